Source: an optimization exercise on an open RTL-to-GDS flow (aim: small area, a short achievable clock period and few clock cycles per item). Production flows keep margins and buffers that such runs may drop.
At most, simulation tests tie the RTL to the original design; equivalence was not proved.
The runs stand in the order in which they began. Some may have run side by side, so a run need not build on the results above it, and the first need not be the original design.
The series may have gaps, and a smaller design here may also do less where the tests do not look.
Function not checked in run 10: the RTL went through the layout flow alone.
Power is estimated from default activity; no workload was simulated.

<file path="design/flow/config.mk">
export PLATFORM = sky130hd
export DESIGN_NAME = f16_core
export DESIGN_NICKNAME = f16_core
export VERILOG_FILES = /design/flow/design.v
export SDC_FILE = /design/flow/constraint.sdc
export NUM_CORES = 4
export LEC_CHECK = 0
export CAP_MARGIN = 20
export CORE_MARGIN = 2
export CORE_UTILIZATION = 40
export SLEW_MARGIN = 20
</file>
<file path="design/flow/constraint.sdc">
create_clock -name core_clock -period 8.0 [get_ports {clk}]
set_input_delay 1.6000 -clock core_clock [delete_from_list [all_inputs] [get_ports {clk}]]
set_output_delay 1.6000 -clock core_clock [all_outputs]
set_load 0.01 [all_outputs]
</file>
<file path="design/flow/design.v">
module f16_core (
    input  wire        clk,
    input  wire        rst,         
    input  wire        step,        
    output wire        ready,       
    output wire        mem_req,
    output wire        mem_we,
    output wire [15:0] mem_addr,
    output wire [7:0]  mem_wdata,
    input  wire        mem_gnt,
    input  wire [7:0]  mem_rdata,
    input  wire [3:0]  dbg_sel,
    output wire [15:0] dbg_data
);
    localparam [3:0] S_IDLE  = 4'd0;    
    localparam [3:0] S_FETCH = 4'd1;    
    localparam [3:0] S_LHI   = 4'd2;    
    localparam [3:0] S_LLO   = 4'd3;    
    localparam [3:0] S_JHI   = 4'd4;    
    localparam [3:0] S_JLO   = 4'd5;    
    localparam [3:0] S_REGS  = 4'd6;    
    localparam [3:0] S_ADD   = 4'd7;    
    localparam [3:0] S_AHI   = 4'd8;    
    localparam [3:0] S_ALO   = 4'd9;    
    localparam [3:0] S_REGD  = 4'd10;   
    localparam [3:0] S_WHI   = 4'd11;   
    localparam [3:0] S_WLO   = 4'd12;   
    localparam [3:0] S_RHI   = 4'd13;   
    localparam [3:0] S_RLO   = 4'd14;   
    localparam [3:0] O_MLR = 4'd0;      
    localparam [3:0] O_MRR = 4'd1;      
    localparam [3:0] O_MRM = 4'd2;      
    localparam [3:0] O_MMR = 4'd3;      
    localparam [3:0] O_ADD = 4'd4;      
    localparam [3:0] O_JNE = 4'd5;      
    localparam [3:0] O_PSL = 4'd6;      
    localparam [3:0] O_PSR = 4'd7;      
    localparam [3:0] O_POP = 4'd8;      
    localparam [3:0] O_CLL = 4'd9;      
    localparam [3:0] O_CLR = 4'd10;     
    localparam [3:0] O_RET = 4'd11;     
    reg  [191:0] xr;                    
    reg  [15:0] sfs;
    reg  [3:0]  state;
    reg  [3:0]  op;
    reg  [15:0] t;                      
    reg  [15:0] ma;                     
    reg  [3:0]  c;                      
    reg         ne;                     
    wire [15:0] ip  = xr[16*0 +: 16];
    wire [15:0] acc = xr[16*1 +: 16];
    wire [15:0] sp  = xr[16*10 +: 16];
    wire [15:0] fp  = xr[16*11 +: 16];
    wire [7:0]  b = mem_rdata;
    wire st_idle  = (state == S_IDLE);
    wire st_fetch = (state == S_FETCH);
    wire st_lhi   = (state == S_LHI);
    wire st_llo   = (state == S_LLO);
    wire st_jhi   = (state == S_JHI);
    wire st_jlo   = (state == S_JLO);
    wire st_regs  = (state == S_REGS);
    wire st_add   = (state == S_ADD);
    wire st_ahi   = (state == S_AHI);
    wire st_alo   = (state == S_ALO);
    wire st_regd  = (state == S_REGD);
    wire st_whi   = (state == S_WHI);
    wire st_wlo   = (state == S_WLO);
    wire st_rhi   = (state == S_RHI);
    wire st_rlo   = (state == S_RLO);
    wire dec      = (st_idle & step | st_fetch) & mem_gnt;    
    wire use_ma   = st_whi | st_wlo | st_rhi | st_rlo;
    wire lo_byte  = st_llo | st_jlo | st_alo | st_wlo | st_rlo;
    wire is_cal   = (op == O_CLL) | (op == O_CLR);
    wire is_push  = (op == O_PSL) | (op == O_PSR) | is_cal;
    wire is_pop   = (op == O_POP) | (op == O_RET);
    wire is_ret   = (op == O_RET);
    assign ready    = st_idle;
    assign mem_req  = 1'b1;
    assign mem_addr = use_ma ? ma : ip;
    wire addr_zero = (mem_addr == 16'h0000);
    wire [7:0] bm  = (lo_byte && addr_zero) ? 8'h00 : b;
    wire [15:0] word = {t[15:8], bm};
    function [1:0] mod3_6;
        input [5:0] v;
        reg [3:0] s;
        begin
            s = v[1:0] + v[3:2] + v[5:4];           
            case (s)
                4'd0, 4'd3, 4'd6, 4'd9: mod3_6 = 2'd0;
                4'd1, 4'd4, 4'd7:       mod3_6 = 2'd1;
                default:                mod3_6 = 2'd2;
            endcase
        end
    endfunction
    wire [3:0] bidx = {mod3_6(b[7:2]), b[1:0]};
    wire [3:0] cidx = (c == 4'd10) ? 4'd0 : c;
    wire [3:0] rsel = st_idle ? dbg_sel : ((st_regs | st_add) ? bidx : cidx);
    reg [1:0] ip_rem;                   
    always @(*) begin
        ip_rem = 2'd0;
        if (st_add)
            ip_rem = 2'd1;
        else if (st_regs) begin
            case (op)
                O_MRM:        ip_rem = 2'd3;
                O_MRR, O_ADD: ip_rem = 2'd2;
                default:      ip_rem = 2'd1;
            endcase
        end
    end
    wire [15:0] ipf = ip + {14'd0, ip_rem};
    reg [15:0] rp;
    always @(*) begin
        case (rsel)
            4'd0:  rp = ipf;
            4'd1:  rp = xr[16*1 +: 16];
            4'd2:  rp = xr[16*2 +: 16];
            4'd3:  rp = xr[16*3 +: 16];
            4'd4:  rp = xr[16*4 +: 16];
            4'd5:  rp = xr[16*5 +: 16];
            4'd6:  rp = xr[16*6 +: 16];
            4'd7:  rp = xr[16*7 +: 16];
            4'd8:  rp = xr[16*8 +: 16];
            4'd9:  rp = xr[16*9 +: 16];
            4'd10: rp = xr[16*10 +: 16];
            4'd11: rp = xr[16*11 +: 16];
            4'd12: rp = sfs;
            default: rp = 16'h0000;
        endcase
    end
    assign dbg_data = rp;
    wire        ret_n   = st_rlo & is_ret & (c == 4'd1);    
    wire [15:0] n2      = {word[14:0], 1'b0};
    wire [15:0] ip_inc  = ip + 16'd1;
    wire [15:0] sum     = t + rp;
    wire [15:0] fp_ret  = fp + word;
    wire [15:0] sp_add  = sp + (ret_n ? n2 : 16'hFFFE);
    wire        sfs_sub = ~(st_whi | st_wlo);
    wire [14:0] sfs_op  = ret_n ? ~word[14:0] : (sfs_sub ? 15'h7FFF : 15'h0001);
    wire [15:0] sfs_s   = {sfs[15:1], ret_n} + {sfs_op, ret_n};
    wire [15:0] sfs_pm  = {sfs_s[15:1], sfs[0]};
    wire [15:0] ma_add  = (dec ? ((b == 8'h60) ? fp : sp) : ma) + {14'd0, dec, ~dec};
    wire [15:0] wsrc = is_cal ? ((c == 4'd11) ? sfs_pm : rp) : t;
    assign mem_we    = st_whi | (st_wlo & ~addr_zero);
    assign mem_wdata = st_whi ? wsrc[15:8] : wsrc[7:0];
    reg [3:0] dec_op;
    reg [3:0] dec_st;
    always @(*) begin
        dec_op = O_MLR;
        dec_st = S_IDLE;
        case (b)
            8'h10: begin dec_op = O_MLR; dec_st = S_LHI;  end
            8'h11: begin dec_op = O_MRR; dec_st = S_REGS; end
            8'h12: begin dec_op = O_MRM; dec_st = S_REGS; end
            8'h13: begin dec_op = O_MMR; dec_st = S_AHI;  end
            8'h14: begin dec_op = O_ADD; dec_st = S_REGS; end
            8'h15: begin dec_op = O_JNE; dec_st = S_LHI;  end
            8'h17: begin dec_op = O_PSL; dec_st = S_LHI;  end
            8'h18: begin dec_op = O_PSR; dec_st = S_REGS; end
            8'h1A: begin dec_op = O_POP; dec_st = S_RHI;  end
            8'h5E: begin dec_op = O_CLL; dec_st = S_LHI;  end
            8'h5F: begin dec_op = O_CLR; dec_st = S_REGS; end
            8'h60: begin dec_op = O_RET; dec_st = S_RHI;  end
            default: ;
        endcase
    end
    wire ip_step = mem_gnt & (st_lhi | st_llo | st_jhi | st_regs | st_add |
                              st_ahi | st_alo | st_regd | (st_jlo & ~ne)) | dec;
    wire push_done = mem_gnt & st_wlo & is_push;
    wire pop_hi    = mem_gnt & st_rhi & is_pop;
    wire cal_done  = push_done & is_cal & (c == 4'd11);
    wire ret_mark  = mem_gnt & st_rlo & is_ret & (c == 4'd11);
    wire ret_pop   = mem_gnt & st_rlo & is_ret & (c >= 4'd2) & (c <= 4'd10);
    wire ret_last  = mem_gnt & ret_n;
    wire jmp_take  = mem_gnt & st_jlo & ne;
    wire regd      = mem_gnt & st_regd;
    reg  [11:0] wen;
    always @(*) begin
        wen = 12'd0;
        if (regd)    wen[bidx] = 1'b1;
        if (ret_pop) wen[cidx] = 1'b1;
    end
    wire        nrst    = ~rst;
    wire [15:0] gen_d   = {t[15:8], st_rlo ? bm : t[7:0]} & {16{nrst}};
    wire [15:0] acc_d   = (st_add ? sum : t) & {16{nrst}};
    wire        acc_en  = rst | wen[1] | (mem_gnt & st_add);
    wire        ip_t    = wen[0] & st_regd | cal_done;
    wire        ip_w    = wen[0] & st_rlo  | jmp_take;
    wire        ip_en   = rst | ip_t | ip_w | ip_step;
    wire [15:0] ip_d    = (ip_t ? t : ip_w ? word : ip_inc) & {16{nrst}};
    wire        sp_en   = rst | wen[10] | push_done | pop_hi | ret_last;
    wire [15:0] sp_d    = rst ? 16'hFFFE : wen[10] ? t : pop_hi ? ma : sp_add;
    wire        fp_en   = rst | wen[11] | ret_mark | cal_done;
    wire [15:0] fp_d    = rst ? 16'hFFFE : wen[11] ? t : ret_mark ? fp_ret : sp_add;
    wire        sfs_en  = rst | push_done | pop_hi | ret_last;
    wire [15:0] sfs_d   = sfs_pm & {16{nrst}};
    integer i;
    always @(posedge clk) begin
        if (ip_en)  xr[16*0 +: 16] <= ip_d;
        if (acc_en) xr[16*1 +: 16] <= acc_d;
        for (i = 2; i < 10; i = i + 1)
            if (rst | wen[i]) xr[16*i +: 16] <= gen_d;
        if (sp_en)  xr[16*10 +: 16] <= sp_d;
        if (fp_en)  xr[16*11 +: 16] <= fp_d;
        if (sfs_en) sfs <= sfs_d;
    end
    always @(posedge clk) begin
        if (rst) begin
            state <= S_IDLE;
        end else if (dec) begin
            state <= dec_st;
        end else if (st_idle) begin
            if (step) state <= S_FETCH;
        end else if (mem_gnt) begin
            case (state)
                S_LHI:  state <= S_LLO;
                S_LLO:  state <= (op == O_MLR) ? S_REGD :
                                 (op == O_JNE) ? S_JHI  : S_WHI;
                S_JHI:  state <= S_JLO;
                S_REGS: state <= (op == O_MRR) ? S_REGD :
                                 (op == O_MRM) ? S_AHI  :
                                 (op == O_ADD) ? S_ADD  : S_WHI;
                S_AHI:  state <= S_ALO;
                S_ALO:  state <= (op == O_MRM) ? S_WHI : S_RHI;
                S_WHI:  state <= S_WLO;
                S_WLO:  state <= (is_cal && c != 4'd11) ? S_WHI : S_IDLE;
                S_RHI:  state <= S_RLO;
                S_RLO:  state <= (is_ret && c != 4'd1) ? S_RHI :
                                 is_ret ? S_IDLE : S_REGD;
                default: state <= S_IDLE;       
            endcase
        end
    end
    always @(posedge clk) begin
        if (dec) begin
            op <= dec_op;
            ma <= ma_add;
            c  <= (b == 8'h60) ? 4'd11 : 4'd2;
        end
        if (mem_gnt) begin
            if (st_lhi | st_jhi | st_rhi)
                t[15:8] <= b;
            if (st_llo | st_rlo)
                t[7:0] <= bm;
            if (st_regs)
                t <= rp;
            if (st_llo)
                ne <= (word != acc);
            if (st_lhi | st_llo | st_regs)
                ma <= sp;
            if (st_ahi)
                ma[15:8] <= b;
            if (st_alo)
                ma[7:0] <= bm;
            if (st_whi | st_rhi | st_rlo)
                ma <= ma_add;
            if (st_wlo)
                ma <= sp_add;
            if (st_wlo)
                c <= c + 4'd1;
            if (st_rlo)
                c <= c - 4'd1;
        end
    end
endmodule
</file>
<file path="design/flow/run.sh">
#!/bin/bash
# synth_recipe.tcl (not shown) runs the flow's synth.tcl, then flattens the netlist and writes it again
# the make line also repeats each setting of config.mk as NAME=value (left out here)
make -C /OpenROAD-flow-scripts/flow DESIGN_CONFIG=/design/flow/config.mk WORK_HOME=/design/flow/orfs CLKGATE_MAP_FILE= SYNTH_SCRIPT=/design/flow/synth_recipe.tcl finish
</file>
==> impl_metrics.ini, run 1 <==
[outcome]
outcome = no timing/DRC/antenna violations

[synth]
synth_nets = 2103
synth_seq_cells = 253
yosys_warnings = 1
syn_area_mm2 = 0.0185
ys_top_cells_by_area = edfxtp_1, ha_1, nand2_1
synth_edf_count = 229
async_flop_share_pct = 0
yosysUniqueCellTypes = 105
ys_seq_area_share_pct = 39.8
netlist.area_leader.share_pct = 37.2
synth_ff_type = edfxtp_1
ys_top_cells_by_count = nand2_1, edfxtp_1, nor2_1
syn_avg_cell_area_um2 = 9.24
syn_inst = 2002
synth_most_common_cell = nand2_1
synth_largest_area_cell = edfxtp_1

[hold_path]
hold_depth = 2
hold_class = flop to flop

[timing]
hold_viol = 0
setup_viol = 0
fin_skew_ps = 24.5
post-route-period-util_pct = 98.4
slew_headroom_pct = 20.5
timing.fmax_mhz = 127
period_needed_ps = 7870
final_max_slew_viol_count = 0
final.setup.tns_ps = 0
worst_pin_slew_ps = 1190

[worst_setup_path]
reg2regPathDepth = 22
crit_type = primary input to output pin
crit_path_end_kind = output pin
arrival_ps = 6270
critical_path_peak_fanout = 9
start_kind = primary input
worstPathRequired_ps = 6400

[clock_network]
numClockSinks = 253
cts_buffers = 31
htree_num_levels = 1
clockRootBuffer = clkbuf_16
clock_path_buffers = 3
clk_pin_slew_ps = 70
insertion_delay_ps = 600
cts.hold.buffers_added = 0
cts_tree = done

[floorplan]
start_util_pct = 40.7
die_w_um = 219
core-area_mm2 = 0.0455
die-area_mm2 = 0.0480
die_h_um = 219
num_io_pins = 59
rows = 78

[drt]
ant_nets = 0
drt_iter0_drc = 2791
vias_per_cell = 6.54
post-route-drc-count = 0
num_vias = 18200
drtPass1Iterations = 7
wire_per_inst_um = 30.1
wirelength_um = 83600

[grt]
gr-total-overflow = 0
grt_usage_pct = 34.5
grt_pass1_wl_um = 119000
grt_max_degree = 72
grt_pass1_vias = 16700
antenna_found_initial = 3

[run]
maxCapViolations = 0

[power_and_ir_drop]
p_leak_nw = 8.18
p_sw_share_pct = 46.1
p_switching_mw = 4.31
p_seq_share_pct = 21.5
intPower_mw = 5.05
ir_drop_mv = 0.294
finalPower_mw = 9.35
power_frac_comb_pct = 62.6
powerDensity_mw_per_mm2 = 426
clock_power_share_pct = 15.9

[placement]
hpwl_um = 63900
gp_congestion = 1.03
dpl_cell_area_mm2 = 0.0207
io_buffers = 57

[finish]
fin_area_mm2 = 0.0219
num-nets-final = 2251
drive_gt1_share_pct = 15.6
areaGrowthSynthToFinish_pct = 18.7
[layout make-up]
type / instances / area [µm²]
fill: 4322 / 23500
multi-input combinational: 1567 / 10500
sequential: 253 / 7360
timing repair buffer: 247 / 2100
clock buffer: 32 / 779
tap: 600 / 751
clock inverter: 25 / 277
inverter: 50 / 193
antenna: 3 / 7.51
[power by group through the flow]
stage,clock network (mW),logic [mW],registers (mW)
3_3_place_gp,0,5.57,2.02
6_report,1.48,5.86,2.01
3_5_place_dp,0,5.60,2.02
2_1_floorplan,0,3.21,1.85
4_1_cts,1.49,5.69,2.00
5_1_grt,1.54,6.19,2.02
[routing by layer]
layer,share of wire (%),GRT usage [%]
met4,7.5,21.9
met2,43,51.6
met1,39,46.7
met3,10,5.16
met5,0.0084,0
[cell usage in the layout (no fill, tap or decap), types with 12 or more instances in the layout]
| cell | synthesis | routed |
|---|---|---|
| nand2_1 | 241 | 241 |
| edfxtp_1 | 229 | 229 |
| buf_4 | 1 | 183 |
| nor2_1 | 169 | 168 |
| a21oi_1 | 133 | 132 |
| o21ai_0 | 93 | 93 |
| nand3_1 | 86 | 86 |
| ha_1 | 78 | 77 |
| xnor2_1 | 65 | 65 |
| nor3_1 | 58 | 57 |
| xor2_1 | 48 | 48 |
| inv_1 | 45 | 44 |
| o211ai_1 | 44 | 44 |
| clkdlybuf4s50_1 | 0 | 44 |
| mux2i_1 | 42 | 41 |
| clkbuf_16 | 0 | 31 |
| a211oi_1 | 30 | 30 |
| a31oi_1 | 28 | 28 |
| mux2_2 | 26 | 26 |
| a22oi_1 | 26 | 25 |
| dfxtp_1 | 24 | 24 |
| nand4_1 | 23 | 23 |
| and3_1 | 22 | 22 |
| a222oi_1 | 22 | 22 |
| nor2b_1 | 21 | 21 |
| nor4_1 | 19 | 19 |
| nand2b_1 | 19 | 19 |
| or3_1 | 17 | 16 |
| a21o_1 | 16 | 16 |
| and2_1 | 15 | 15 |
| a221o_1 | 14 | 13 |
| a221oi_1 | 13 | 12 |
[cells by family (layout without fill, tap and decap cells)]
logic type | Yosys count | after routing | synth area share (%)
other | 1 | 4 | 0.0203
AOI/OAI and AO/OA | 551 | 551 | 21.1
and+or+nand+nor | 747 | 747 | 19.5
DFF | 253 | 253 | 39.8
muxes | 70 | 70 | 4.04
adders and majority gates | 85 | 85 | 6.03
xor gates and xnor gates | 113 | 113 | 5.35
buffers and inverters | 182 | 354 | 4.21
[worst paths after layout]
check | slack, ps | endpoint | start
worst min register to register | 580 | ma[1] | ma[1]
worst max register to register | 1800 | xr[30] | state[2]
worst min-delay path | 580 | ma[1] | ma[1]
worst max-delay path | 130 | dbg_data[10] | mem_rdata[2]
[stage by stage]
stage          worst slack, ps  hold WS [ps]  instances  util, %
2_1_floorplan              709           485       2002        -
3_3_place_gp              -500           562       2707     45.5
3_5_place_dp              -472           564       2707     45.5
4_1_cts                   7.14           579       2768     48.0
5_1_grt                  -3.61           629       2774     48.2
6_report                   125           583       2777     48.3
[worst max-delay path, stage by stage]
cell and delay (ps):
clkdlybuf4s50_1 480, inv_1 90, fa_1 420, inv_1 70, ha_2 170, inv_1 40
ha_1 310, and2_1 190, a221o_1 440, o21ai_4 190, buf_12 140, buf_4 130
a2111oi_4 70, buf_4 180, buf_12 140, a222oi_1 410, nor4b_4 340, buf_4 190
buf_4 110, inv_1 60, clkdlybuf4s50_1 480
[state kept, by name, summed over array words and instances (netlist names)]
signal and count:
xr 192, ma 16, sfs 16, t 16, c 4, op 4
state 4, ne 1
[repair_timing]
item                       in CTS  in global routing
cloned                          0                  1
gates resized for setup        10                 20
setup endpoints to repair      11                 14
setup buffers                   4                  5
pin swaps                       6                  5
Testbench counts, summed over its fixed seeds: cycles 112,384, instrs 24,000.
==> run 2: changes to the inputs <==
==> design/flow/design.v (replaced) <==
module f16_core (
    input  wire        clk,
    input  wire        rst,         
    input  wire        step,        
    output wire        ready,       
    output wire        mem_req,
    output wire        mem_we,
    output wire [15:0] mem_addr,
    output wire [7:0]  mem_wdata,
    input  wire        mem_gnt,
    input  wire [7:0]  mem_rdata,
    input  wire [3:0]  dbg_sel,
    output wire [15:0] dbg_data
);
    localparam [3:0] S_IDLE  = 4'd0;    
    localparam [3:0] S_FETCH = 4'd1;    
    localparam [3:0] S_LHI   = 4'd2;    
    localparam [3:0] S_LLO   = 4'd3;    
    localparam [3:0] S_JHI   = 4'd4;    
    localparam [3:0] S_JLO   = 4'd5;    
    localparam [3:0] S_REGS  = 4'd6;    
    localparam [3:0] S_ADD   = 4'd7;    
    localparam [3:0] S_AHI   = 4'd8;    
    localparam [3:0] S_ALO   = 4'd9;    
    localparam [3:0] S_REGD  = 4'd10;   
    localparam [3:0] S_RDD   = 4'd11;   
    localparam [3:0] S_WHI   = 4'd12;   
    localparam [3:0] S_WLO   = 4'd13;   
    localparam [3:0] S_RHI   = 4'd14;   
    localparam [3:0] S_RLO   = 4'd15;   
    localparam [3:0] O_MLR = 4'd0;      
    localparam [3:0] O_MRR = 4'd1;      
    localparam [3:0] O_MRM = 4'd2;      
    localparam [3:0] O_MMR = 4'd3;      
    localparam [3:0] O_ADD = 4'd4;      
    localparam [3:0] O_JNE = 4'd5;      
    localparam [3:0] O_PSL = 4'd6;      
    localparam [3:0] O_PSR = 4'd7;      
    localparam [3:0] O_POP = 4'd8;      
    localparam [3:0] O_CLL = 4'd9;      
    localparam [3:0] O_CLR = 4'd10;     
    localparam [3:0] O_RET = 4'd11;     
    reg  [191:0] xr;                    
    reg  [15:0]  sfs;
    reg  [3:0]   state;
    reg  [3:0]   op;
    reg  [15:0]  t;                     
    reg  [15:0]  ma;                    
    reg  [3:0]   c;                     
    reg          ne;                    
    wire [15:0]  ip  = xr[16*0 +: 16];
    wire [15:0]  acc = xr[16*1 +: 16];
    wire [15:0]  r1  = xr[16*2 +: 16];
    wire [15:0]  sp  = xr[16*10 +: 16];
    wire [15:0]  fp  = xr[16*11 +: 16];
    wire [7:0]   b = mem_rdata;
    wire st_idle  = (state == S_IDLE);
    wire st_fetch = (state == S_FETCH);
    wire st_lhi   = (state == S_LHI);
    wire st_llo   = (state == S_LLO);
    wire st_jhi   = (state == S_JHI);
    wire st_jlo   = (state == S_JLO);
    wire st_regs  = (state == S_REGS);
    wire st_add   = (state == S_ADD);
    wire st_ahi   = (state == S_AHI);
    wire st_alo   = (state == S_ALO);
    wire st_regd  = (state == S_REGD);
    wire st_rdd   = (state == S_RDD);
    wire st_whi   = (state == S_WHI);
    wire st_wlo   = (state == S_WLO);
    wire st_rhi   = (state == S_RHI);
    wire st_rlo   = (state == S_RLO);
    wire is_cal   = (op == O_CLL) | (op == O_CLR);
    wire is_push  = (op == O_PSL) | (op == O_PSR) | is_cal;
    wire is_pop   = (op == O_POP) | (op == O_RET);
    wire is_ret   = (op == O_RET);
    wire dec      = (st_idle & step | st_fetch) & mem_gnt;    
    wire lo_byte  = st_llo | st_jlo | st_alo | st_wlo | st_rlo;
    assign ready    = st_idle;
    assign mem_req  = 1'b1;
    assign mem_addr = (st_idle | st_fetch) ? ip : ma;
    wire ma_zero = (ma == 16'h0000);
    wire [7:0]  bm   = (lo_byte && ma_zero) ? 8'h00 : b;
    wire [15:0] word = {t[15:8], bm};
    function [2:0] res3;                
        input [1:0] d;
        begin
            res3 = {d == 2'd2, d == 2'd1, d == 2'd0 || d == 2'd3};
        end
    endfunction
    function [2:0] add3;                
        input [2:0] x, y;
        begin
            add3[0] = x[0] & y[0] | x[1] & y[2] | x[2] & y[1];
            add3[1] = x[0] & y[1] | x[1] & y[0] | x[2] & y[2];
            add3[2] = x[0] & y[2] | x[2] & y[0] | x[1] & y[1];
        end
    endfunction
    wire [2:0]  bq = add3(add3(res3(b[3:2]), res3(b[5:4])), res3(b[7:6]));
    wire [3:0]  bl = {b[1:0] == 2'd3, b[1:0] == 2'd2, b[1:0] == 2'd1, b[1:0] == 2'd0};
    wire [11:0] boh = {{4{bq[2]}} & bl, {4{bq[1]}} & bl, {4{bq[0]}} & bl};
    wire [3:0]  bidx = {bq[2], bq[1], bl[3] | bl[2], bl[3] | bl[1]};
    wire [11:0] coh = 12'd1 << c;
    reg [3:0] c_next;
    always @(*) begin
        if (is_ret)
            c_next = (c == 4'd11) ? 4'd0 : (c == 4'd0) ? 4'd9 : c - 4'd1;
        else
            c_next = (c == 4'd9) ? 4'd0 : c + 4'd1;
    end
    reg [15:0] dbg;
    always @(*) begin
        case (dbg_sel)
            4'd0:  dbg = xr[16*0 +: 16];
            4'd1:  dbg = xr[16*1 +: 16];
            4'd2:  dbg = xr[16*2 +: 16];
            4'd3:  dbg = xr[16*3 +: 16];
            4'd4:  dbg = xr[16*4 +: 16];
            4'd5:  dbg = xr[16*5 +: 16];
            4'd6:  dbg = xr[16*6 +: 16];
            4'd7:  dbg = xr[16*7 +: 16];
            4'd8:  dbg = xr[16*8 +: 16];
            4'd9:  dbg = xr[16*9 +: 16];
            4'd10: dbg = xr[16*10 +: 16];
            4'd11: dbg = xr[16*11 +: 16];
            4'd12: dbg = sfs;
            default: dbg = 16'h0000;
        endcase
    end
    assign dbg_data = dbg;
    wire        live = st_regs | st_add;
    wire [11:0] roh  = live ? boh : st_rhi ? 12'h800 : coh;
    reg  [15:0] rp;
    integer k;
    always @(*) begin
        rp = 16'h0000;
        for (k = 0; k < 12; k = k + 1)
            rp = rp | (xr[16*k +: 16] & {16{roh[k]}});
    end
    function [15:0] add16;
        input [15:0] x, y;
        reg   [15:0] g, p;
        integer i, d;
        begin
            g = x & y;
            p = x ^ y;
            for (d = 1; d < 16; d = d * 2)
                for (i = 15; i >= d; i = i - 1) begin
                    g[i] = g[i] | (p[i] & g[i - d]);
                    p[i] = p[i] & p[i - d];
                end
            add16 = (x ^ y) ^ {g[14:0], 1'b0};
        end
    endfunction
    reg [2:0] len;
    always @(*) begin
        case (b)
            8'h10, 8'h12, 8'h13:        len = 3'd4;
            8'h11, 8'h14, 8'h17, 8'h5E: len = 3'd3;
            8'h15:                      len = 3'd5;
            8'h18, 8'h1A, 8'h5F:        len = 3'd2;
            default:                    len = 3'd1;
        endcase
    end
    wire        ret_n   = st_rlo & is_ret & (c == 4'd1);    
    wire [15:0] n2      = {word[14:0], 1'b0};
    wire [15:0] ip_len  = ip + {13'd0, len};
    wire [15:0] sum     = add16(t, rp);
    wire [15:0] sp_add  = sp + (ret_n ? n2 : st_rdd ? 16'h0002 : 16'hFFFE);
    wire        sfs_sub = ~(st_whi | st_wlo);
    wire [14:0] sfs_op  = ret_n ? ~word[14:0] :
                          sfs_sub ? 15'h7FFF : (c == 4'd1) ? 15'h0002 : 15'h0001;
    wire [15:0] sfs_s   = {sfs[15:1], ret_n} + {sfs_op, ret_n};
    wire [15:0] sfs_pm  = {sfs_s[15:1], sfs[0]};
    wire        dec_ret = (b == 8'h60);
    wire [15:0] ma_add  = (dec ? (dec_ret ? fp : ip) : ma) + {14'd0, dec & dec_ret, ~(dec & dec_ret)};
    wire [15:0] wsrc = (is_cal & (c == 4'd3)) ? r1 :
                       (is_cal & (c == 4'd2)) ? sfs : t;
    assign mem_we    = st_whi | (st_wlo & ~ma_zero);
    assign mem_wdata = st_whi ? wsrc[15:8] : wsrc[7:0];
    reg [3:0] dec_op;
    reg [3:0] dec_st;
    always @(*) begin
        dec_op = O_MLR;
        dec_st = S_IDLE;
        case (b)
            8'h10: begin dec_op = O_MLR; dec_st = S_LHI;  end
            8'h11: begin dec_op = O_MRR; dec_st = S_REGS; end
            8'h12: begin dec_op = O_MRM; dec_st = S_REGS; end
            8'h13: begin dec_op = O_MMR; dec_st = S_AHI;  end
            8'h14: begin dec_op = O_ADD; dec_st = S_REGS; end
            8'h15: begin dec_op = O_JNE; dec_st = S_LHI;  end
            8'h17: begin dec_op = O_PSL; dec_st = S_LHI;  end
            8'h18: begin dec_op = O_PSR; dec_st = S_REGS; end
            8'h1A: begin dec_op = O_POP; dec_st = S_RDD;  end
            8'h5E: begin dec_op = O_CLL; dec_st = S_LHI;  end
            8'h5F: begin dec_op = O_CLR; dec_st = S_REGS; end
            8'h60: begin dec_op = O_RET; dec_st = S_RHI;  end
            default: ;
        endcase
    end
    wire g         = mem_gnt;
    wire push_done = g & st_wlo & is_push;
    wire pop_hi    = g & st_rhi & is_pop;
    wire cal_tgt   = g & st_whi & is_cal & (c == 4'd3);    
    wire cal_done  = push_done & is_cal & (c == 4'd2);
    wire ret_fp    = g & st_rhi & is_ret & (c == 4'd0);
    wire load_w    = g & st_rlo & (~is_ret | (c != 4'd11) & (c != 4'd1));
    wire ret_last  = g & ret_n;
    wire jmp_take  = g & st_jlo & ne;
    wire regd      = g & st_regd;
    wire [11:0] wen = (regd ? boh : 12'd0) | (load_w ? coh : 12'd0);
    wire        w_word = st_rlo | st_jlo | st_alo;
    wire [15:0] gen   = {t[15:8], w_word ? bm : t[7:0]};
    wire        nrst   = ~rst;
    wire [15:0] gen_d  = gen & {16{nrst}};
    wire        acc_en = rst | wen[1] | (g & st_add);
    wire [15:0] acc_d  = (st_add ? sum : gen) & {16{nrst}};
    wire        ip_en  = rst | wen[0] | jmp_take | cal_done | dec;
    wire [15:0] ip_d   = ((wen[0] | jmp_take) ? gen : cal_done ? fp : ip_len) & {16{nrst}};
    wire        sp_en  = rst | wen[10] | push_done | pop_hi | ret_last;
    wire [15:0] sp_d   = rst ? 16'hFFFE : wen[10] ? gen : pop_hi ? ma : sp_add;
    wire        fp_en  = rst | wen[11] | cal_tgt | ret_fp | cal_done;
    wire [15:0] fp_d   = rst ? 16'hFFFE : (wen[11] | cal_tgt) ? gen :
                         cal_done ? sp_add : sum;
    wire        sfs_en = rst | push_done & ~cal_done | pop_hi | ret_last;
    wire [15:0] sfs_d  = sfs_pm & {16{nrst}};
    integer i;
    always @(posedge clk) begin
        if (ip_en)  xr[16*0 +: 16] <= ip_d;
        if (acc_en) xr[16*1 +: 16] <= acc_d;
        for (i = 2; i < 10; i = i + 1)
            if (rst | wen[i]) xr[16*i +: 16] <= gen_d;
        if (sp_en)  xr[16*10 +: 16] <= sp_d;
        if (fp_en)  xr[16*11 +: 16] <= fp_d;
        if (sfs_en) sfs <= sfs_d;
    end
    always @(posedge clk) begin
        if (rst) begin
            state <= S_IDLE;
        end else if (dec) begin
            state <= dec_st;
        end else if (st_idle) begin
            if (step) state <= S_FETCH;
        end else if (g) begin
            case (state)
                S_LHI:  state <= S_LLO;
                S_LLO:  state <= (op == O_MLR) ? S_REGD :
                                 (op == O_JNE) ? S_JHI  : S_WHI;
                S_JHI:  state <= S_JLO;
                S_REGS: state <= (op == O_MRR) ? S_REGD :
                                 (op == O_MRM) ? S_AHI  :
                                 (op == O_ADD) ? S_ADD  : S_WHI;
                S_AHI:  state <= S_ALO;
                S_ALO:  state <= (op == O_MRM) ? S_WHI : S_RDD;
                S_RDD:  state <= S_RHI;
                S_WHI:  state <= S_WLO;
                S_WLO:  state <= (is_cal && c != 4'd2) ? S_WHI : S_IDLE;
                S_RHI:  state <= S_RLO;
                S_RLO:  state <= (is_ret && c != 4'd1) ? S_RHI : S_IDLE;
                default: state <= S_IDLE;       
            endcase
        end
    end
    wire [7:0] acc_byte = st_lhi ? acc[15:8] : acc[7:0];
    wire       byte_ne  = (st_lhi ? b : bm) != acc_byte;
    always @(posedge clk) begin
        if (dec) begin
            op <= dec_op;
            ma <= ma_add;
            c  <= dec_ret ? 4'd11 : 4'd3;
        end
        if (g) begin
            if (st_lhi | st_jhi | st_ahi | st_rhi)
                t[15:8] <= b;
            if (st_llo | st_alo | st_rlo)
                t[7:0] <= bm;
            if (st_regs | st_wlo | st_alo & (op == O_MRM))
                t <= rp;
            if (st_lhi)
                ne <= byte_ne;
            if (st_llo)
                ne <= ne | byte_ne;
            if (st_lhi | st_llo | st_jhi | st_regs | st_ahi | st_alo |
                st_whi | st_rhi | st_rlo)
                ma <= ma_add;
            if ((st_llo | st_regs) & is_push)
                ma <= sp;
            if (st_alo & (op == O_MRM))
                ma <= word;
            if (st_rdd)
                ma <= (op == O_POP) ? sp_add : t;
            if (st_wlo)
                ma <= sp_add;
            if (st_regs & (op == O_MRM) | st_rdd)
                c <= bidx;
            if (st_wlo | st_rlo)
                c <= c_next;
        end
    end
endmodule
--- a/design/flow/config.mk
+++ b/design/flow/config.mk
@@ -5,7 +5,9 @@
 export SDC_FILE = /design/flow/constraint.sdc
 export NUM_CORES = 4
 export LEC_CHECK = 0
+export ABC_CLOCK_PERIOD_IN_PS = 4500
 export CAP_MARGIN = 20
 export CORE_MARGIN = 2
-export CORE_UTILIZATION = 40
+export CORE_UTILIZATION = 65
+export SETUP_SLACK_MARGIN = 3.5
 export SLEW_MARGIN = 20
==> run 2 against run 1 <==
The run now fails in 5_1_grt. Synthesized cell count is 4.4% higher. Area after synthesis is 1.0% higher.
==> impl_metrics.ini, run 2 <==
[synth]
ys_top_cells_by_area = edfxtp_1, nand2_1, nor2_1
yosysUniqueCellTypes = 94
syn_inst = 2091
syn_avg_cell_area_um2 = 8.94
syn_area_mm2 = 0.0187
async_flop_share_pct = 0
synth_edf_count = 229
synth_nets = 2172
synth_largest_area_cell = edfxtp_1
ys_top_cells_by_count = nand2_1, edfxtp_1, nor2_1
synth_seq_cells = 253
synth_most_common_cell = nand2_1
yosys_warnings = 1
synth_ff_type = edfxtp_1
netlist.area_leader.share_pct = 36.8
ys_seq_area_share_pct = 39.4

[placement]
gp_congestion = 1.04
hpwl_um = 59100
io_buffers = 57
post-place-ws_ps = 785
dp.cells = 2442

[floorplan]
die_w_um = 174
rows = 62
die_h_um = 174
num_io_pins = 59
start_util_pct = 65.6

[outcome]
lastStage = 5_1_grt
outcome = aborted with a tool error
error_line = [ERROR GRT-0232] Routing congestion too high. Check the congestion heatmap in the GUI.

[grt]
gr-total-overflow = 33
grt_max_degree = 62
grt_usage_pct = 79.5

[clock_network]
cts_buffers = 28
htree_num_levels = 1
numClockSinks = 253
clockRootBuffer = clkbuf_16
clock_path_buffers = 3

[timing]
worst_endpoint_kind = sequential cell input
postGrtWorstEndpoint = xr[191]$_SDFFCE_PP1P_/D
==> run 2: changes by cell type after synthesis, moves of 14 or more <==
cell	previous run	this run
xnor2_1	65	39
xor2_1	48	31
ha_1	78	60
a221oi_1	13	62
a22oi_1	26	76
nor3_1	58	44
mux2_2	26	9
clkbuf_1	91	107
a22o_1	12	47
nor2_1	169	212
==> run 2: cell families after synthesis <==
| group | count (synthesis) | synth area share [%] |
|---|---|---|
| simple gates | 767 | 19.4 |
| compound gates | 708 | 27.0 |
| flops | 253 | 39.4 |
| buf+inv | 185 | 4.02 |
| xor+xnor | 70 | 3.28 |
| fa+ha+maj | 65 | 4.55 |
| mux | 42 | 2.38 |
| other cells | 1 | 0.0201 |
==> run 2: timing repair <==
| item | in CTS |
|---|---|
| setup buffers | 99 |
| setup endpoints to repair | 310 |
| pin swaps | 95 |
| resized for setup | 367 |
| gates cloned | 9 |
| hold buffers | 0 |
==> run 2: metal layers <==
layer | overflow | global-route usage (%)
met5 | 0 | 43.3
met4 | 21 | 76.9
met3 | 0 | 68.4
met2 | 11 | 92.6
met1 | 1 | 79.9
==> run 2: per-stage QoR <==
stage | hold slack (ps) | cell area [µm²]
after CTS | 535 | 23000
after detailed placement | 520 | 19900
after global placement | 531 | 19900
after floorplan | 484 | 19100
==> run 2: how the worst min path moves through the flow <==
stage | startpoint | to | cells after the start
2_1_floorplan | ma[2] | ma[2] | 2
3_3_place_gp | ma[2] | ma[2] | 2
3_5_place_dp | ma[2] | ma[2] | 2
4_1_cts | ma[2] | ma[2] | 2
==> run 2: power groups by stage <==
stage,sequential (mW),clock (mW),combinational [mW]
floorplan,1.97,0,2.80
global placement,2.27,0,3.71
detailed placement,2.27,0,3.81
CTS,2.26,1.42,4.54
Testbench counts for the RTL of run 2, summed over its fixed seeds: cycles 112,384, instrs 24,000.
==> run 3: changes to the inputs <==
--- a/design/flow/config.mk
+++ b/design/flow/config.mk
@@ -8,6 +8,6 @@
 export ABC_CLOCK_PERIOD_IN_PS = 4500
 export CAP_MARGIN = 20
 export CORE_MARGIN = 2
-export CORE_UTILIZATION = 65
+export CORE_UTILIZATION = 40
 export SETUP_SLACK_MARGIN = 3.5
 export SLEW_MARGIN = 20
==> run 3 against run 2 <==
The run now finishes clean. Synthesized cell count stayed put. Area after synthesis stayed put.
==> impl_metrics.ini, run 3 <==
[finish]
multi_input_area_mm2 = 0.0127
largest_reg_flops = 192
nFillCells = 4130
num-nets-final = 2421
layout.cells.most_common_list = edfxtp_1, buf_4, nand2_1
fin_util_pct = 55.0
diodes = 0
final_common_cell = edfxtp_1
areaGrowthSynthToFinish_pct = 36.6
drive_gt1_share_pct = 31.1
regArea_mm2 = 0.00737
largest_register = xr

[worst_setup_path]
crit_path_end_kind = flop
cpPeakStageDelay_ps = 490
path_buf_inv = 6
critical_path_peak_fanout = 7
crit_chain = buf_12, inv_6, ha_4, a22o_4, o21ai_2, o211a_4, buf_12, o2bb2ai_4, buf_4, buf_4, a22o_1, a221oi_2, nand3_2, ha_4, nand3_1, a2111oi_4, a2111oi_2, buf_4, a21oi_2, xor2_2, or4_1, o2111ai_1
start_kind = primary input
cp_common_cell = buf_4
worstPathRequired_ps = 8440
critPathTopFamily = compound AO/OA/AOI/OAI gates
crit_type = primary input to flop
arrival_ps = 5820
crit_slowest_cell = or4_1

[clock_network]
cts_tree = done
htree_num_levels = 1
numClockSinks = 253
cts_buffers = 30
clock_path_buffers = 3
insertion_delay_ps = 600
clockRootBuffer = clkbuf_16
cts.hold.buffers_added = 0
clk_pin_slew_ps = 70

[timing]
hold_viol = 0
rsz0062_at_grt = true
setup_viol = 0
final_max_slew_viol_count = 0
period_needed_ps = 5380
timing.fmax_mhz = 186
post-route-period-util_pct = 67.2
fin_skew_ps = 11.9
slew_headroom_pct = 16.2
final.setup.tns_ps = 0
worst_pin_slew_ps = 1250

[drt]
wirelength_um = 100000
post-route-drc-count = 0
met1_length_um = 36400
wire_per_inst_um = 33.8
highest_layer = met4
num_vias = 20900
drtPass1Iterations = 11
drt_iter0_drc = 3292
ant_nets = 0
route.met3.wl_um = 13600
wl_met2_um = 42100
vias_per_cell = 7.04

[synth]
yosys_warnings = 1
syn_avg_cell_area_um2 = 8.94
yosysUniqueCellTypes = 94
netlist.area_leader.share_pct = 36.8
async_flop_share_pct = 0
syn_inst = 2091
synth_seq_cells = 253
synth_nets = 2172
synth_ff_type = edfxtp_1
syn_area_mm2 = 0.0187
synth_most_common_cell = nand2_1
synth_edf_count = 229
ys_top_cells_by_count = nand2_1, edfxtp_1, nor2_1
ys_seq_area_share_pct = 39.4
synth_largest_area_cell = edfxtp_1
ys_top_cells_by_area = edfxtp_1, nand2_1, nor2_1

[floorplan]
die_h_um = 220
start_util_pct = 40.3
die-area_mm2 = 0.0485
die_w_um = 220
num_io_pins = 59
core-area_mm2 = 0.0464
rows = 79

[grt]
grt_pass1_vias = 19100
gr-total-overflow = 0
antenna_found_initial = 2
grt_max_degree = 54
grt_pass1_wl_um = 138000
grt_usage_pct = 39.5

[power_and_ir_drop]
p_leak_nw = 9.58
ir_drop_mv = 0.227
powerDensity_mw_per_mm2 = 364

[placement]
gp_congestion = 0.986
hpwl_um = 66400
io_buffers = 57

[run]
maxCapViolations = 0

[outcome]
outcome = no timing/DRC/antenna violations

[hold_path]
hold_class = flop to flop
## run 3: kinds of logic after synthesis
family | Yosys count | share of synthesized area, %
AOI/OAI and AO/OA | 708 | 27.0
xor gates and xnor gates | 70 | 3.28
adders and majority gates | 65 | 4.55
buffers and inverters | 185 | 4.02
DFF | 253 | 39.4
muxes | 42 | 2.38
other | 1 | 0.0201
and+or+nand+nor | 767 | 19.4
## run 3: final timing paths
check                                   from      end  slack (ps)  cells after the start
worst max-delay path            mem_rdata[4]  xr[191]        2620                     22
worst min-delay path                  ma[15]   ma[15]         540                      2
worst max register to register      state[1]     t[4]        2830                     28
worst min register to register        ma[15]   ma[15]         540                      2
## run 3: layer usage
layer / global-route usage [%] / vias up
met3: 8.95 / 459
met1: 51.7 / 10100
met2: 59.8 / 1784
li1: - / 8594
met4: 23.9 / 0
met5: 0 / -
## run 3: layout make-up
| cell class | instances | share of cell area [%] |
|---|---|---|
| Clock buffer | 30 | 2.94 |
| Clock inverter | 25 | 1.12 |
| Inverter | 42 | 0.794 |
| Multi-Input combinational cell | 1658 | 49.9 |
| Sequential cell | 253 | 28.9 |
| Tap cell | 607 | 2.98 |
| Timing Repair Buffer | 355 | 13.4 |
## run 3: report_power, final
part / switching [mW] / total, mW / internal, mW
Clock: 0.627 / 1.48 / 0.850
Sequential: 0.534 / 2.33 / 1.80
Combinational: 3.04 / 5.48 / 2.44
Total: 4.20 / 9.29 / 5.09
## run 3: worst min-delay path: stages, from the launching register on
cell and delay (ps):
dfxtp_1 360, nor2_1 100, a31oi_1 40
## run 3: metrics by stage
step / hold WS [ps] / instances / setup slack, ps / area, µm² / total power [mW]
4_1_cts: 545 / 2893 / 2580 / 24000 / 8.64
2_1_floorplan: 484 / 2091 / 2300 / 19100 / 4.77
3_3_place_gp: 530 / 2681 / 822 / 20300 / 6.20
3_5_place_dp: 537 / 2681 / 741 / 20300 / 6.23
5_1_grt: 579 / 2970 / 2490 / 25500 / 9.60
6_report: 544 / 2970 / 2620 / 25500 / 9.29
## run 3: repair_timing
item,4_1_cts,5_1_grt
pin swaps,107,102
endpoints found under the hold margin,0,0
gates cloned,7,5
setup endpoints to repair,142,80
resized for setup,385,199
setup buffers,150,72
==> run 4: changes to the inputs <==
--- a/design/flow/design.v
+++ b/design/flow/design.v
@@ -48,6 +48,8 @@
     reg  [15:0]  ma;                    
     reg  [3:0]   c;                     
     reg          ne;                    
+    reg          pend;                  
+    reg          ret_f;                 
     wire [15:0]  ip  = xr[16*0 +: 16];
     wire [15:0]  acc = xr[16*1 +: 16];
     wire [15:0]  r1  = xr[16*2 +: 16];
@@ -108,11 +110,28 @@
         else
             c_next = (c == 4'd9) ? 4'd0 : c + 4'd1;
     end
+    function [15:0] add16;
+        input [15:0] x, y;
+        reg   [15:0] g, p;
+        integer i, d;
+        begin
+            g = x & y;
+            p = x ^ y;
+            for (d = 1; d < 16; d = d * 2)
+                for (i = 15; i >= d; i = i - 1) begin
+                    g[i] = g[i] | (p[i] & g[i - d]);
+                    p[i] = p[i] & p[i - d];
+                end
+            add16 = (x ^ y) ^ {g[14:0], 1'b0};
+        end
+    endfunction
+    wire [15:0] sum     = add16(t, ret_f ? fp : ma);
+    wire [15:0] acc_now = pend ? sum : acc;
     reg [15:0] dbg;
     always @(*) begin
         case (dbg_sel)
             4'd0:  dbg = xr[16*0 +: 16];
-            4'd1:  dbg = xr[16*1 +: 16];
+            4'd1:  dbg = acc_now;
             4'd2:  dbg = xr[16*2 +: 16];
             4'd3:  dbg = xr[16*3 +: 16];
             4'd4:  dbg = xr[16*4 +: 16];
@@ -137,21 +156,6 @@
         for (k = 0; k < 12; k = k + 1)
             rp = rp | (xr[16*k +: 16] & {16{roh[k]}});
     end
-    function [15:0] add16;
-        input [15:0] x, y;
-        reg   [15:0] g, p;
-        integer i, d;
-        begin
-            g = x & y;
-            p = x ^ y;
-            for (d = 1; d < 16; d = d * 2)
-                for (i = 15; i >= d; i = i - 1) begin
-                    g[i] = g[i] | (p[i] & g[i - d]);
-                    p[i] = p[i] & p[i - d];
-                end
-            add16 = (x ^ y) ^ {g[14:0], 1'b0};
-        end
-    endfunction
     reg [2:0] len;
     always @(*) begin
         case (b)
@@ -165,7 +169,6 @@
     wire        ret_n   = st_rlo & is_ret & (c == 4'd1);    
     wire [15:0] n2      = {word[14:0], 1'b0};
     wire [15:0] ip_len  = ip + {13'd0, len};
-    wire [15:0] sum     = add16(t, rp);
     wire [15:0] sp_add  = sp + (ret_n ? n2 : st_rdd ? 16'h0002 : 16'hFFFE);
     wire        sfs_sub = ~(st_whi | st_wlo);
     wire [14:0] sfs_op  = ret_n ? ~word[14:0] :
@@ -214,8 +217,8 @@
     wire [15:0] gen   = {t[15:8], w_word ? bm : t[7:0]};
     wire        nrst   = ~rst;
     wire [15:0] gen_d  = gen & {16{nrst}};
-    wire        acc_en = rst | wen[1] | (g & st_add);
-    wire [15:0] acc_d  = (st_add ? sum : gen) & {16{nrst}};
+    wire        acc_en = rst | wen[1] | pend;
+    wire [15:0] acc_d  = (pend ? sum : gen) & {16{nrst}};
     wire        ip_en  = rst | wen[0] | jmp_take | cal_done | dec;
     wire [15:0] ip_d   = ((wen[0] | jmp_take) ? gen : cal_done ? fp : ip_len) & {16{nrst}};
     wire        sp_en  = rst | wen[10] | push_done | pop_hi | ret_last;
@@ -264,9 +267,12 @@
     end
     wire [7:0] acc_byte = st_lhi ? acc[15:8] : acc[7:0];
     wire       byte_ne  = (st_lhi ? b : bm) != acc_byte;
+    always @(posedge clk)
+        pend <= g & st_add & ~rst;
     always @(posedge clk) begin
         if (dec) begin
             op <= dec_op;
+            ret_f <= dec_ret;
             ma <= ma_add;
             c  <= dec_ret ? 4'd11 : 4'd3;
         end
@@ -275,7 +281,7 @@
                 t[15:8] <= b;
             if (st_llo | st_alo | st_rlo)
                 t[7:0] <= bm;
-            if (st_regs | st_wlo | st_alo & (op == O_MRM))
+            if (st_regs | st_add | st_wlo | st_alo & (op == O_MRM))
                 t <= rp;
             if (st_lhi)
                 ne <= byte_ne;
@@ -288,6 +294,8 @@
                 ma <= sp;
             if (st_alo & (op == O_MRM))
                 ma <= word;
+            if (st_add)
+                ma <= gen;              
             if (st_rdd)
                 ma <= (op == O_POP) ? sp_add : t;
             if (st_wlo)
==> run 4 against run 3 <==
Still clean. Die area is 0.39% lower. Sequential cell count grew 2. Via count shrank 7.8%. Setup slack worse by 160 ps. Power decreased by 18%. Count of clock-buffer cells in the layout up 4. Maximum frequency down 2.8%.
==> impl_metrics.ini, run 4 <==
[clock_network]
clock_path_buffers = 3
clockRootBuffer = clkbuf_16
cts_buffers = 30
insertion_delay_ps = 610
clk_pin_slew_ps = 60
cts_tree = done
htree_num_levels = 1
numClockSinks = 255

[worst_setup_path]
cp_common_cell = a21oi_2
arrival_ps = 3930
critPathTopFamily = compound AO/OA/AOI/OAI gates
path_buf_inv = 1
reg2regPathDepth = 18
critical_path_peak_fanout = 3
crit_chain = mux2_4, ha_4, a21o_1, a21oi_2, o21bai_2, o31a_1, a41o_1, o211ai_1, xnor2_1, nand2_1, a21oi_2, nand4b_1, buf_2
start_kind = flop
worstPathRequired_ps = 6400
cpPeakStageDelay_ps = 450
crit_path_end_kind = output pin
crit_slowest_cell = edfxtp_1
crit_type = flop to output pin
cp_num_cells = 13

[grt]
antenna_found_initial = 0
gr-total-overflow = 0
grt_usage_pct = 34.8
grt_max_degree = 66
grt_pass1_vias = 17900
grt_pass1_wl_um = 123000

[power_and_ir_drop]
power_frac_comb_pct = 51.0
clock_power_share_pct = 18.3
p_leak_nw = 8.38
powerDensity_mw_per_mm2 = 331
p_switching_mw = 3.40
intPower_mw = 4.22
ir_drop_mv = 0.191
p_seq_share_pct = 30.8
p_sw_share_pct = 44.6

[drt]
wire_per_inst_um = 29.9
drt_iter0_drc = 3359
wirelength_um = 85400
ant_nets = 0
post-route-drc-count = 0
drtPass1Iterations = 7
num_vias = 19300
vias_per_cell = 6.75

[timing]
period_needed_ps = 5530
worst_slack_ps = 2470
fin_skew_ps = 24.3
worst_pin_slew_ps = 1140
hold_viol = 0
final.setup.tns_ps = 0
hold_ws_ps = 570
timing.fmax_mhz = 181
slew_headroom_pct = 23.4
setup_viol = 0
rsz0062_at_grt = true
post-route-period-util_pct = 69.2
final_max_slew_viol_count = 0

[finish]
largest_register = xr
regArea_mm2 = 0.00744
largest_reg_flops = 192
layout.cells.most_common_list = nor2_1, edfxtp_1, nand2_1
drive_gt1_share_pct = 21.6
nFillCells = 4353
final_cells = 2858
areaGrowthSynthToFinish_pct = 23.6
num-nets-final = 2308
multi_input_area_mm2 = 0.0117

[synth]
ys_top_cells_by_area = edfxtp_1, a22oi_1, nor2_1
yosys_warnings = 1
syn_inst = 2105
synth_most_common_cell = nor2_1
synth_nets = 2186
syn_area_mm2 = 0.0186
synth_ff_type = edfxtp_1
yosysUniqueCellTypes = 80
synth_edf_count = 230
ys_top_cells_by_count = nor2_1, nand2_1, edfxtp_1
async_flop_share_pct = 0
synth_seq_cells = 255
syn_avg_cell_area_um2 = 8.84
netlist.area_leader.share_pct = 37.1
synth_largest_area_cell = edfxtp_1
ys_seq_area_share_pct = 39.8

[floorplan]
die_h_um = 220
start_util_pct = 40.2
die_w_um = 220
rows = 79
num_io_pins = 59
die-area_mm2 = 0.0483
core-area_mm2 = 0.0463

[placement]
hpwl_um = 61000
io_buffers = 57
dp.cells = 2699
gp_congestion = 1.00
post-place-ws_ps = 1730

[run]
maxCapViolations = 0

[hold_path]
hold_depth = 2
hold_class = flop to flop

[outcome]
outcome = no timing/DRC/antenna violations
## run 4: path summary, 6_finish.rpt
path         start      endpoint  slack (ps)
max          ret_f  dbg_data[13]        2470
min          ma[3]         ma[3]         570
min reg2reg  ma[3]         ma[3]         570
max reg2reg   c[0]       sfs[14]        3630
## run 4: kinds of logic after synthesis
logic type      Yosys count  synth area share [%]
other cells               1                0.0201
fa+ha+maj                65                  4.57
simple gates            771                  19.1
mux                      65                  3.62
buf+inv                 184                  3.99
flops                   255                  39.8
xor+xnor                 76                  3.58
compound gates          688                  25.3
## run 4: layout make-up
| class | instances | area share, % |
|---|---|---|
| clock inverter | 21 | 0.924 |
| timing repair buffer | 232 | 8.42 |
| sequential | 255 | 32.3 |
| multi-input combinational | 1666 | 50.8 |
| antenna | 1 | 0.0109 |
| tap | 607 | 3.30 |
| clock buffer | 34 | 3.33 |
| inverter | 42 | 0.865 |
## run 4: timing repair
| action | CTS | global route |
|---|---|---|
| gates resized for setup | 269 | 111 |
| pin swaps | 50 | 46 |
| setup buffers | 65 | 38 |
| hold buffers | 0 | 0 |
| setup endpoints to repair | 241 | 101 |
## run 4: tightest hold or removal path: cells and delay by family (launching register included)
| family | cells | cell delay, ps |
|---|---|---|
| flip-flops | 1 | 380 |
| AND/OR/NAND/NOR | 1 | 110 |
| AO/OA/AOI/OAI | 1 | 40 |
## run 4: layer usage
metal  up-vias  track usage, %  share of wire, %
met3       272            8.07                13
met5         -               0                 0
met4         0            19.3               6.7
met2      1560            50.5                41
li1       8267               -                 -
met1      9180            47.6                38
## run 4: power groups by stage
stage	logic, mW	registers, mW	clock network (mW)
after floorplan	2.25	1.98	0
after global placement	3.17	2.32	0
after detailed placement	3.21	2.31	0
after CTS	3.59	2.29	1.40
after global routing	4.15	2.35	1.46
final	3.89	2.35	1.39
## run 4: through the flow
stage	power, mW	utilization (%)	instance area, µm²
floorplan	4.23	-	18700
global route	7.95	49.7	23000
detailed placement	5.52	43.4	20100
finish	7.63	49.7	23000
global placement	5.49	43.4	20100
CTS	7.27	48.3	22400
Testbench counts for the RTL of run 4, summed over its fixed seeds: cycles 112,384, instrs 24,000.
==> run 5: changes to the inputs <==
==> design/flow/config.mk (replaced) <==
export PLATFORM = sky130hd
export DESIGN_NAME = f16_core
export DESIGN_NICKNAME = f16_core
export VERILOG_FILES = /design/flow/design.v
export SDC_FILE = /design/flow/constraint.sdc
export NUM_CORES = 4
export LEC_CHECK = 0
export ABC_CLOCK_PERIOD_IN_PS = 5000
export CAP_MARGIN = 20
export CORE_MARGIN = 2
export CORE_UTILIZATION = 40
export SETUP_SLACK_MARGIN = 3.0
export SLEW_MARGIN = 20
==> run 5 against run 4 <==
Sequential share of layout area up 1.3 points. Register-to-register slack worse by 390 ps. Via count down 1.4%. Final area down 4.1%. Sequential power about the same. Setup slack worse by 92 ps. Synthesized cell count unchanged. First-iteration DRC count down 13%. Routed wire length down 0.96%. Maximum frequency down 1.6%. Count of clock-buffer cells in the layout down 2.
==> impl_metrics.ini, run 5 <==
[grt]
gr-total-overflow = 0
antenna_found_initial = 2
grt_pass1_vias = 17500
grt_pass1_wl_um = 122000
use_met2_pct = 50.4
grt_usage_pct = 34.4
grtUsageMet3_pct = 7.92
grt-busiest-layer = met2
grt_max_degree = 65
met1_usage_pct = 47.8

[worst_setup_path]
critPathTopFamily = compound AO/OA/AOI/OAI gates
cp_common_cell = o21ai_2
cpPeakStageDelay_ps = 490
crit_path_end_kind = output pin
worstPathRequired_ps = 6400
critical_path_peak_fanout = 4
crit_type = flop to output pin
path_buf_inv = 3
start_kind = flop
arrival_ps = 4030
crit_slowest_cell = edfxtp_1
crit_chain = buf_6, mux2_4, ha_4, a21o_1, a21oi_2, o21bai_1, o31a_1, a41o_1, o211ai_1, buf_4, o21ai_2, xnor2_2, mux2i_1, o21ai_2, buf_2

[synth]
synth_largest_area_cell = edfxtp_1
synth_edf_count = 230
yosysUniqueCellTypes = 80
ys_top_cells_by_count = nor2_1, nand2_1, edfxtp_1
synth_most_common_cell = nor2_1
async_flop_share_pct = 0
netlist.area_leader.share_pct = 37.1
ys_top_cells_by_area = edfxtp_1, a22oi_1, nor2_1
synthMuxAreaShare_pct = 3.62
synth_xor_area_share_pct = 3.58
synth-simple-area-share_pct = 19.1
ys_seq_area_share_pct = 39.8
synth_fa_ha_area_share_pct = 4.57
synth_comb_area_leader = compound AO/OA/AOI/OAI gates
syn_avg_cell_area_um2 = 8.84
synth_ff_type = edfxtp_1
synth_seq_cells = 255
yosys_warnings = 1
syn_inst = 2105
syn_area_mm2 = 0.0186
synth_compound_area_share_pct = 25.3
synth_nets = 2186

[power_and_ir_drop]
finalPower_mw = 7.64
ir_drop_mv = 0.189
powerDensity_mw_per_mm2 = 346
p_leak_nw = 8.05

[finish]
areaGrowthSynthToFinish_pct = 18.6
largest_register = xr
fin_util_pct = 47.7
largest_reg_flops = 192
nFillCells = 4410
num-nets-final = 2251
final_common_cell = nor2_1
drive_gt1_share_pct = 16.0
layout.cells.most_common_list = nor2_1, edfxtp_1, nand2_1

[floorplan]
num_io_pins = 59
die_w_um = 220
core-area_mm2 = 0.0463
die_h_um = 220
rows = 79
start_util_pct = 40.2
die-area_mm2 = 0.0483

[timing]
slew_headroom_pct = 9.77
setup_viol = 0
period_needed_ps = 5630
post-route-period-util_pct = 70.3
hold_viol = 0
worst_pin_slew_ps = 1330
final_max_slew_viol_count = 0
fin_skew_ps = 75.0
timing.fmax_mhz = 178
final.setup.tns_ps = 0
rsz0062_at_grt = true

[drt]
post-route-drc-count = 0
drt_iter0_drc = 2939
ant_nets = 0
wire_per_inst_um = 30.2
vias_per_cell = 6.78
num_vias = 19000
drtPass1Iterations = 8
wirelength_um = 84500

[clock_network]
cts.hold.buffers_added = 0
insertion_delay_ps = 640
cts_tree = done
cts_buffers = 30
clock_path_buffers = 3
htree_num_levels = 1
clockRootBuffer = clkbuf_16
numClockSinks = 255
clk_pin_slew_ps = 60

[hold_path]
hold_class = flop to flop

[run]
maxCapViolations = 0

[placement]
hpwl_um = 60900
io_buffers = 57
gp_congestion = 1.02

[outcome]
outcome = no timing/DRC/antenna violations
## run 5: changes by cell type in the layout (fill, tap and decap cells not counted), moves of 7 or more
cell / change
ha_1: +10
buf_4: -48
dfxtp_1: +7
o21ai_2: -9
o21ai_0: +12
## run 5: cell families (layout without fill, tap and decap cells)
logic type	Yosys count	after routing
multiplexers	65	65
adder cells (fa/ha/maj)	65	65
buffers and inverters	184	272
other	1	2
flip-flops	255	255
XOR/XNOR	76	76
AO/OA/AOI/OAI	688	688
AND/OR/NAND/NOR	771	771
## run 5: timing repair
item	CTS	global route
endpoints found under the hold margin	0	0
resized for setup	139	83
pin swaps	39	38
endpoints found under the setup margin	123	93
setup buffers	33	17
## run 5: cell type report
class | instances | area, µm² | area share [%]
multi-input cells | 1666 | 11200 | 50.9
flip-flops and latches | 255 | 7420 | 33.6
repair buffers | 175 | 1440 | 6.51
well taps | 607 | 759 | 3.44
clock buffers | 32 | 758 | 3.43
clock inverters | 23 | 293 | 1.33
inverters | 42 | 169 | 0.765
diodes | 1 | 2.50 | 0.0113
## run 5: metal layers
| layer | up-vias | routed length (µm) |
|---|---|---|
| met1 | 9129 | 33100 |
| met5 | - | 0 |
| met3 | 267 | 11000 |
| met4 | 0 | 4950 |
| li1 | 8154 | - |
| met2 | 1453 | 35400 |
## run 5: final timing paths
check,start,slack (ps),end,cells after the start
setup reg to reg,op[1],3240,sfs[14],17
hold / removal,ma[4],600,ma[4],2
hold reg to reg,ma[4],600,ma[4],2
setup / recovery,ret_f,2370,dbg_data[15],15
## run 5: where the power goes
part	switching, mW	total (mW)	internal, mW
sequential	0.546	2.35	1.81
clock	0.611	1.49	0.880
combinational	2.21	3.80	1.58
total	3.37	7.64	4.27
## run 5: per-stage QoR
stage	instances	setup slack (ps)	hold WS (ps)	area [µm²]
after floorplan	2105	3000	518	18600
after global placement	2693	1690	582	20000
after detailed placement	2695	1830	575	20000
after CTS	2783	2450	590	21600
after global routing	2800	2290	626	22100
final	2801	2370	598	22100
## run 5: worst min-delay path: stages (launching register included)
cell and delay [ps]:
dfxtp_1 380, nor2_1 130, a21oi_1 40
==> run 6: changes to the inputs <==
--- a/design/flow/design.v
+++ b/design/flow/design.v
@@ -49,7 +49,6 @@
     reg  [3:0]   c;                     
     reg          ne;                    
     reg          pend;                  
-    reg          ret_f;                 
     wire [15:0]  ip  = xr[16*0 +: 16];
     wire [15:0]  acc = xr[16*1 +: 16];
     wire [15:0]  r1  = xr[16*2 +: 16];
@@ -125,8 +124,8 @@
             add16 = (x ^ y) ^ {g[14:0], 1'b0};
         end
     endfunction
-    wire [15:0] sum     = add16(t, ret_f ? fp : ma);
-    wire [15:0] acc_now = pend ? sum : acc;
+    wire [15:0] sum     = add16(t, rp);
+    wire [15:0] acc_now = pend ? t : acc;
     reg [15:0] dbg;
     always @(*) begin
         case (dbg_sel)
@@ -148,13 +147,21 @@
     end
     assign dbg_data = dbg;
     wire        live = st_regs | st_add;
-    wire [11:0] roh  = live ? boh : st_rhi ? 12'h800 : coh;
+    wire [3:0]  cl   = {c[1:0] == 2'd3, c[1:0] == 2'd2, c[1:0] == 2'd1, c[1:0] == 2'd0};
+    wire [2:0]  ch   = {c[3:2] == 2'd2, c[3:2] == 2'd1, c[3:2] == 2'd0};
+    wire [3:0]  rsl  = live ? bl : st_rhi ? 4'b1000 : cl;
+    wire [2:0]  rsh  = live ? bq : st_rhi ? 3'b100  : ch;
+    reg  [15:0] rg;
     reg  [15:0] rp;
-    integer k;
+    integer j, k;
     always @(*) begin
         rp = 16'h0000;
-        for (k = 0; k < 12; k = k + 1)
-            rp = rp | (xr[16*k +: 16] & {16{roh[k]}});
+        for (j = 0; j < 3; j = j + 1) begin
+            rg = 16'h0000;
+            for (k = 0; k < 4; k = k + 1)
+                rg = rg | (xr[16*(4*j+k) +: 16] & {16{rsl[k]}});
+            rp = rp | (rg & {16{rsh[j]}});
+        end
     end
     reg [2:0] len;
     always @(*) begin
@@ -218,7 +225,7 @@
     wire        nrst   = ~rst;
     wire [15:0] gen_d  = gen & {16{nrst}};
     wire        acc_en = rst | wen[1] | pend;
-    wire [15:0] acc_d  = (pend ? sum : gen) & {16{nrst}};
+    wire [15:0] acc_d  = gen & {16{nrst}};
     wire        ip_en  = rst | wen[0] | jmp_take | cal_done | dec;
     wire [15:0] ip_d   = ((wen[0] | jmp_take) ? gen : cal_done ? fp : ip_len) & {16{nrst}};
     wire        sp_en  = rst | wen[10] | push_done | pop_hi | ret_last;
@@ -272,7 +279,6 @@
     always @(posedge clk) begin
         if (dec) begin
             op <= dec_op;
-            ret_f <= dec_ret;
             ma <= ma_add;
             c  <= dec_ret ? 4'd11 : 4'd3;
         end
@@ -281,8 +287,10 @@
                 t[15:8] <= b;
             if (st_llo | st_alo | st_rlo)
                 t[7:0] <= bm;
-            if (st_regs | st_add | st_wlo | st_alo & (op == O_MRM))
+            if (st_regs | st_wlo | st_alo & (op == O_MRM))
                 t <= rp;
+            if (st_add)
+                t <= sum;
             if (st_lhi)
                 ne <= byte_ne;
             if (st_llo)
@@ -294,8 +302,6 @@
                 ma <= sp;
             if (st_alo & (op == O_MRM))
                 ma <= word;
-            if (st_add)
-                ma <= gen;              
             if (st_rdd)
                 ma <= (op == O_POP) ? sp_add : t;
             if (st_wlo)
==> design/flow/config.mk (replaced) <==
export PLATFORM = sky130hd
export DESIGN_NAME = f16_core
export DESIGN_NICKNAME = f16_core
export VERILOG_FILES = /design/flow/design.v
export SDC_FILE = /design/flow/constraint.sdc
export NUM_CORES = 4
export LEC_CHECK = 0
export ABC_CLOCK_PERIOD_IN_PS = 5400
export CAP_MARGIN = 20
export CORE_MARGIN = 2
export CORE_UTILIZATION = 40
export SETUP_SLACK_MARGIN = 2.6
export SLEW_MARGIN = 20
==> run 6 against run 5 <==
Highest routed layer unchanged. Still clean on timing, DRC and antenna. Die area up 0.80%. Largest cell class unchanged. Largest power group unchanged. Final area shrank 2.9%. Utilization fell by 1.6 points. Sequential power decreased by 4%. Area after synthesis up 0.82%. Clock power is 4% lower.
==> impl_metrics.ini, run 6 <==
[finish]
largest_register = xr
layout.cells.most_common_list = edfxtp_1, nand2_1, nor2_1
drive_gt1_share_pct = 11.7
largest_reg_flops = 192
fin_util_pct = 46.2
areaGrowthSynthToFinish_pct = 14.3
final_common_cell = edfxtp_1
fin_area_mm2 = 0.0214
num-nets-final = 2203

[worst_setup_path]
path_buf_inv = 3
crit_type = primary input to output pin
critPathLaunch = dbg_sel[1]
crit_chain = clkdlybuf4s15_2, nand2b_4, or3_4, buf_4, o21ai_0, a221o_1, a221oi_2, nand3_1, clkdlybuf4s50_1
crit_slowest_cell = clkdlybuf4s50_1
critPathTopFamily = buffers and inverters
cpPeakStageDelay_ps = 560
crit_path_end_kind = output pin
start_kind = primary input
worstPathRequired_ps = 6400
rr_startpoint = ma[5]
critical_path_peak_fanout = 7
arrival_ps = 3810

[floorplan]
die-area_mm2 = 0.0487
die_h_um = 221
core-area_mm2 = 0.0465
num_io_pins = 59
rows = 79
start_util_pct = 40.4
die_w_um = 221

[synth]
synth_largest_area_cell = edfxtp_1
syn_inst = 2100
synth_ff_type = edfxtp_1
netlist.area_leader.share_pct = 36.6
synth_most_common_cell = nand2_1
ys_seq_area_share_pct = 39.3
ys_top_cells_by_count = nand2_1, edfxtp_1, nor2_1
ys_top_cells_by_area = edfxtp_1, nand2_1, nor2_1
syn_area_mm2 = 0.0188
yosys_warnings = 1
syn_avg_cell_area_um2 = 8.94
async_flop_share_pct = 0
synth_edf_count = 229
synth_seq_cells = 254
yosysUniqueCellTypes = 92
synth_nets = 2181

[placement]
gp_congestion = 1.00
io_buffers = 57
post-place-ws_ps = 1320
dpl_cell_area_mm2 = 0.0202
hpwl_um = 60000

[timing]
worst_pin_slew_ps = 1170
worst_slack_ps = 2590
timing.fmax_mhz = 185
hold_viol = 0
post-route-period-util_pct = 67.6
final_max_slew_viol_count = 0
period_needed_ps = 5410
fin_skew_ps = 17.5
rsz0062_at_grt = true
slew_headroom_pct = 22.1
setup_viol = 0
final.setup.tns_ps = 0

[clock_network]
clockRootBuffer = clkbuf_16
numClockSinks = 254
htree_num_levels = 1
insertion_delay_ps = 610
cts_buffers = 29
clk_pin_slew_ps = 60
cts.hold.buffers_added = 0
cts_tree = done
clock_path_buffers = 3

[power_and_ir_drop]
power_frac_comb_pct = 52.8
finalPower_mw = 7.77
intPower_mw = 4.25
p_seq_share_pct = 28.9
powerDensity_mw_per_mm2 = 363
p_switching_mw = 3.52
p_leak_nw = 7.82
p_sw_share_pct = 45.3
ir_drop_mv = 0.186
clock_power_share_pct = 18.3

[grt]
grt_max_degree = 47
grt_pass1_wl_um = 119000
grt_pass1_vias = 17500
antenna_found_initial = 0
gr-total-overflow = 0
grt_usage_pct = 33.5

[drt]
wire_per_inst_um = 30.0
drt_iter0_drc = 2881
num_vias = 18700
vias_per_cell = 6.79
ant_nets = 0
wirelength_um = 82700
post-route-drc-count = 0
drtPass1Iterations = 9

[hold_path]
min_from = ma[0]
hold_class = flop to flop

[run]
maxCapViolations = 0

[outcome]
outcome = no timing/DRC/antenna violations
## run 6: final timing paths
path,slack (ps),cells past startpoint,endpoint
min,540,2,ma[0]
max reg2reg,2800,17,xr[175]
max,2590,9,dbg_data[11]
min reg2reg,540,2,ma[0]
## run 6: kinds of logic (layout without fill, tap and decap cells)
logic type                 after synthesis  count (layout)  share of synthesized area, %
xor gates and xnor gates                67              67                          3.13
and+or+nand+nor                        734             734                          18.4
other                                    1               2                        0.0200
AOI/OAI and AO/OA                      704             704                          26.2
buffers and inverters                  198             243                          4.17
muxes                                   77              77                          4.20
adders and majority gates               65              65                          4.53
DFF                                    254             254                          39.3
## run 6: worst reg2reg max path: stages, from the launching register on
cell and delay (ps):
dfxtp_1 400, nor4_2 360, nand3_1 260, nor4_4 470
nand2_2 270, nand2_1 320, nand2_1 110, ha_1 230
fa_1 490, a211o_1 330, o211ai_1 160, a21oi_1 210
o211ai_1 290, nand3b_1 140, a21oi_1 210, xnor2_1 260
a21oi_1 140, a211o_1 300
## run 6: cell type report
type	count	area, µm²
Tap cell	607	759
Sequential cell	254	7380
Timing Repair Buffer	139	1170
Fill cell	4423	25000
Multi-Input combinational cell	1648	11000
Clock inverter	24	262
Clock buffer	30	729
Inverter	50	188
Antenna cell	1	2.50
## run 6: repair_timing
action / in CTS / in global routing
resized for setup: 51 / 39
setup endpoints to repair: 55 / 42
setup buffers: 10 / 5
pin swaps: 7 / 7
## run 6: power by group through the flow
stage	clock [mW]	combinational, mW	sequential [mW]
6_report	1.43	4.10	2.25
5_1_grt	1.48	4.43	2.25
4_1_cts	1.44	3.93	2.20
3_5_place_dp	0	3.87	2.23
3_3_place_gp	0	3.81	2.23
2_1_floorplan	0	2.80	1.96
## run 6: layer usage
metal | share of wire [%] | vias up | wire [µm] | track usage (%)
met2 | 42 | 1375 | 34700 | 50.0
met4 | 6.8 | 0 | 5650 | 18.6
li1 | - | 8076 | - | -
met1 | 39 | 8922 | 32000 | 44.2
met5 | 0 | - | 0 | 0
met3 | 13 | 316 | 10400 | 8.88
## run 6: through the flow
step | hold slack, ps | std cells
after floorplan | 482 | 2100
after global placement | 528 | 2683
after detailed placement | 533 | 2683
after CTS | 540 | 2747
after global routing | 583 | 2752
final | 543 | 2753
Testbench counts for the RTL of run 6, summed over its fixed seeds: cycles 112,384, instrs 24,000.
==> run 7: changes to the inputs <==
==> design/flow/config.mk (replaced) <==
export PLATFORM = sky130hd
export DESIGN_NAME = f16_core
export DESIGN_NICKNAME = f16_core
export VERILOG_FILES = /design/flow/design.v
export SDC_FILE = /design/flow/constraint.sdc
export NUM_CORES = 4
export LEC_CHECK = 0
export ABC_CLOCK_PERIOD_IN_PS = 5000
export CAP_MARGIN = 20
export CORE_MARGIN = 2
export CORE_UTILIZATION = 40
export SETUP_SLACK_MARGIN = 3.0
export SLEW_MARGIN = 20
==> run 7 against run 6 <==
Register-to-register slack gained 380 ps. Final area rose by 4.4%. Synthesized cell count stayed put. First-iteration DRC count rose by 5.1%. Clock skew decreased by 1.5 ps. Final cell count is 1.9% higher. Sequential cell count stayed put. Routed wire length is 1.3% higher. Worst hold slack better by 20 ps. Critical path depth rose by 1. Sequential share of layout area down 1.5 points. Critical path type unchanged.
==> impl_metrics.ini, run 7 <==
[synth]
netlist.area_leader.share_pct = 36.6
syn_inst = 2100
synth_comb_area_leader = compound AO/OA/AOI/OAI gates
syn_area_mm2 = 0.0188
synth_most_common_cell = nand2_1
ys_top_cells_by_count = nand2_1, edfxtp_1, nor2_1
yosys_warnings = 1
synthMuxAreaShare_pct = 4.20
ys_top_cells_by_area = edfxtp_1, nand2_1, nor2_1
synth-simple-area-share_pct = 18.4
synth_xor_area_share_pct = 3.13
synth_nets = 2181
synth_ff_type = edfxtp_1
yosysUniqueCellTypes = 92
synth_edf_count = 229
syn_avg_cell_area_um2 = 8.94
synth_compound_area_share_pct = 26.2
synth_fa_ha_area_share_pct = 4.53
synth_largest_area_cell = edfxtp_1
async_flop_share_pct = 0
synth_seq_cells = 254
ys_seq_area_share_pct = 39.3

[worst_setup_path]
r2r_setup_slack_ps = 3180
crit_path_end_kind = output pin
reg2regPathDepth = 18
r2r_end = xr[175]
critPathLaunch = dbg_sel[0]
crit_chain = buf_4, nand2b_4, buf_4, nor3_4, buf_4, buf_4, a22o_1, a221oi_1, nand3_1, dlygate4sd2_1
cpPeakStageDelay_ps = 420
cp_common_cell = buf_4
critical_path_peak_fanout = 9
start_kind = primary input
crit_slowest_cell = a221oi_1
crit_type = primary input to output pin
crit_end = dbg_data[14]
rr_startpoint = ma[10]
arrival_ps = 3480
worstPathRequired_ps = 6400

[timing]
hold_viol = 0
post-route-period-util_pct = 63.4
final.setup.tns_ps = 0
setup_viol = 0
rsz0062_at_grt = true
fin_skew_ps = 16.0
worst_slack_ps = 2920
timing.fmax_mhz = 197
final_max_slew_viol_count = 0
worst_pin_slew_ps = 1230
period_needed_ps = 5080
slew_headroom_pct = 17.8
hold_ws_ps = 563

[hold_path]
hold_depth = 2
hold_class = flop to flop

[finish]
final_common_cell = edfxtp_1
drive_gt1_share_pct = 16.4
largest_reg_flops = 192
nFillCells = 4353
layout.cells.most_common_list = edfxtp_1, nand2_1, nor2_1
areaGrowthSynthToFinish_pct = 19.3
regArea_mm2 = 0.00738
fin_util_pct = 48.2
multi_input_area_mm2 = 0.0114
num-nets-final = 2255
largest_register = xr

[outcome]
outcome = no timing/DRC/antenna violations

[power_and_ir_drop]
clock_power_share_pct = 17.3
ir_drop_mv = 0.219
p_seq_share_pct = 27.5
p_sw_share_pct = 44.3
intPower_mw = 4.55
p_leak_nw = 8.24
power_frac_comb_pct = 55.3
p_switching_mw = 3.62
powerDensity_mw_per_mm2 = 365
finalPower_mw = 8.17

[drt]
drt_iter0_drc = 3027
wirelength_um = 83700
drtPass1Iterations = 8
num_vias = 19200
post-route-drc-count = 0
wire_per_inst_um = 29.9
vias_per_cell = 6.84
ant_nets = 0

[grt]
antenna_found_initial = 1
grt_usage_pct = 33.5
grt_max_degree = 52
grt_pass1_vias = 17800
gr-total-overflow = 0
grt_pass1_wl_um = 120000

[floorplan]
die_w_um = 221
die_h_um = 221
rows = 79
die-area_mm2 = 0.0487
start_util_pct = 40.4
num_io_pins = 59
core-area_mm2 = 0.0465

[clock_network]
clock_path_buffers = 3
numClockSinks = 254
cts_tree = done
clk_pin_slew_ps = 60
htree_num_levels = 1
clockRootBuffer = clkbuf_16
cts.hold.buffers_added = 0
insertion_delay_ps = 590
cts_buffers = 29

[placement]
io_buffers = 57
hpwl_um = 59300
gp_congestion = 0.999
post-place-ws_ps = 1360

[run]
maxCapViolations = 0
-- run 7: how the worst min path moves through the flow --
stage          startpoint  endpoint
4_1_cts             ma[6]     ma[6]
3_3_place_gp        ma[7]     ma[7]
5_1_grt             ma[6]     ma[6]
3_5_place_dp        ma[6]     ma[6]
6_report            ma[0]     ma[0]
2_1_floorplan       ma[1]     ma[1]
-- run 7: timing repair --
item | CTS | global route
gates resized for setup | 149 | 107
cloned | 2 | 2
endpoints found under the setup margin | 94 | 123
endpoints found under the hold margin | 0 | 0
pin swaps | 29 | 39
setup buffers | 50 | 16
-- run 7: per-stage QoR --
| step | instance area (µm²) | cells |
|---|---|---|
| after floorplan | 18900 | 2100 |
| after global placement | 20200 | 2680 |
| after detailed placement | 20200 | 2680 |
| after CTS | 21800 | 2785 |
| after global routing | 22400 | 2803 |
| final | 22400 | 2804 |
-- run 7: layout make-up --
type | count | area share, %
well taps | 607 | 3.39
diodes | 1 | 0.0112
multi-input cells | 1651 | 50.8
repair buffers | 188 | 7.43
flip-flops and latches | 254 | 33.0
clock buffers | 35 | 3.34
inverters | 50 | 0.995
clock inverters | 18 | 1.03
-- run 7: critical path: cells and delay by family --
family          cells  cell delay (ps)
buf+inv             5              940
simple gates        3              330
compound gates      2              600
-- run 7: cell families after synthesis --
logic type / Yosys count
and+or+nand+nor: 734
AOI/OAI and AO/OA: 704
DFF: 254
buffers and inverters: 198
muxes: 77
xor gates and xnor gates: 67
adders and majority gates: 65
other: 1
-- run 7: routing by layer --
layer,vias up,share of wire [%],global-route usage (%)
li1,8199,-,-
met1,9116,39,45.3
met2,1537,41,49.5
met3,330,12,6.53
met4,0,7.9,20.8
met5,-,0,0
-- run 7: power groups by stage --
stage	combinational (mW)	clock [mW]	sequential, mW
after detailed placement	3.84	0	2.22
after floorplan	2.81	0	1.96
after global routing	4.84	1.47	2.24
after global placement	3.79	0	2.22
after CTS	4.07	1.42	2.19
final	4.51	1.41	2.24
==> run 8: changes to the inputs <==
==> design/flow/flow/run.sh (new file) <==
#!/bin/bash
# Standard layout, with the port buffers made of plain buffers
# (sky130_fd_sc_hd__buf_4) rather than the default choice.
set -o pipefail
cp standard.sh standard_sh.txt
export BUFFER_PORTS_ARGS="-buffer_cell sky130_fd_sc_hd__buf_4"
bash standard.sh > standard.log 2>&1
==> design/flow/standard.sh (new file) <==
#!/bin/bash
# synth_recipe.tcl (not shown) runs the flow's synth.tcl, then flattens the netlist and writes it again
# the make line also repeats each setting of config.mk as NAME=value (left out here)
make -C /OpenROAD-flow-scripts/flow DESIGN_CONFIG=/design/flow/config.mk WORK_HOME=/design/flow/orfs CLKGATE_MAP_FILE= SYNTH_SCRIPT=/design/flow/synth_recipe.tcl "${@:-finish}"
==> design/flow/config.mk (replaced) <==
export PLATFORM = sky130hd
export DESIGN_NAME = f16_core
export DESIGN_NICKNAME = f16_core
export VERILOG_FILES = /design/flow/design.v
export SDC_FILE = /design/flow/constraint.sdc
export NUM_CORES = 4
export LEC_CHECK = 0
export ABC_CLOCK_PERIOD_IN_PS = 5200
export CAP_MARGIN = 20
export CORE_MARGIN = 2
export CORE_UTILIZATION = 40
export SETUP_SLACK_MARGIN = 2.8
export SLEW_MARGIN = 20
removed: design/flow/run.sh
==> run 8 against run 7 <==
Area after synthesis did not move. Via count fell by 1.8%. Clock power barely moved. Register-to-register slack got worse by 220 ps. Power fell by 4.3%. Clock skew rose by 19 ps. Combinational power fell by 8.4%. Critical path depth fell by 2. Non-clock buffer count fell by 57. Maximum frequency fell by 1.9%. Sequential power barely moved. Highest routed layer unchanged.
==> impl_metrics.ini, run 8 <==
[outcome]
outcome = no timing/DRC/antenna violations

[power_and_ir_drop]
p_switching_mw = 3.55
ir_drop_mv = 0.223
power_frac_comb_pct = 52.8
clock_power_share_pct = 18.4
p_seq_share_pct = 28.8
p_sw_share_pct = 45.4
powerDensity_mw_per_mm2 = 366
intPower_mw = 4.27
p_leak_nw = 7.81

[synth]
ys_seq_area_share_pct = 39.3
syn_inst = 2100
synth_most_common_cell = nand2_1
syn_avg_cell_area_um2 = 8.94
ys_top_cells_by_count = nand2_1, edfxtp_1, nor2_1
yosys_warnings = 1
synth_ff_type = edfxtp_1
async_flop_share_pct = 0
netlist.area_leader.share_pct = 36.6
synth_edf_count = 229
ys_top_cells_by_area = edfxtp_1, nand2_1, nor2_1
yosysUniqueCellTypes = 92
synth_nets = 2181
synth_seq_cells = 254
syn_area_mm2 = 0.0188
synth_largest_area_cell = edfxtp_1

[hold_path]
hold_class = flop to flop
min_from = ma[1]

[worst_setup_path]
critical_path_peak_fanout = 16
start_kind = primary input
crit_type = primary input to output pin
crit_slowest_cell = nor3_4
rr_startpoint = ma[12]
critPathLaunch = dbg_sel[0]
arrival_ps = 3570
worstPathRequired_ps = 6400
cpPeakStageDelay_ps = 910
cp_common_cell = buf_4
crit_path_end_kind = output pin
crit_chain = buf_4, nand2b_1, nor3_4, a22oi_1, nand2_1, a221oi_1, nand3_1, buf_4

[finish]
largest_reg_flops = 192
fin_area_mm2 = 0.0214
num-nets-final = 2199
areaGrowthSynthToFinish_pct = 13.9
final_cells = 2746
layout.cells.most_common_list = edfxtp_1, nand2_1, nor2_1
largest_register = xr
diodes = 0
final_common_cell = edfxtp_1
drive_gt1_share_pct = 13.7

[floorplan]
start_util_pct = 40.4
num_io_pins = 59
die_h_um = 221
die_w_um = 221
rows = 79
die-area_mm2 = 0.0487
core-area_mm2 = 0.0465

[timing]
period_needed_ps = 5170
setup_viol = 0
final_max_slew_viol_count = 0
rsz0062_at_grt = true
post-route-period-util_pct = 64.7
fin_skew_ps = 34.9
final.setup.tns_ps = 0
hold_ws_ps = 560
slew_headroom_pct = 21.7
worst_pin_slew_ps = 1170
timing.fmax_mhz = 193
worst_slack_ps = 2830
hold_viol = 0

[placement]
hpwl_um = 59700
post-place-ws_ps = 1940
gp_congestion = 0.983
dpl_cell_area_mm2 = 0.0200
io_buffers = 57
dp.cells = 2676

[run]
maxCapViolations = 0

[clock_network]
cts.hold.buffers_added = 0
cts_tree = done
clock_path_buffers = 3
htree_num_levels = 1
numClockSinks = 254
clockRootBuffer = clkbuf_16
cts_buffers = 30
insertion_delay_ps = 630
clk_pin_slew_ps = 60

[grt]
grt_pass1_wl_um = 119000
grt_max_degree = 60
grt_pass1_vias = 17600
gr-total-overflow = 0
antenna_found_initial = 0
grt_usage_pct = 33.2

[drt]
drtPass1Iterations = 7
wire_per_inst_um = 30.4
wirelength_um = 83400
num_vias = 18800
post-route-drc-count = 0
vias_per_cell = 6.86
drt_iter0_drc = 2892
ant_nets = 0
[run 8: cell counts after synthesis]
Identical to the previous run, type by type.
[run 8: cells by family after synthesis]
| logic type | after synthesis | synth area share [%] |
|---|---|---|
| mux | 77 | 4.20 |
| simple gates | 734 | 18.4 |
| buf+inv | 198 | 4.17 |
| xor+xnor | 67 | 3.13 |
| fa+ha+maj | 65 | 4.53 |
| flops | 254 | 39.3 |
| compound gates | 704 | 26.2 |
| other cells | 1 | 0.0200 |
[run 8: repair_timing]
action	4_1_cts	5_1_grt
setup endpoints to repair	49	34
resized for setup	7	42
setup buffers	5	9
cloned	0	3
pin swaps	3	12
[run 8: final timing paths]
| check | cells after the start | slack (ps) | end |
|---|---|---|---|
| max | 8 | 2830 | dbg_data[7] |
| min | 2 | 560 | ma[1] |
| max reg2reg | 16 | 2960 | xr[175] |
| min reg2reg | 2 | 560 | ma[1] |
[run 8: metal layers]
| metal | vias up | GRT usage [%] | routed length, µm |
|---|---|---|---|
| met1 | 9080 | 46.2 | 33300 |
| met3 | 272 | 5.72 | 9790 |
| met2 | 1403 | 48.7 | 34300 |
| li1 | 8087 | - | - |
| met4 | 0 | 18.7 | 6010 |
| met5 | - | 0 | 0 |
[run 8: final cells by class]
cell class                 count  area (µm²)
clock buffer                  39         877
clock inverter                14         143
fill                        4559       25100
inverter                      50         203
multi-input combinational   1651       11000
sequential                   254        7380
tap                          607         759
timing repair buffer         131        1010
[run 8: power groups by stage]
stage          combinational, mW  clock, mW  sequential, mW
5_1_grt                     4.43       1.48            2.25
3_5_place_dp                3.81          0            2.23
2_1_floorplan               2.81          0            1.96
6_report                    4.13       1.44            2.25
4_1_cts                     3.86       1.44            2.21
3_3_place_gp                3.78          0            2.23
[run 8: worst max-delay path, delay by kind of cell]
family	cells	cell delay, ps
simple gates	4	1450
buf+inv	2	300
compound gates	2	210
[run 8: through the flow]
stage	power (mW)	util [%]
2_1_floorplan	4.77	-
3_3_place_gp	6.01	43.1
3_5_place_dp	6.04	43.1
4_1_cts	7.51	45.5
5_1_grt	8.16	46.0
6_report	7.81	46.0
==> run 9: changes to the inputs <==
==> design/flow/run.sh (new file) <==
#!/bin/bash
# synth_recipe.tcl (not shown) runs the flow's synth.tcl, then flattens the netlist and writes it again
# the make line also repeats each setting of config.mk as NAME=value (left out here)
make -C /OpenROAD-flow-scripts/flow DESIGN_CONFIG=/design/flow/config.mk WORK_HOME=/design/flow/orfs CLKGATE_MAP_FILE= SYNTH_SCRIPT=/design/flow/synth_recipe.tcl finish
==> design/flow/config.mk (replaced) <==
export PLATFORM = sky130hd
export DESIGN_NAME = f16_core
export DESIGN_NICKNAME = f16_core
export VERILOG_FILES = /design/flow/design.v
export SDC_FILE = /design/flow/constraint.sdc
export NUM_CORES = 4
export LEC_CHECK = 0
export ABC_CLOCK_PERIOD_IN_PS = 5000
export CAP_MARGIN = 10
export CORE_MARGIN = 2
export CORE_UTILIZATION = 50
export SETUP_SLACK_MARGIN = 3.0
export SLEW_MARGIN = 10
removed: design/flow/flow/run.sh
removed: design/flow/standard.sh
==> run 9 against run 8 <==
Clock skew is 11 ps lower. Routed wire length is 1.7% higher. First-iteration DRC count is 11% higher. Critical path depth is 10 higher. Sequential cell count stayed put. Count of clock-buffer cells in the layout is 5 lower. Setup slack better by 170 ps. Combinational power is 6.5% higher. Final cell count is 3.8% lower. Die area is 20% lower. Area after synthesis stayed put.
==> impl_metrics.ini, run 9 <==
[outcome]
outcome = no timing/DRC/antenna violations

[floorplan]
die_w_um = 198
num_io_pins = 59
die-area_mm2 = 0.0391
rows = 70
start_util_pct = 51.0
core-area_mm2 = 0.0368
die_h_um = 198

[synth]
ys_top_cells_by_count = nand2_1, edfxtp_1, nor2_1
syn_inst = 2100
synth_seq_cells = 254
synth_largest_area_cell = edfxtp_1
async_flop_share_pct = 0
synth_most_common_cell = nand2_1
ys_seq_area_share_pct = 39.3
synth_xor_area_share_pct = 3.13
ys_top_cells_by_area = edfxtp_1, nand2_1, nor2_1
syn_area_mm2 = 0.0188
yosys_warnings = 1
synth_comb_area_leader = compound AO/OA/AOI/OAI gates
synth-simple-area-share_pct = 18.4
netlist.area_leader.share_pct = 36.6
synth_fa_ha_area_share_pct = 4.53
synthMuxAreaShare_pct = 4.20
synth_nets = 2181
synth_ff_type = edfxtp_1
synth_compound_area_share_pct = 26.2
syn_avg_cell_area_um2 = 8.94
yosysUniqueCellTypes = 92
synth_edf_count = 229

[timing]
setup_viol = 0
slew_headroom_pct = 12.9
rsz0062_at_grt = true
period_needed_ps = 5000
hold_viol = 0
final.setup.tns_ps = 0
worst_pin_slew_ps = 1300
timing.fmax_mhz = 200
post-route-period-util_pct = 62.6
final_max_slew_viol_count = 0
fin_skew_ps = 23.5

[grt]
gr-total-overflow = 0
antenna_found_initial = 1
grt_max_degree = 47
grt_usage_pct = 43.0
grt_pass1_wl_um = 122000
grt_pass1_vias = 18000

[finish]
largest_register = xr
drive_gt1_share_pct = 15.2
num-nets-final = 2232
diodes = 0
final_cells = 2642
layout.cells.most_common_list = edfxtp_1, nand2_1, nor2_1
areaGrowthSynthToFinish_pct = 16.9
final_common_cell = edfxtp_1
largest_reg_flops = 192

[drt]
vias_per_cell = 7.29
num_vias = 19300
drtPass1Iterations = 8
wirelength_um = 84800
wire_per_inst_um = 32.1
drt_iter0_drc = 3202
ant_nets = 0
post-route-drc-count = 0

[run]
maxCapViolations = 0

[worst_setup_path]
rr_startpoint = ma[5]
arrival_ps = 5340
crit_type = primary input to flop
crit_path_end_kind = flop
worstPathRequired_ps = 8340
start_kind = primary input
critical_path_peak_fanout = 7
r2r_setup_slack_ps = 3050
r2r_end = xr[175]
reg2regPathDepth = 17

[clock_network]
cts_buffers = 30
cts_tree = done
clk_pin_slew_ps = 60
insertion_delay_ps = 610
clock_path_buffers = 3
htree_num_levels = 1
clockRootBuffer = clkbuf_16
numClockSinks = 254

[hold_path]
hold_depth = 2
hold_class = flop to flop
min_from = ma[0]
hold_end = ma[0]

[placement]
io_buffers = 57
gp_congestion = 1.01
hpwl_um = 59600
dp.cells = 2540

[power_and_ir_drop]
p_leak_nw = 8.12
ir_drop_mv = 0.197
powerDensity_mw_per_mm2 = 370
run 9: changes by cell type in the layout (fill, tap and decap cells not counted), sizes merged, moves of 2 or more:
cell / before / now
clkdlybuf4s50: 0 / 27
buf: 131 / 114
dlygate4sd2: 0 / 10
clkbuf: 39 / 43
clkinvlp: 2 / 6
bufinv: 2 / 5
clkinv: 10 / 12
inv: 50 / 48
run 9: cell type report:
type	count	area [µm²]
clock buffer	34	766
clock inverter	21	260
fill	3237	14800
inverter	50	215
multi-input combinational	1652	11300
sequential	254	7380
tap	468	586
timing repair buffer	163	1490
run 9: worst max path at each step:
stage	start	end	slack (ps)	cells after the start
floorplan	mem_rdata[5]	xr[190]	2630	19
global placement	mem_rdata[5]	xr[190]	1470	17
detailed placement	mem_rdata[5]	xr[190]	1370	17
CTS	dbg_sel[2]	dbg_data[2]	2820	10
global route	state[1]	xr[175]	2880	18
finish	mem_rdata[5]	xr[187]	3000	18
run 9: logic make-up (layout without fill, tap and decap cells):
group	count (synthesis)	count (layout)
xor gates and xnor gates	67	67
adders and majority gates	65	65
and+or+nand+nor	734	738
other	1	1
muxes	77	77
DFF	254	254
AOI/OAI and AO/OA	704	704
buffers and inverters	198	268
run 9: where the power goes:
group	leakage [nW]	internal [mW]	switching, mW
Combinational	5.15	1.82	2.58
Clock	0.492	0.850	0.613
Sequential	2.48	1.80	0.450
run 9: repair_timing:
item,in CTS,in global routing
resized for setup,136,81
hold buffers,0,0
pin swaps,21,31
setup buffers,27,15
endpoints found under the setup margin,94,53
cloned,4,1
run 9: stage by stage:
stage / util (%) / cell area (µm²) / setup WS [ps] / power (mW) / hold WS (ps)
final: 59.7 / 21900 / 3000 / 8.11 / 550
after global routing: 59.7 / 21900 / 2880 / 8.47 / 599
after CTS: 58.7 / 21600 / 2820 / 7.70 / 547
after detailed placement: 54.4 / 20000 / 1370 / 6.09 / 537
after global placement: 54.4 / 20000 / 1470 / 6.07 / 524
after floorplan: - / 18900 / 2630 / 4.77 / 482
run 9: routing by layer:
metal  global-route usage [%]  wire length, µm
met5                        0               16
met4                     28.8             6770
met3                     10.9            11500
met2                     61.5            35000
met1                     57.3            31600
run 9: worst max-delay path: stages:
cell and delay [ps]:
buf_12 120, ha_4 250, a22oi_2 200, nand2_2 120
a221o_1 420, a21o_4 270, buf_8 160, a221o_1 420
ha_4 300, nand2_2 70, o21ai_2 60, o31a_1 310
o211a_1 270, o41ai_2 320, xnor2_1 200, nor2_1 70
o22ai_1 120, nand2_1 70
==> run 10: changes to the inputs <==
--- a/design/flow/design.v
+++ b/design/flow/design.v
@@ -80,7 +80,10 @@
     assign ready    = st_idle;
     assign mem_req  = 1'b1;
     assign mem_addr = (st_idle | st_fetch) ? ip : ma;
-    wire ma_zero = (ma == 16'h0000);
+    reg  ma_zero;
+    always @(posedge clk)
+        if (!lo_byte)
+            ma_zero <= (ma == 16'hFFFF);
     wire [7:0]  bm   = (lo_byte && ma_zero) ? 8'h00 : b;
     wire [15:0] word = {t[15:8], bm};
     function [2:0] res3;                
==> design/flow/flow/run.sh (new file) <==
#!/bin/bash
# Standard layout, with the port buffers made of plain buffers
# (sky130_fd_sc_hd__buf_4) rather than the default choice, and resizing
# free to change a cell's footprint.
set -o pipefail
export BUFFER_PORTS_ARGS="-buffer_cell sky130_fd_sc_hd__buf_4"
bash standard.sh MATCH_CELL_FOOTPRINT=0 finish > standard.log 2>&1
==> design/flow/standard.sh (new file) <==
#!/bin/bash
# synth_recipe.tcl (not shown) runs the flow's synth.tcl, then flattens the netlist and writes it again
# the make line also repeats each setting of config.mk as NAME=value (left out here)
make -C /OpenROAD-flow-scripts/flow DESIGN_CONFIG=/design/flow/config.mk WORK_HOME=/design/flow/orfs CLKGATE_MAP_FILE= SYNTH_SCRIPT=/design/flow/synth_recipe.tcl "${@:-finish}"
==> design/flow/config.mk (replaced) <==
export PLATFORM = sky130hd
export DESIGN_NAME = f16_core
export DESIGN_NICKNAME = f16_core
export VERILOG_FILES = /design/flow/design.v
export SDC_FILE = /design/flow/constraint.sdc
export NUM_CORES = 4
export LEC_CHECK = 0
export ABC_CLOCK_PERIOD_IN_PS = 4700
export CAP_MARGIN = 20
export CORE_MARGIN = 2
export CORE_UTILIZATION = 40
export SETUP_SLACK_MARGIN = 3.3
export SLEW_MARGIN = 20
removed: design/flow/run.sh
==> run 10 against run 9 <==
Critical path depth increased by 2. Highest routed layer is now met4. Setup slack got worse by 45 ps. Largest cell class unchanged. Clock skew about the same. Via count decreased by 0.61%. Critical path type unchanged.
==> impl_metrics.ini, run 10 <==
[outcome]
outcome = no timing/DRC/antenna violations

[floorplan]
core-area_mm2 = 0.0455
start_util_pct = 40.7
die_w_um = 219
die_h_um = 219
die-area_mm2 = 0.0480
rows = 78
num_io_pins = 59

[timing]
fin_skew_ps = 23.1
final.setup.tns_ps = 0
hold_ws_ps = 552
worst_pin_slew_ps = 1040
post-route-period-util_pct = 63.1
period_needed_ps = 5050
final_max_slew_viol_count = 0
hold_viol = 0
slew_headroom_pct = 30.8
rsz0062_at_grt = true
timing.fmax_mhz = 198
setup_viol = 0
worst_slack_ps = 2950

[hold_path]
hold_class = flop to flop
hold_end = ma[1]
hold_depth = 2
min_from = ma[1]

[clock_network]
clockRootBuffer = clkbuf_16
cts_tree = done
cts_buffers = 31
clock_path_buffers = 3
clk_pin_slew_ps = 60
insertion_delay_ps = 620
cts.hold.buffers_added = 0
htree_num_levels = 1
numClockSinks = 255

[power_and_ir_drop]
p_leak_nw = 8.33
ir_drop_mv = 0.184
powerDensity_mw_per_mm2 = 381
finalPower_mw = 8.58

[placement]
gp_congestion = 0.971
io_buffers = 57
hpwl_um = 60200
dpl_cell_area_mm2 = 0.0198
post-place-ws_ps = 1810

[worst_setup_path]
crit_path_end_kind = flop
critPathTopFamily = compound AO/OA/AOI/OAI gates
cp_num_cells = 20
start_kind = primary input
cpPeakStageDelay_ps = 370
crit_type = primary input to flop
path_buf_inv = 2
rr_startpoint = state[1]
reg2regPathDepth = 20
r2r_setup_slack_ps = 3040
critical_path_peak_fanout = 24
r2r_end = xr[190]
worstPathRequired_ps = 8350
crit_chain = buf_6, nand2b_4, nor2_2, or2_4, buf_4, a22oi_1, a21oi_2, nor2_1, o21ai_2, ha_2, fa_2, a211oi_2, o21bai_1, a31oi_2, o21ai_2, o41a_1, a21o_1, a21oi_2, xor2_1, a311oi_1
crit_slowest_cell = fa_2
arrival_ps = 5400
critPathLaunch = mem_rdata[0]

[grt]
grt_usage_pct = 35.5
antenna_found_initial = 1
gr-total-overflow = 0
grt_pass1_wl_um = 124000
grt_pass1_vias = 17900
grt_max_degree = 66

[drt]
vias_per_cell = 6.87
drt_iter0_drc = 3266
drtPass1Iterations = 8
wire_per_inst_um = 31.2
wirelength_um = 86900
post-route-drc-count = 0
ant_nets = 0
num_vias = 19100

[finish]
num-nets-final = 2244
largest_register = xr
fin_area_mm2 = 0.0225
areaGrowthSynthToFinish_pct = 21.7
nFillCells = 4307
regArea_mm2 = 0.00741
final_common_cell = edfxtp_1
largest_reg_flops = 192
multi_input_area_mm2 = 0.0111
layout.cells.most_common_list = edfxtp_1, nor2_1, nand2_1
drive_gt1_share_pct = 19.8

[synth]
synth_largest_area_cell = edfxtp_1
ys_top_cells_by_area = edfxtp_1, o21ai_0, nor2_1
yosys_warnings = 1
netlist.area_leader.share_pct = 37.3
syn_avg_cell_area_um2 = 8.98
yosysUniqueCellTypes = 85
synth_most_common_cell = edfxtp_1
synth_ff_type = edfxtp_1
async_flop_share_pct = 0
syn_inst = 2060
ys_seq_area_share_pct = 40.1
syn_area_mm2 = 0.0185
synth_nets = 2143
synth_seq_cells = 255
synth_edf_count = 230
ys_top_cells_by_count = edfxtp_1, nor2_1, nand2_1

[run]
maxCapViolations = 0
==> run 10: logic make-up (layout without fill, tap and decap cells) <==
family,after synthesis,after routing,synth area share [%]
other,1,4,0.0203
AO/OA/AOI/OAI,715,715,26.1
XOR/XNOR,80,80,3.79
AND/OR/NAND/NOR,675,677,16.7
buffers and inverters,185,308,4.03
adder cells (fa/ha/maj),67,67,4.74
flip-flops,255,255,40.1
multiplexers,82,82,4.55
==> run 10: worst register-to-register path: stages, from the launching register on <==
cell,delay [ps]
dfxtp_1,310
buf_4,270
and2_2,390
a21oi_1,360
or2_4,400
buf_4,200
a22oi_1,230
a21oi_2,80
nor2_1,130
o21ai_2,80
ha_2,210
fa_2,370
a211oi_2,190
o21bai_1,120
a31oi_2,250
o21ai_2,100
o41a_1,360
a21o_1,190
a21oi_2,130
xor2_1,220
a311oi_1,120
==> run 10: area by class of cell <==
class,instances,area share (%)
Multi-Input combinational cell,1622,49.4
Sequential cell,255,32.9
Timing Repair Buffer,213,8.47
Clock buffer,33,3.48
Tap cell,600,3.34
Clock inverter,24,1.59
Inverter,38,0.739
Antenna cell,3,0.0334
==> run 10: routing by layer <==
layer	track usage, %	wire, µm	vias up
li1	-	-	8075
met1	47.6	32800	9148
met2	52.2	36700	1603
met3	8.90	11600	317
met4	19.5	5760	0
met5	0	0	-
==> run 10: repair_timing <==
item                       CTS  global route
gates cloned                 2             3
setup endpoints to repair   76            63
gates resized for setup    116            92
pin swaps                   34            20
setup buffers               57            32
==> run 10: through the flow <==
stage / utilization, % / cells
floorplan: - / 2060
global placement: 43.5 / 2633
detailed placement: 43.5 / 2634
CTS: 48.0 / 2750
global route: 49.5 / 2785
finish: 49.5 / 2788
==> run 10: worst max path at each step <==
stage | to | slack [ps]
6_report | xr[190] | 2950
5_1_grt | xr[190] | 2780
4_1_cts | t[14] | 2920
3_5_place_dp | t[14] | 1810
3_3_place_gp | t[14] | 1950
2_1_floorplan | xr[190] | 2690
==> run 10: where the power goes <==
| part | switching [mW] | total (mW) | internal [mW] |
|---|---|---|---|
| combinational | 2.74 | 4.65 | 1.90 |
| clock | 0.636 | 1.61 | 0.971 |
| sequential | 0.505 | 2.33 | 1.83 |
| total | 3.89 | 8.58 | 4.70 |
==> run 11: changes to the inputs <==
--- a/design/flow/design.v
+++ b/design/flow/design.v
@@ -176,12 +176,12 @@
             default:                    len = 3'd1;
         endcase
     end
-    wire        ret_n   = st_rlo & is_ret & (c == 4'd1);    
-    wire [15:0] n2      = {word[14:0], 1'b0};
+    wire        ret_n   = st_regd & is_ret;                 
+    wire [15:0] n2      = {t[14:0], 1'b0};
     wire [15:0] ip_len  = ip + {13'd0, len};
     wire [15:0] sp_add  = sp + (ret_n ? n2 : st_rdd ? 16'h0002 : 16'hFFFE);
     wire        sfs_sub = ~(st_whi | st_wlo);
-    wire [14:0] sfs_op  = ret_n ? ~word[14:0] :
+    wire [14:0] sfs_op  = ret_n ? ~t[14:0] :
                           sfs_sub ? 15'h7FFF : (c == 4'd1) ? 15'h0002 : 15'h0001;
     wire [15:0] sfs_s   = {sfs[15:1], ret_n} + {sfs_op, ret_n};
     wire [15:0] sfs_pm  = {sfs_s[15:1], sfs[0]};
@@ -221,7 +221,7 @@
     wire load_w    = g & st_rlo & (~is_ret | (c != 4'd11) & (c != 4'd1));
     wire ret_last  = g & ret_n;
     wire jmp_take  = g & st_jlo & ne;
-    wire regd      = g & st_regd;
+    wire regd      = g & st_regd & ~is_ret;
     wire [11:0] wen = (regd ? boh : 12'd0) | (load_w ? coh : 12'd0);
     wire        w_word = st_rlo | st_jlo | st_alo;
     wire [15:0] gen   = {t[15:8], w_word ? bm : t[7:0]};
@@ -270,7 +270,8 @@
                 S_WHI:  state <= S_WLO;
                 S_WLO:  state <= (is_cal && c != 4'd2) ? S_WHI : S_IDLE;
                 S_RHI:  state <= S_RLO;
-                S_RLO:  state <= (is_ret && c != 4'd1) ? S_RHI : S_IDLE;
+                S_RLO:  state <= (is_ret && c != 4'd1) ? S_RHI :
+                                 is_ret ? S_REGD : S_IDLE;
                 default: state <= S_IDLE;       
             endcase
         end
--- a/design/flow/config.mk
+++ b/design/flow/config.mk
@@ -6,8 +6,8 @@
 export NUM_CORES = 4
 export LEC_CHECK = 0
 export ABC_CLOCK_PERIOD_IN_PS = 4700
-export CAP_MARGIN = 20
+export CAP_MARGIN = 10
 export CORE_MARGIN = 2
-export CORE_UTILIZATION = 40
+export CORE_UTILIZATION = 50
 export SETUP_SLACK_MARGIN = 3.3
-export SLEW_MARGIN = 20
+export SLEW_MARGIN = 10
==> run 11 against run 10 <==
Via count increased by 2.1%. Highest routed layer is now met5. Still clean. Largest cell class unchanged. Largest power group is now sequential cells. Global-route usage is 8.1 points higher. First-iteration DRC count rose by 4.4%. Clock skew grew 4.1 ps. Maximum frequency decreased by 4.2%. Sequential share of layout area about the same. Power decreased by 38%. Critical path depth is 1 higher. Critical endpoint is now t[12]. Die area fell by 20%.
==> impl_metrics.ini, run 11 <==
[worst_setup_path]
r2r_end = t[12]
critical_path_peak_fanout = 4
crit_type = primary input to flop
start_kind = primary input
crit_path_end_kind = flop
rr_startpoint = state[2]
arrival_ps = 5620
worstPathRequired_ps = 8350
r2r_setup_slack_ps = 3080
reg2regPathDepth = 18

[clock_network]
numClockSinks = 255
clk_pin_slew_ps = 70
clockRootBuffer = clkbuf_16
clock_path_buffers = 3
cts_tree = done
htree_num_levels = 1
insertion_delay_ps = 620
cts.hold.buffers_added = 0
cts_buffers = 30

[finish]
largest_register = xr
num-nets-final = 2257
layout.cells.most_common_list = edfxtp_1, nor2_1, buf_4
largest_reg_flops = 192
final_common_cell = edfxtp_1
final_cells = 2668
diodes = 0
areaGrowthSynthToFinish_pct = 21.8
drive_gt1_share_pct = 20.9

[synth]
syn_avg_cell_area_um2 = 8.99
synth_most_common_cell = edfxtp_1
ys_top_cells_by_count = edfxtp_1, nor2_1, nand2_1
syn_area_mm2 = 0.0185
syn_inst = 2055
netlist.area_leader.share_pct = 37.4
yosys_warnings = 1
synth_edf_count = 230
synth_largest_area_cell = edfxtp_1
synth_nets = 2135
yosysUniqueCellTypes = 85
ys_seq_area_share_pct = 40.1
async_flop_share_pct = 0
synth_seq_cells = 255
ys_top_cells_by_area = edfxtp_1, nor2_1, a21oi_1
synth_ff_type = edfxtp_1

[timing]
fin_skew_ps = 27.1
hold_ws_ps = 561
rsz0062_at_grt = true
final.setup.tns_ps = 0
worst_pin_slew_ps = 1210
final_max_slew_viol_count = 0
post-route-period-util_pct = 65.9
slew_headroom_pct = 19.4
hold_viol = 0
period_needed_ps = 5270
timing.fmax_mhz = 190
setup_viol = 0

[grt]
grt_pass1_wl_um = 123000
gr-total-overflow = 0
antenna_found_initial = 1
grt_usage_pct = 43.6
grt_pass1_vias = 17900
grt_max_degree = 45

[power_and_ir_drop]
p_leak_nw = 8.37
powerDensity_mw_per_mm2 = 237
finalPower_mw = 5.32
ir_drop_mv = 0.224

[drt]
drtPass1Iterations = 10
ant_nets = 0
num_vias = 19500
wirelength_um = 86600
vias_per_cell = 7.32
drt_iter0_drc = 3409
wire_per_inst_um = 32.4
post-route-drc-count = 0

[hold_path]
min_from = ma[2]
hold_depth = 2
hold_end = ma[2]
hold_class = flop to flop

[floorplan]
die_h_um = 196
rows = 70
num_io_pins = 59
die_w_um = 196
die-area_mm2 = 0.0385
start_util_pct = 50.6
core-area_mm2 = 0.0365

[outcome]
outcome = no timing/DRC/antenna violations

[placement]
dp.cells = 2485
gp_congestion = 1.02
io_buffers = 57
hpwl_um = 58600

[run]
maxCapViolations = 0
## run 11: critical path: stages
cell and delay [ps]:
buf_12 100, inv_8 30, ha_4 250, a22oi_2 200, nand2_1 100, a221o_2 430
o22ai_4 310, buf_12 160, buf_8 110, a21oi_4 30, or3_4 420, ha_4 250
a21o_1 180, a21oi_2 180, o21bai_2 120, a2111oi_4 350, o31ai_2 130, a21oi_2 180
o21bai_1 90, xnor2_1 270, a21oi_1 110
## run 11: how the worst max path moves through the flow
stage                             from      end  slack [ps]  depth (start not counted)
final                     mem_rdata[4]    t[12]        2730                         21
after global routing      mem_rdata[4]    t[12]        2610                         21
after CTS                 mem_rdata[4]  xr[188]        2710                         21
after detailed placement  mem_rdata[4]  xr[188]        1480                         20
after global placement    mem_rdata[4]  xr[188]        1590                         20
after floorplan           mem_rdata[4]  xr[188]        2530                         20
## run 11: per-layer routing
| metal | up-vias | track usage, % | part of all wire [%] |
|---|---|---|---|
| met1 | 9316 | 55.6 | 35 |
| met2 | 1636 | 64.9 | 42 |
| li1 | 8171 | - | - |
| met3 | 418 | 12.4 | 14 |
| met4 | 2 | 28.2 | 7.9 |
| met5 | - | 0 | 0.015 |
## run 11: where the power goes
| group | total, mW | internal, mW | leakage [nW] | switching [mW] |
|---|---|---|---|---|
| combinational | 1.90 | 0.814 | 5.40 | 1.08 |
| clock | 1.45 | 0.819 | 0.473 | 0.633 |
| sequential | 1.97 | 1.66 | 2.49 | 0.313 |
## run 11: cell type report
cell class              instances  area, µm²
fillers                      3101      14000
flip-flops and latches        255       7410
inverters                      38        159
multi-input cells            1611      11100
clock inverters                23        255
well taps                     468        586
repair buffers                241       2190
clock buffers                  32        758
## run 11: what timing repair did
item	4_1_cts	5_1_grt
cloned	4	3
setup buffers	76	45
pin swaps	43	44
setup endpoints to repair	80	65
gates resized for setup	133	84
## run 11: through the flow
step	setup WS, ps	util (%)	area [µm²]
after floorplan	2530	-	18600
after global placement	1590	53.5	19500
after detailed placement	1480	53.5	19500
after CTS	2710	59.7	21800
after global routing	2610	61.6	22500
final	2730	61.6	22500
## run 11: kinds of logic (layout without fill, tap and decap cells)
family	count (synthesis)	in the layout	synth area share, %
compound gates	726	726	26.9
fa+ha+maj	64	64	4.54
flops	255	255	40.1
simple gates	676	679	17.1
other cells	1	1	0.0203
xor+xnor	78	78	3.70
buf+inv	192	334	4.04
mux	63	63	3.53
Testbench counts for the RTL of run 11, summed over its fixed seeds: cycles 112,608, instrs 24,000.
==> run 12: changes to the inputs <==
==> design/flow/run.sh (new file) <==
#!/bin/bash
# synth_recipe.tcl (not shown) runs the flow's synth.tcl, then flattens the netlist and writes it again
# the make line also repeats each setting of config.mk as NAME=value (left out here)
make -C /OpenROAD-flow-scripts/flow DESIGN_CONFIG=/design/flow/config.mk WORK_HOME=/design/flow/orfs CLKGATE_MAP_FILE= SYNTH_SCRIPT=/design/flow/synth_recipe.tcl finish
==> design/flow/config.mk (replaced) <==
export PLATFORM = sky130hd
export DESIGN_NAME = f16_core
export DESIGN_NICKNAME = f16_core
export VERILOG_FILES = /design/flow/design.v
export SDC_FILE = /design/flow/constraint.sdc
export NUM_CORES = 4
export LEC_CHECK = 0
export CAP_MARGIN = 10
export CORE_MARGIN = 2
export CORE_UTILIZATION = 50
export SETUP_SLACK_MARGIN = 2.9
export SLEW_MARGIN = 10
removed: design/flow/flow/run.sh
removed: design/flow/standard.sh
==> run 12 against run 11 <==
Critical path depth unchanged. Still clean. Via count down 2.0%. Sequential cell count unchanged. Clock skew up 22 ps. Worst hold slack about the same. Register-to-register slack about the same. Critical endpoint is now xr[190]. Combinational power about the same. Largest power group unchanged. Global-route usage down 0.49 points. Utilization down 1.6 points. Count of clock-buffer cells in the layout up 2.
==> impl_metrics.ini, run 12 <==
[finish]
largest_reg_flops = 192
layout.cells.most_common_list = edfxtp_1, nor2_1, nand2_1
num-nets-final = 2207
nFillCells = 3173
areaGrowthSynthToFinish_pct = 18.6
fin_area_mm2 = 0.0219
final_cells = 2621
final_common_cell = edfxtp_1
largest_register = xr
drive_gt1_share_pct = 15.0

[placement]
dp.cells = 2497
gp_congestion = 1.01
io_buffers = 57
dpl_cell_area_mm2 = 0.0197
hpwl_um = 59000

[drt]
drt_iter0_drc = 3154
vias_per_cell = 7.30
num_vias = 19100
post-route-drc-count = 0
wirelength_um = 85300
wire_per_inst_um = 32.5
drtPass1Iterations = 8
ant_nets = 0

[synth]
yosys_warnings = 1
syn_inst = 2055
ys_seq_area_share_pct = 40.1
synth_seq_cells = 255
synth_ff_type = edfxtp_1
syn_avg_cell_area_um2 = 8.99
netlist.area_leader.share_pct = 37.4
ys_top_cells_by_count = edfxtp_1, nor2_1, nand2_1
yosysUniqueCellTypes = 85
synth_edf_count = 230
async_flop_share_pct = 0
syn_area_mm2 = 0.0185
synth_nets = 2135
ys_top_cells_by_area = edfxtp_1, nor2_1, a21oi_1
synth_largest_area_cell = edfxtp_1
synth_most_common_cell = edfxtp_1

[clock_network]
clk_pin_slew_ps = 60
insertion_delay_ps = 640
cts.hold.buffers_added = 0
numClockSinks = 255
clockRootBuffer = clkbuf_16
htree_num_levels = 1
clock_path_buffers = 3
cts_tree = done
cts_buffers = 31

[floorplan]
start_util_pct = 50.6
die_h_um = 196
rows = 70
core-area_mm2 = 0.0365
die_w_um = 196
num_io_pins = 59
die-area_mm2 = 0.0385

[worst_setup_path]
path_buf_inv = 4
critical_path_peak_fanout = 5
cp_common_cell = a21oi_2
crit_chain = buf_12, inv_8, ha_4, a22oi_2, buf_4, a21oi_2, a221o_2, o22ai_4, buf_6, a21oi_2, or3_4, fa_2, a21o_1, a21oi_2, o21bai_2, a2111oi_4, o31ai_2, a21oi_2, o21ai_1, xnor2_1, a21oi_1
cp_num_cells = 21
r2r_end = ma[14]
crit_end = xr[190]
reg2regPathDepth = 17
critPathTopFamily = compound AO/OA/AOI/OAI gates
cpPeakStageDelay_ps = 380
crit_type = primary input to flop
start_kind = primary input
r2r_setup_slack_ps = 3080
crit_slowest_cell = or3_4
arrival_ps = 5590
critPathLaunch = mem_rdata[4]
worstPathRequired_ps = 8340
crit_path_end_kind = flop
rr_startpoint = state[1]

[timing]
slew_headroom_pct = 12.8
worst_pin_slew_ps = 1310
final.setup.tns_ps = 0
post-route-period-util_pct = 65.6
hold_viol = 0
rsz0062_at_grt = true
timing.fmax_mhz = 191
final_max_slew_viol_count = 0
fin_skew_ps = 49.3
period_needed_ps = 5250
setup_viol = 0

[grt]
grt_usage_pct = 43.1
grt_pass1_wl_um = 121000
use_met2_pct = 65.1
grt_pass1_vias = 17700
antenna_found_initial = 1
grt_max_degree = 46
met1_usage_pct = 57.1
grtUsageMet3_pct = 10.9
gr-total-overflow = 0
grt-busiest-layer = met2

[power_and_ir_drop]
powerDensity_mw_per_mm2 = 245
ir_drop_mv = 0.193
p_leak_nw = 8.02

[outcome]
outcome = no timing/DRC/antenna violations

[hold_path]
hold_class = flop to flop

[run]
maxCapViolations = 0
==> run 12: cell counts after synthesis <==
No cell type changed its count.
==> run 12: cells by family after synthesis <==
group                      synth area share, %
adders and majority gates                 4.54
AOI/OAI and AO/OA                         26.9
and+or+nand+nor                           17.1
other                                   0.0203
muxes                                     3.53
DFF                                       40.1
xor gates and xnor gates                  3.70
buffers and inverters                     4.04
==> run 12: timing repair <==
| action | 4_1_cts | 5_1_grt |
|---|---|---|
| setup buffers | 41 | 20 |
| setup endpoints to repair | 72 | 40 |
| gates cloned | 2 | 2 |
| gates resized for setup | 139 | 65 |
| pin swaps | 37 | 38 |
==> run 12: stage by stage <==
step / hold WS, ps / power [mW] / setup slack (ps) / utilization (%)
global placement: 530 / 3.61 / 992 / 54.1
floorplan: 482 / 2.94 / 2510 / -
finish: 561 / 5.37 / 2750 / 60.0
CTS: 555 / 5.21 / 2670 / 58.6
detailed placement: 545 / 3.63 / 925 / 54.1
global route: 588 / 5.54 / 2620 / 60.0
==> run 12: worst register-to-register path, cell delays in order, from the launching register on <==
cell and delay, ps:
dfxtp_1 300, buf_4 330, nor2b_2 460, and3_1 230, buf_4 280, clkinvlp_4 340, nor2_1 170, nor2_1 80
ha_1 310, a211oi_1 330, o21ai_0 260, and3_1 250, o21ai_0 410, mux2i_1 360, nand2_1 190, o21ai_0 250
o21ai_1 100, a22o_1 180
==> run 12: worst min path at each step <==
stage	from	endpoint	slack (ps)	cells past startpoint
after floorplan	ma[0]	ma[0]	480	2
after global placement	ma[2]	ma[2]	530	2
after detailed placement	ma[6]	ma[6]	550	2
after CTS	ma[6]	ma[6]	550	2
after global routing	ma[2]	ma[2]	590	2
final	ma[6]	ma[6]	560	2
==> run 12: final cells by class <==
class	instances	area, µm²	area share (%)
multi-input cells	1610	11000	50.0
flip-flops and latches	255	7410	33.8
repair buffers	191	1720	7.84
clock buffers	34	787	3.59
well taps	468	586	2.67
clock inverters	24	302	1.38
inverters	38	159	0.725
diodes	1	2.50	0.0114
==> run 12: report_power, final <==
group	switching, mW	internal [mW]
logic	1.10	0.778
registers	0.283	1.66
clock network	0.629	0.931
total	2.01	3.37
==> run 12: routing by layer <==
layer | vias up | part of all wire [%] | wire, µm
li1 | 8064 | - | -
met4 | 2 | 7.0 | 5940
met1 | 9194 | 37 | 31700
met2 | 1533 | 42 | 36100
met3 | 351 | 13 | 11500
met5 | - | 0.015 | 13
==> run 13: changes to the inputs <==
--- a/design/flow/design.v
+++ b/design/flow/design.v
@@ -48,7 +48,7 @@
     reg  [15:0]  ma;                    
     reg  [3:0]   c;                     
     reg          ne;                    
-    reg          pend;                  
+    reg          ret_f;                 
     wire [15:0]  ip  = xr[16*0 +: 16];
     wire [15:0]  acc = xr[16*1 +: 16];
     wire [15:0]  r1  = xr[16*2 +: 16];
@@ -112,28 +112,12 @@
         else
             c_next = (c == 4'd9) ? 4'd0 : c + 4'd1;
     end
-    function [15:0] add16;
-        input [15:0] x, y;
-        reg   [15:0] g, p;
-        integer i, d;
-        begin
-            g = x & y;
-            p = x ^ y;
-            for (d = 1; d < 16; d = d * 2)
-                for (i = 15; i >= d; i = i - 1) begin
-                    g[i] = g[i] | (p[i] & g[i - d]);
-                    p[i] = p[i] & p[i - d];
-                end
-            add16 = (x ^ y) ^ {g[14:0], 1'b0};
-        end
-    endfunction
-    wire [15:0] sum     = add16(t, rp);
-    wire [15:0] acc_now = pend ? t : acc;
+    wire [15:0] sum     = t + (ret_f ? fp : ma);
     reg [15:0] dbg;
     always @(*) begin
         case (dbg_sel)
             4'd0:  dbg = xr[16*0 +: 16];
-            4'd1:  dbg = acc_now;
+            4'd1:  dbg = xr[16*1 +: 16];
             4'd2:  dbg = xr[16*2 +: 16];
             4'd3:  dbg = xr[16*3 +: 16];
             4'd4:  dbg = xr[16*4 +: 16];
@@ -152,8 +136,8 @@
     wire        live = st_regs | st_add;
     wire [3:0]  cl   = {c[1:0] == 2'd3, c[1:0] == 2'd2, c[1:0] == 2'd1, c[1:0] == 2'd0};
     wire [2:0]  ch   = {c[3:2] == 2'd2, c[3:2] == 2'd1, c[3:2] == 2'd0};
-    wire [3:0]  rsl  = live ? bl : st_rhi ? 4'b1000 : cl;
-    wire [2:0]  rsh  = live ? bq : st_rhi ? 3'b100  : ch;
+    wire [3:0]  rsl  = live ? bl : cl;
+    wire [2:0]  rsh  = live ? bq : ch;
     reg  [15:0] rg;
     reg  [15:0] rp;
     integer j, k;
@@ -221,14 +205,16 @@
     wire load_w    = g & st_rlo & (~is_ret | (c != 4'd11) & (c != 4'd1));
     wire ret_last  = g & ret_n;
     wire jmp_take  = g & st_jlo & ne;
-    wire regd      = g & st_regd & ~is_ret;
+    wire is_add    = (op == O_ADD);
+    wire regd      = g & st_regd & ~is_ret & ~is_add;
+    wire add_done  = g & st_regd & is_add;
     wire [11:0] wen = (regd ? boh : 12'd0) | (load_w ? coh : 12'd0);
     wire        w_word = st_rlo | st_jlo | st_alo;
     wire [15:0] gen   = {t[15:8], w_word ? bm : t[7:0]};
     wire        nrst   = ~rst;
     wire [15:0] gen_d  = gen & {16{nrst}};
-    wire        acc_en = rst | wen[1] | pend;
-    wire [15:0] acc_d  = gen & {16{nrst}};
+    wire        acc_en = rst | wen[1] | add_done;
+    wire [15:0] acc_d  = ((st_regd & is_add) ? sum : gen) & {16{nrst}};
     wire        ip_en  = rst | wen[0] | jmp_take | cal_done | dec;
     wire [15:0] ip_d   = ((wen[0] | jmp_take) ? gen : cal_done ? fp : ip_len) & {16{nrst}};
     wire        sp_en  = rst | wen[10] | push_done | pop_hi | ret_last;
@@ -264,6 +250,7 @@
                 S_REGS: state <= (op == O_MRR) ? S_REGD :
                                  (op == O_MRM) ? S_AHI  :
                                  (op == O_ADD) ? S_ADD  : S_WHI;
+                S_ADD:  state <= S_REGD;
                 S_AHI:  state <= S_ALO;
                 S_ALO:  state <= (op == O_MRM) ? S_WHI : S_RDD;
                 S_RDD:  state <= S_RHI;
@@ -278,11 +265,10 @@
     end
     wire [7:0] acc_byte = st_lhi ? acc[15:8] : acc[7:0];
     wire       byte_ne  = (st_lhi ? b : bm) != acc_byte;
-    always @(posedge clk)
-        pend <= g & st_add & ~rst;
     always @(posedge clk) begin
         if (dec) begin
             op <= dec_op;
+            ret_f <= dec_ret;
             ma <= ma_add;
             c  <= dec_ret ? 4'd11 : 4'd3;
         end
@@ -294,7 +280,7 @@
             if (st_regs | st_wlo | st_alo & (op == O_MRM))
                 t <= rp;
             if (st_add)
-                t <= sum;
+                t <= rp;                
             if (st_lhi)
                 ne <= byte_ne;
             if (st_llo)
@@ -306,6 +292,8 @@
                 ma <= sp;
             if (st_alo & (op == O_MRM))
                 ma <= word;
+            if (st_add)
+                ma <= t;
             if (st_rdd)
                 ma <= (op == O_POP) ? sp_add : t;
             if (st_wlo)
==> design/flow/flow/run.sh (new file) <==
#!/bin/bash
# Standard layout, with the port buffers made of plain buffers
# (sky130_fd_sc_hd__buf_4) rather than the default choice, and resizing
# free to change a cell's footprint.
set -o pipefail
export BUFFER_PORTS_ARGS="-buffer_cell sky130_fd_sc_hd__buf_4"
bash standard.sh MATCH_CELL_FOOTPRINT=0 finish > standard.log 2>&1
==> design/flow/standard.sh (new file) <==
#!/bin/bash
# synth_recipe.tcl (not shown) runs the flow's synth.tcl, then flattens the netlist and writes it again
# the make line also repeats each setting of config.mk as NAME=value (left out here)
make -C /OpenROAD-flow-scripts/flow DESIGN_CONFIG=/design/flow/config.mk WORK_HOME=/design/flow/orfs CLKGATE_MAP_FILE= SYNTH_SCRIPT=/design/flow/synth_recipe.tcl "${@:-finish}"
--- a/design/flow/config.mk
+++ b/design/flow/config.mk
@@ -8,5 +8,5 @@
 export CAP_MARGIN = 10
 export CORE_MARGIN = 2
 export CORE_UTILIZATION = 50
-export SETUP_SLACK_MARGIN = 2.9
+export SETUP_SLACK_MARGIN = 3.2
 export SLEW_MARGIN = 10
removed: design/flow/run.sh
==> run 13 against run 12 <==
Register-to-register slack improved by 360 ps. Clock skew fell by 31 ps. Still clean on timing, DRC and antenna. Die area rose by 0.53%. Routed wire length fell by 5.6%. Sequential power rose by 17%. Area after synthesis rose by 0.54%. Largest cell class unchanged. First-iteration DRC count fell by 6.9%.
==> impl_metrics.ini, run 13 <==
[synth]
synth_largest_area_cell = edfxtp_1
ys_top_cells_by_count = edfxtp_1, nor2_1, nand2_1
yosysUniqueCellTypes = 89
ys_top_cells_by_area = edfxtp_1, a22oi_1, a21oi_1
ys_seq_area_share_pct = 39.9
yosys_warnings = 1
synth_most_common_cell = edfxtp_1
synth_edf_count = 231
synth_ff_type = edfxtp_1
synth_seq_cells = 255
async_flop_share_pct = 0
syn_avg_cell_area_um2 = 9.00
synth_nets = 2145
syn_area_mm2 = 0.0186
syn_inst = 2063
netlist.area_leader.share_pct = 37.3

[power_and_ir_drop]
ir_drop_mv = 0.203
p_leak_nw = 7.60
powerDensity_mw_per_mm2 = 329

[clock_network]
cts_buffers = 31
cts_tree = done
cts.hold.buffers_added = 0
htree_num_levels = 1
clk_pin_slew_ps = 60
insertion_delay_ps = 620
clock_path_buffers = 3
numClockSinks = 255
clockRootBuffer = clkbuf_16

[grt]
grt_max_degree = 62
grt_pass1_vias = 17100
grt_usage_pct = 40.9
grt_pass1_wl_um = 117000
antenna_found_initial = 1
gr-total-overflow = 0

[floorplan]
die_h_um = 197
rows = 70
die-area_mm2 = 0.0387
num_io_pins = 59
die_w_um = 197
core-area_mm2 = 0.0366
start_util_pct = 50.7

[worst_setup_path]
worstPathRequired_ps = 8320
arrival_ps = 5170
crit_path_end_kind = flop
start_kind = primary input
crit_chain = buf_4, inv_1, ha_1, a22oi_1, o21ai_0, a222oi_1, buf_4, nor2_1, a21oi_2, a21oi_1, nor4_2, a21oi_1
cpPeakStageDelay_ps = 990
critical_path_peak_fanout = 12
crit_slowest_cell = nor4_2
crit_type = primary input to flop

[timing]
hold_ws_ps = 591
worst_slack_ps = 3150
final_max_slew_viol_count = 0
worst_pin_slew_ps = 1170
hold_viol = 0
period_needed_ps = 4850
timing.fmax_mhz = 206
setup_viol = 0
rsz0062_at_grt = true
post-route-period-util_pct = 60.7
slew_headroom_pct = 21.9
fin_skew_ps = 17.9
final.setup.tns_ps = 0

[finish]
fin_area_mm2 = 0.0210
drive_gt1_share_pct = 15.0
num-nets-final = 2177
final_cells = 2585
largest_register = xr
layout.cells.most_common_list = edfxtp_1, nor2_1, nand2_1, a21oi_1, buf_4
largest_reg_flops = 192
areaGrowthSynthToFinish_pct = 13.3
final_common_cell = edfxtp_1

[drt]
ant_nets = 0
vias_per_cell = 7.16
wirelength_um = 80500
drt_iter0_drc = 2937
num_vias = 18500
post-route-drc-count = 0
drtPass1Iterations = 6
wire_per_inst_um = 31.1

[placement]
dpl_cell_area_mm2 = 0.0195
dp.cells = 2493
post-place-ws_ps = 2340
hpwl_um = 56200
io_buffers = 57
gp_congestion = 0.990

[run]
maxCapViolations = 0

[hold_path]
hold_class = flop to flop

[outcome]
outcome = no timing/DRC/antenna violations
run 13: cell count changes after synthesis, sizes merged, moves of 14 or more:
cell / previous run / this run
nand3: 61 / 80
a221o: 32 / 1
nand2: 187 / 201
nor4: 11 / 26
a21oi: 152 / 197
a22oi: 85 / 135
clkbuf: 130 / 101
buf: 24 / 45
o21ai: 146 / 124
a22o: 31 / 16
run 13: area by class of cell:
type / count / area [µm²]
diodes: 1 / 2.50
clock buffers: 34 / 787
clock inverters: 20 / 220
fillers: 3318 / 15600
inverters: 40 / 153
multi-input cells: 1622 / 10700
flip-flops and latches: 255 / 7420
well taps: 468 / 586
repair buffers: 145 / 1190
run 13: timing repair:
action                                  4_1_cts  5_1_grt
endpoints found under the setup margin       42       46
setup buffers                                24       13
resized for setup                            16       26
pin swaps                                     8        3
run 13: path summary, 6_finish.rpt:
check               startpoint       to  slack, ps  cells past startpoint
setup / recovery  mem_rdata[2]    t[12]       3150                     12
hold / removal           ma[3]    ma[3]        590                      2
setup reg to reg         op[2]  xr[191]       3440                     15
hold reg to reg          ma[3]    ma[3]        590                      2
run 13: per-layer routing:
metal	track usage, %	wire length (µm)
met1	57.2	31200
met2	59.7	33600
met3	9.24	10800
met4	20.4	4800
met5	0	0
run 13: critical path: cells and delay by family:
| family | cells | cell delay (ps) |
|---|---|---|
| adder cells (fa/ha/maj) | 1 | 270 |
| AND/OR/NAND/NOR | 2 | 1050 |
| buffers and inverters | 3 | 440 |
| AO/OA/AOI/OAI | 6 | 1780 |
run 13: stage by stage:
stage / total power, mW / utilization, %
2_1_floorplan: 4.20 / -
3_3_place_gp: 5.28 / 53.3
3_5_place_dp: 5.31 / 53.3
4_1_cts: 6.77 / 56.9
5_1_grt: 7.23 / 57.5
6_report: 6.92 / 57.5
run 13: where the power goes:
| part | internal (mW) | total, mW | leakage (nW) | switching (mW) |
|---|---|---|---|---|
| combinational | 1.23 | 3.20 | 4.62 | 1.97 |
| clock | 0.835 | 1.45 | 0.490 | 0.614 |
| sequential | 1.78 | 2.27 | 2.49 | 0.486 |
| total | 3.85 | 6.92 | 7.60 | 3.07 |
run 13: kinds of logic after synthesis:
family	after synthesis	share of synthesized area (%)
xor+xnor	77	3.63
fa+ha+maj	66	4.65
mux	65	3.70
other cells	1	0.0202
flops	255	39.9
simple gates	690	17.6
buf+inv	186	4.17
compound gates	723	26.3
Testbench counts for the RTL of run 13, summed over its fixed seeds: cycles 114,487, instrs 24,000.
==> run 14: changes to the inputs <==
--- a/design/flow/config.mk
+++ b/design/flow/config.mk
@@ -8,5 +8,5 @@
 export CAP_MARGIN = 10
 export CORE_MARGIN = 2
 export CORE_UTILIZATION = 50
-export SETUP_SLACK_MARGIN = 3.2
+export SETUP_SLACK_MARGIN = 3.5
 export SLEW_MARGIN = 10
==> run 14 against run 13 <==
Area after synthesis stayed put. Power grew 0.86%. Setup slack improved by 260 ps. Sequential share of layout area decreased by 1.1 points.
==> impl_metrics.ini, run 14 <==
[finish]
multi_input_area_mm2 = 0.0110
drive_gt1_share_pct = 18.4
diodes = 0
largest_reg_flops = 192
final_common_cell = edfxtp_1
fin_util_pct = 59.3
layout.cells.most_common_list = edfxtp_1, nor2_1, nand2_1, a21oi_1, buf_4
areaGrowthSynthToFinish_pct = 16.9
nFillCells = 3235
fin_area_mm2 = 0.0217
final_cells = 2608
num-nets-final = 2201
largest_register = xr
regArea_mm2 = 0.00742

[synth]
async_flop_share_pct = 0
synth_seq_cells = 255
syn_area_mm2 = 0.0186
synth_nets = 2145
ys_top_cells_by_area = edfxtp_1, a22oi_1, a21oi_1
ys_seq_area_share_pct = 39.9
yosysUniqueCellTypes = 89
syn_inst = 2063
synth_edf_count = 231
netlist.area_leader.share_pct = 37.3
ys_top_cells_by_count = edfxtp_1, nor2_1, nand2_1
synth_most_common_cell = edfxtp_1
yosys_warnings = 1
synth_largest_area_cell = edfxtp_1
syn_avg_cell_area_um2 = 9.00
synth_ff_type = edfxtp_1

[drt]
post-route-drc-count = 0
drt_iter0_drc = 3072
drtPass1Iterations = 6
wire_per_inst_um = 31.4
vias_per_cell = 7.22
num_vias = 18800
ant_nets = 0
wirelength_um = 81900

[floorplan]
die-area_mm2 = 0.0387
die_w_um = 197
die_h_um = 197
start_util_pct = 50.7
num_io_pins = 59
core-area_mm2 = 0.0366
rows = 70

[placement]
dp.cells = 2493
gp_congestion = 0.990
io_buffers = 57
dpl_cell_area_mm2 = 0.0195
hpwl_um = 56200
post-place-ws_ps = 2340

[timing]
setup_viol = 0
period_needed_ps = 4600
final.setup.tns_ps = 0
hold_viol = 0
hold_ws_ps = 570
rsz0062_at_grt = true
fin_skew_ps = 20.8
post-route-period-util_pct = 57.5
worst_pin_slew_ps = 1160
timing.fmax_mhz = 218
worst_slack_ps = 3400
slew_headroom_pct = 22.7
final_max_slew_viol_count = 0

[worst_setup_path]
start_kind = primary input
reg2regPathDepth = 15
r2r_setup_slack_ps = 3710
crit_type = primary input to output pin
critical_path_peak_fanout = 7
rr_startpoint = op[2]
worstPathRequired_ps = 6400
arrival_ps = 3000
crit_path_end_kind = output pin
r2r_end = xr[191]

[clock_network]
numClockSinks = 255
insertion_delay_ps = 620
cts.hold.buffers_added = 0
clk_pin_slew_ps = 60
clockRootBuffer = clkbuf_16
cts_tree = done
htree_num_levels = 1
cts_buffers = 31
clock_path_buffers = 3

[grt]
antenna_found_initial = 1
grt_usage_pct = 41.6
grt_pass1_wl_um = 118000
gr-total-overflow = 0
grt_pass1_vias = 17400
grt_max_degree = 62

[outcome]
outcome = no timing/DRC/antenna violations

[power_and_ir_drop]
p_leak_nw = 7.86
powerDensity_mw_per_mm2 = 321
finalPower_mw = 6.98
ir_drop_mv = 0.201

[hold_path]
hold_end = c[1]
hold_class = flop to flop
min_from = c[1]
hold_depth = 2

[run]
maxCapViolations = 0
## run 14: area by class of cell
cell class,instances,area share [%]
Inverter,40,0.726
Multi-Input combinational cell,1622,50.8
Tap cell,468,2.70
Clock inverter,20,1.01
Timing Repair Buffer,169,7.03
Sequential cell,255,34.2
Clock buffer,34,3.62
## run 14: how the worst max path moves through the flow
| stage | from | endpoint | slack (ps) | cells after the start |
|---|---|---|---|---|
| after floorplan | mem_rdata[2] | xr[14] | 3510 | 18 |
| after global placement | mem_rdata[7] | ma[11] | 2470 | 16 |
| after detailed placement | mem_rdata[7] | ma[11] | 2340 | 16 |
| after CTS | dbg_sel[2] | dbg_data[2] | 3480 | 8 |
| after global routing | dbg_sel[1] | dbg_data[5] | 3360 | 9 |
| final | dbg_sel[1] | dbg_data[12] | 3400 | 10 |
## run 14: critical path, stage by stage
cell and delay, ps:
buf_12 100, nand2b_4 160, nor3_4 60, buf_12 140, buf_8 140, buf_4 150, a22o_1 200, a221oi_2 170
nand3_1 120, buf_6 150
## run 14: logic make-up after synthesis
| logic type | share of synthesized area [%] |
|---|---|
| muxes | 3.70 |
| buffers and inverters | 4.17 |
| adders and majority gates | 4.65 |
| AOI/OAI and AO/OA | 26.3 |
| xor gates and xnor gates | 3.63 |
| other | 0.0202 |
| and+or+nand+nor | 17.6 |
| DFF | 39.9 |
## run 14: per-layer routing
layer	wire length [µm]	share of wire (%)	GRT usage, %	up-vias
met4	4580	5.6	21.7	2
met1	32000	39	57.4	9060
li1	-	-	-	8037
met3	10600	13	9.36	263
met2	34800	42	60.9	1478
met5	13	0.016	0	-
## run 14: timing repair
action                     CTS  global route
resized for setup           82            57
pin swaps                   22            23
setup buffers               40            18
gates cloned                 3             0
setup endpoints to repair   66            69
## run 14: where the power goes
part / leakage (nW) / internal [mW] / switching [mW]
Clock: 0.490 / 0.835 / 0.616
Sequential: 2.49 / 1.78 / 0.501
Combinational: 4.88 / 1.25 / 1.99
==> run 15: changes to the inputs <==
--- a/design/flow/config.mk
+++ b/design/flow/config.mk
@@ -7,6 +7,6 @@
 export LEC_CHECK = 0
 export CAP_MARGIN = 10
 export CORE_MARGIN = 2
-export CORE_UTILIZATION = 50
+export CORE_UTILIZATION = 55
 export SETUP_SLACK_MARGIN = 3.5
 export SLEW_MARGIN = 10
==> run 15 against run 14 <==
Critical endpoint is now dbg_data[3]. Area after synthesis unchanged. Global-route usage increased by 2.5 points. Largest power group unchanged. Setup slack got worse by 31 ps. Combinational power about the same. Power fell by 0.12%. Highest routed layer unchanged. Count of clock-buffer cells in the layout did not move. Final cell count fell by 0.19%. Routed wire length decreased by 1.2%. Clock skew up 35 ps.
==> impl_metrics.ini, run 15 <==
[outcome]
outcome = no timing/DRC/antenna violations

[synth]
synthMuxAreaShare_pct = 3.70
yosysUniqueCellTypes = 89
synth_fa_ha_area_share_pct = 4.65
syn_avg_cell_area_um2 = 9.00
synth_most_common_cell = edfxtp_1
synth_compound_area_share_pct = 26.3
synth_comb_area_leader = compound AO/OA/AOI/OAI gates
syn_inst = 2063
async_flop_share_pct = 0
ys_top_cells_by_area = edfxtp_1, a22oi_1, a21oi_1
ys_seq_area_share_pct = 39.9
ys_top_cells_by_count = edfxtp_1, nor2_1, nand2_1
syn_area_mm2 = 0.0186
synth_seq_cells = 255
synth-simple-area-share_pct = 17.6
synth_ff_type = edfxtp_1
synth_xor_area_share_pct = 3.63
netlist.area_leader.share_pct = 37.3
synth_nets = 2145
yosys_warnings = 1
synth_largest_area_cell = edfxtp_1
synth_edf_count = 231

[timing]
final.setup.tns_ps = 0
hold_viol = 0
worst_pin_slew_ps = 1130
setup_viol = 0
rsz0062_at_grt = true
slew_headroom_pct = 25.0
fin_skew_ps = 55.4
final_max_slew_viol_count = 0
timing.fmax_mhz = 216
hold_ws_ps = 576
period_needed_ps = 4630
post-route-period-util_pct = 57.8
worst_slack_ps = 3370

[worst_setup_path]
reg2regPathDepth = 16
r2r_end = xr[191]
rr_startpoint = state[3]
cp_common_cell = buf_12
r2r_setup_slack_ps = 3670
crit_path_end_kind = output pin
arrival_ps = 3030
path_buf_inv = 4
cpPeakStageDelay_ps = 240
crit_chain = buf_12, nand2b_4, nor2_4, buf_12, buf_8, a22o_1, a221oi_2, nand3_1, buf_4
cp_num_cells = 9
critPathTopFamily = buffers and inverters
worstPathRequired_ps = 6400
critical_path_peak_fanout = 6
crit_slowest_cell = a22o_1
start_kind = primary input
crit_type = primary input to output pin

[floorplan]
num_io_pins = 59
core-area_mm2 = 0.0334
die_w_um = 188
start_util_pct = 55.7
die_h_um = 188
die-area_mm2 = 0.0353
rows = 67

[grt]
grt_usage_pct = 44.0
grt_max_degree = 67
gr-total-overflow = 0
grt_pass1_wl_um = 116000
grt_pass1_vias = 17600
antenna_found_initial = 2

[hold_path]
hold_depth = 2
min_from = c[1]
hold_end = c[1]
hold_class = flop to flop

[finish]
fin_util_pct = 65.2
final_common_cell = edfxtp_1
nFillCells = 2824
drive_gt1_share_pct = 19.4
diodes = 0
num-nets-final = 2213
largest_reg_flops = 192
layout.cells.most_common_list = edfxtp_1, nor2_1, nand2_1
areaGrowthSynthToFinish_pct = 17.2
final_cells = 2603
largest_register = xr

[clock_network]
clockRootBuffer = clkbuf_16
insertion_delay_ps = 620
cts_tree = done
clock_path_buffers = 3
clk_pin_slew_ps = 70
htree_num_levels = 1
numClockSinks = 255
cts_buffers = 30
cts.hold.buffers_added = 0

[power_and_ir_drop]
power_frac_comb_pct = 46.8
p_switching_mw = 3.13
intPower_mw = 3.84
p_leak_nw = 7.93
clock_power_share_pct = 20.2
p_sw_share_pct = 45.0
p_seq_share_pct = 32.9
ir_drop_mv = 0.229
powerDensity_mw_per_mm2 = 320

[placement]
io_buffers = 57
hpwl_um = 54800
gp_congestion = 0.987
post-place-ws_ps = 2710
dp.cells = 2477

[drt]
num_vias = 19200
post-route-drc-count = 0
wirelength_um = 81000
vias_per_cell = 7.39
drtPass1Iterations = 7
wire_per_inst_um = 31.1
ant_nets = 0
drt_iter0_drc = 3414

[run]
maxCapViolations = 0
run 15: cell counts after synthesis:
Identical to the previous run, type by type.
run 15: logic make-up after synthesis:
group                    count (synthesis)
other                                    1
AND/OR/NAND/NOR                        690
buffers and inverters                  186
AO/OA/AOI/OAI                          723
adder cells (fa/ha/maj)                 66
XOR/XNOR                                77
flip-flops                             255
multiplexers                            65
run 15: through the flow:
| step | total power [mW] | area [µm²] |
|---|---|---|
| after floorplan | 4.20 | 18600 |
| final | 6.97 | 21800 |
| after detailed placement | 5.30 | 19500 |
| after CTS | 6.73 | 21300 |
| after global routing | 7.23 | 21800 |
| after global placement | 5.26 | 19500 |
run 15: power groups by stage:
stage / clock (mW) / sequential [mW] / combinational, mW
floorplan: 0 / 1.97 / 2.24
global placement: 0 / 2.26 / 3.01
detailed placement: 0 / 2.25 / 3.05
CTS: 1.39 / 2.24 / 3.10
global route: 1.44 / 2.29 / 3.50
finish: 1.41 / 2.30 / 3.26
run 15: final cells by class:
type | count | area [µm²] | share of cell area [%]
Multi-Input combinational cell | 1622 | 11000 | 50.7
Sequential cell | 255 | 7420 | 34.1
Timing Repair Buffer | 182 | 1620 | 7.42
Clock buffer | 34 | 766 | 3.52
Tap cell | 448 | 561 | 2.58
Clock inverter | 22 | 210 | 0.966
Inverter | 40 | 159 | 0.730
run 15: what timing repair did:
item	in CTS	in global routing
cloned	2	1
setup endpoints to repair	60	60
setup buffers	44	23
pin swaps	24	46
resized for setup	80	73
run 15: worst max-delay path by stage:
stage | start | end | slack (ps)
finish | dbg_sel[3] | dbg_data[3] | 3370
global route | dbg_sel[3] | dbg_data[3] | 3320
global placement | mem_rdata[4] | t[13] | 2660
detailed placement | mem_rdata[4] | t[13] | 2710
floorplan | mem_rdata[2] | xr[14] | 3510
CTS | state[1] | xr[191] | 3300
run 15: routing by layer:
metal	track usage (%)	vias up	routed length [µm]
li1	-	8076	-
met1	58.7	9013	29000
met2	64.1	1760	33600
met3	13.0	380	12500
met4	24.8	2	5880
met5	0	-	14
run 15: worst register-to-register path: cells and delay by family, from the launching register on:
kind,cells,cell delay (ps)
AO/OA/AOI/OAI,6,1320
XOR/XNOR,2,490
adder cells (fa/ha/maj),1,430
buffers and inverters,2,550
flip-flops,1,300
AND/OR/NAND/NOR,5,1020
==> run 16: changes to the inputs <==
==> design/flow/config.mk (replaced) <==
export PLATFORM = sky130hd
export DESIGN_NAME = f16_core
export DESIGN_NICKNAME = f16_core
export VERILOG_FILES = /design/flow/design.v
export SDC_FILE = /design/flow/constraint.sdc
export NUM_CORES = 4
export LEC_CHECK = 0
export CAP_MARGIN = 5
export CORE_MARGIN = 2
export CORE_UTILIZATION = 50
export SETUP_SLACK_MARGIN = 3.5
export SLEW_MARGIN = 5
==> run 16 against run 15 <==
Still clean on timing, DRC and antenna. Combinational power hardly changed. Clock power is 3% higher. Clock skew is 35 ps lower. Maximum frequency is 0.78% higher. Non-clock buffer count is 13 lower. Final area is 0.24% lower. First-iteration DRC count is 9.4% lower. Via count is 1.7% lower. Worst hold slack worse by 4.9 ps. Sequential share of layout area is 0.075 points higher. Critical endpoint is now dbg_data[12]. Highest routed layer unchanged.
==> impl_metrics.ini, run 16 <==
[synth]
netlist.area_leader.share_pct = 37.3
synth_seq_cells = 255
synth_most_common_cell = edfxtp_1
ys_top_cells_by_area = edfxtp_1, a22oi_1, a21oi_1
syn_inst = 2063
synth_ff_type = edfxtp_1
yosys_warnings = 1
ys_top_cells_by_count = edfxtp_1, nor2_1, nand2_1
syn_avg_cell_area_um2 = 9.00
async_flop_share_pct = 0
synth_largest_area_cell = edfxtp_1
ys_seq_area_share_pct = 39.9
syn_area_mm2 = 0.0186
synth_edf_count = 231
synth_nets = 2145
yosysUniqueCellTypes = 89

[drt]
num_vias = 18900
vias_per_cell = 7.25
wirelength_um = 81800
post-route-drc-count = 0
drt_iter0_drc = 3092
wire_per_inst_um = 31.4
ant_nets = 0
drtPass1Iterations = 8

[clock_network]
cts_buffers = 31
insertion_delay_ps = 620
cts_tree = done
clock_path_buffers = 3
numClockSinks = 255
cts.hold.buffers_added = 0
htree_num_levels = 1
clockRootBuffer = clkbuf_16
clk_pin_slew_ps = 60

[finish]
num-nets-final = 2201
nFillCells = 3237
largest_register = xr
diodes = 0
areaGrowthSynthToFinish_pct = 16.9
drive_gt1_share_pct = 18.4
layout.cells.most_common_list = edfxtp_1, nor2_1, nand2_1, a21oi_1, buf_4
largest_reg_flops = 192
fin_area_mm2 = 0.0217
final_cells = 2608
final_common_cell = edfxtp_1
regArea_mm2 = 0.00742
multi_input_area_mm2 = 0.0110

[floorplan]
start_util_pct = 50.7
num_io_pins = 59
die_w_um = 197
rows = 70
die_h_um = 197
die-area_mm2 = 0.0387
core-area_mm2 = 0.0366

[worst_setup_path]
crit_type = primary input to output pin
arrival_ps = 2990
worstPathRequired_ps = 6400
start_kind = primary input
crit_chain = buf_12, nand2b_4, nor3_4, buf_12, buf_8, buf_4, a22o_1, a221oi_2, nand3_1, buf_6
crit_path_end_kind = output pin
crit_slowest_cell = a22o_1
cpPeakStageDelay_ps = 200
cp_common_cell = buf_12
critical_path_peak_fanout = 7
r2r_setup_slack_ps = 3700

[run]
maxCapViolations = 0

[timing]
timing.fmax_mhz = 218
final.setup.tns_ps = 0
worst_pin_slew_ps = 1310
setup_viol = 0
final_max_slew_viol_count = 0
slew_headroom_pct = 12.3
hold_viol = 0
fin_skew_ps = 20.4
post-route-period-util_pct = 57.4
period_needed_ps = 4590
rsz0062_at_grt = true

[grt]
grt_pass1_vias = 17400
grt_max_degree = 62
gr-total-overflow = 0
grt_usage_pct = 41.6
grt_pass1_wl_um = 118000
antenna_found_initial = 1

[placement]
gp_congestion = 0.990
dp.cells = 2493
hpwl_um = 56200
io_buffers = 57
dpl_cell_area_mm2 = 0.0195

[outcome]
outcome = no timing/DRC/antenna violations

[power_and_ir_drop]
powerDensity_mw_per_mm2 = 321
p_leak_nw = 7.86
ir_drop_mv = 0.200

[hold_path]
hold_class = flop to flop
## run 16: changes by cell type in the layout (fill, tap and decap cells not counted), sizes merged
cell | previous run | this run
bufinv | 3 | 4
clkinv | 14 | 12
buf | 181 | 167
clkbuf | 35 | 36
clkinvlp | 3 | 2
## run 16: layout make-up
cell class | instances | area share, %
clock buffers | 34 | 3.62
clock inverters | 20 | 1.01
inverters | 40 | 0.726
multi-input cells | 1622 | 50.8
flip-flops and latches | 255 | 34.2
well taps | 468 | 2.70
repair buffers | 169 | 7.03
## run 16: logic make-up after synthesis
logic type / Yosys count / synth area share (%)
mux: 65 / 3.70
other cells: 1 / 0.0202
buf+inv: 186 / 4.17
fa+ha+maj: 66 / 4.65
simple gates: 690 / 17.6
compound gates: 723 / 26.3
flops: 255 / 39.9
xor+xnor: 77 / 3.63
## run 16: per-stage QoR
| stage | hold slack [ps] | utilization [%] | total power [mW] | setup WS, ps |
|---|---|---|---|---|
| after detailed placement | 571 | 53.3 | 5.31 | 2340 |
| after CTS | 581 | 58.3 | 6.80 | 3480 |
| after global placement | 564 | 53.3 | 5.28 | 2470 |
| after floorplan | 498 | - | 4.20 | 3510 |
| after global routing | 601 | 59.3 | 7.29 | 3360 |
| final | 571 | 59.3 | 6.98 | 3410 |
## run 16: worst max-delay path, delay by kind of cell
family                 cells  cell delay, ps
buffers and inverters      5             670
AND/OR/NAND/NOR            3             340
AO/OA/AOI/OAI              2             370
## run 16: worst paths after layout
check,endpoint,start,depth (start not counted)
max reg2reg,xr[191],op[2],15
min reg2reg,c[1],c[1],2
max,dbg_data[12],dbg_sel[1],10
min,c[1],c[1],2
## run 16: power breakdown
| part | leakage, nW | total [mW] | internal (mW) | switching (mW) |
|---|---|---|---|---|
| clock network | 0.490 | 1.45 | 0.835 | 0.614 |
| registers | 2.49 | 2.29 | 1.78 | 0.502 |
| logic | 4.88 | 3.24 | 1.25 | 1.99 |
| total | 7.86 | 6.98 | 3.87 | 3.11 |
## run 16: layer usage
layer	track usage [%]	share of wire, %
met5	0	0.016
met4	21.7	6.0
met3	9.36	13
met2	60.9	42
met1	57.4	38
## run 16: timing repair
item / 4_1_cts / 5_1_grt
setup buffers: 40 / 18
cloned: 3 / 0
gates resized for setup: 82 / 57
setup endpoints to repair: 66 / 69
pin swaps: 22 / 23
==> run 17: changes to the inputs <==
==> design/flow/config.mk (replaced) <==
export PLATFORM = sky130hd
export DESIGN_NAME = f16_core
export DESIGN_NICKNAME = f16_core
export VERILOG_FILES = /design/flow/design.v
export SDC_FILE = /design/flow/constraint.sdc
export NUM_CORES = 4
export LEC_CHECK = 0
export CAP_MARGIN = 10
export CORE_MARGIN = 2
export CORE_UTILIZATION = 45
export SETUP_SLACK_MARGIN = 3.6
export SLEW_MARGIN = 10
==> run 17 against run 16 <==
Highest routed layer unchanged. Clock power is 6% lower. Routed wire length is 2.9% higher. Die area is 11% higher. Power is 0.15% lower. Final area is 1.5% higher. Combinational power hardly changed. Sequential share of layout area is 0.48 points lower. Utilization is 5.3 points lower.
==> impl_metrics.ini, run 17 <==
[finish]
nFillCells = 3687
final_common_cell = edfxtp_1
layout.cells.most_common_list = edfxtp_1, nor2_1, a21oi_1
num-nets-final = 2221
drive_gt1_share_pct = 19.7
fin_util_pct = 54.0
areaGrowthSynthToFinish_pct = 18.7
largest_reg_flops = 192
diodes = 0
largest_register = xr

[clock_network]
clockRootBuffer = clkbuf_16
numClockSinks = 255
cts_tree = done
htree_num_levels = 1
cts_buffers = 30
clock_path_buffers = 3
clk_pin_slew_ps = 60
insertion_delay_ps = 640

[synth]
synth_most_common_cell = edfxtp_1
synth_ff_type = edfxtp_1
syn_avg_cell_area_um2 = 9.00
yosysUniqueCellTypes = 89
ys_top_cells_by_area = edfxtp_1, a22oi_1, a21oi_1
ys_seq_area_share_pct = 39.9
netlist.area_leader.share_pct = 37.3
synth_seq_cells = 255
syn_inst = 2063
yosys_warnings = 1
synth_edf_count = 231
synth_largest_area_cell = edfxtp_1
async_flop_share_pct = 0
ys_top_cells_by_count = edfxtp_1, nor2_1, nand2_1
synth_nets = 2145
syn_area_mm2 = 0.0186

[grt]
grt_pass1_wl_um = 121000
grt_pass1_vias = 17800
gr-total-overflow = 0
grt_max_degree = 66
grt_usage_pct = 37.6
antenna_found_initial = 1

[worst_setup_path]
critPathTopFamily = simple AND/OR/NAND/NOR gates
worstPathRequired_ps = 6400
critical_path_peak_fanout = 7
crit_chain = buf_12, buf_6, nor4_4, buf_8, a22oi_2, nand2_1, a221oi_2, nand3_1, buf_4
crit_path_end_kind = output pin
critPathLaunch = dbg_sel[2]
arrival_ps = 2950
start_kind = primary input
path_buf_inv = 4
crit_slowest_cell = nor4_4
crit_type = primary input to output pin
cpPeakStageDelay_ps = 410
rr_startpoint = op[2]

[timing]
timing.fmax_mhz = 220
hold_viol = 0
worst_slack_ps = 3450
setup_viol = 0
post-route-period-util_pct = 56.9
final.setup.tns_ps = 0
final_max_slew_viol_count = 0
period_needed_ps = 4550
worst_pin_slew_ps = 1090
slew_headroom_pct = 27.4
fin_skew_ps = 56.6
rsz0062_at_grt = true

[placement]
io_buffers = 57
hpwl_um = 56500
post-place-ws_ps = 2320
gp_congestion = 1.00

[floorplan]
core-area_mm2 = 0.0408
num_io_pins = 59
die_w_um = 207
die-area_mm2 = 0.0429
die_h_um = 207
rows = 74
start_util_pct = 45.5

[drt]
num_vias = 19100
wire_per_inst_um = 31.3
drt_iter0_drc = 3117
vias_per_cell = 7.10
wirelength_um = 84200
drtPass1Iterations = 9
ant_nets = 0
post-route-drc-count = 0

[outcome]
outcome = no timing/DRC/antenna violations

[power_and_ir_drop]
finalPower_mw = 6.97
clock_power_share_pct = 19.5
intPower_mw = 3.81
p_leak_nw = 7.98
p_switching_mw = 3.16
p_seq_share_pct = 33.5
ir_drop_mv = 0.244
powerDensity_mw_per_mm2 = 316
p_sw_share_pct = 45.3
power_frac_comb_pct = 47.0

[hold_path]
hold_class = flop to flop
min_from = c[1]

[run]
maxCapViolations = 0
-- run 17: cell types whose count changed in the layout (fill, tap and decap cells not counted), sizes merged --
cell	before	now
inv	42	41
clkinvlp	2	0
clkbuf	36	43
buf	167	188
clkinv	12	11
bufinv	4	1
nor2	218	219
-- run 17: per-stage QoR --
stage	hold WS [ps]	instances	cell area, µm²
3_3_place_gp	564	2558	19600
5_1_grt	610	2694	22100
4_1_cts	580	2676	21700
3_5_place_dp	572	2558	19600
2_1_floorplan	498	2063	18600
6_report	564	2694	22100
-- run 17: worst paths after layout --
path                  to  slack (ps)  depth (start not counted)
max          dbg_data[9]        3450                          9
min                 c[1]         560                          2
max reg2reg      sfs[14]        3710                         14
min reg2reg         c[1]         560                          2
-- run 17: power groups by stage --
stage | combinational (mW) | sequential (mW) | clock (mW)
finish | 3.27 | 2.33 | 1.36
global route | 3.52 | 2.33 | 1.41
CTS | 3.14 | 2.28 | 1.37
detailed placement | 3.05 | 2.29 | 0
global placement | 3.03 | 2.29 | 0
floorplan | 2.24 | 1.97 | 0
-- run 17: final cells by class --
type | count | area [µm²] | area share, %
timing repair buffer | 189 | 1740 | 7.87
clock inverter | 13 | 110 | 0.499
clock buffer | 42 | 826 | 3.74
sequential | 255 | 7430 | 33.7
tap | 532 | 666 | 3.02
multi-input combinational | 1623 | 11100 | 50.5
inverter | 40 | 158 | 0.715
-- run 17: kinds of logic (layout without fill, tap and decap cells) --
| family | after synthesis | after routing | synth area share [%] |
|---|---|---|---|
| flip-flops | 255 | 255 | 39.9 |
| buffers and inverters | 186 | 284 | 4.17 |
| adder cells (fa/ha/maj) | 66 | 66 | 4.65 |
| other | 1 | 1 | 0.0202 |
| AO/OA/AOI/OAI | 723 | 723 | 26.3 |
| AND/OR/NAND/NOR | 690 | 691 | 17.6 |
| multiplexers | 65 | 65 | 3.70 |
| XOR/XNOR | 77 | 77 | 3.63 |
-- run 17: worst min-delay path, delay by kind of cell (launching register included) --
family | cells | cell delay (ps)
AOI/OAI and AO/OA | 1 | 40
and+or+nand+nor | 1 | 100
DFF | 1 | 380
-- run 17: per-layer routing --
| layer | global-route usage (%) | share of wire [%] | vias up |
|---|---|---|---|
| li1 | - | - | 8086 |
| met1 | 52.1 | 38 | 9142 |
| met2 | 53.6 | 41 | 1573 |
| met3 | 8.02 | 14 | 314 |
| met4 | 23.1 | 7.4 | 2 |
| met5 | 0 | 0.012 | - |
-- run 17: repair_timing --
| item | CTS | global route |
|---|---|---|
| setup buffers | 60 | 17 |
| gates resized for setup | 146 | 46 |
| setup endpoints to repair | 88 | 76 |
| cloned | 3 | 1 |
| hold buffers | 0 | 0 |
| pin swaps | 51 | 22 |
==> run 18: changes to the inputs <==
==> design/flow/config.mk (replaced) <==
export PLATFORM = sky130hd
export DESIGN_NAME = f16_core
export DESIGN_NICKNAME = f16_core
export VERILOG_FILES = /design/flow/design.v
export SDC_FILE = /design/flow/constraint.sdc
export NUM_CORES = 4
export LEC_CHECK = 0
export CAP_MARGIN = 5
export CORE_MARGIN = 2
export CORE_UTILIZATION = 50
export PLACE_DENSITY = 0.7
export SETUP_SLACK_MARGIN = 3.5
export SLEW_MARGIN = 5
==> run 18 against run 17 <==
Still clean. Sequential share of layout area up 0.50 points. Global-route usage rose by 3.4 points. Register-to-register slack worse by 30 ps. Final cell count decreased by 3.1%. Count of clock-buffer cells in the layout decreased by 3. Routed wire length down 2.4%. Clock skew down 7.2 ps. Clock power up 7%. Via count increased by 2.2%. Non-clock buffer count decreased by 18. Worst hold slack improved by 11 ps. Critical endpoint is now dbg_data[7]. Largest power group unchanged.
==> impl_metrics.ini, run 18 <==
[grt]
gr-total-overflow = 0
antenna_found_initial = 2
grt_pass1_wl_um = 118000
grt_usage_pct = 41.0
grt_max_degree = 49
grt_pass1_vias = 17700

[floorplan]
num_io_pins = 59
die_w_um = 197
start_util_pct = 50.7
die_h_um = 197
rows = 70
die-area_mm2 = 0.0387
core-area_mm2 = 0.0366

[hold_path]
hold_class = flop to flop

[worst_setup_path]
arrival_ps = 3130
crit_path_end_kind = output pin
worstPathRequired_ps = 6400
path_buf_inv = 4
start_kind = primary input
crit_type = primary input to output pin
crit_chain = buf_12, nand2b_4, nor3_2, buf_2, buf_4, a221oi_2, nand3_2, buf_6
crit_slowest_cell = buf_2
critPathTopFamily = buffers and inverters
cpPeakStageDelay_ps = 410
critical_path_peak_fanout = 7

[finish]
drive_gt1_share_pct = 18.1
largest_register = xr
num-nets-final = 2202
areaGrowthSynthToFinish_pct = 16.9
final_common_cell = edfxtp_1
largest_reg_flops = 192
layout.cells.most_common_list = edfxtp_1, nor2_1, nand2_1
diodes = 0

[drt]
wl_met2_um = 33800
post-route-drc-count = 0
wire_per_inst_um = 31.5
wirelength_um = 82200
route.met3.wl_um = 13400
num_vias = 19500
highest_layer = met5
drtPass1Iterations = 12
ant_nets = 0
vias_per_cell = 7.48
drt_iter0_drc = 3896
met1_length_um = 28900

[synth]
synth_nets = 2145
syn_inst = 2063
yosysUniqueCellTypes = 89
async_flop_share_pct = 0
synth_largest_area_cell = edfxtp_1
ys_top_cells_by_area = edfxtp_1, a22oi_1, a21oi_1
syn_area_mm2 = 0.0186
ys_top_cells_by_count = edfxtp_1, nor2_1, nand2_1
synth_most_common_cell = edfxtp_1
syn_avg_cell_area_um2 = 9.00
synth_ff_type = edfxtp_1
netlist.area_leader.share_pct = 37.3
yosys_warnings = 1
synth_seq_cells = 255
ys_seq_area_share_pct = 39.9
synth_edf_count = 231

[power_and_ir_drop]
ir_drop_mv = 0.222
powerDensity_mw_per_mm2 = 324
p_leak_nw = 7.87

[clock_network]
clk_pin_slew_ps = 50
clock_path_buffers = 3
clockRootBuffer = clkbuf_16
cts.hold.buffers_added = 0
numClockSinks = 255
insertion_delay_ps = 630
cts_buffers = 30
htree_num_levels = 1
cts_tree = done

[run]
maxCapViolations = 0

[placement]
post-place-ws_ps = 2350
io_buffers = 57
hpwl_um = 54800
gp_congestion = 1.05

[outcome]
outcome = no timing/DRC/antenna violations

[timing]
rsz0062_at_grt = true
fin_skew_ps = 49.4
timing.fmax_mhz = 212
final.setup.tns_ps = 0
slew_headroom_pct = 16.1
worst_pin_slew_ps = 1250
final_max_slew_viol_count = 0
post-route-period-util_pct = 59.1
period_needed_ps = 4730
hold_viol = 0
worst_slack_ps = 3270
setup_viol = 0
==> run 18: cell families after synthesis <==
family	count (synthesis)	synth area share (%)
mux	65	3.70
flops	255	39.9
simple gates	690	17.6
fa+ha+maj	66	4.65
buf+inv	186	4.17
other cells	1	0.0202
xor+xnor	77	3.63
compound gates	723	26.3
==> run 18: timing repair <==
item,4_1_cts,5_1_grt
cloned,1,2
endpoints found under the setup margin,72,65
setup buffers,35,29
pin swaps,25,28
gates resized for setup,75,51
==> run 18: cell type report <==
class	count	area [µm²]
fillers	3145	14900
multi-input cells	1622	11000
flip-flops and latches	255	7420
repair buffers	171	1530
clock buffers	39	785
well taps	468	586
clock inverters	16	214
inverters	40	158
==> run 18: through the flow <==
stage	total power, mW	area [µm²]	cells	hold slack [ps]	util [%]
2_1_floorplan	4.20	18600	2063	498	-
3_3_place_gp	5.25	19500	2489	582	53.1
3_5_place_dp	5.29	19500	2489	596	53.1
4_1_cts	6.76	21200	2580	604	57.9
5_1_grt	7.29	21700	2611	658	59.3
6_report	7.03	21700	2611	575	59.3
==> run 18: path summary, 6_finish.rpt <==
check / end / cells after the start / slack [ps] / from
min reg2reg: c[1] / 2 / 570 / c[1]
max: dbg_data[7] / 8 / 3270 / dbg_sel[3]
min: c[1] / 2 / 570 / c[1]
max reg2reg: xr[191] / 15 / 3680 / state[3]
==> run 18: tightest hold or removal path: stages, from the launching register on <==
cell and delay (ps):
dfxtp_2 380, nor2_1 110, a21oi_1 50
==> run 18: power breakdown <==
group	switching (mW)	internal, mW
Combinational	2.03	1.26
Sequential	0.508	1.79
Clock	0.624	0.823
Total	3.16	3.87
==> run 18: per-layer routing <==
layer,global-route usage [%],vias to the layer above
met2,60.6,1898
met4,21.7,2
met5,0,-
met1,54.2,9133
met3,12.5,454
li1,-,8050

[what the ideal ports hide]
No port has a modelled driver above. Below, the same layouts with a new extraction and two added sets of constraints. Step 1 (the two cells are an assumption about what drives the block):
set clk [get_ports {clk}]
set_driving_cell -lib_cell sky130_fd_sc_hd__clkbuf_16 $clk
set_driving_cell -lib_cell sky130_fd_sc_hd__buf_2 [delete_from_list [all_inputs] $clk]
Step 2 times the ports against the registers' clock, not the clock port: input delays grow and output delays shrink by t, the midpoint of the rising clock arrivals with the driver on. Slacks: no drivers / after step 1 / after step 2; pairs: no drivers / after step 1.
| run | t (ns) | slack for setup (ns) | latest minus earliest clock arrival (ns) | slew at the worst register clock pin (ns) |
|---|---|---|---|---|
| run 1 | 0.639 | 0.125 / 0.098 / 0.026 | 0.024 / 0.025 | 0.07 / 0.07 |
| run 3 | 0.653 | 2.622 / 2.618 / 1.965 | 0.013 / 0.013 | 0.07 / 0.07 |
| run 4 | 0.647 | 2.465 / 2.410 / 2.935 | 0.026 / 0.027 | 0.07 / 0.07 |
| run 5 | 0.659 | 2.374 / 2.317 / 2.416 | 0.075 / 0.075 | 0.07 / 0.07 |
| run 6 | 0.652 | 2.589 / 2.560 / 2.160 | 0.018 / 0.018 | 0.07 / 0.07 |
| run 7 | 0.645 | 2.925 / 2.898 / 2.347 | 0.017 / 0.017 | 0.07 / 0.07 |
| run 8 | 0.662 | 2.827 / 2.803 / 2.271 | 0.036 / 0.036 | 0.07 / 0.07 |
| run 9 | 0.652 | 2.996 / 2.995 / 2.349 | 0.024 / 0.024 | 0.07 / 0.07 |
| run 10 | 0.669 | 2.951 / 2.958 / 2.290 | 0.025 / 0.025 | 0.07 / 0.07 |
| run 11 | 0.660 | 2.731 / 2.723 / 2.063 | 0.027 / 0.028 | 0.07 / 0.07 |
| run 12 | 0.675 | 2.752 / 2.743 / 2.068 | 0.049 / 0.049 | 0.07 / 0.07 |
| run 13 | 0.665 | 3.145 / 3.172 / 2.507 | 0.019 / 0.019 | 0.07 / 0.07 |
| run 14 | 0.667 | 3.403 / 3.341 / 2.929 | 0.021 / 0.022 | 0.07 / 0.07 |
| run 15 | 0.641 | 3.372 / 3.308 / 2.963 | 0.055 / 0.055 | 0.07 / 0.07 |
| run 16 | 0.665 | 3.408 / 3.346 / 2.924 | 0.022 / 0.022 | 0.07 / 0.07 |
| run 17 | 0.674 | 3.445 / 3.386 / 2.982 | 0.058 / 0.058 | 0.06 / 0.06 |
| run 18 | 0.668 | 3.274 / 3.221 / 3.009 | 0.050 / 0.050 | 0.07 / 0.07 |
After both steps setup and hold are still met in every run listed. The setup slack of run 12, which loses most, moves by -0.009 ns with the drivers and by -0.684 ns with both steps.
